This is an optimization exercise on Yosys and OpenROAD, whose aim is small area, a short achievable clock period and few clock cycles per item, not a production implementation.
Where RTL was checked, it was by simulation tests only, not by an equivalence proof against the original.
The runs stand in the order in which they began. Some may have run side by side, so a run need not build on the results above it, and the first need not be the original design.
The series may have gaps, and a smaller design here may also do less where the tests do not look.
The RTL of runs 2 to 4 was laid out without a check of its function.
Power is estimated from default activity; no workload was simulated.

### design/flow/run.sh
#!/bin/bash
# synth_recipe.tcl (not shown) runs the flow's synth.tcl, then flattens the netlist and writes it again
# the make line also repeats each setting of config.mk as NAME=value (left out here)
make -C /OpenROAD-flow-scripts/flow DESIGN_CONFIG=/design/flow/config.mk WORK_HOME=/design/flow/orfs CLKGATE_MAP_FILE= SYNTH_SCRIPT=/design/flow/synth_recipe.tcl finish
### design/flow/config.mk
export PLATFORM = sky130hd
export DESIGN_NAME = mars_core
export DESIGN_NICKNAME = mars_core
export VERILOG_FILES = /design/flow/design.v
export SDC_FILE = /design/flow/constraint.sdc
export NUM_CORES = 4
export LEC_CHECK = 0
export CAP_MARGIN = 20
export CELL_PAD_IN_SITES_DETAIL_PLACEMENT = 1
export CELL_PAD_IN_SITES_GLOBAL_PLACEMENT = 1
export CORE_MARGIN = 2
export CORE_UTILIZATION = 30
export SLEW_MARGIN = 20
### design/flow/constraint.sdc
create_clock -name core_clock -period 10.0 [get_ports {clk}]
set_input_delay 2.0000 -clock core_clock [delete_from_list [all_inputs] [get_ports {clk}]]
set_output_delay 2.0000 -clock core_clock [all_outputs]
set_load 0.01 [all_outputs]
### design/flow/design.v
module mars_core (
    input  wire        clk,
    input  wire        rst,
    input  wire        cmd_valid,
    output wire        cmd_ready,
    input  wire [2:0]  cmd_op,
    input  wire [15:0] cmd_a,
    input  wire [31:0] cmd_data,
    output reg         rsp_valid,
    output reg  [3:0]  rsp_code,
    output reg  [31:0] rsp_data,
    output reg  [1:0]  rsp_h,
    output reg  [7:0]  rsp_id,
    output reg  [5:0]  rsp_addr
);
    localparam OP_CREATE = 3'd0, OP_LOAD = 3'd1, OP_TICK = 3'd2, OP_REMOVE = 3'd3,
               OP_READ_CELL = 3'd4, OP_READ_WARRIOR = 3'd5, OP_READ_STATUS = 3'd6,
               OP_READ_CONFIG = 3'd7;
    localparam C_NONE = 4'd0, C_DAT = 4'd1, C_INV_TYPE = 4'd2, C_INV_MODE_A = 4'd3,
               C_IMM_ADDR_A = 4'd4, C_INV_MODE_B = 4'd5, C_IMM_ADDR_B = 4'd6,
               C_ENDED = 4'd7, C_OUT_OF_RANGE = 4'd8, C_TABLE_FULL = 4'd9,
               C_NOT_IN_QUEUE = 4'd10;
    localparam T_DAT = 4'd0, T_MOV = 4'd1, T_ADD = 4'd2, T_SUB = 4'd3, T_JMP = 4'd4,
               T_JMZ = 4'd5, T_DJZ = 4'd6, T_CMP = 4'd7;
    localparam S_IDLE = 4'd0, S_LOADW = 4'd1, S_LOADF = 4'd2, S_FETCH = 4'd3,
               S_DECODE = 4'd4, S_AHOP = 4'd5, S_AVAL = 4'd6, S_BHOP = 4'd7,
               S_BVAL = 4'd8, S_DJZW = 4'd9, S_AHOP2 = 4'd10, S_EXEC = 4'd11;
    reg [31:0] core [0:63];
    reg [3:0]  blocks;
    reg [15:0] elapsed;
    reg [15:0] duration;
    reg [2:0]  alive;
    reg [3:0]  live;
    reg [7:0]  wid   [0:3];
    reg [5:0]  wpc   [0:3];
    reg [1:0]  wnext [0:3];
    reg [1:0]  entry;
    reg        entry_v;
    reg [3:0]  state;
    reg [5:0]  l_base;
    reg [7:0]  l_size;
    reg [7:0]  l_cnt;
    reg [7:0]  l_id;
    reg [1:0]  l_blk;
    reg [3:0]  l_code;       
    reg [1:0]  t_h;
    reg [5:0]  t_addr;
    reg [31:0] ir;
    reg [5:0]  aptr, bptr;    
    reg [31:0] aval, bval;
    wire [3:0]  ty    = ir[31:28];
    wire [1:0]  am    = ir[27:26];
    wire [1:0]  bm    = ir[25:24];
    wire [11:0] af    = ir[23:12];
    wire [11:0] bf    = ir[11:0];
    wire [31:0] a_imm = {{20{af[11]}}, af};
    wire [31:0] b_imm = {{20{bf[11]}}, bf};
    wire a_is_val  = (ty == T_MOV) || (ty == T_ADD) || (ty == T_SUB) || (ty == T_CMP);
    wire a_is_addr = (ty == T_JMP) || (ty == T_JMZ) || (ty == T_DJZ);
    wire b_is_val  = (ty == T_JMZ) || (ty == T_CMP);
    wire b_is_addr = (ty == T_MOV) || (ty == T_ADD) || (ty == T_SUB) || (ty == T_DJZ);
    reg [3:0] dec_code;
    always @(*) begin
        if (ty[3])                              dec_code = C_INV_TYPE;
        else if ((a_is_val || a_is_addr) && am == 2'd3) dec_code = C_INV_MODE_A;
        else if (a_is_addr && am == 2'd0)       dec_code = C_IMM_ADDR_A;
        else if ((b_is_val || b_is_addr) && bm == 2'd3) dec_code = C_INV_MODE_B;
        else if (b_is_addr && bm == 2'd0)       dec_code = C_IMM_ADDR_B;
        else if (ty == T_DAT)                   dec_code = C_DAT;
        else                                    dec_code = C_NONE;
    end
    wire need_ahop  = (am == 2'd2) && (a_is_val || ty == T_JMP);
    wire need_aval  = (am != 2'd0) && a_is_val;
    wire need_bhop  = (bm == 2'd2) && (b_is_val || b_is_addr);
    wire need_bval  = (ty == T_ADD) || (ty == T_SUB) || (ty == T_DJZ) ||
                      ((bm != 2'd0) && b_is_val);
    wire need_djzw  = (ty == T_DJZ);
    wire [5:0]  a_hop_addr = t_addr + af[5:0];
    wire [5:0]  b_hop_addr = t_addr + bf[5:0];
    wire [5:0]  a_ea       = (am == 2'd2) ? t_addr + aptr : a_hop_addr;
    wire [5:0]  b_ea       = (bm == 2'd2) ? t_addr + bptr : b_hop_addr;
    wire [31:0] a_value    = (am == 2'd0) ? a_imm : aval;
    wire [31:0] bval_cur   = (state == S_BVAL) ? rd_data : bval;
    wire [31:0] b_value    = (bm == 2'd0) ? b_imm : bval_cur;
    wire        jmz_zero   = (b_value == 32'd0);
    wire        djz_zero   = (bval_cur == 32'd1);
    wire        jump_taken = (ty == T_JMZ) ? jmz_zero : djz_zero;
    wire        need_ahop2 = (am == 2'd2) && (ty == T_JMZ || ty == T_DJZ) && jump_taken;
    function [3:0] next_step;
        input [3:0] from;
        begin
            if      (from < S_AHOP  && need_ahop)  next_step = S_AHOP;
            else if (from < S_AVAL  && need_aval)  next_step = S_AVAL;
            else if (from < S_BHOP  && need_bhop)  next_step = S_BHOP;
            else if (from < S_BVAL  && need_bval)  next_step = S_BVAL;
            else if (from < S_DJZW  && need_djzw)  next_step = S_DJZW;
            else if (from < S_AHOP2 && need_ahop2) next_step = S_AHOP2;
            else                                   next_step = S_EXEC;
        end
    endfunction
    reg [5:0] rd_addr;
    always @(*) begin
        case (state)
            S_FETCH:          rd_addr = wpc[entry];
            S_AHOP, S_AHOP2:  rd_addr = a_hop_addr;
            S_AVAL:           rd_addr = a_ea;
            S_BHOP:           rd_addr = b_hop_addr;
            S_BVAL:           rd_addr = b_ea;
            default:          rd_addr = cmd_a[5:0];
        endcase
    end
    wire [31:0] rd_data = core[rd_addr];
    assign cmd_ready = (state == S_IDLE) || (state == S_LOADW);
    wire [12:0] ld_base = {1'b0, cmd_a[15:8], 4'b0} + {5'b0, cmd_a[7:0]};
    wire        ld_range_bad = (cmd_a[15:8] >= 8'd4) || (ld_base >= 13'd64);
    reg [1:0] free_h;
    always @(*) begin
        if      (!live[0]) free_h = 2'd0;
        else if (!live[1]) free_h = 2'd1;
        else if (!live[2]) free_h = 2'd2;
        else               free_h = 2'd3;
    end
    wire [1:0] rm_h    = cmd_a[1:0];
    wire       rm_ok   = (cmd_a[15:2] == 14'd0) && live[rm_h];
    reg  [1:0] rm_pred;
    always @(*) begin
        rm_pred = rm_h;
        if (live[0] && wnext[0] == rm_h) rm_pred = 2'd0;
        if (live[1] && wnext[1] == rm_h) rm_pred = 2'd1;
        if (live[2] && wnext[2] == rm_h) rm_pred = 2'd2;
        if (live[3] && wnext[3] == rm_h) rm_pred = 2'd3;
    end
    wire [1:0]  rw_h  = cmd_a[1:0];
    wire        rw_ok = (cmd_a[15:2] == 14'd0) && live[rw_h];
    integer i;
    always @(posedge clk) begin
        rsp_valid <= 1'b0;
        if (rst) begin
            state    <= S_IDLE;
            for (i = 0; i < 64; i = i + 1) core[i] <= 32'd0;
            blocks   <= 4'd0;
            elapsed  <= 16'd0;
            duration <= 16'd0;
            alive    <= 3'd0;
            live     <= 4'd0;
            entry    <= 2'd0;
            entry_v  <= 1'b0;
            for (i = 0; i < 4; i = i + 1) begin
                wid[i] <= 8'd0; wpc[i] <= 6'd0; wnext[i] <= 2'd0;
            end
            rsp_code <= 4'd0; rsp_data <= 32'd0; rsp_h <= 2'd0; rsp_id <= 8'd0; rsp_addr <= 6'd0;
        end else begin
            case (state)
            S_IDLE: if (cmd_valid) begin
                rsp_code <= C_NONE;
                rsp_data <= 32'd0;
                case (cmd_op)
                OP_CREATE: begin
                    for (i = 0; i < 64; i = i + 1) core[i] <= 32'd0;
                    blocks   <= 4'd0;
                    elapsed  <= 16'd0;
                    duration <= cmd_a;
                    alive    <= 3'd0;
                    live     <= 4'd0;
                    entry_v  <= 1'b0;
                    rsp_valid <= 1'b1;
                end
                OP_LOAD: begin
                    l_base <= ld_base[5:0];
                    l_blk  <= cmd_a[9:8];
                    l_id   <= cmd_data[7:0];
                    l_size <= cmd_data[15:8];
                    l_cnt  <= 8'd0;
                    if (ld_range_bad)        l_code <= C_OUT_OF_RANGE;
                    else if (alive == 3'd4)  l_code <= C_TABLE_FULL;
                    else                     l_code <= C_NONE;
                    state <= (cmd_data[15:8] == 8'd0) ? S_LOADF : S_LOADW;
                end
                OP_TICK: begin
                    if (!entry_v || elapsed == duration) begin
                        rsp_code  <= C_ENDED;
                        rsp_valid <= 1'b1;
                    end else begin
                        state <= S_FETCH;
                    end
                end
                OP_REMOVE: begin
                    if (rm_ok) begin
                        live[rm_h] <= 1'b0;
                        alive      <= alive - 3'd1;
                        if (wnext[rm_h] == rm_h) begin
                            entry_v <= 1'b0;
                        end else begin
                            wnext[rm_pred] <= wnext[rm_h];
                            if (entry == rm_h) entry <= wnext[rm_h];
                        end
                    end else begin
                        rsp_code <= C_NOT_IN_QUEUE;
                    end
                    rsp_valid <= 1'b1;
                end
                OP_READ_CELL: begin
                    rsp_data  <= rd_data;
                    rsp_valid <= 1'b1;
                end
                OP_READ_WARRIOR: begin
                    if (rw_ok)
                        rsp_data <= {15'd0, 1'b1, wnext[rw_h], wpc[rw_h], wid[rw_h]};
                    rsp_valid <= 1'b1;
                end
                OP_READ_STATUS: begin
                    rsp_data  <= {elapsed, 4'd0, blocks, 1'b0, alive, 1'b0, entry_v, entry};
                    rsp_valid <= 1'b1;
                end
                OP_READ_CONFIG: begin
                    rsp_data  <= {duration, 8'd16, 8'd64};
                    rsp_valid <= 1'b1;
                end
                default: ;
                endcase
            end
            S_LOADW: if (cmd_valid) begin
                if (l_code == C_NONE)
                    core[l_base + l_cnt[5:0]] <= cmd_data;
                l_cnt <= l_cnt + 8'd1;
                if (l_cnt == l_size - 8'd1) state <= S_LOADF;
            end
            S_LOADF: begin
                rsp_code  <= l_code;
                rsp_data  <= 32'd0;
                rsp_valid <= 1'b1;
                if (l_code == C_NONE) begin
                    blocks[l_blk] <= 1'b1;
                    live[free_h]  <= 1'b1;
                    wid[free_h]   <= l_id;
                    wpc[free_h]   <= l_base;
                    alive         <= alive + 3'd1;
                    entry         <= free_h;
                    entry_v       <= 1'b1;
                    if (entry_v) begin
                        wnext[free_h] <= wnext[entry];
                        wnext[entry]  <= free_h;
                    end else begin
                        wnext[free_h] <= free_h;
                    end
                    rsp_h <= free_h;
                end
                state <= S_IDLE;
            end
            S_FETCH: begin
                t_h    <= entry;
                t_addr <= wpc[entry];
                ir     <= rd_data;
                state  <= S_DECODE;
            end
            S_DECODE: begin
                if (dec_code != C_NONE) begin
                    if (dec_code == C_DAT) begin
                        elapsed <= elapsed + 16'd1;
                        entry   <= wnext[t_h];
                    end
                    rsp_code  <= dec_code;
                    rsp_data  <= ir;
                    rsp_h     <= t_h;
                    rsp_id    <= wid[t_h];
                    rsp_addr  <= t_addr;
                    rsp_valid <= 1'b1;
                    state     <= S_IDLE;
                end else begin
                    state <= next_step(S_DECODE);
                end
            end
            S_AHOP: begin
                aptr  <= rd_data[5:0];
                state <= next_step(S_AHOP);
            end
            S_AVAL: begin
                aval  <= rd_data;
                state <= next_step(S_AVAL);
            end
            S_BHOP: begin
                bptr  <= rd_data[5:0];
                state <= next_step(S_BHOP);
            end
            S_BVAL: begin
                bval  <= rd_data;
                state <= next_step(S_BVAL);
            end
            S_DJZW: begin
                core[b_ea] <= bval - 32'd1;
                state      <= next_step(S_DJZW);
            end
            S_AHOP2: begin
                aptr  <= rd_data[5:0];
                state <= S_EXEC;
            end
            S_EXEC: begin
                case (ty)
                T_MOV: begin
                    core[b_ea]  <= a_value;
                    wpc[t_h]    <= t_addr + 6'd1;
                end
                T_ADD: begin
                    core[b_ea]  <= bval + a_value;
                    wpc[t_h]    <= t_addr + 6'd1;
                end
                T_SUB: begin
                    core[b_ea]  <= bval - a_value;
                    wpc[t_h]    <= t_addr + 6'd1;
                end
                T_JMP: wpc[t_h] <= a_ea;
                T_CMP: wpc[t_h] <= (a_value == b_value) ? t_addr + 6'd2 : t_addr + 6'd1;
                default:  
                       wpc[t_h] <= jump_taken ? a_ea : t_addr + 6'd1;
                endcase
                elapsed   <= elapsed + 16'd1;
                entry     <= wnext[t_h];
                rsp_code  <= C_NONE;
                rsp_data  <= ir;
                rsp_h     <= t_h;
                rsp_id    <= wid[t_h];
                rsp_addr  <= t_addr;
                rsp_valid <= 1'b1;
                state     <= S_IDLE;
            end
            default: state <= S_IDLE;
            endcase
        end
    end
endmodule
==> flow_summary_export.csv, run 1 <==
group,metric,value,unit
power_and_ir_drop,seq_power_share,47.4,%
global_routing,tot_gr_track_use,26.9,%
floorplanning,io_pins,108,
timing,fin_setup_tns,0,ns
cells_and_area,areaGrowthSynthToFinish,14.5,%
critical_path,reg2reg_depth,20,
power_and_ir_drop,portion_of_total_power_attributed_to_combinational_logic,10.9,%
drt,via_per_inst,6.07,
min_path,min-delay-path-class,"reg2reg",
power_and_ir_drop,power.density,181,nW/um2
power_and_ir_drop,internal-power,17.6,mW
power_and_ir_drop,clockPowerShare,41.7,%
global_routing,grt_max_degree,122,
min_path,min_delay_worst_endpoint,"rsp_id[7]$_SDFFE_PP0P_",
run_status,outcome,"finished clean",
critical_path,element_type_at_the_critical_path_end,"flop",
critical_path,timing.critical_path.slowest_cell_delay,0.78,ns
timing,slew_headroom,3.39,%
cts,cts_hold_buffers,0,
global_routing,initial_antenna_violation_count,35,
yosys,postSynth.asyncResetShare,0,%
cts,worst_setup_hold_path_clk_slew,0.07,ns
floorplanning,fp.dieW,629,um
critical_path,cp_data_arrival_time,9.85,ns
floorplanning,fp.dieArea,396000,um2
yosys,synth.largest_area_cell,"sky130_fd_sc_hd__edfxtp_1",
critical_path,crit_required,10.66,ns
cells_and_area,utilization,34.5,%
floorplanning,core,389000,um2
timing,clock.fmax,109,MHz
timing,finClkSkew,0.0598,ns
cts,cts_inserted_buffers,281,
timing,report.final.setup_viol,0,
yosys,synthesis.nets,11000,
yosys,synth_ff_type,"sky130_fd_sc_hd__edfxtp_1",
critical_path,critical_path.cell_chain,"nor2b_1, mux2_4, a221oi_4, buf_4, nand2_8, buf_12, buf_4, a221oi_1, nor2_1, o22ai_1, a22oi_1, and4_1, nor4_1, nand4_1, a21o_1, a221oi_1, nor2_1, or3_1, a32oi_1, a211oi_1",
critical_path,regToRegSetupSlack,0.81,ns
placed_design,hpwlAfterDp,349000,um
drt,routed-via-count,97900,
flow_run,maxCapViolCount,0,
timing,timing.final.crit_share,91.9,%
cts,htree_num_levels,5,
global_routing,overflow,0,
critical_path,regToRegEndpoint,"wpc[2][3]$_SDFFCE_PN0P_",
critical_path,timing.critical_path.from_type,"flop",
timing,hold_viol_final,0,
yosys,ys.warnings.count,1,
timing,final_critical_delay_including_setup_and_external_delays,9.19,ns
cts,max-clock-path-buffers,4,
timing,unrepaired_setup_endpoints_after_global_routing,"no",
power_and_ir_drop,max-vdd-ir-drop,0.128,mV
yosys,synth.lib_cells_used.distinct,112,
yosys,synth.most_common_cell,"sky130_fd_sc_hd__nor2_1",
critical_path,r2r_start,"ir[25]$_DFFE_PP_",
placed_design,place_congestion,0.940,
cells_and_area,fillers,42900,
power_and_ir_drop,total_leakage_power,46.9,nW
floorplanning,site_rows,229,
yosys,avg_synthesized_cell_area,10.8,um2
yosys,syn_area,117000,um2
drt,drt_iter0_drc,12900,
yosys,count_of_flip_flops_with_a_built_in_enable_after_synthesis,2262,
power_and_ir_drop,total_power,24.3,mW
drt,wire_length_per_cell_after_detailed_routing,34.1,um
yosys,synth_top_cells_by_count,"2268 x sky130_fd_sc_hd__nor2_1, 2262 x sky130_fd_sc_hd__edfxtp_1, 1214 x sky130_fd_sc_hd__nand2_1",
yosys,synth_seq_cells,2369,
floorplanning,start_util,30.1,%
cts,clock_tree_from_tritoncts,"done",
placed_design,io_buffer_count,107,
cts,root_buffer,"sky130_fd_sc_hd__clkbuf_16",
timing,worst_slew_pin_slew,1.45,ns
cts,clock_sinks,2369,
drt,drt_drc_violations_left,0,
critical_path,slowest_stage,"sky130_fd_sc_hd__edfxtp_1",
cells_and_area,finalNetCount,10900,
drt,drt_first_pass_iters,8,
critical_path,cp_max_fo,72,
min_path,hold_startpoint,"rsp_id[7]$_SDFFE_PP0P_",
floorplanning,chipHeight,629,um
drt,routed_wirelength,550000,um
min_path,holdPathStages,2,
global_routing,first_pass_grt_wire_length,764000,um
global_routing,vias_in_the_first_global_route,97100,
drt,drtAntennaViolNets,0,
critical_path,timing.setup.critical_path_class,"reg2reg",
yosys,syn_inst,10900,
power_and_ir_drop,power.switching,6.67,mW
yosys,synth_top_area_share,58.0,%
cts,clk_latency,0.95,ns
timing,timing_max_transition_violations_final,0,
cells_and_area,drive_above_1_share,10.9,%
cts,cts_setup_buffers,0,
power_and_ir_drop,power_switching_share,27.5,%
yosys,synth.top_cells.by_area,"sky130_fd_sc_hd__edfxtp_1 58%, sky130_fd_sc_hd__nor2_1 7.3%, sky130_fd_sc_hd__nand2_1 3.9%",
cts,postCtsResizedCells,0,
yosys,seq_area_frac_synth,59.8,%
[power groups by stage]
stage	Sequential [mW]	Clock (mW)	Combinational, mW
after floorplan	11.6	0	1.28
after global placement	11.7	0	2.52
after detailed placement	11.7	0	2.57
after CTS	11.5	10.2	2.58
after global routing	11.5	10.5	2.71
final	11.5	10.1	2.65
[kinds of logic (layout without fill, tap and decap cells)]
kind of cell / count (synthesis) / count (layout) / synth area share [%]
AO/OA/AOI/OAI: 2299 / 2299 / 14.3
XOR/XNOR: 142 / 142 / 1.06
adder cells (fa/ha/maj): 110 / 110 / 1.22
buffers and inverters: 1163 / 1199 / 4.32
flip-flops: 2369 / 2369 / 59.8
multiplexers: 346 / 346 / 3.47
other: 0 / 23 / 0
AND/OR/NAND/NOR: 4449 / 4449 / 15.8
[area by class of cell]
| class | instances | area (um2) | share of cell area [%] |
|---|---|---|---|
| sequential | 2369 | 70100 | 52.2 |
| multi-input combinational | 7346 | 43200 | 32.2 |
| clock buffer | 346 | 7370 | 5.49 |
| tap | 5197 | 6500 | 4.85 |
| timing repair buffer | 596 | 5250 | 3.91 |
| clock inverter | 155 | 1380 | 1.03 |
| inverter | 102 | 383 | 0.285 |
| antenna | 23 | 57.6 | 0.0429 |
[state kept, by name, summed over array words and instances, names as in the netlist, 16 cells and up, named ones only]
signal and count:
ir 32, aval 32, core 2048, wid 32, bval 32, duration 16, elapsed 16, rsp_data 32
wpc 24
[metal layers]
layer / wire length, um / track usage, % / vias to the layer above
met5: 156 / 0 / -
met4: 40200 / 16.9 / 22
met3: 55700 / 5.87 / 1344
met2: 241000 / 41.2 / 5670
met1: 214000 / 34.4 / 50900
li1: - / - / 40000
[cells in the final DEF (no fill, tap or decap), types with 214 or more instances in the layout]
cell / Yosys / final
sky130_fd_sc_hd__edfxtp_1: 2262 / 2262
sky130_fd_sc_hd__a21oi_1: 438 / 416
sky130_fd_sc_hd__a221oi_1: 359 / 357
sky130_fd_sc_hd__nand2_1: 1214 / 1147
sky130_fd_sc_hd__clkbuf_16: 0 / 284
sky130_fd_sc_hd__nor3_1: 217 / 214
sky130_fd_sc_hd__buf_4: 54 / 448
sky130_fd_sc_hd__nor2_1: 2268 / 2253
sky130_fd_sc_hd__mux2i_1: 275 / 273
sky130_fd_sc_hd__a211oi_1: 239 / 231
sky130_fd_sc_hd__nand3_1: 390 / 389
[worst max-delay path, delay by kind of cell (launching register included)]
kind | cells | cell delay [ns]
AOI/OAI and AO/OA | 8 | 3.23
buffers and inverters | 3 | 0.95
DFF | 1 | 0.78
muxes | 1 | 0.40
and+or+nand+nor | 8 | 3.31
[worst max-delay path by stage]
stage	start	to	slack (ns)	depth (start not counted)
3_3_place_gp	cmd_a[5]	wpc[3][3]$_DFFE_PP_	-0.26	16
4_1_cts	t_addr[0]$_DFFE_PP_	wpc[3][3]$_DFFE_PP_	1.28	21
5_1_grt	ir[25]$_DFFE_PP_	wpc[2][3]$_SDFFCE_PN0P_	0.85	20
6_report	ir[25]$_DFFE_PP_	wpc[2][3]$_SDFFCE_PN0P_	0.81	20
2_1_floorplan	cmd_a[1]	wpc[0][4]$_SDFFCE_PN0P_	3.42	19
3_5_place_dp	cmd_a[2]	wpc[1][3]$_SDFFCE_PN0P_	0.79	18
[through the flow]
stage          setup slack, ns  hold slack, ns  instances  cell area [um2]
2_1_floorplan             3.42           0.403      10900           117000
3_5_place_dp             0.791           0.476      15600           125000
6_report                 0.805           0.490      16100           134000
3_3_place_gp            -0.262           0.469      15600           125000
5_1_grt                  0.850           0.520      16100           134000
4_1_cts                   1.28           0.499      16100           134000
Testbench counts, summed over its fixed seeds: cycles 29,425, ticks 5,572.
==> run 2: changes to the inputs <==
==> design/flow/design.v (replaced) <==
module mars_core (
    input  wire        clk,
    input  wire        rst,
    input  wire        cmd_valid,
    output wire        cmd_ready,
    input  wire [2:0]  cmd_op,
    input  wire [15:0] cmd_a,
    input  wire [31:0] cmd_data,
    output reg         rsp_valid,
    output reg  [3:0]  rsp_code,
    output reg  [31:0] rsp_data,
    output reg  [1:0]  rsp_h,
    output reg  [7:0]  rsp_id,
    output reg  [5:0]  rsp_addr
);
    localparam OP_CREATE = 3'd0, OP_LOAD = 3'd1, OP_TICK = 3'd2, OP_REMOVE = 3'd3,
               OP_READ_CELL = 3'd4, OP_READ_WARRIOR = 3'd5, OP_READ_STATUS = 3'd6,
               OP_READ_CONFIG = 3'd7;
    localparam C_NONE = 4'd0, C_DAT = 4'd1, C_INV_TYPE = 4'd2, C_INV_MODE_A = 4'd3,
               C_IMM_ADDR_A = 4'd4, C_INV_MODE_B = 4'd5, C_IMM_ADDR_B = 4'd6,
               C_ENDED = 4'd7, C_OUT_OF_RANGE = 4'd8, C_TABLE_FULL = 4'd9,
               C_NOT_IN_QUEUE = 4'd10;
    localparam T_DAT = 4'd0, T_MOV = 4'd1, T_ADD = 4'd2, T_SUB = 4'd3, T_JMP = 4'd4,
               T_JMZ = 4'd5, T_DJZ = 4'd6, T_CMP = 4'd7;
    localparam S_IDLE = 3'd0, S_LOADW = 3'd1, S_T0 = 3'd2, S_TVA = 3'd3, S_TVB = 3'd4,
               S_RC = 3'd5;
    reg [63:0] cv;            
    reg [3:0]  blocks;
    reg [15:0] elapsed;
    reg [15:0] duration;
    reg [2:0]  alive;
    reg [3:0]  live;
    reg [7:0]  wid   [0:3];
    reg [5:0]  wpc   [0:3];
    reg [1:0]  wnext [0:3];
    reg [1:0]  entry;
    reg        entry_v;
    reg [2:0]  state;
    reg [5:0]  l_addr;        
    reg [7:0]  l_left;        
    reg        l_ok;          
    reg [3:0]  l_code;
    reg [1:0]  l_h;
    reg [31:0] ir;
    reg        ir_v;
    reg [5:0]  tp;            
    reg [5:0]  ra, rb;        
    reg [5:0]  rv;            
    reg [5:0]  vaddr;         
    reg [5:0]  ea_b_r;
    reg [31:0] aval_r;
    reg  [5:0]  pf_addr;
    wire        we;
    wire [5:0]  waddr;
    wire [31:0] wdata;
    wire [2047:0] cells;
    function [63:0] onehot;
        input [5:0] a;
        integer k;
        begin
            for (k = 0; k < 64; k = k + 1) onehot[k] = (a == k);
        end
    endfunction
    wire [63:0] w_sel  = onehot(waddr) & {64{we}};
    wire [63:0] pf_sel = onehot(pf_addr) & cv;
    wire [63:0] v_sel  = onehot(vaddr) & cv;
    wire [63:0] ha_sel = onehot(ra) & cv;
    wire [63:0] hb_sel = onehot(rb) & cv;
    genvar g;
    generate for (g = 0; g < 64; g = g + 1) begin : mem
        reg [31:0] q;
        always @(posedge clk) if (w_sel[g]) q <= wdata;
        assign cells[32*g +: 32] = q;
    end endgenerate
    reg [31:0] pf_q, v_q;
    reg [5:0]  ha_q, hb_q;
    integer k;
    always @(*) begin
        pf_q = 32'd0; v_q = 32'd0; ha_q = 6'd0; hb_q = 6'd0;
        for (k = 0; k < 64; k = k + 1) begin
            pf_q = pf_q | (cells[32*k +: 32] & {32{pf_sel[k]}});
            v_q  = v_q  | (cells[32*k +: 32] & {32{v_sel[k]}});
            ha_q = ha_q | (cells[32*k +: 6]  & {6{ha_sel[k]}});
            hb_q = hb_q | (cells[32*k +: 6]  & {6{hb_sel[k]}});
        end
    end
    function [31:0] add32;
        input [31:0] a, b;
        input        cin;
        reg   [31:0] g, p, gg, pp;
        integer i, l;
        begin
            g  = a & b;
            p  = a ^ b;
            gg = g;
            pp = p;
            gg[0] = g[0] | (p[0] & cin);
            for (l = 1; l < 32; l = l * 2)
                for (i = 31; i >= l; i = i - 1) begin
                    gg[i] = gg[i] | (pp[i] & gg[i-l]);
                    pp[i] = pp[i] & pp[i-l];
                end
            add32 = p ^ {gg[30:0], cin};
        end
    endfunction
    wire [1:0]  h     = entry;
    wire [5:0]  t     = tp;
    wire [1:0]  nh    = wnext[h];
    wire [3:0]  ty    = ir[31:28];
    wire [1:0]  am    = ir[27:26];
    wire [1:0]  bm    = ir[25:24];
    wire [11:0] af    = ir[23:12];
    wire [11:0] bf    = ir[11:0];
    wire [31:0] a_imm = {{20{af[11]}}, af};
    wire [31:0] b_imm = {{20{bf[11]}}, bf};
    wire a_is_val  = (ty == T_MOV) || (ty == T_ADD) || (ty == T_SUB) || (ty == T_CMP);
    wire a_is_addr = (ty == T_JMP) || (ty == T_JMZ) || (ty == T_DJZ);
    wire b_is_val  = (ty == T_JMZ) || (ty == T_CMP);
    wire b_is_addr = (ty == T_MOV) || (ty == T_ADD) || (ty == T_SUB) || (ty == T_DJZ);
    wire b_rmw     = (ty == T_ADD) || (ty == T_SUB) || (ty == T_DJZ);
    reg [3:0] dec_code;
    always @(*) begin
        if (ty[3])                                      dec_code = C_INV_TYPE;
        else if ((a_is_val || a_is_addr) && am == 2'd3) dec_code = C_INV_MODE_A;
        else if (a_is_addr && am == 2'd0)               dec_code = C_IMM_ADDR_A;
        else if ((b_is_val || b_is_addr) && bm == 2'd3) dec_code = C_INV_MODE_B;
        else if (b_is_addr && bm == 2'd0)               dec_code = C_IMM_ADDR_B;
        else if (ty == T_DAT)                           dec_code = C_DAT;
        else                                            dec_code = C_NONE;
    end
    wire need_a = a_is_val && (am != 2'd0);
    wire need_b = (b_is_val && (bm != 2'd0)) || b_rmw;
    wire fast   = !(need_a && need_b) && !(need_a && am == 2'd2) && !(need_b && bm == 2'd2);
    wire [5:0] ea_b = (bm == 2'd2) ? t + hb_q : rb;
    assign cmd_ready = (state == S_IDLE) || (state == S_LOADW);
    wire fire   = cmd_valid && (state == S_IDLE);
    wire ended  = !entry_v || (elapsed == duration);
    wire go_now = fire && (cmd_op == OP_TICK) && !ended && ir_v;
    wire start  = go_now || (state == S_T0);      
    wire in_tva = (state == S_TVA);
    wire in_tvb = (state == S_TVB);
    wire exec   = (start && dec_code == C_NONE && fast) ||
                  (in_tva && !need_b) || in_tvb;
    wire [12:0] ld_base      = {1'b0, cmd_a[15:8], 4'b0} + {5'b0, cmd_a[7:0]};
    wire        ld_range_bad = (cmd_a[15:8] >= 8'd4) || (ld_base >= 13'd64);
    reg [1:0] free_h;
    always @(*) begin
        if      (!live[0]) free_h = 2'd0;
        else if (!live[1]) free_h = 2'd1;
        else if (!live[2]) free_h = 2'd2;
        else               free_h = 2'd3;
    end
    wire [1:0] rm_h    = cmd_a[1:0];
    wire       rm_ok   = (cmd_a[15:2] == 14'd0) && live[rm_h];
    reg  [1:0] rm_pred;
    always @(*) begin
        rm_pred = rm_h;
        if (live[0] && wnext[0] == rm_h) rm_pred = 2'd0;
        if (live[1] && wnext[1] == rm_h) rm_pred = 2'd1;
        if (live[2] && wnext[2] == rm_h) rm_pred = 2'd2;
        if (live[3] && wnext[3] == rm_h) rm_pred = 2'd3;
    end
    wire [1:0] rw_h  = cmd_a[1:0];
    wire       rw_ok = (cmd_a[15:2] == 14'd0) && live[rw_h];
    wire [31:0] aval  = (am == 2'd0) ? a_imm : (in_tvb ? aval_r : v_q);
    wire [31:0] bval  = (bm == 2'd0 && !b_rmw) ? b_imm : v_q;
    wire [31:0] add_op = (ty == T_DJZ) ? 32'hFFFFFFFF : (ty == T_SUB) ? ~aval : aval;
    wire [31:0] sum    = add32(v_q, add_op, ty == T_SUB);
    wire [5:0]  ha_f  = (ty == T_DJZ && ra == ea_b) ? sum[5:0] : ha_q;
    wire [5:0]  ea_a  = (am == 2'd2) ? t + ha_f : ra;
    wire [5:0]  t1    = t + 6'd1;
    reg        x_we;
    reg [5:0]  x_pc;
    always @(*) begin
        x_we = 1'b0;
        x_pc = t1;
        case (ty)
        T_MOV: x_we = 1'b1;
        T_ADD: x_we = 1'b1;
        T_SUB: x_we = 1'b1;
        T_JMP: x_pc = ea_a;
        T_JMZ: if (bval == 32'd0) x_pc = ea_a;
        T_DJZ: begin x_we = 1'b1; if (v_q == 32'd1) x_pc = ea_a; end
        default: if (aval == bval) x_pc = t + 6'd2;    
        endcase
    end
    wire        in_load = (state == S_LOADW);
    wire        ld_we   = in_load && cmd_valid && l_ok;
    assign we    = ld_we || (exec && x_we);
    assign waddr = in_load ? l_addr : ea_b;
    assign wdata = in_load ? cmd_data : (ty == T_MOV) ? aval : sum;
    reg       x_pf_ok;
    reg [5:0] x_pf;
    always @(*) begin
        x_pf_ok = 1'b1;
        x_pf    = wpc[nh];
        if (nh == h && ty != T_DAT) begin
            if (ty == T_MOV || ty == T_ADD || ty == T_SUB) x_pf = t1;
            else if (ty == T_JMP && am == 2'd1)            x_pf = ra;
            else                                           x_pf_ok = 1'b0;
        end
    end
    wire refresh = in_load || !ir_v;
    always @(*) begin
        if (refresh) pf_addr = wpc[entry];
        else         pf_addr = x_pf;
    end
    wire        pf_hit = we && (waddr == pf_addr);
    wire [31:0] pf_fwd = pf_hit ? (in_load ? cmd_data : aval) : pf_q;
    wire        pf_bad = pf_hit && !in_load && (ty != T_MOV);
    wire [3:0]  pf_ty  = pf_fwd[31:28];
    wire        pf_need_a = (pf_ty == T_MOV || pf_ty == T_ADD || pf_ty == T_SUB || pf_ty == T_CMP) &&
                            (pf_fwd[27:26] != 2'd0);
    wire [5:0]  pf_ra  = pf_addr + pf_fwd[17:12];
    wire [5:0]  pf_rb  = pf_addr + pf_fwd[5:0];
    wire [5:0]  pf_rv  = pf_need_a ? pf_ra : pf_rb;
    wire ir_take = exec || (start && dec_code == C_DAT) || refresh;
    always @(posedge clk) begin
        rsp_valid <= 1'b0;
        if (rst) begin
            state    <= S_IDLE;
            cv       <= 64'd0;
            blocks   <= 4'd0;
            elapsed  <= 16'd0;
            duration <= 16'd0;
            alive    <= 3'd0;
            live     <= 4'd0;
            entry    <= 2'd0;
            entry_v  <= 1'b0;
            ir_v     <= 1'b0;
        end else begin
            if (we) cv[waddr] <= 1'b1;
            if (ir_take) begin
                ir   <= pf_fwd;
                ir_v <= !(exec && (!x_pf_ok || pf_bad));
                tp   <= pf_addr;
                ra   <= pf_ra;
                rb   <= pf_rb;
                rv   <= pf_rv;
            end
            vaddr <= ir_take ? pf_rv : rv;
            case (state)
            S_IDLE: if (cmd_valid) begin
                rsp_code <= C_NONE;
                rsp_data <= 32'd0;
                case (cmd_op)
                OP_CREATE: begin
                    cv       <= 64'd0;
                    blocks   <= 4'd0;
                    elapsed  <= 16'd0;
                    duration <= cmd_a;
                    alive    <= 3'd0;
                    live     <= 4'd0;
                    entry_v  <= 1'b0;
                    ir_v     <= 1'b0;
                    rsp_valid <= 1'b1;
                end
                OP_LOAD: begin
                    l_addr <= ld_base[5:0];
                    l_left <= cmd_data[15:8];
                    l_h    <= free_h;
                    l_ok   <= 1'b0;
                    if (ld_range_bad)        l_code <= C_OUT_OF_RANGE;
                    else if (alive == 3'd4)  l_code <= C_TABLE_FULL;
                    else begin
                        l_code         <= C_NONE;
                        l_ok           <= 1'b1;
                        blocks[cmd_a[9:8]] <= 1'b1;
                        live[free_h]   <= 1'b1;
                        wid[free_h]    <= cmd_data[7:0];
                        wpc[free_h]    <= ld_base[5:0];
                        alive          <= alive + 3'd1;
                        entry          <= free_h;
                        entry_v        <= 1'b1;
                        if (entry_v) begin
                            wnext[free_h] <= wnext[entry];
                            wnext[entry]  <= free_h;
                        end else begin
                            wnext[free_h] <= free_h;
                        end
                        ir_v <= 1'b0;
                    end
                    if (cmd_data[15:8] == 8'd0) begin
                        rsp_valid <= 1'b1;
                        rsp_h     <= free_h;
                        if (ld_range_bad)        rsp_code <= C_OUT_OF_RANGE;
                        else if (alive == 3'd4)  rsp_code <= C_TABLE_FULL;
                    end else begin
                        state <= S_LOADW;
                    end
                end
                OP_TICK: begin
                    if (ended) begin
                        rsp_code  <= C_ENDED;
                        rsp_valid <= 1'b1;
                    end else if (!ir_v) begin
                        state <= S_T0;
                    end
                end
                OP_REMOVE: begin
                    if (rm_ok) begin
                        live[rm_h] <= 1'b0;
                        alive      <= alive - 3'd1;
                        if (wnext[rm_h] == rm_h) begin
                            entry_v <= 1'b0;
                        end else begin
                            wnext[rm_pred] <= wnext[rm_h];
                            if (entry == rm_h) entry <= wnext[rm_h];
                        end
                        if (entry == rm_h) ir_v <= 1'b0;
                    end else begin
                        rsp_code <= C_NOT_IN_QUEUE;
                    end
                    rsp_valid <= 1'b1;
                end
                OP_READ_CELL: begin
                    vaddr <= cmd_a[5:0];
                    state <= S_RC;
                end
                OP_READ_WARRIOR: begin
                    if (rw_ok)
                        rsp_data <= {15'd0, 1'b1, wnext[rw_h], wpc[rw_h], wid[rw_h]};
                    rsp_valid <= 1'b1;
                end
                OP_READ_STATUS: begin
                    rsp_data  <= {elapsed, 4'd0, blocks, 1'b0, alive, 1'b0, entry_v, entry};
                    rsp_valid <= 1'b1;
                end
                OP_READ_CONFIG: begin
                    rsp_data  <= {duration, 8'd16, 8'd64};
                    rsp_valid <= 1'b1;
                end
                default: ;
                endcase
            end
            S_LOADW: if (cmd_valid) begin
                l_addr <= l_addr + 6'd1;
                l_left <= l_left - 8'd1;
                if (l_left == 8'd1) begin
                    rsp_code  <= l_code;
                    rsp_h     <= l_h;
                    rsp_valid <= 1'b1;
                    state     <= S_IDLE;
                end
            end
            S_RC: begin
                rsp_data  <= v_q;
                rsp_valid <= 1'b1;
                state     <= S_IDLE;
            end
            S_TVA: begin
                aval_r <= v_q;
                if (need_b) begin
                    vaddr <= ea_b_r;
                    state <= S_TVB;
                end else begin
                    state <= S_IDLE;
                end
            end
            S_TVB: state <= S_IDLE;
            default: state <= S_IDLE;    
            endcase
            if (start) begin
                if (state == S_T0) state <= S_IDLE;
                if (dec_code != C_NONE) begin
                    if (dec_code == C_DAT) begin
                        elapsed <= elapsed + 16'd1;
                        entry   <= nh;
                    end
                    rsp_code  <= dec_code;
                    rsp_data  <= ir;
                    rsp_h     <= h;
                    rsp_id    <= wid[h];
                    rsp_addr  <= t;
                    rsp_valid <= 1'b1;
                end else if (!fast) begin
                    ea_b_r <= ea_b;
                    aval_r <= v_q;
                    if (need_a && am == 2'd2) begin
                        vaddr <= t + ha_q;
                        state <= S_TVA;
                    end else begin
                        vaddr <= ea_b;
                        state <= S_TVB;
                    end
                end
            end
            if (exec) begin
                wpc[h]    <= x_pc;
                elapsed   <= elapsed + 16'd1;
                entry     <= nh;
                rsp_code  <= C_NONE;
                rsp_valid <= 1'b1;
            end
        end
    end
endmodule
--- a/design/flow/config.mk
+++ b/design/flow/config.mk
@@ -9,5 +9,6 @@
 export CELL_PAD_IN_SITES_DETAIL_PLACEMENT = 1
 export CELL_PAD_IN_SITES_GLOBAL_PLACEMENT = 1
 export CORE_MARGIN = 2
-export CORE_UTILIZATION = 30
+export CORE_UTILIZATION = 60
+export SETUP_SLACK_MARGIN = 1.0
 export SLEW_MARGIN = 20
==> run 2 against run 1 <==
Against the previous run: the run now fails in global routing (5_1_grt); area after synthesis grew 1.0%; synthesized cell count shrank 9.0%.
==> flow_summary_export.csv, run 2 <==
group,metric,value,unit
yosys,synth.most_common_cell,"sky130_fd_sc_hd__edfxtp_1",
yosys,synth.top_cells.by_area,"sky130_fd_sc_hd__edfxtp_1 58%, sky130_fd_sc_hd__a22oi_1 7.1%, sky130_fd_sc_hd__nand3_1 4.6%",
yosys,seq_area_frac_synth,59.9,%
floorplanning,start_util,60.2,%
yosys,ys.warnings.count,1,
yosys,syn_area,118000,um2
global_routing,vias_in_the_first_global_route,147000,
placed_design,io_buffer_count,107,
yosys,postSynth.asyncResetShare,0,%
cts,max-clock-path-buffers,3,
yosys,synth_ff_type,"sky130_fd_sc_hd__edfxtp_1",
floorplanning,fp.dieW,448,um
yosys,synth.largest_area_cell,"sky130_fd_sc_hd__edfxtp_1",
floorplanning,io_pins,108,
cts,cts_inserted_buffers,239,
placed_design,cell_total_after_placement,12600,
yosys,count_of_flip_flops_with_a_built_in_enable_after_synthesis,2283,
global_routing,first_pass_grt_wire_length,1440000,um
floorplanning,chipHeight,448,um
yosys,avg_synthesized_cell_area,12.0,um2
yosys,synth_top_area_share,57.9,%
run_status,failing_step,"global routing (5_1_grt)",
global_routing,tot_gr_track_use,104,%
global_routing,overflow,16100,
yosys,synth.lib_cells_used.distinct,103,
yosys,synth_seq_cells,2398,
run_status,first-error,"[ERROR GRT-0116] Global routing finished with congestion. Check the congestion regions in the DRC Viewer.",
run_status,outcome,"did not finish",
yosys,synthesis.nets,10000,
cts,root_buffer,"sky130_fd_sc_hd__clkbuf_16",
cts,clock_sinks,2398,
yosys,synth_top_cells_by_count,"2283 x sky130_fd_sc_hd__edfxtp_1, 1118 x sky130_fd_sc_hd__a22oi_1, 1090 x sky130_fd_sc_hd__nand3_1",
floorplanning,site_rows,163,
placed_design,place_congestion,1.77,
cts,cts_hold_buffers,0,
global_routing,grt_max_degree,71,
placed_design,hpwlAfterDp,645000,um
placed_design,minimum_setup_slack_after_placement,-1.14,ns
yosys,syn_inst,9901,
cts,htree_num_levels,4,
[run 2: changes by cell type after synthesis, moves of 139 or more]
cell                       change
sky130_fd_sc_hd__a21oi_1     -153
sky130_fd_sc_hd__clkbuf_1    -139
sky130_fd_sc_hd__and4_1      +189
sky130_fd_sc_hd__a22oi_1    +1031
sky130_fd_sc_hd__a211oi_1    -217
sky130_fd_sc_hd__nand2_1     -785
sky130_fd_sc_hd__mux2i_1     -227
sky130_fd_sc_hd__nand3_1     +700
sky130_fd_sc_hd__a22o_1      +358
sky130_fd_sc_hd__nor2_1     -1799
sky130_fd_sc_hd__nand4_1     +428
sky130_fd_sc_hd__and3_1      +281
[run 2: repair_timing]
action,CTS
resized for setup,33
setup buffers,23
gates cloned,0
pin swaps,6
endpoints found under the setup margin,405
[run 2: power groups by stage]
stage	logic (mW)	clock network (mW)	registers, mW
CTS	1.35	9.40	11.3
detailed placement	1.30	0	11.5
global placement	1.25	0	11.5
floorplan	0.634	0	11.5
[run 2: worst max-delay path by stage]
stage / start / end / slack [ns] / cells past startpoint
2_1_floorplan: vaddr[5]$_DFFE_PN_ / mem[0].q[18]$_DFFE_PP_ / 1.08 / 29
3_5_place_dp: rb[2]$_DFFE_PP_ / vaddr[4]$_DFFE_PN_ / -1.14 / 30
3_3_place_gp: rb[0]$_DFFE_PP_ / vaddr[4]$_DFFE_PN_ / -1.62 / 30
4_1_cts: rb[0]$_DFFE_PP_ / vaddr[5]$_DFFE_PN_ / 1.01 / 31
[run 2: kinds of logic after synthesis]
| group | count (synthesis) | synth area share [%] |
|---|---|---|
| AND/OR/NAND/NOR | 3636 | 17.0 |
| AO/OA/AOI/OAI | 2577 | 16.6 |
| flip-flops | 2398 | 59.9 |
| buffers and inverters | 942 | 3.21 |
| XOR/XNOR | 167 | 1.24 |
| multiplexers | 101 | 1.23 |
| adder cells (fa/ha/maj) | 80 | 0.902 |
[run 2: per-layer routing]
layer	overflow	GRT usage [%]
met4	2900	106
met1	3006	100
met3	2272	96.6
met5	329	86.6
met2	7562	116
[run 2: stage by stage]
stage               power [mW]  setup TNS, ns  area (um2)
global placement          12.8          -9.64      127000
CTS                       22.0              0      136000
floorplan                 12.1              0      118000
detailed placement        12.8          -5.85      127000
==> run 3: changes to the inputs <==
--- a/design/flow/design.v
+++ b/design/flow/design.v
@@ -49,6 +49,11 @@
     reg [5:0]  vaddr;         
     reg [5:0]  ea_b_r;
     reg [31:0] aval_r;
+    reg        p_we;
+    reg        p_sum;         
+    reg [5:0]  p_addr;
+    reg [31:0] p_val, p_op;
+    reg        p_cin;
     reg  [5:0]  pf_addr;
     wire        we;
     wire [5:0]  waddr;
@@ -72,18 +77,24 @@
         always @(posedge clk) if (w_sel[g]) q <= wdata;
         assign cells[32*g +: 32] = q;
     end endgenerate
-    reg [31:0] pf_q, v_q;
-    reg [5:0]  ha_q, hb_q;
+    reg [31:0] pf_m, v_m;
+    reg [5:0]  ha_m, hb_m;
     integer k;
     always @(*) begin
-        pf_q = 32'd0; v_q = 32'd0; ha_q = 6'd0; hb_q = 6'd0;
+        pf_m = 32'd0; v_m = 32'd0; ha_m = 6'd0; hb_m = 6'd0;
         for (k = 0; k < 64; k = k + 1) begin
-            pf_q = pf_q | (cells[32*k +: 32] & {32{pf_sel[k]}});
-            v_q  = v_q  | (cells[32*k +: 32] & {32{v_sel[k]}});
-            ha_q = ha_q | (cells[32*k +: 6]  & {6{ha_sel[k]}});
-            hb_q = hb_q | (cells[32*k +: 6]  & {6{hb_sel[k]}});
+            pf_m = pf_m | (cells[32*k +: 32] & {32{pf_sel[k]}});
+            v_m  = v_m  | (cells[32*k +: 32] & {32{v_sel[k]}});
+            ha_m = ha_m | (cells[32*k +: 6]  & {6{ha_sel[k]}});
+            hb_m = hb_m | (cells[32*k +: 6]  & {6{hb_sel[k]}});
         end
     end
+    wire        p_byp = p_we && !p_sum;
+    wire [31:0] pf_q  = (p_byp && p_addr == pf_addr) ? p_val : pf_m;
+    wire [31:0] v_q   = (p_byp && p_addr == vaddr) ? p_val : v_m;
+    wire [5:0]  ha_q  = (p_byp && p_addr == ra) ? p_val[5:0] : ha_m;
+    wire [5:0]  hb_q  = (p_byp && p_addr == rb) ? p_val[5:0] : hb_m;
+    wire        p_blk = p_we && p_sum;
     function [31:0] add32;
         input [31:0] a, b;
         input        cin;
@@ -136,11 +147,13 @@
     wire fire   = cmd_valid && (state == S_IDLE);
     wire ended  = !entry_v || (elapsed == duration);
     wire go_now = fire && (cmd_op == OP_TICK) && !ended && ir_v;
-    wire start  = go_now || (state == S_T0);      
+    wire start  = go_now || (state == S_T0 && ir_v);    
     wire in_tva = (state == S_TVA);
     wire in_tvb = (state == S_TVB);
-    wire exec   = (start && dec_code == C_NONE && fast) ||
-                  (in_tva && !need_b) || in_tvb;
+    wire hz     = p_blk && (((need_a || need_b) && p_addr == vaddr) ||
+                            (am == 2'd2 && p_addr == ra) || (bm == 2'd2 && p_addr == rb));
+    wire run    = start && dec_code == C_NONE && !hz;
+    wire exec   = (run && fast) || (in_tva && !need_b) || in_tvb;
     wire [12:0] ld_base      = {1'b0, cmd_a[15:8], 4'b0} + {5'b0, cmd_a[7:0]};
     wire        ld_range_bad = (cmd_a[15:8] >= 8'd4) || (ld_base >= 13'd64);
     reg [1:0] free_h;
@@ -165,8 +178,8 @@
     wire [31:0] aval  = (am == 2'd0) ? a_imm : (in_tvb ? aval_r : v_q);
     wire [31:0] bval  = (bm == 2'd0 && !b_rmw) ? b_imm : v_q;
     wire [31:0] add_op = (ty == T_DJZ) ? 32'hFFFFFFFF : (ty == T_SUB) ? ~aval : aval;
-    wire [31:0] sum    = add32(v_q, add_op, ty == T_SUB);
-    wire [5:0]  ha_f  = (ty == T_DJZ && ra == ea_b) ? sum[5:0] : ha_q;
+    wire [5:0]  dec6   = v_q[5:0] - 6'd1;
+    wire [5:0]  ha_f  = (ty == T_DJZ && ra == ea_b) ? dec6 : ha_q;
     wire [5:0]  ea_a  = (am == 2'd2) ? t + ha_f : ra;
     wire [5:0]  t1    = t + 6'd1;
     reg        x_we;
@@ -186,9 +199,11 @@
     end
     wire        in_load = (state == S_LOADW);
     wire        ld_we   = in_load && cmd_valid && l_ok;
-    assign we    = ld_we || (exec && x_we);
-    assign waddr = in_load ? l_addr : ea_b;
-    assign wdata = in_load ? cmd_data : (ty == T_MOV) ? aval : sum;
+    wire [31:0] p_data  = p_sum ? add32(p_val, p_op, p_cin) : p_val;
+    assign we    = ld_we || p_we;
+    assign waddr = in_load ? l_addr : p_addr;
+    assign wdata = in_load ? cmd_data : p_data;
+    wire        x_wr    = exec && x_we;      
     reg       x_pf_ok;
     reg [5:0] x_pf;
     always @(*) begin
@@ -205,9 +220,11 @@
         if (refresh) pf_addr = wpc[entry];
         else         pf_addr = x_pf;
     end
-    wire        pf_hit = we && (waddr == pf_addr);
-    wire [31:0] pf_fwd = pf_hit ? (in_load ? cmd_data : aval) : pf_q;
-    wire        pf_bad = pf_hit && !in_load && (ty != T_MOV);
+    wire        pf_ld  = ld_we && (l_addr == pf_addr);
+    wire        pf_mov = x_wr && ty == T_MOV && bm == 2'd1 && (rb == pf_addr);
+    wire [31:0] pf_fwd = pf_ld ? cmd_data : pf_mov ? aval : pf_q;
+    wire        pf_bad = (x_wr && !pf_mov && (ea_b == pf_addr)) ||
+                         (p_blk && p_addr == pf_addr);
     wire [3:0]  pf_ty  = pf_fwd[31:28];
     wire        pf_need_a = (pf_ty == T_MOV || pf_ty == T_ADD || pf_ty == T_SUB || pf_ty == T_CMP) &&
                             (pf_fwd[27:26] != 2'd0);
@@ -228,11 +245,20 @@
             entry    <= 2'd0;
             entry_v  <= 1'b0;
             ir_v     <= 1'b0;
+            p_we     <= 1'b0;
         end else begin
             if (we) cv[waddr] <= 1'b1;
+            p_we <= x_wr;
+            if (x_wr) begin
+                p_addr <= ea_b;
+                p_sum  <= (ty != T_MOV);
+                p_val  <= (ty == T_MOV) ? aval : v_q;
+                p_op   <= add_op;
+                p_cin  <= (ty == T_SUB);
+            end
             if (ir_take) begin
                 ir   <= pf_fwd;
-                ir_v <= !(exec && (!x_pf_ok || pf_bad));
+                ir_v <= !((exec && !x_pf_ok) || pf_bad);
                 tp   <= pf_addr;
                 ra   <= pf_ra;
                 rb   <= pf_rb;
@@ -358,11 +384,13 @@
                 end
             end
             S_TVB: state <= S_IDLE;
-            default: state <= S_IDLE;    
+            S_T0:  if (ir_v) state <= S_IDLE;    
+            default: state <= S_IDLE;
             endcase
             if (start) begin
-                if (state == S_T0) state <= S_IDLE;
-                if (dec_code != C_NONE) begin
+                if (dec_code == C_NONE && hz) begin
+                    state <= S_T0;
+                end else if (dec_code != C_NONE) begin
                     if (dec_code == C_DAT) begin
                         elapsed <= elapsed + 16'd1;
                         entry   <= nh;
--- a/design/flow/config.mk
+++ b/design/flow/config.mk
@@ -9,6 +9,7 @@
 export CELL_PAD_IN_SITES_DETAIL_PLACEMENT = 1
 export CELL_PAD_IN_SITES_GLOBAL_PLACEMENT = 1
 export CORE_MARGIN = 2
-export CORE_UTILIZATION = 60
-export SETUP_SLACK_MARGIN = 1.0
+export CORE_UTILIZATION = 45
+export SETUP_SLACK_MARGIN = 4
 export SLEW_MARGIN = 20
+export TNS_END_PERCENT = 10
==> run 3 against run 2 <==
Against the previous run: the run again fails in global routing (5_1_grt); synthesized cell count is 0.37% lower; area after synthesis rose by 1.8%.
==> flow_summary_export.csv, run 3 <==
group,metric,value,unit
placed_design,minimum_setup_slack_after_placement,0.702,ns
global_routing,vias_in_the_first_global_route,158000,
yosys,syn_inst,9864,
yosys,synth_top_area_share,58.7,%
yosys,synth.top_cells.by_area,"sky130_fd_sc_hd__edfxtp_1 59%, sky130_fd_sc_hd__a22oi_1 7.8%, sky130_fd_sc_hd__a22o_1 2.4%",
placed_design,hpwlAfterDp,742000,um
run_status,first-error,"[ERROR GRT-0116] Global routing finished with congestion. Check the congestion regions in the DRC Viewer.",
yosys,count_of_flip_flops_with_a_built_in_enable_after_synthesis,2355,
floorplanning,io_pins,108,
global_routing,grt_max_degree,71,
placed_design,place_congestion,1.29,
yosys,avg_synthesized_cell_area,12.2,um2
cts,clock_sinks,2471,
cts,root_buffer,"sky130_fd_sc_hd__clkbuf_16",
cts,max-clock-path-buffers,4,
yosys,seq_area_frac_synth,60.6,%
floorplanning,chipHeight,522,um
cts,cts_inserted_buffers,279,
yosys,synthesis.nets,9998,
yosys,synth.most_common_cell,"sky130_fd_sc_hd__edfxtp_1",
floorplanning,fp.dieW,522,um
global_routing,first_pass_grt_wire_length,1730000,um
floorplanning,site_rows,190,
run_status,failing_step,"global routing (5_1_grt)",
global_routing,overflow,5558,
run_status,outcome,"did not finish",
yosys,synth.lib_cells_used.distinct,108,
yosys,synth_top_cells_by_count,"2355 x sky130_fd_sc_hd__edfxtp_1, 1250 x sky130_fd_sc_hd__a22oi_1, 646 x sky130_fd_sc_hd__clkbuf_1",
cts,cts_hold_buffers,0,
global_routing,tot_gr_track_use,92.6,%
cts,htree_num_levels,5,
yosys,ys.warnings.count,1,
floorplanning,start_util,45.1,%
yosys,synth_seq_cells,2471,
yosys,synth_ff_type,"sky130_fd_sc_hd__edfxtp_1",
yosys,synth.largest_area_cell,"sky130_fd_sc_hd__edfxtp_1",
yosys,syn_area,121000,um2
placed_design,io_buffer_count,107,
yosys,postSynth.asyncResetShare,0,%
-- run 3: cells by family after synthesis --
kind of cell | Yosys count | synth area share (%)
buffers and inverters | 959 | 3.15
and+or+nand+nor | 2908 | 12.9
muxes | 127 | 1.40
adders and majority gates | 80 | 0.886
AOI/OAI and AO/OA | 3119 | 19.7
xor gates and xnor gates | 200 | 1.45
DFF | 2471 | 60.6
-- run 3: routing by layer --
| layer | track usage, % | overflow |
|---|---|---|
| met1 | 92.2 | 607 |
| met2 | 101 | 2579 |
| met3 | 85.5 | 743 |
| met4 | 92.3 | 1520 |
| met5 | 72.9 | 109 |
-- run 3: timing repair --
item                                    4_1_cts
endpoints found under the setup margin      292
pin swaps                                   202
gates cloned                                 29
resized for setup                           904
setup buffers                               614
-- run 3: how the worst min path moves through the flow --
stage	from	to	slack, ns	cells past startpoint
floorplan	tp[5]$_DFFE_PP_	rsp_addr[5]$_DFFE_PP_	0.42	0
global placement	blocks[0]$_SDFFE_PP0P_	blocks[0]$_SDFFE_PP0P_	0.45	2
detailed placement	blocks[2]$_SDFFE_PP0P_	blocks[2]$_SDFFE_PP0P_	0.49	2
CTS	duration[8]$_SDFFE_PP0P_	duration[8]$_SDFFE_PP0P_	0.50	2
-- run 3: power by group through the flow --
stage	combinational [mW]	clock, mW	sequential (mW)
after detailed placement	1.02	0	11.6
after floorplan	0.465	0	11.6
after global placement	0.993	0	11.6
after CTS	1.30	10.6	11.4
-- run 3: through the flow --
| step | std cells | cell area [um2] | total power [mW] | util, % |
|---|---|---|---|---|
| 2_1_floorplan | 9864 | 121000 | 12.1 | - |
| 3_3_place_gp | 13500 | 131000 | 12.6 | 49.1 |
| 3_5_place_dp | 13600 | 131000 | 12.7 | 49.2 |
| 4_1_cts | 14700 | 150000 | 23.3 | 56.2 |
==> run 4: changes to the inputs <==
--- a/design/flow/design.v
+++ b/design/flow/design.v
@@ -47,6 +47,8 @@
     reg [5:0]  ra, rb;        
     reg [5:0]  rv;            
     reg [5:0]  vaddr;         
+    reg [1:0]  nh_r;          
+    reg [5:0]  npc_r;         
     reg [5:0]  ea_b_r;
     reg [31:0] aval_r;
     reg        p_we;
@@ -116,7 +118,7 @@
     endfunction
     wire [1:0]  h     = entry;
     wire [5:0]  t     = tp;
-    wire [1:0]  nh    = wnext[h];
+    wire [1:0]  nh    = nh_r;
     wire [3:0]  ty    = ir[31:28];
     wire [1:0]  am    = ir[27:26];
     wire [1:0]  bm    = ir[25:24];
@@ -178,9 +180,8 @@
     wire [31:0] aval  = (am == 2'd0) ? a_imm : (in_tvb ? aval_r : v_q);
     wire [31:0] bval  = (bm == 2'd0 && !b_rmw) ? b_imm : v_q;
     wire [31:0] add_op = (ty == T_DJZ) ? 32'hFFFFFFFF : (ty == T_SUB) ? ~aval : aval;
-    wire [5:0]  dec6   = v_q[5:0] - 6'd1;
-    wire [5:0]  ha_f  = (ty == T_DJZ && ra == ea_b) ? dec6 : ha_q;
-    wire [5:0]  ea_a  = (am == 2'd2) ? t + ha_f : ra;
+    wire [5:0]  ea_a  = (am == 2'd2) ? t + ha_q : ra;
+    wire [5:0]  ea_a_djz = (am == 2'd2 && ra == ea_b) ? t : ea_a;
     wire [5:0]  t1    = t + 6'd1;
     reg        x_we;
     reg [5:0]  x_pc;
@@ -193,7 +194,7 @@
         T_SUB: x_we = 1'b1;
         T_JMP: x_pc = ea_a;
         T_JMZ: if (bval == 32'd0) x_pc = ea_a;
-        T_DJZ: begin x_we = 1'b1; if (v_q == 32'd1) x_pc = ea_a; end
+        T_DJZ: begin x_we = 1'b1; if (v_q == 32'd1) x_pc = ea_a_djz; end
         default: if (aval == bval) x_pc = t + 6'd2;    
         endcase
     end
@@ -208,7 +209,7 @@
     reg [5:0] x_pf;
     always @(*) begin
         x_pf_ok = 1'b1;
-        x_pf    = wpc[nh];
+        x_pf    = npc_r;
         if (nh == h && ty != T_DAT) begin
             if (ty == T_MOV || ty == T_ADD || ty == T_SUB) x_pf = t1;
             else if (ty == T_JMP && am == 2'd1)            x_pf = ra;
@@ -248,14 +249,12 @@
             p_we     <= 1'b0;
         end else begin
             if (we) cv[waddr] <= 1'b1;
-            p_we <= x_wr;
-            if (x_wr) begin
-                p_addr <= ea_b;
-                p_sum  <= (ty != T_MOV);
-                p_val  <= (ty == T_MOV) ? aval : v_q;
-                p_op   <= add_op;
-                p_cin  <= (ty == T_SUB);
-            end
+            p_we   <= x_wr;
+            p_addr <= ea_b;
+            p_sum  <= (ty != T_MOV);
+            p_val  <= (ty == T_MOV) ? aval : v_q;
+            p_op   <= add_op;
+            p_cin  <= (ty == T_SUB);
             if (ir_take) begin
                 ir   <= pf_fwd;
                 ir_v <= !((exec && !x_pf_ok) || pf_bad);
@@ -265,6 +264,13 @@
                 rv   <= pf_rv;
             end
             vaddr <= ir_take ? pf_rv : rv;
+            if (refresh) begin
+                nh_r  <= wnext[entry];
+                npc_r <= wpc[wnext[entry]];
+            end else if (exec || (start && dec_code == C_DAT)) begin
+                nh_r  <= wnext[nh_r];
+                npc_r <= (exec && wnext[nh_r] == h) ? x_pc : wpc[wnext[nh_r]];
+            end
             case (state)
             S_IDLE: if (cmd_valid) begin
                 rsp_code <= C_NONE;
@@ -332,6 +338,10 @@
                         end else begin
                             wnext[rm_pred] <= wnext[rm_h];
                             if (entry == rm_h) entry <= wnext[rm_h];
+                            if (wnext[entry] == rm_h) begin
+                                nh_r  <= wnext[rm_h];
+                                npc_r <= wpc[wnext[rm_h]];
+                            end
                         end
                         if (entry == rm_h) ir_v <= 1'b0;
                     end else begin
--- a/design/flow/config.mk
+++ b/design/flow/config.mk
@@ -9,7 +9,7 @@
 export CELL_PAD_IN_SITES_DETAIL_PLACEMENT = 1
 export CELL_PAD_IN_SITES_GLOBAL_PLACEMENT = 1
 export CORE_MARGIN = 2
-export CORE_UTILIZATION = 45
+export CORE_UTILIZATION = 40
 export SETUP_SLACK_MARGIN = 4
 export SLEW_MARGIN = 20
 export TNS_END_PERCENT = 10
==> run 4 against run 3 <==
Against the previous run: the flow again stops in global routing (5_1_grt); area after synthesis grew 5.3%; synthesized cell count grew 10%.
==> flow_summary_export.csv, run 4 <==
group,metric,value,unit
placed_design,place_congestion,1.28,
yosys,seq_area_frac_synth,57.7,%
placed_design,detailed_place.area,139000,um2
yosys,synth.largest_area_cell,"sky130_fd_sc_hd__edfxtp_1",
yosys,ys.warnings.count,1,
yosys,syn_inst,10900,
yosys,synth.top_cells.by_area,"sky130_fd_sc_hd__edfxtp_1 56%, sky130_fd_sc_hd__a22oi_1 5.5%, sky130_fd_sc_hd__nand2_1 2.6%",
floorplanning,chipHeight,567,um
cts,max-clock-path-buffers,4,
global_routing,tot_gr_track_use,84.5,%
yosys,postSynth.asyncResetShare,0,%
yosys,synth.lib_cells_used.distinct,129,
run_status,outcome,"did not finish",
cts,cts_inserted_buffers,296,
global_routing,overflow,472,
floorplanning,site_rows,206,
placed_design,io_buffer_count,107,
yosys,synth_top_area_share,55.9,%
cts,clock_sinks,2481,
global_routing,first_pass_grt_wire_length,1820000,um
yosys,avg_synthesized_cell_area,11.7,um2
cts,htree_num_levels,5,
yosys,synth.most_common_cell,"sky130_fd_sc_hd__edfxtp_1",
floorplanning,io_pins,108,
global_routing,grt_max_degree,74,
yosys,syn_area,127000,um2
yosys,synth_ff_type,"sky130_fd_sc_hd__edfxtp_1",
yosys,count_of_flip_flops_with_a_built_in_enable_after_synthesis,2363,
floorplanning,fp.dieW,567,um
floorplanning,start_util,40.3,%
yosys,synthesis.nets,11000,
yosys,synth_top_cells_by_count,"2363 x sky130_fd_sc_hd__edfxtp_1, 931 x sky130_fd_sc_hd__a22oi_1, 896 x sky130_fd_sc_hd__nand2_1",
placed_design,hpwlAfterDp,873000,um
global_routing,vias_in_the_first_global_route,158000,
run_status,first-error,"[ERROR GRT-0116] Global routing finished with congestion. Check the congestion regions in the DRC Viewer.",
run_status,failing_step,"global routing (5_1_grt)",
yosys,synth_seq_cells,2481,
cts,root_buffer,"sky130_fd_sc_hd__clkbuf_16",
[run 4: worst min-delay path by stage]
| stage | startpoint | endpoint | slack, ns | cells past startpoint |
|---|---|---|---|---|
| floorplan | tp[5]$_DFFE_PP_ | rsp_addr[5]$_DFFE_PP_ | 0.42 | 0 |
| global placement | blocks[2]$_SDFFE_PP0P_ | blocks[2]$_SDFFE_PP0P_ | 0.46 | 2 |
| detailed placement | blocks[3]$_SDFFE_PP0P_ | blocks[3]$_SDFFE_PP0P_ | 0.47 | 2 |
| CTS | duration[6]$_SDFFE_PP0P_ | duration[6]$_SDFFE_PP0P_ | 0.49 | 2 |
[run 4: repair_timing]
action                                  CTS
setup buffers                           386
endpoints found under the hold margin     0
hold buffers                              0
pin swaps                               198
endpoints found under the setup margin  533
resized for setup                       746
gates cloned                             12
[run 4: metrics by stage]
step,std cells,hold WS [ns],setup WS (ns),power [mW],util [%]
CTS,16100,0.487,3.57,26.0,49.2
detailed placement,15200,0.471,1.23,14.7,43.9
global placement,15200,0.456,1.02,14.6,43.8
floorplan,10900,0.424,3.34,13.3,-
[run 4: cells by family after synthesis]
logic type / count (synthesis) / synth area share [%]
simple gates: 3687 / 15.5
compound gates: 3203 / 19.1
flops: 2481 / 57.7
buf+inv: 1088 / 3.82
xor+xnor: 188 / 1.30
mux: 171 / 1.84
fa+ha+maj: 73 / 0.765
[run 4: power groups by stage]
| stage | sequential (mW) | clock, mW | combinational, mW |
|---|---|---|---|
| floorplan | 12.2 | 0 | 1.05 |
| global placement | 12.2 | 0 | 2.35 |
| detailed placement | 12.2 | 0 | 2.41 |
| CTS | 12.0 | 11.3 | 2.70 |
[run 4: layer usage]
layer	GRT usage, %	GRT overflow
met1	85.5	46
met2	93.5	193
met3	75.6	50
met4	82.4	172
met5	61.3	11
==> run 5: changes to the inputs <==
--- a/design/flow/design.v
+++ b/design/flow/design.v
@@ -24,6 +24,12 @@
                T_JMZ = 4'd5, T_DJZ = 4'd6, T_CMP = 4'd7;
     localparam S_IDLE = 3'd0, S_LOADW = 3'd1, S_T0 = 3'd2, S_TVA = 3'd3, S_TVB = 3'd4,
                S_RC = 3'd5;
+    reg        q_v;
+    reg [2:0]  q_op;
+    reg [15:0] q_a;
+    reg [31:0] q_data;
+    wire       q_take;
+    assign cmd_ready = q_take;
     reg [63:0] cv;            
     reg [3:0]  blocks;
     reg [15:0] elapsed;
@@ -49,6 +55,9 @@
     reg [5:0]  vaddr;         
     reg [1:0]  nh_r;          
     reg [5:0]  npc_r;         
+    reg        nself;         
+    reg [5:0]  tp1;           
+    reg [5:0]  spf;           
     reg [5:0]  ea_b_r;
     reg [31:0] aval_r;
     reg        p_we;
@@ -69,28 +78,20 @@
         end
     endfunction
     wire [63:0] w_sel  = onehot(waddr) & {64{we}};
-    wire [63:0] pf_sel = onehot(pf_addr) & cv;
-    wire [63:0] v_sel  = onehot(vaddr) & cv;
-    wire [63:0] ha_sel = onehot(ra) & cv;
-    wire [63:0] hb_sel = onehot(rb) & cv;
     genvar g;
     generate for (g = 0; g < 64; g = g + 1) begin : mem
         reg [31:0] q;
         always @(posedge clk) if (w_sel[g]) q <= wdata;
         assign cells[32*g +: 32] = q;
     end endgenerate
-    reg [31:0] pf_m, v_m;
-    reg [5:0]  ha_m, hb_m;
-    integer k;
-    always @(*) begin
-        pf_m = 32'd0; v_m = 32'd0; ha_m = 6'd0; hb_m = 6'd0;
-        for (k = 0; k < 64; k = k + 1) begin
-            pf_m = pf_m | (cells[32*k +: 32] & {32{pf_sel[k]}});
-            v_m  = v_m  | (cells[32*k +: 32] & {32{v_sel[k]}});
-            ha_m = ha_m | (cells[32*k +: 6]  & {6{ha_sel[k]}});
-            hb_m = hb_m | (cells[32*k +: 6]  & {6{hb_sel[k]}});
-        end
-    end
+    wire [31:0] pf_c = cells[32*pf_addr +: 32];
+    wire [31:0] v_c  = cells[32*vaddr +: 32];
+    wire [5:0]  ha_c = cells[32*ra +: 6];
+    wire [5:0]  hb_c = cells[32*rb +: 6];
+    wire [31:0] pf_m = cv[pf_addr] ? pf_c : 32'd0;
+    wire [31:0] v_m  = cv[vaddr] ? v_c : 32'd0;
+    wire [5:0]  ha_m = cv[ra] ? ha_c : 6'd0;
+    wire [5:0]  hb_m = cv[rb] ? hb_c : 6'd0;
     wire        p_byp = p_we && !p_sum;
     wire [31:0] pf_q  = (p_byp && p_addr == pf_addr) ? p_val : pf_m;
     wire [31:0] v_q   = (p_byp && p_addr == vaddr) ? p_val : v_m;
@@ -145,10 +146,9 @@
     wire need_b = (b_is_val && (bm != 2'd0)) || b_rmw;
     wire fast   = !(need_a && need_b) && !(need_a && am == 2'd2) && !(need_b && bm == 2'd2);
     wire [5:0] ea_b = (bm == 2'd2) ? t + hb_q : rb;
-    assign cmd_ready = (state == S_IDLE) || (state == S_LOADW);
-    wire fire   = cmd_valid && (state == S_IDLE);
+    wire fire   = q_v && (state == S_IDLE);
     wire ended  = !entry_v || (elapsed == duration);
-    wire go_now = fire && (cmd_op == OP_TICK) && !ended && ir_v;
+    wire go_now = fire && (q_op == OP_TICK) && !ended && ir_v;
     wire start  = go_now || (state == S_T0 && ir_v);    
     wire in_tva = (state == S_TVA);
     wire in_tvb = (state == S_TVB);
@@ -156,8 +156,8 @@
                             (am == 2'd2 && p_addr == ra) || (bm == 2'd2 && p_addr == rb));
     wire run    = start && dec_code == C_NONE && !hz;
     wire exec   = (run && fast) || (in_tva && !need_b) || in_tvb;
-    wire [12:0] ld_base      = {1'b0, cmd_a[15:8], 4'b0} + {5'b0, cmd_a[7:0]};
-    wire        ld_range_bad = (cmd_a[15:8] >= 8'd4) || (ld_base >= 13'd64);
+    wire [12:0] ld_base      = {1'b0, q_a[15:8], 4'b0} + {5'b0, q_a[7:0]};
+    wire        ld_range_bad = (q_a[15:8] >= 8'd4) || (ld_base >= 13'd64);
     reg [1:0] free_h;
     always @(*) begin
         if      (!live[0]) free_h = 2'd0;
@@ -165,8 +165,8 @@
         else if (!live[2]) free_h = 2'd2;
         else               free_h = 2'd3;
     end
-    wire [1:0] rm_h    = cmd_a[1:0];
-    wire       rm_ok   = (cmd_a[15:2] == 14'd0) && live[rm_h];
+    wire [1:0] rm_h    = q_a[1:0];
+    wire       rm_ok   = (q_a[15:2] == 14'd0) && live[rm_h];
     reg  [1:0] rm_pred;
     always @(*) begin
         rm_pred = rm_h;
@@ -175,14 +175,14 @@
         if (live[2] && wnext[2] == rm_h) rm_pred = 2'd2;
         if (live[3] && wnext[3] == rm_h) rm_pred = 2'd3;
     end
-    wire [1:0] rw_h  = cmd_a[1:0];
-    wire       rw_ok = (cmd_a[15:2] == 14'd0) && live[rw_h];
+    wire [1:0] rw_h  = q_a[1:0];
+    wire       rw_ok = (q_a[15:2] == 14'd0) && live[rw_h];
     wire [31:0] aval  = (am == 2'd0) ? a_imm : (in_tvb ? aval_r : v_q);
     wire [31:0] bval  = (bm == 2'd0 && !b_rmw) ? b_imm : v_q;
     wire [31:0] add_op = (ty == T_DJZ) ? 32'hFFFFFFFF : (ty == T_SUB) ? ~aval : aval;
     wire [5:0]  ea_a  = (am == 2'd2) ? t + ha_q : ra;
     wire [5:0]  ea_a_djz = (am == 2'd2 && ra == ea_b) ? t : ea_a;
-    wire [5:0]  t1    = t + 6'd1;
+    wire [5:0]  t1    = tp1;
     reg        x_we;
     reg [5:0]  x_pc;
     always @(*) begin
@@ -199,31 +199,22 @@
         endcase
     end
     wire        in_load = (state == S_LOADW);
-    wire        ld_we   = in_load && cmd_valid && l_ok;
+    wire        ld_we   = in_load && q_v && l_ok;
     wire [31:0] p_data  = p_sum ? add32(p_val, p_op, p_cin) : p_val;
     assign we    = ld_we || p_we;
     assign waddr = in_load ? l_addr : p_addr;
-    assign wdata = in_load ? cmd_data : p_data;
+    assign wdata = in_load ? q_data : p_data;
     wire        x_wr    = exec && x_we;      
-    reg       x_pf_ok;
-    reg [5:0] x_pf;
-    always @(*) begin
-        x_pf_ok = 1'b1;
-        x_pf    = npc_r;
-        if (nh == h && ty != T_DAT) begin
-            if (ty == T_MOV || ty == T_ADD || ty == T_SUB) x_pf = t1;
-            else if (ty == T_JMP && am == 2'd1)            x_pf = ra;
-            else                                           x_pf_ok = 1'b0;
-        end
-    end
+    wire       x_pf_ok = !nself || (x_pc == spf);
+    wire [5:0] x_pf    = nself ? spf : npc_r;
     wire refresh = in_load || !ir_v;
     always @(*) begin
         if (refresh) pf_addr = wpc[entry];
         else         pf_addr = x_pf;
     end
-    wire        pf_ld  = ld_we && (l_addr == pf_addr);
-    wire        pf_mov = x_wr && ty == T_MOV && bm == 2'd1 && (rb == pf_addr);
-    wire [31:0] pf_fwd = pf_ld ? cmd_data : pf_mov ? aval : pf_q;
+    wire        pf_ld  = in_load && l_ok && (l_addr == pf_addr);
+    wire        pf_mov = !refresh && ty == T_MOV && bm == 2'd1 && (rb == pf_addr);
+    wire [31:0] pf_fwd = pf_ld ? q_data : pf_mov ? aval : pf_q;
     wire        pf_bad = (x_wr && !pf_mov && (ea_b == pf_addr)) ||
                          (p_blk && p_addr == pf_addr);
     wire [3:0]  pf_ty  = pf_fwd[31:28];
@@ -232,7 +223,18 @@
     wire [5:0]  pf_ra  = pf_addr + pf_fwd[17:12];
     wire [5:0]  pf_rb  = pf_addr + pf_fwd[5:0];
     wire [5:0]  pf_rv  = pf_need_a ? pf_ra : pf_rb;
+    wire [5:0]  pf_a1  = pf_addr + 6'd1;
     wire ir_take = exec || (start && dec_code == C_DAT) || refresh;
+    assign q_take = !q_v || (state == S_IDLE) || (state == S_LOADW);
+    always @(posedge clk) begin
+        if (rst)         q_v <= 1'b0;
+        else if (q_take) q_v <= cmd_valid;
+        if (q_take) begin
+            q_op   <= cmd_op;
+            q_a    <= cmd_a;
+            q_data <= cmd_data;
+        end
+    end
     always @(posedge clk) begin
         rsp_valid <= 1'b0;
         if (rst) begin
@@ -262,25 +264,30 @@
                 ra   <= pf_ra;
                 rb   <= pf_rb;
                 rv   <= pf_rv;
+                tp1  <= pf_a1;
+                spf  <= (pf_ty == T_DAT) ? pf_addr :
+                        (pf_ty == T_JMP) ? ((pf_fwd[27:26] == 2'd1) ? pf_ra : pf_addr) : pf_a1;
             end
             vaddr <= ir_take ? pf_rv : rv;
             if (refresh) begin
                 nh_r  <= wnext[entry];
                 npc_r <= wpc[wnext[entry]];
+                nself <= (wnext[entry] == entry);
             end else if (exec || (start && dec_code == C_DAT)) begin
                 nh_r  <= wnext[nh_r];
                 npc_r <= (exec && wnext[nh_r] == h) ? x_pc : wpc[wnext[nh_r]];
+                nself <= (wnext[nh_r] == nh_r);
             end
             case (state)
-            S_IDLE: if (cmd_valid) begin
+            S_IDLE: if (q_v) begin
                 rsp_code <= C_NONE;
                 rsp_data <= 32'd0;
-                case (cmd_op)
+                case (q_op)
                 OP_CREATE: begin
                     cv       <= 64'd0;
                     blocks   <= 4'd0;
                     elapsed  <= 16'd0;
-                    duration <= cmd_a;
+                    duration <= q_a;
                     alive    <= 3'd0;
                     live     <= 4'd0;
                     entry_v  <= 1'b0;
@@ -289,7 +296,7 @@
                 end
                 OP_LOAD: begin
                     l_addr <= ld_base[5:0];
-                    l_left <= cmd_data[15:8];
+                    l_left <= q_data[15:8];
                     l_h    <= free_h;
                     l_ok   <= 1'b0;
                     if (ld_range_bad)        l_code <= C_OUT_OF_RANGE;
@@ -297,9 +304,9 @@
                     else begin
                         l_code         <= C_NONE;
                         l_ok           <= 1'b1;
-                        blocks[cmd_a[9:8]] <= 1'b1;
+                        blocks[q_a[9:8]] <= 1'b1;
                         live[free_h]   <= 1'b1;
-                        wid[free_h]    <= cmd_data[7:0];
+                        wid[free_h]    <= q_data[7:0];
                         wpc[free_h]    <= ld_base[5:0];
                         alive          <= alive + 3'd1;
                         entry          <= free_h;
@@ -312,7 +319,7 @@
                         end
                         ir_v <= 1'b0;
                     end
-                    if (cmd_data[15:8] == 8'd0) begin
+                    if (q_data[15:8] == 8'd0) begin
                         rsp_valid <= 1'b1;
                         rsp_h     <= free_h;
                         if (ld_range_bad)        rsp_code <= C_OUT_OF_RANGE;
@@ -341,6 +348,7 @@
                             if (wnext[entry] == rm_h) begin
                                 nh_r  <= wnext[rm_h];
                                 npc_r <= wpc[wnext[rm_h]];
+                                nself <= (wnext[rm_h] == entry);
                             end
                         end
                         if (entry == rm_h) ir_v <= 1'b0;
@@ -350,7 +358,7 @@
                     rsp_valid <= 1'b1;
                 end
                 OP_READ_CELL: begin
-                    vaddr <= cmd_a[5:0];
+                    vaddr <= q_a[5:0];
                     state <= S_RC;
                 end
                 OP_READ_WARRIOR: begin
@@ -369,7 +377,7 @@
                 default: ;
                 endcase
             end
-            S_LOADW: if (cmd_valid) begin
+            S_LOADW: if (q_v) begin
                 l_addr <= l_addr + 6'd1;
                 l_left <= l_left - 8'd1;
                 if (l_left == 8'd1) begin
--- a/design/flow/config.mk
+++ b/design/flow/config.mk
@@ -9,7 +9,7 @@
 export CELL_PAD_IN_SITES_DETAIL_PLACEMENT = 1
 export CELL_PAD_IN_SITES_GLOBAL_PLACEMENT = 1
 export CORE_MARGIN = 2
-export CORE_UTILIZATION = 40
+export CORE_UTILIZATION = 45
 export SETUP_SLACK_MARGIN = 4
 export SLEW_MARGIN = 20
 export TNS_END_PERCENT = 10
==> run 5 against run 4 <==
Against the previous run: now clean on timing, DRC and antenna; synthesized cell count down 18%; area after synthesis up 5.6%.
==> flow_summary_export.csv, run 5 <==
group,metric,value,unit
run_status,outcome,"finished clean",
min_path,min_delay_worst_endpoint,"duration[15]$_SDFFE_PP0P_",
critical_path,element_type_at_the_critical_path_end,"flop",
cells_and_area,multiInputGateArea,57600,um2
timing,fin_setup_tns,0,ns
placed_design,minimum_setup_slack_after_placement,1.86,ns
cts,root_buffer,"sky130_fd_sc_hd__clkbuf_16",
cts,cts_inserted_buffers,300,
placed_design,cell_total_after_placement,12700,
global_routing,grt_max_degree,135,
critical_path,timing.critical_path.from_type,"flop",
yosys,ys.warnings.count,1,
global_routing,first_pass_grt_wire_length,835000,um
min_path,holdPathStages,2,
critical_path,cp_max_fo,15,
timing,slew_headroom,14.4,%
yosys,count_of_flip_flops_with_a_built_in_enable_after_synthesis,2427,
drt,routed-via-count,98100,
yosys,synth_top_cells_by_count,"2427 x sky130_fd_sc_hd__edfxtp_1, 1275 x sky130_fd_sc_hd__mux4_2, 932 x sky130_fd_sc_hd__nand2_1",
cells_and_area,utilization,52.6,%
power_and_ir_drop,total_leakage_power,52.0,nW
floorplanning,site_rows,200,
yosys,synth_ff_type,"sky130_fd_sc_hd__edfxtp_1",
cells_and_area,drive_above_1_share,28.8,%
timing,clock.fmax,162,MHz
timing,fin_ws,3.83,ns
floorplanning,core,297000,um2
critical_path,crit_required,10.65,ns
timing,final_critical_delay_including_setup_and_external_delays,6.17,ns
timing,hold_viol_final,0,
yosys,synth.top_cells.by_area,"sky130_fd_sc_hd__edfxtp_1 54%, sky130_fd_sc_hd__mux4_2 21%, sky130_fd_sc_hd__nand2_1 2.6%",
timing,finClkSkew,0.0553,ns
timing,worst_slew_pin_slew,1.28,ns
global_routing,initial_antenna_violation_count,43,
critical_path,regToRegEndpoint,"vaddr[5]$_DFFE_PN_",
critical_path,reg2reg_depth,27,
global_routing,overflow,0,
cells_and_area,registers.top_by_ff_count,"mem.q",
timing,report.final.setup_viol,0,
cts,worst_setup_hold_path_clk_slew,0.06,ns
timing,fin_worst_hold_slack,0.491,ns
yosys,avg_synthesized_cell_area,15.0,um2
cells_and_area,areaGrowthSynthToFinish,16.3,%
timing,unrepaired_setup_endpoints_after_global_routing,"yes",
power_and_ir_drop,total_power,32.1,mW
cells_and_area,final_cell_area,156000,um2
floorplanning,start_util,45.2,%
floorplanning,fp.dieArea,303000,um2
drt,drt_drc_violations_left,0,
yosys,postSynth.asyncResetShare,0,%
cells_and_area,layout.cells.non_filler,13500,
drt,drt_first_pass_iters,8,
cts,cts_hold_buffers,0,
global_routing,tot_gr_track_use,40.3,%
cells_and_area,ff_latch_area,75300,um2
critical_path,timing.setup.critical_path_class,"reg2reg",
yosys,seq_area_frac_synth,56.1,%
yosys,synth_top_area_share,54.3,%
cts,htree_num_levels,5,
timing,timing.final.crit_share,61.7,%
floorplanning,chipHeight,550,um
power_and_ir_drop,max-vdd-ir-drop,0.166,mV
placed_design,hpwlAfterDp,385000,um
drt,drtAntennaViolNets,0,
cells_and_area,most_common_cell_after_layout_fill_and_taps_aside,"sky130_fd_sc_hd__edfxtp_1",
cts,clk_latency,0.95,ns
cells_and_area,number_of_flip_flops_under_the_largest_register_name,2048,
flow_run,maxCapViolCount,0,
yosys,synth_seq_cells,2548,
yosys,synth.largest_area_cell,"sky130_fd_sc_hd__edfxtp_1",
cts,clock_sinks,2548,
yosys,synthesis.nets,9056,
drt,routed_wirelength,619000,um
critical_path,cp_data_arrival_time,6.82,ns
power_and_ir_drop,power.density,205,nW/um2
drt,wire_length_per_cell_after_detailed_routing,46.0,um
cts,max-clock-path-buffers,4,
yosys,synth.most_common_cell,"sky130_fd_sc_hd__edfxtp_1",
yosys,syn_area,134000,um2
placed_design,detailed_place.area,141000,um2
cells_and_area,reg.largest.list,"mem.q: 2048 flops, cv: 64 flops",
cts,clock_tree_from_tritoncts,"done",
placed_design,io_buffer_count,107,
timing,timing_max_transition_violations_final,0,
critical_path,regToRegSetupSlack,3.83,ns
critical_path,r2r_start,"vaddr[0]$_DFFE_PN_",
placed_design,place_congestion,0.954,
cells_and_area,fillers,27700,
global_routing,vias_in_the_first_global_route,96100,
floorplanning,fp.dieW,550,um
yosys,synth.lib_cells_used.distinct,105,
yosys,syn_inst,8928,
min_path,min-delay-path-class,"reg2reg",
floorplanning,io_pins,108,
drt,drt_iter0_drc,14600,
cells_and_area,leading_cell_types_in_the_layout_fill_and_taps_excluded,"2427 x sky130_fd_sc_hd__edfxtp_1, 1276 x sky130_fd_sc_hd__mux4_2, 922 x sky130_fd_sc_hd__nand2_1, 436 x sky130_fd_sc_hd__buf_4, 431 x sky130_fd_sc_hd__nor2_1",
cells_and_area,finalNetCount,9377,
min_path,hold_startpoint,"duration[15]$_SDFFE_PP0P_",
drt,via_per_inst,7.29,
## run 5: metal layers
metal | share of wire [%] | track usage, %
met5 | 0.058 | 0
met4 | 7.9 | 26.1
met3 | 12 | 11.4
met2 | 44 | 60.4
met1 | 35 | 51.7
## run 5: logic make-up (layout without fill, tap and decap cells)
logic type	count (synthesis)	count (layout)	share of synthesized area [%]
adder cells (fa/ha/maj)	75	75	0.754
flip-flops	2548	2548	56.1
other	0	22	0
AND/OR/NAND/NOR	2319	2321	7.79
AO/OA/AOI/OAI	1353	1355	6.76
multiplexers	1636	1636	24.5
XOR/XNOR	211	211	1.38
buffers and inverters	786	1350	2.67
## run 5: critical path, cell delays in order (launching register included)
cell and delay, ns:
sky130_fd_sc_hd__edfxtp_1 0.41, sky130_fd_sc_hd__buf_12 0.17, sky130_fd_sc_hd__buf_4 0.17, sky130_fd_sc_hd__buf_12 0.14
sky130_fd_sc_hd__clkbuf_16 0.21, sky130_fd_sc_hd__nor2_2 0.41, sky130_fd_sc_hd__buf_4 0.36, sky130_fd_sc_hd__a22oi_1 0.13
sky130_fd_sc_hd__nand3_1 0.11, sky130_fd_sc_hd__o311ai_0 0.28, sky130_fd_sc_hd__nor3_4 0.30, sky130_fd_sc_hd__buf_12 0.18
sky130_fd_sc_hd__o31a_1 0.22, sky130_fd_sc_hd__nor2_1 0.10, sky130_fd_sc_hd__a311oi_4 0.34, sky130_fd_sc_hd__nand2_1 0.16
sky130_fd_sc_hd__and3_1 0.22, sky130_fd_sc_hd__a21oi_2 0.16, sky130_fd_sc_hd__inv_1 0.08, sky130_fd_sc_hd__ha_1 0.30
sky130_fd_sc_hd__a21o_1 0.19, sky130_fd_sc_hd__a21oi_2 0.20, sky130_fd_sc_hd__o21bai_1 0.09, sky130_fd_sc_hd__a21oi_1 0.19
sky130_fd_sc_hd__xnor2_1 0.12, sky130_fd_sc_hd__xnor2_2 0.19, sky130_fd_sc_hd__a211oi_2 0.31, sky130_fd_sc_hd__o31ai_1 0.10
## run 5: how the worst max path moves through the flow
stage / endpoint / slack (ns) / start / cells past startpoint
floorplan: mem[0].q[28]$_DFFE_PP_ / 3.34 / p_val[0]$_DFFE_PN_ / 20
global placement: vaddr[3]$_DFFE_PN_ / -0.44 / state[0]$_SDFF_PP0_ / 19
detailed placement: vaddr[3]$_DFFE_PN_ / 1.86 / state[0]$_SDFF_PP0_ / 20
CTS: vaddr[3]$_DFFE_PN_ / 3.98 / state[2]$_SDFF_PP0_ / 22
global route: npc_r[5]$_DFFE_PN_ / 3.63 / ra[0]$_DFFE_PP_ / 22
finish: vaddr[5]$_DFFE_PN_ / 3.83 / vaddr[0]$_DFFE_PN_ / 27
## run 5: area by class of cell
class                           count  area share [%]
Clock inverter                    186            1.25
Inverter                           91           0.242
Clock buffer                      363            5.10
Antenna cell                       22          0.0353
Timing Repair Buffer              710            5.04
Sequential cell                  2548            48.3
Multi-Input combinational cell   5598            36.9
Tap cell                         3939            3.16
## run 5: report_power, final
| part | leakage (nW) | internal (mW) | switching (mW) | total, mW |
|---|---|---|---|---|
| Clock | 4.81 | 6.58 | 4.77 | 11.3 |
| Combinational | 24.1 | 2.73 | 5.10 | 7.84 |
| Sequential | 23.1 | 12.7 | 0.155 | 12.9 |
## run 5: repair_timing
item,in CTS,in global routing
gates cloned,30,7
endpoints found under the setup margin,277,353
resized for setup,315,109
setup buffers,122,54
pin swaps,48,33
Testbench counts for the RTL of run 5, summed over its fixed seeds: cycles 7,615, ticks 5,572.
==> run 6: changes to the inputs <==
--- a/design/flow/design.v
+++ b/design/flow/design.v
@@ -156,6 +156,13 @@
                             (am == 2'd2 && p_addr == ra) || (bm == 2'd2 && p_addr == rb));
     wire run    = start && dec_code == C_NONE && !hz;
     wire exec   = (run && fast) || (in_tva && !need_b) || in_tvb;
+    wire next_idle =
+        (state == S_IDLE && (!q_v || (q_op != OP_LOAD && q_op != OP_READ_CELL &&
+            (q_op != OP_TICK || ended || (ir_v && (dec_code != C_NONE || (!hz && fast))))))) ||
+        (state == S_T0 && ir_v && (dec_code != C_NONE || (!hz && fast))) ||
+        (state == S_TVA && !need_b) || state == S_TVB || state == S_RC;
+    wire rc_go = q_take && cmd_valid && (cmd_op == OP_READ_CELL) && next_idle;
+    reg  rc_ready;
     wire [12:0] ld_base      = {1'b0, q_a[15:8], 4'b0} + {5'b0, q_a[7:0]};
     wire        ld_range_bad = (q_a[15:8] >= 8'd4) || (ld_base >= 13'd64);
     reg [1:0] free_h;
@@ -181,7 +188,8 @@
     wire [31:0] bval  = (bm == 2'd0 && !b_rmw) ? b_imm : v_q;
     wire [31:0] add_op = (ty == T_DJZ) ? 32'hFFFFFFFF : (ty == T_SUB) ? ~aval : aval;
     wire [5:0]  ea_a  = (am == 2'd2) ? t + ha_q : ra;
-    wire [5:0]  ea_a_djz = (am == 2'd2 && ra == ea_b) ? t : ea_a;
+    wire        b_hit_ra = (bm == 2'd2) ? (hb_q == af[5:0]) : (rb == ra);
+    wire [5:0]  ea_a_djz = (am == 2'd2 && b_hit_ra) ? t : ea_a;
     wire [5:0]  t1    = tp1;
     reg        x_we;
     reg [5:0]  x_pc;
@@ -205,7 +213,22 @@
     assign waddr = in_load ? l_addr : p_addr;
     assign wdata = in_load ? q_data : p_data;
     wire        x_wr    = exec && x_we;      
-    wire       x_pf_ok = !nself || (x_pc == spf);
+    wire [5:0] spf_off = spf - t;
+    wire       eq_t1   = (t1 == spf);
+    wire       eq_t2   = (spf_off == 6'd2);
+    wire       eq_t    = (spf_off == 6'd0);
+    wire       eq_ea   = (am == 2'd2) ? (ha_q == spf_off) : (ra == spf);
+    reg        x_pc_eq;
+    always @(*) begin
+        case (ty)
+        T_JMP:   x_pc_eq = eq_ea;
+        T_JMZ:   x_pc_eq = (bval == 32'd0) ? eq_ea : eq_t1;
+        T_DJZ:   x_pc_eq = (v_q == 32'd1) ? ((am == 2'd2 && b_hit_ra) ? eq_t : eq_ea) : eq_t1;
+        T_CMP:   x_pc_eq = (aval == bval) ? eq_t2 : eq_t1;
+        default: x_pc_eq = eq_t1;
+        endcase
+    end
+    wire       x_pf_ok = !nself || x_pc_eq;
     wire [5:0] x_pf    = nself ? spf : npc_r;
     wire refresh = in_load || !ir_v;
     always @(*) begin
@@ -215,7 +238,9 @@
     wire        pf_ld  = in_load && l_ok && (l_addr == pf_addr);
     wire        pf_mov = !refresh && ty == T_MOV && bm == 2'd1 && (rb == pf_addr);
     wire [31:0] pf_fwd = pf_ld ? q_data : pf_mov ? aval : pf_q;
-    wire        pf_bad = (x_wr && !pf_mov && (ea_b == pf_addr)) ||
+    wire [5:0]  pf_off = pf_addr - t;
+    wire        pf_bhit = (bm == 2'd2) ? (hb_q == pf_off) : (rb == pf_addr);
+    wire        pf_bad = (x_wr && !pf_mov && pf_bhit) ||
                          (p_blk && p_addr == pf_addr);
     wire [3:0]  pf_ty  = pf_fwd[31:28];
     wire        pf_need_a = (pf_ty == T_MOV || pf_ty == T_ADD || pf_ty == T_SUB || pf_ty == T_CMP) &&
@@ -249,6 +274,7 @@
             entry_v  <= 1'b0;
             ir_v     <= 1'b0;
             p_we     <= 1'b0;
+            rc_ready <= 1'b0;
         end else begin
             if (we) cv[waddr] <= 1'b1;
             p_we   <= x_wr;
@@ -358,8 +384,13 @@
                     rsp_valid <= 1'b1;
                 end
                 OP_READ_CELL: begin
-                    vaddr <= q_a[5:0];
-                    state <= S_RC;
+                    if (rc_ready && !(p_blk && p_addr == vaddr)) begin
+                        rsp_data  <= v_q;
+                        rsp_valid <= 1'b1;
+                    end else begin
+                        vaddr <= q_a[5:0];
+                        state <= S_RC;
+                    end
                 end
                 OP_READ_WARRIOR: begin
                     if (rw_ok)
@@ -431,6 +462,8 @@
                     end
                 end
             end
+            rc_ready <= rc_go;
+            if (rc_go) vaddr <= cmd_a[5:0];
             if (exec) begin
                 wpc[h]    <= x_pc;
                 elapsed   <= elapsed + 16'd1;
--- a/design/flow/config.mk
+++ b/design/flow/config.mk
@@ -9,7 +9,7 @@
 export CELL_PAD_IN_SITES_DETAIL_PLACEMENT = 1
 export CELL_PAD_IN_SITES_GLOBAL_PLACEMENT = 1
 export CORE_MARGIN = 2
-export CORE_UTILIZATION = 45
-export SETUP_SLACK_MARGIN = 4
+export CORE_UTILIZATION = 50
+export SETUP_SLACK_MARGIN = 4.5
 export SLEW_MARGIN = 20
-export TNS_END_PERCENT = 10
+export TNS_END_PERCENT = 0
==> run 6 against run 5 <==
Against the previous run: die area shrank 8.7%; non-clock buffer count grew 127; global-route usage rose by 7.8 points; via count rose by 8.5%; register-to-register slack better by 0.02 ns; setup slack better by 0.020 ns; first-iteration DRC count is 28% higher; sequential share of layout area shrank 1.1 points; wire length up 9.5%; clock power about the same; largest cell class unchanged; power rose by 12%; largest power group unchanged; design area is 2.3% higher; still clean on timing, DRC and antenna.
==> flow_summary_export.csv, run 6 <==
group,metric,value,unit
drt,drt_drc_violations_left,0,
timing,unrepaired_setup_endpoints_after_global_routing,"yes",
cells_and_area,fillers,24800,
yosys,synth_top_cells_by_count,"2427 x sky130_fd_sc_hd__edfxtp_1, 1152 x sky130_fd_sc_hd__mux4_2, 1009 x sky130_fd_sc_hd__nand2_1",
drt,wire_length_per_cell_after_detailed_routing,49.8,um
cts,cts_hold_buffers,0,
cells_and_area,utilization,59.0,%
critical_path,reg2reg_depth,16,
yosys,synth.most_common_cell,"sky130_fd_sc_hd__edfxtp_1",
min_path,min-delay-path-class,"reg2reg",
global_routing,first_pass_grt_wire_length,906000,um
yosys,synth_top_area_share,53.6,%
cells_and_area,areaGrowthSynthToFinish,17.5,%
placed_design,io_buffer_count,107,
floorplanning,chipHeight,526,um
critical_path,cp_max_fo,36,
critical_path,r2r_start,"vaddr[5]$_DFFE_PN_",
drt,drtAntennaViolNets,0,
global_routing,vias_in_the_first_global_route,104000,
timing,final_critical_delay_including_setup_and_external_delays,6.15,ns
floorplanning,fp.dieArea,276000,um2
cts,worst_setup_hold_path_clk_slew,0.06,ns
power_and_ir_drop,total_power,36.0,mW
timing,timing.final.crit_share,61.5,%
critical_path,regToRegSetupSlack,3.85,ns
global_routing,overflow,0,
cts,clock_sinks,2549,
cells_and_area,most_common_cell_after_layout_fill_and_taps_aside,"sky130_fd_sc_hd__edfxtp_1",
cells_and_area,finalNetCount,9911,
cts,root_buffer,"sky130_fd_sc_hd__clkbuf_16",
floorplanning,io_pins,108,
timing,finClkSkew,0.0783,ns
critical_path,timing.setup.critical_path_class,"reg2reg",
floorplanning,site_rows,191,
power_and_ir_drop,power.density,225,nW/um2
drt,via_per_inst,7.83,
power_and_ir_drop,max-vdd-ir-drop,0.192,mV
yosys,ys.warnings.count,1,
timing,worst_slew_pin_slew,1.32,ns
cells_and_area,number_of_flip_flops_under_the_largest_register_name,2048,
global_routing,initial_antenna_violation_count,66,
critical_path,cp_data_arrival_time,6.79,ns
run_status,outcome,"finished clean",
cts,max-clock-path-buffers,4,
cells_and_area,ff_latch_area,75300,um2
placed_design,detailed_place.area,143000,um2
yosys,synth.top_cells.by_area,"sky130_fd_sc_hd__edfxtp_1 54%, sky130_fd_sc_hd__mux4_2 19%, sky130_fd_sc_hd__nand2_1 2.8%",
floorplanning,fp.dieW,526,um
floorplanning,core,271000,um2
drt,routed-via-count,106000,
placed_design,place_congestion,0.967,
timing,timing_max_transition_violations_final,0,
yosys,syn_area,136000,um2
global_routing,tot_gr_track_use,48.2,%
cells_and_area,registers.top_by_ff_count,"mem.q",
placed_design,hpwlAfterDp,411000,um
floorplanning,start_util,50.2,%
cells_and_area,final_cell_area,160000,um2
drt,routed_wirelength,678000,um
flow_run,maxCapViolCount,0,
yosys,count_of_flip_flops_with_a_built_in_enable_after_synthesis,2427,
cells_and_area,multiInputGateArea,59800,um2
drt,drt_first_pass_iters,7,
critical_path,element_type_at_the_critical_path_end,"flop",
yosys,avg_synthesized_cell_area,14.5,um2
cells_and_area,leading_cell_types_in_the_layout_fill_and_taps_excluded,"2427 x sky130_fd_sc_hd__edfxtp_1, 1157 x sky130_fd_sc_hd__mux4_2, 985 x sky130_fd_sc_hd__nand2_1, 508 x sky130_fd_sc_hd__buf_4, 437 x sky130_fd_sc_hd__nor2_1",
critical_path,timing.critical_path.from_type,"flop",
yosys,synthesis.nets,9507,
global_routing,grt_max_degree,107,
timing,report.final.setup_viol,0,
yosys,postSynth.asyncResetShare,0,%
cts,cts_inserted_buffers,293,
drt,drt_iter0_drc,18800,
yosys,synth.lib_cells_used.distinct,105,
timing,clock.fmax,163,MHz
timing,slew_headroom,12.0,%
cts,htree_num_levels,5,
timing,hold_viol_final,0,
yosys,synth_ff_type,"sky130_fd_sc_hd__edfxtp_1",
critical_path,regToRegEndpoint,"wpc[0][5]$_DFFE_PP_",
yosys,syn_inst,9369,
cts,clock_tree_from_tritoncts,"done",
yosys,synth_seq_cells,2549,
critical_path,worstSetupStartpoint,"vaddr[5]$_DFFE_PN_",
yosys,seq_area_frac_synth,55.4,%
power_and_ir_drop,total_leakage_power,53.9,nW
timing,fin_setup_tns,0,ns
yosys,synth.largest_area_cell,"sky130_fd_sc_hd__edfxtp_1",
critical_path,crit_required,10.63,ns
critical_path,endpoint,"wpc[0][5]$_DFFE_PP_",
cts,clk_latency,0.96,ns
cells_and_area,reg.largest.list,"mem.q: 2048 flops, cv: 64 flops",
cells_and_area,drive_above_1_share,28.8,%
-- run 6: worst min-delay path by stage --
stage / from / endpoint / slack (ns) / depth (start not counted)
after global placement: blocks[2]$_SDFFE_PP0P_ / blocks[2]$_SDFFE_PP0P_ / 0.45 / 2
after detailed placement: blocks[0]$_SDFFE_PP0P_ / blocks[0]$_SDFFE_PP0P_ / 0.46 / 2
after CTS: blocks[0]$_SDFFE_PP0P_ / blocks[0]$_SDFFE_PP0P_ / 0.48 / 2
final: blocks[0]$_SDFFE_PP0P_ / blocks[0]$_SDFFE_PP0P_ / 0.48 / 2
after floorplan: tp[5]$_DFFE_PP_ / rsp_addr[5]$_DFFE_PP_ / 0.42 / 0
after global routing: duration[3]$_SDFFE_PP0P_ / duration[3]$_SDFFE_PP0P_ / 0.51 / 2
-- run 6: metal layers --
layer	track usage (%)	share of wire (%)	wire length (um)
met4	38.8	10	67500
met3	18.0	15	101000
met5	0.121	0.072	491
met1	58.2	33	221000
met2	69.2	42	288000
-- run 6: stage by stage --
| step | hold slack (ns) | std cells | setup WS, ns |
|---|---|---|---|
| 2_1_floorplan | 0.424 | 9369 | 3.51 |
| 3_3_place_gp | 0.452 | 12700 | 1.79 |
| 3_5_place_dp | 0.464 | 12700 | 2.00 |
| 4_1_cts | 0.476 | 13500 | 4.23 |
| 5_1_grt | 0.509 | 13600 | 4.06 |
| 6_report | 0.482 | 13600 | 3.85 |
-- run 6: kinds of logic after synthesis --
logic type	Yosys count	synth area share (%)
adders and majority gates	86	0.843
muxes	1606	22.9
and+or+nand+nor	2395	8.02
AOI/OAI and AO/OA	1693	8.60
buffers and inverters	838	2.92
DFF	2549	55.4
xor gates and xnor gates	202	1.30
-- run 6: report_power, final --
part / total [mW] / switching (mW) / internal (mW)
logic: 11.2 / 7.55 / 3.64
clock network: 11.2 / 4.73 / 6.48
registers: 13.6 / 0.237 / 13.3
-- run 6: layout make-up --
class | instances | share of cell area [%]
timing repair inverter | 1 | 0.00548
clock buffer | 354 | 4.91
inverter | 106 | 0.306
timing repair buffer | 837 | 6.20
multi-input combinational | 5985 | 37.4
clock inverter | 172 | 1.14
sequential | 2549 | 47.2
tap | 3570 | 2.80
antenna | 31 | 0.0486
-- run 6: worst max-delay path, stage by stage (launching register included) --
cell	delay, ns
sky130_fd_sc_hd__edfxtp_1	0.38
sky130_fd_sc_hd__buf_4	0.20
sky130_fd_sc_hd__buf_16	0.18
sky130_fd_sc_hd__nand2_1	0.54
sky130_fd_sc_hd__buf_4	0.54
sky130_fd_sc_hd__a31oi_1	0.15
sky130_fd_sc_hd__a22oi_1	0.52
sky130_fd_sc_hd__o211ai_1	0.17
sky130_fd_sc_hd__buf_4	0.20
sky130_fd_sc_hd__nand2_2	0.18
sky130_fd_sc_hd__o221a_2	0.24
sky130_fd_sc_hd__o211ai_1	0.08
sky130_fd_sc_hd__or4_1	0.58
sky130_fd_sc_hd__a221o_2	0.49
sky130_fd_sc_hd__or3_4	0.41
sky130_fd_sc_hd__a32o_2	0.29
sky130_fd_sc_hd__o41a_1	0.46
-- run 6: timing repair --
action / 4_1_cts / 5_1_grt
setup endpoints to repair: 625 / 600
pin swaps: 76 / 55
endpoints found under the hold margin: 0 / 0
resized for setup: 480 / 148
cloned: 58 / 12
setup buffers: 192 / 58
Testbench counts for the RTL of run 6, summed over its fixed seeds: cycles 7,283, ticks 5,572.
==> run 7: changes to the inputs <==
--- a/design/flow/config.mk
+++ b/design/flow/config.mk
@@ -10,6 +10,8 @@
 export CELL_PAD_IN_SITES_GLOBAL_PLACEMENT = 1
 export CORE_MARGIN = 2
 export CORE_UTILIZATION = 50
+export CTS_CLUSTER_DIAMETER = 100
+export CTS_CLUSTER_SIZE = 18
 export SETUP_SLACK_MARGIN = 4.5
 export SLEW_MARGIN = 20
 export TNS_END_PERCENT = 0
==> run 7 against run 6 <==
Against the previous run: first-iteration DRC count decreased by 4.2%; via count decreased by 1.4%; power decreased by 12%; register-to-register slack got worse by 0.09 ns; cell count decreased by 2.6%; synthesized cell count unchanged; critical path type unchanged; largest cell class unchanged; highest routed layer unchanged.
==> flow_summary_export.csv, run 7 <==
group,metric,value,unit
cells_and_area,reg.largest.list,"mem.q: 2048 flops, cv: 64 flops",
power_and_ir_drop,total_leakage_power,51.1,nW
cells_and_area,drive_above_1_share,26.4,%
yosys,synth.most_common_cell,"sky130_fd_sc_hd__edfxtp_1",
timing,finClkSkew,0.0909,ns
flow_run,maxCapViolCount,0,
cells_and_area,fillers,25000,
yosys,synth.lib_cells_used.distinct,105,
cts,worst_setup_hold_path_clk_slew,0.09,ns
timing,worst_slew_pin_slew,1.34,ns
drt,drtAntennaViolNets,0,
placed_design,hpwlAfterDp,411000,um
power_and_ir_drop,power.density,206,nW/um2
floorplanning,core,271000,um2
critical_path,cp_data_arrival_time,6.89,ns
cts,clock_tree_from_tritoncts,"done",
critical_path,timing.setup.critical_path_class,"reg2reg",
cells_and_area,leading_cell_types_in_the_layout_fill_and_taps_excluded,"2427 x sky130_fd_sc_hd__edfxtp_1, 1155 x sky130_fd_sc_hd__mux4_2, 991 x sky130_fd_sc_hd__nand2_1, 469 x sky130_fd_sc_hd__buf_4, 440 x sky130_fd_sc_hd__nor2_1",
yosys,synth_top_area_share,53.6,%
cells_and_area,finalNetCount,9727,
min_path,holdPathStages,2,
min_path,min_delay_worst_endpoint,"blocks[0]$_SDFFE_PP0P_",
timing,timing.final.crit_share,62.4,%
global_routing,first_pass_grt_wire_length,894000,um
drt,routed_wirelength,666000,um
timing,unrepaired_setup_endpoints_after_global_routing,"yes",
drt,via_per_inst,7.92,
power_and_ir_drop,total_power,31.7,mW
floorplanning,io_pins,108,
yosys,synth_top_cells_by_count,"2427 x sky130_fd_sc_hd__edfxtp_1, 1152 x sky130_fd_sc_hd__mux4_2, 1009 x sky130_fd_sc_hd__nand2_1",
drt,wire_length_per_cell_after_detailed_routing,50.3,um
placed_design,place_congestion,0.967,
placed_design,io_buffer_count,107,
yosys,count_of_flip_flops_with_a_built_in_enable_after_synthesis,2427,
yosys,avg_synthesized_cell_area,14.5,um2
yosys,synth.largest_area_cell,"sky130_fd_sc_hd__edfxtp_1",
floorplanning,fp.dieArea,276000,um2
global_routing,vias_in_the_first_global_route,102000,
floorplanning,chipHeight,526,um
global_routing,gr-usage-met3,17.9,%
cts,clk_latency,0.97,ns
critical_path,element_type_at_the_critical_path_end,"flop",
yosys,syn_inst,9369,
drt,drt_drc_violations_left,0,
critical_path,crit_required,10.65,ns
cells_and_area,number_of_flip_flops_under_the_largest_register_name,2048,
global_routing,grt_use_met1,58.2,%
critical_path,reg2reg_depth,14,
yosys,synth_seq_cells,2549,
global_routing,global_route.peak_usage_layer,"met2",
cells_and_area,registers.top_by_ff_count,"mem.q",
timing,report.final.setup_viol,0,
min_path,hold_startpoint,"blocks[0]$_SDFFE_PP0P_",
timing,hold_viol_final,0,
global_routing,grt.met2_usage,68.6,%
cells_and_area,most_common_cell_after_layout_fill_and_taps_aside,"sky130_fd_sc_hd__edfxtp_1",
global_routing,initial_antenna_violation_count,61,
cts,cts_hold_buffers,0,
drt,drt_iter0_drc,18000,
min_path,min-delay-path-class,"reg2reg",
cells_and_area,areaGrowthSynthToFinish,13.1,%
global_routing,grt_max_degree,107,
global_routing,tot_gr_track_use,47.6,%
yosys,synth_ff_type,"sky130_fd_sc_hd__edfxtp_1",
cts,htree_num_levels,4,
cts,clock_sinks,2549,
critical_path,cp_max_fo,34,
critical_path,r2r_start,"entry[0]$_SDFF_PP0_",
yosys,seq_area_frac_synth,55.4,%
floorplanning,fp.dieW,526,um
yosys,ys.warnings.count,1,
cts,max-clock-path-buffers,4,
run_status,outcome,"finished clean",
drt,drt_first_pass_iters,9,
yosys,synth.top_cells.by_area,"sky130_fd_sc_hd__edfxtp_1 54%, sky130_fd_sc_hd__mux4_2 19%, sky130_fd_sc_hd__nand2_1 2.8%",
critical_path,regToRegEndpoint,"spf[0]$_DFFE_PP_",
cts,root_buffer,"sky130_fd_sc_hd__clkbuf_16",
power_and_ir_drop,max-vdd-ir-drop,0.208,mV
yosys,syn_area,136000,um2
yosys,synthesis.nets,9507,
timing,final_critical_delay_including_setup_and_external_delays,6.24,ns
timing,slew_headroom,10.7,%
cells_and_area,utilization,56.8,%
critical_path,regToRegSetupSlack,3.76,ns
floorplanning,site_rows,191,
global_routing,overflow,0,
timing,clock.fmax,160,MHz
critical_path,timing.critical_path.from_type,"flop",
timing,fin_setup_tns,0,ns
yosys,postSynth.asyncResetShare,0,%
timing,timing_max_transition_violations_final,0,
cts,cts_inserted_buffers,171,
floorplanning,start_util,50.2,%
drt,routed-via-count,105000,
## run 7: worst max path at each step
stage,start,end
after floorplan,state[1]$_SDFF_PP0_,vaddr[4]$_DFFE_PN_
after CTS,vaddr[0]$_DFFE_PN_,wpc[3][5]$_DFFE_PP_
after detailed placement,vaddr[2]$_DFFE_PN_,npc_r[1]$_DFFE_PN_
after global routing,vaddr[0]$_DFFE_PN_,wpc[0][5]$_DFFE_PP_
after global placement,vaddr[2]$_DFFE_PN_,npc_r[1]$_DFFE_PN_
final,entry[0]$_SDFF_PP0_,spf[0]$_DFFE_PP_
## run 7: kinds of logic after synthesis
family / count (synthesis) / synth area share, %
muxes: 1606 / 22.9
adders and majority gates: 86 / 0.843
AOI/OAI and AO/OA: 1693 / 8.60
buffers and inverters: 838 / 2.92
xor gates and xnor gates: 202 / 1.30
and+or+nand+nor: 2395 / 8.02
DFF: 2549 / 55.4
## run 7: critical path, cell delays in order, from the launching register on
cell                       delay (ns)
sky130_fd_sc_hd__dfxtp_4         0.45
sky130_fd_sc_hd__mux4_2          0.63
sky130_fd_sc_hd__a21o_1          0.26
sky130_fd_sc_hd__nand2_4         0.23
sky130_fd_sc_hd__inv_12          0.15
sky130_fd_sc_hd__buf_6           0.34
sky130_fd_sc_hd__nor2_1          0.93
sky130_fd_sc_hd__a221oi_1        0.32
sky130_fd_sc_hd__a31oi_1         0.92
sky130_fd_sc_hd__and4_1          0.39
sky130_fd_sc_hd__o22ai_1         0.11
sky130_fd_sc_hd__buf_4           0.19
sky130_fd_sc_hd__nand3_1         0.41
sky130_fd_sc_hd__nor3b_1         0.13
sky130_fd_sc_hd__a211oi_2        0.44
## run 7: power by group
part	internal [mW]	total, mW	switching [mW]	leakage [nW]
combinational	3.52	10.9	7.43	25.6
sequential	13.3	13.6	0.236	23.1
clock	3.26	7.19	3.93	2.35
total	20.1	31.7	11.6	51.1
## run 7: layout make-up
type	count	area, um2	share of cell area (%)
Antenna cell	48	120	0.0781
Timing Repair Buffer	776	9190	5.97
Sequential cell	2549	75300	49.0
Clock inverter	26	305	0.198
Tap cell	3570	4470	2.90
Clock buffer	194	4490	2.92
Timing Repair inverter	1	8.76	0.00569
Inverter	106	478	0.311
Multi-Input combinational cell	5984	59500	38.6
## run 7: layer usage
metal | vias to the layer above | wire (um)
met4 | 42 | 61400
met5 | - | 683
li1 | 38600 | -
met3 | 2513 | 98900
met2 | 9346 | 285000
met1 | 54500 | 220000
## run 7: what timing repair did
| item | 4_1_cts | 5_1_grt |
|---|---|---|
| resized for setup | 450 | 90 |
| pin swaps | 56 | 42 |
| setup buffers | 143 | 49 |
| cloned | 56 | 10 |
| setup endpoints to repair | 630 | 722 |
## run 7: metrics by stage
stage,hold slack (ns),instance area [um2],setup WS [ns],std cells
finish,0.489,154000,3.76,13300
global route,0.512,154000,3.98,13200
CTS,0.482,153000,4.18,13100
detailed placement,0.464,143000,2.00,12700
global placement,0.452,143000,1.79,12700
floorplan,0.424,136000,3.51,9369
==> run 8: changes to the inputs <==
--- a/design/flow/config.mk
+++ b/design/flow/config.mk
@@ -12,6 +12,6 @@
 export CORE_UTILIZATION = 50
 export CTS_CLUSTER_DIAMETER = 100
 export CTS_CLUSTER_SIZE = 18
-export SETUP_SLACK_MARGIN = 4.5
+export SETUP_SLACK_MARGIN = 5
 export SLEW_MARGIN = 20
 export TNS_END_PERCENT = 0
==> run 8 against run 7 <==
Against the previous run: highest routed layer unchanged; via count is 1.3% lower; utilization is 0.23 points lower; maximum frequency is 2.2% higher; power is 0.56% lower; critical path type unchanged; non-clock buffer count is 22 lower; still clean on timing, DRC and antenna; area after synthesis stayed put.
==> flow_summary_export.csv, run 8 <==
group,metric,value,unit
run_status,outcome,"finished clean",
floorplanning,start_util,50.2,%
power_and_ir_drop,total_power,31.5,mW
yosys,synthAdderAreaFrac,0.843,%
cells_and_area,registers.top_by_ff_count,"mem.q",
timing,finClkSkew,0.0870,ns
cells_and_area,number_of_flip_flops_under_the_largest_register_name,2048,
critical_path,timing.critical_path.from_type,"flop",
timing,final_critical_delay_including_setup_and_external_delays,6.11,ns
min_path,holdPathStages,2,
timing,timing_max_transition_violations_final,0,
cts,clock_tree_from_tritoncts,"done",
drt,drt_drc_violations_left,0,
timing,slew_headroom,10.1,%
global_routing,vias_in_the_first_global_route,100000,
cells_and_area,fillers,25000,
yosys,seq_area_frac_synth,55.4,%
placed_design,minimum_setup_slack_after_placement,1.83,ns
global_routing,global_route.peak_usage_layer,"met2",
drt,drt_iter0_drc,17000,
cts,worst_setup_hold_path_clk_slew,0.09,ns
global_routing,grt.met2_usage,68.1,%
drt,routed_wirelength,655000,um
yosys,synth_top_area_share,53.6,%
drt,drtAntennaViolNets,0,
cells_and_area,finalNetCount,9707,
power_and_ir_drop,total_leakage_power,50.8,nW
cts,clock_sinks,2549,
drt,routed-via-count,104000,
yosys,synth.largest_area_cell,"sky130_fd_sc_hd__edfxtp_1",
yosys,avg_synthesized_cell_area,14.5,um2
floorplanning,site_rows,191,
yosys,synth.lib_cells_used.distinct,105,
timing,worst_slew_pin_slew,1.35,ns
placed_design,cell_total_after_placement,12700,
global_routing,first_pass_grt_wire_length,875000,um
yosys,synth_ff_type,"sky130_fd_sc_hd__edfxtp_1",
timing,fin_ws,3.89,ns
global_routing,overflow,0,
yosys,synth_mux_area_share,22.9,%
floorplanning,chipHeight,526,um
yosys,synth.top_cells.by_area,"sky130_fd_sc_hd__edfxtp_1 54%, sky130_fd_sc_hd__mux4_2 19%, sky130_fd_sc_hd__nand2_1 2.8%",
global_routing,gr-usage-met3,15.5,%
min_path,min-delay-path-class,"reg2reg",
cts,max-clock-path-buffers,4,
power_and_ir_drop,max-vdd-ir-drop,0.190,mV
timing,clock.fmax,164,MHz
cts,cts_inserted_buffers,171,
yosys,synth.most_common_cell,"sky130_fd_sc_hd__edfxtp_1",
yosys,syn_inst,9369,
critical_path,timing.setup.critical_path_class,"reg2reg",
critical_path,cp_max_fo,32,
flow_run,maxCapViolCount,0,
drt,via_per_inst,7.83,
yosys,synthesis.nets,9507,
yosys,synth_top_cells_by_count,"2427 x sky130_fd_sc_hd__edfxtp_1, 1152 x sky130_fd_sc_hd__mux4_2, 1009 x sky130_fd_sc_hd__nand2_1",
global_routing,initial_antenna_violation_count,60,
drt,wire_length_per_cell_after_detailed_routing,49.6,um
cts,clk_latency,0.96,ns
timing,report.final.setup_viol,0,
placed_design,place_congestion,0.967,
cells_and_area,areaGrowthSynthToFinish,12.7,%
cells_and_area,layout.cells.non_filler,13200,
cells_and_area,leading_cell_types_in_the_layout_fill_and_taps_excluded,"2427 x sky130_fd_sc_hd__edfxtp_1, 1153 x sky130_fd_sc_hd__mux4_2, 983 x sky130_fd_sc_hd__nand2_1, 458 x sky130_fd_sc_hd__buf_4, 442 x sky130_fd_sc_hd__nor2_1",
placed_design,detailed_place.area,143000,um2
timing,unrepaired_setup_endpoints_after_global_routing,"yes",
floorplanning,core,271000,um2
cells_and_area,final_cell_area,153000,um2
critical_path,crit_required,10.65,ns
yosys,synth_seq_cells,2549,
yosys,synthXorXnorAreaFrac,1.30,%
timing,timing.final.crit_share,61.1,%
placed_design,hpwlAfterDp,407000,um
critical_path,cp_data_arrival_time,6.76,ns
floorplanning,io_pins,108,
floorplanning,fp.dieArea,276000,um2
timing,hold_viol_final,0,
power_and_ir_drop,power.density,206,nW/um2
timing,fin_setup_tns,0,ns
cells_and_area,reg.largest.list,"mem.q: 2048 flops, cv: 64 flops",
yosys,synthSimpleGateAreaFrac,8.02,%
critical_path,element_type_at_the_critical_path_end,"flop",
cts,htree_num_levels,4,
drt,drt_first_pass_iters,6,
yosys,count_of_flip_flops_with_a_built_in_enable_after_synthesis,2427,
cts,root_buffer,"sky130_fd_sc_hd__clkbuf_16",
critical_path,reg2reg_depth,19,
yosys,syn_area,136000,um2
global_routing,grt_max_degree,99,
cells_and_area,drive_above_1_share,26.0,%
global_routing,tot_gr_track_use,46.3,%
placed_design,io_buffer_count,107,
floorplanning,fp.dieW,526,um
yosys,postSynth.asyncResetShare,0,%
cells_and_area,most_common_cell_after_layout_fill_and_taps_aside,"sky130_fd_sc_hd__edfxtp_1",
yosys,ys.warnings.count,1,
yosys,synth_compound_gate_area_share,8.60,%
yosys,main_combinational_cell_family_by_area_after_synthesis,"multiplexers",
global_routing,grt_use_met1,57.6,%
-- run 8: cell counts after synthesis --
Identical to the previous run, type by type.
-- run 8: kinds of logic (layout without fill, tap and decap cells) --
group | after synthesis | count (layout)
other | 0 | 40
buffers and inverters | 838 | 1078
muxes | 1606 | 1606
xor gates and xnor gates | 202 | 202
and+or+nand+nor | 2395 | 2400
DFF | 2549 | 2549
AOI/OAI and AO/OA | 1693 | 1693
adders and majority gates | 86 | 86
-- run 8: metrics by stage --
stage / hold WS, ns / utilization [%]
detailed placement: 0.472 / 52.7
finish: 0.493 / 56.6
global placement: 0.455 / 52.7
global route: 0.515 / 56.6
CTS: 0.493 / 55.9
floorplan: 0.424 / -
-- run 8: cell type report --
cell class	count	area [um2]	share of cell area (%)
flip-flops and latches	2549	75300	49.2
multi-input cells	5987	59300	38.7
repair buffers	754	8800	5.74
well taps	3570	4470	2.91
clock buffers	186	4400	2.87
inverters	106	475	0.310
clock inverters	32	380	0.248
diodes	40	100	0.0653
-- run 8: worst paths after layout --
kind,from,end,slack [ns]
max,vaddr[5]$_DFFE_PN_,wpc[1][2]$_DFFE_PP_,3.89
min,duration[4]$_SDFFE_PP0P_,duration[4]$_SDFFE_PP0P_,0.49
max reg2reg,vaddr[5]$_DFFE_PN_,wpc[1][2]$_DFFE_PP_,3.89
min reg2reg,duration[4]$_SDFFE_PP0P_,duration[4]$_SDFFE_PP0P_,0.49
-- run 8: metal layers --
layer | wire length (um) | vias up
met2 | 285000 | 8759
met3 | 92300 | 2386
met4 | 58200 | 38
met5 | 483 | -
li1 | - | 38500
met1 | 219000 | 53900
-- run 8: timing repair --
action	in CTS	in global routing
setup endpoints to repair	1699	1689
cloned	43	23
pin swaps	39	45
endpoints found under the hold margin	0	0
resized for setup	379	150
setup buffers	101	69
hold buffers	0	0
-- run 8: worst max-delay path, stage by stage, from the launching register on --
cell and delay (ns):
sky130_fd_sc_hd__edfxtp_1 0.46, sky130_fd_sc_hd__buf_4 0.21, sky130_fd_sc_hd__clkbuf_8 0.26, sky130_fd_sc_hd__inv_4 0.25, sky130_fd_sc_hd__buf_6 0.28, sky130_fd_sc_hd__buf_8 0.30
sky130_fd_sc_hd__mux4_2 0.60, sky130_fd_sc_hd__a32o_1 0.24, sky130_fd_sc_hd__a211oi_2 0.32, sky130_fd_sc_hd__buf_4 0.31, sky130_fd_sc_hd__a2bb2oi_2 0.15, sky130_fd_sc_hd__buf_4 0.24
sky130_fd_sc_hd__a2111o_1 0.17, sky130_fd_sc_hd__o2111ai_1 0.13, sky130_fd_sc_hd__or4_4 0.63, sky130_fd_sc_hd__nor4_4 0.32, sky130_fd_sc_hd__buf_6 0.19, sky130_fd_sc_hd__a221o_1 0.21
sky130_fd_sc_hd__nor2_1 0.07, sky130_fd_sc_hd__o22ai_1 0.37
-- run 8: where the power goes --
part / internal (mW) / switching, mW
logic: 3.45 / 7.34
registers: 13.3 / 0.246
clock network: 3.25 / 3.90
==> run 9: changes to the inputs <==
--- a/design/flow/config.mk
+++ b/design/flow/config.mk
@@ -9,7 +9,7 @@
 export CELL_PAD_IN_SITES_DETAIL_PLACEMENT = 1
 export CELL_PAD_IN_SITES_GLOBAL_PLACEMENT = 1
 export CORE_MARGIN = 2
-export CORE_UTILIZATION = 50
+export CORE_UTILIZATION = 45
 export CTS_CLUSTER_DIAMETER = 100
 export CTS_CLUSTER_SIZE = 18
 export SETUP_SLACK_MARGIN = 5
==> run 9 against run 8 <==
Against the previous run: die area grew 11%; wire length up 4.0%; register-to-register slack got worse by 0.08 ns; sequential share of layout area fell by 0.56 points; synthesized cell count is the same; setup slack got worse by 0.083 ns; non-clock buffer count increased by 56; design area increased by 1.2%; critical path type unchanged; critical endpoint is now wpc[2][5]$_DFFE_PP_; largest cell class unchanged.
==> flow_summary_export.csv, run 9 <==
group,metric,value,unit
run_status,outcome,"finished clean",
cells_and_area,finalNetCount,9764,
global_routing,tot_gr_track_use,43.4,%
power_and_ir_drop,total_power,31.8,mW
critical_path,cp_max_fo,12,
yosys,synthesis.nets,9507,
floorplanning,fp.dieArea,307000,um2
cells_and_area,most_common_cell_after_layout_fill_and_taps_aside,"sky130_fd_sc_hd__edfxtp_1",
critical_path,element_type_at_the_critical_path_end,"flop",
critical_path,timing.setup.critical_path_class,"reg2reg",
placed_design,io_buffer_count,107,
timing,slew_headroom,9.79,%
timing,hold_viol_final,0,
timing,timing.final.crit_share,61.9,%
yosys,postSynth.asyncResetShare,0,%
drt,drtAntennaViolNets,0,
timing,fin_worst_hold_slack,0.477,ns
cts,htree_num_levels,4,
cts,root_buffer,"sky130_fd_sc_hd__clkbuf_16",
power_and_ir_drop,power.switching,11.6,mW
global_routing,grt_max_degree,84,
min_path,hold_startpoint,"blocks[2]$_SDFFE_PP0P_",
cts,clock_sinks,2549,
power_and_ir_drop,clockPowerShare,22.5,%
floorplanning,site_rows,201,
cells_and_area,utilization,51.6,%
timing,clock.fmax,162,MHz
critical_path,timing.critical_path.from_type,"flop",
critical_path,cp_data_arrival_time,6.76,ns
cells_and_area,reg.largest.list,"mem.q: 2048 flops, cv: 64 flops",
flow_run,maxCapViolCount,0,
yosys,synth_top_cells_by_count,"2427 x sky130_fd_sc_hd__edfxtp_1, 1152 x sky130_fd_sc_hd__mux4_2, 1009 x sky130_fd_sc_hd__nand2_1",
floorplanning,core,300000,um2
power_and_ir_drop,total_leakage_power,51.4,nW
power_and_ir_drop,max-vdd-ir-drop,0.171,mV
cells_and_area,number_of_flip_flops_under_the_largest_register_name,2048,
critical_path,timing.critical_path.slowest_cell_delay,0.56,ns
critical_path,slowest_stage,"sky130_fd_sc_hd__o22a_1",
yosys,synth.most_common_cell,"sky130_fd_sc_hd__edfxtp_1",
yosys,count_of_flip_flops_with_a_built_in_enable_after_synthesis,2427,
power_and_ir_drop,seq_power_share,42.6,%
critical_path,critical_path.cell_chain,"buf_12, buf_12, buf_16, inv_1, mux2_2, nand2_1, o2111ai_1, o22a_1, a211oi_2, nand4_1, buf_4, o41ai_4, buf_4, nand2_2, a32o_2, a221oi_2, nor2b_1, o41a_1",
cells_and_area,registers.top_by_ff_count,"mem.q",
drt,drt_drc_violations_left,0,
timing,final_critical_delay_including_setup_and_external_delays,6.19,ns
drt,drt_first_pass_iters,9,
timing,fin_setup_tns,0,ns
yosys,synth.top_cells.by_area,"sky130_fd_sc_hd__edfxtp_1 54%, sky130_fd_sc_hd__mux4_2 19%, sky130_fd_sc_hd__nand2_1 2.8%",
timing,report.final.setup_viol,0,
placed_design,place_congestion,0.983,
cells_and_area,areaGrowthSynthToFinish,14.0,%
critical_path,r2r_start,"vaddr[0]$_DFFE_PN_",
floorplanning,start_util,45.3,%
floorplanning,fp.dieW,554,um
cells_and_area,leading_cell_types_in_the_layout_fill_and_taps_excluded,"2427 x sky130_fd_sc_hd__edfxtp_1, 1152 x sky130_fd_sc_hd__mux4_2, 986 x sky130_fd_sc_hd__nand2_1, 484 x sky130_fd_sc_hd__buf_4, 439 x sky130_fd_sc_hd__nor2_1",
yosys,synth_ff_type,"sky130_fd_sc_hd__edfxtp_1",
global_routing,overflow,0,
cts,cts_inserted_buffers,170,
cells_and_area,fillers,28600,
yosys,seq_area_frac_synth,55.4,%
min_path,min-delay-path-class,"reg2reg",
global_routing,vias_in_the_first_global_route,102000,
global_routing,initial_antenna_violation_count,46,
timing,unrepaired_setup_endpoints_after_global_routing,"yes",
yosys,synth.largest_area_cell,"sky130_fd_sc_hd__edfxtp_1",
yosys,syn_area,136000,um2
yosys,ys.warnings.count,1,
timing,worst_slew_pin_slew,1.35,ns
power_and_ir_drop,portion_of_total_power_attributed_to_combinational_logic,34.9,%
yosys,avg_synthesized_cell_area,14.5,um2
cts,cts_hold_buffers,0,
floorplanning,chipHeight,554,um
yosys,synth.lib_cells_used.distinct,105,
cells_and_area,layout.cells.non_filler,13700,
cts,clock_tree_from_tritoncts,"done",
drt,routed_wirelength,681000,um
drt,drt_iter0_drc,17500,
drt,wire_length_per_cell_after_detailed_routing,49.9,um
cells_and_area,drive_above_1_share,27.0,%
power_and_ir_drop,power_switching_share,36.6,%
cts,clk_latency,0.95,ns
placed_design,cell_total_after_placement,13100,
drt,routed-via-count,104000,
power_and_ir_drop,power.density,205,nW/um2
cts,worst_setup_hold_path_clk_slew,0.09,ns
placed_design,hpwlAfterDp,422000,um
yosys,syn_inst,9369,
global_routing,first_pass_grt_wire_length,906000,um
yosys,synth_seq_cells,2549,
drt,via_per_inst,7.63,
floorplanning,io_pins,108,
critical_path,worstSetupStartpoint,"vaddr[0]$_DFFE_PN_",
yosys,synth_top_area_share,53.6,%
cts,max-clock-path-buffers,4,
power_and_ir_drop,internal-power,20.2,mW
timing,timing_max_transition_violations_final,0,
critical_path,crit_required,10.57,ns
timing,finClkSkew,0.0995,ns
-- run 9: through the flow --
| step | worst slack, ns | cell area, um2 |
|---|---|---|
| floorplan | 3.95 | 136000 |
| global placement | 0.296 | 143000 |
| detailed placement | 1.71 | 143000 |
| CTS | 3.98 | 153000 |
| global route | 3.86 | 155000 |
| finish | 3.81 | 155000 |
-- run 9: critical path, delay by kind of cell (launching register included) --
family	cells	cell delay (ns)
DFF	1	0.43
muxes	1	0.42
AOI/OAI and AO/OA	7	2.97
and+or+nand+nor	4	0.52
buffers and inverters	6	1.46
-- run 9: final timing paths --
check	to	slack (ns)	cells past startpoint
setup / recovery	wpc[2][5]$_DFFE_PP_	3.81	18
hold / removal	blocks[2]$_SDFFE_PP0P_	0.48	2
setup reg to reg	wpc[2][5]$_DFFE_PP_	3.81	18
hold reg to reg	blocks[2]$_SDFFE_PP0P_	0.48	2
-- run 9: final cells by class --
class                   instances  area (um2)  share of cell area [%]
repair inverters                3        28.8                  0.0186
multi-input cells            5986       59700                    38.5
inverters                     106         495                   0.320
well taps                    3958        4950                    3.19
clock buffers                 193        4410                    2.84
diodes                         25        62.6                  0.0404
flip-flops and latches       2549       75300                    48.6
clock inverters                26         348                   0.224
repair buffers                810        9670                    6.24
-- run 9: repair_timing --
item,CTS,global route
pin swaps,42,79
gates cloned,59,17
setup buffers,137,84
hold endpoints to repair,0,0
gates resized for setup,388,183
endpoints found under the setup margin,1559,2202
-- run 9: layer usage --
metal | wire, um | up-vias | global-route usage, %
met4 | 62200 | 36 | 31.6
met2 | 291000 | 8662 | 63.3
met1 | 235000 | 54700 | 54.8
li1 | - | 38600 | -
met5 | 687 | - | 0.0156
met3 | 92700 | 2268 | 13.4
-- run 9: cells by family (layout without fill, tap and decap cells) --
group | Yosys count | after routing | share of synthesized area, %
AO/OA/AOI/OAI | 1693 | 1693 | 8.60
XOR/XNOR | 202 | 202 | 1.30
adder cells (fa/ha/maj) | 86 | 86 | 0.843
buffers and inverters | 838 | 1138 | 2.92
flip-flops | 2549 | 2549 | 55.4
multiplexers | 1606 | 1606 | 22.9
other | 0 | 25 | 0
AND/OR/NAND/NOR | 2395 | 2399 | 8.02
-- run 9: power groups by stage --
stage	Combinational, mW	Clock (mW)	Sequential, mW
global route	11.3	7.47	13.6
finish	11.1	7.15	13.6
floorplan	5.21	0	13.8
detailed placement	9.42	0	13.8
CTS	10.4	7.16	13.5
global placement	9.27	0	13.8
==> run 10: changes to the inputs <==
==> design/flow/config.mk (replaced) <==
export PLATFORM = sky130hd
export DESIGN_NAME = mars_core
export DESIGN_NICKNAME = mars_core
export VERILOG_FILES = /design/flow/design.v
export SDC_FILE = /design/flow/constraint.sdc
export NUM_CORES = 4
export LEC_CHECK = 0
export CAP_MARGIN = 10
export CELL_PAD_IN_SITES_DETAIL_PLACEMENT = 1
export CELL_PAD_IN_SITES_GLOBAL_PLACEMENT = 1
export CORE_MARGIN = 2
export CORE_UTILIZATION = 50
export CTS_CLUSTER_DIAMETER = 100
export CTS_CLUSTER_SIZE = 18
export SETUP_SLACK_MARGIN = 5
export SLEW_MARGIN = 10
export TNS_END_PERCENT = 0
==> run 10 against run 9 <==
Against the previous run: the layout now fails its checks (capacitance limit, slew limit); worst hold slack better by 0.0086 ns; sequential share of layout area up 0.43 points; setup slack better by 0.042 ns; largest cell class unchanged.
==> flow_summary_export.csv, run 10 <==
group,metric,value,unit
floorplanning,site_rows,191,
timing,clock.fmax,163,MHz
yosys,synthAdderAreaFrac,0.843,%
global_routing,tot_gr_track_use,46.6,%
cts,worst_setup_hold_path_clk_slew,0.09,ns
placed_design,cell_total_after_placement,12700,
yosys,synth.lib_cells_used.distinct,105,
drt,via_per_inst,7.91,
drt,drt_iter0_drc,18200,
power_and_ir_drop,power.density,206,nW/um2
timing,report.final.setup_viol,0,
timing,worst_slew_pin_slew,1.50,ns
critical_path,cp_max_fo,24,
timing,final_critical_delay_including_setup_and_external_delays,6.15,ns
drt,routed_wirelength,661000,um
cells_and_area,ff_latch_area,75300,um2
timing,unrepaired_setup_endpoints_after_global_routing,"yes",
cells_and_area,most_common_cell_after_layout_fill_and_taps_aside,"sky130_fd_sc_hd__edfxtp_1",
yosys,synth_seq_cells,2549,
floorplanning,io_pins,108,
critical_path,timing.setup.critical_path_class,"reg2reg",
power_and_ir_drop,max-vdd-ir-drop,0.186,mV
global_routing,grt_max_degree,99,
yosys,count_of_flip_flops_with_a_built_in_enable_after_synthesis,2427,
cells_and_area,registers.top_by_ff_count,"mem.q",
timing,timing.final.crit_share,61.5,%
yosys,seq_area_frac_synth,55.4,%
yosys,syn_inst,9369,
cells_and_area,drive_above_1_share,26.3,%
timing,fin_setup_tns,0,ns
cts,root_buffer,"sky130_fd_sc_hd__clkbuf_16",
floorplanning,core,271000,um2
drt,drt_first_pass_iters,8,
placed_design,hpwlAfterDp,406000,um
run_status,layout.failed_checks,"capacitance limit, slew limit",
cells_and_area,leading_cell_types_in_the_layout_fill_and_taps_excluded,"2427 x sky130_fd_sc_hd__edfxtp_1, 1152 x sky130_fd_sc_hd__mux4_2, 983 x sky130_fd_sc_hd__nand2_1, 460 x sky130_fd_sc_hd__buf_4, 443 x sky130_fd_sc_hd__nor2_1",
cells_and_area,reg.largest.list,"mem.q: 2048 flops, cv: 64 flops",
yosys,synthSimpleGateAreaFrac,8.02,%
cts,clock_sinks,2549,
power_and_ir_drop,total_power,31.6,mW
drt,wire_length_per_cell_after_detailed_routing,49.9,um
floorplanning,fp.dieArea,276000,um2
yosys,synth.most_common_cell,"sky130_fd_sc_hd__edfxtp_1",
drt,drtAntennaViolNets,0,
yosys,synthesis.nets,9507,
flow_run,maxCapViolCount,1,
cells_and_area,multiInputGateArea,59400,um2
timing,timing_max_transition_violations_final,2,
yosys,synth_ff_type,"sky130_fd_sc_hd__edfxtp_1",
critical_path,element_type_at_the_critical_path_end,"flop",
yosys,synth.top_cells.by_area,"sky130_fd_sc_hd__edfxtp_1 54%, sky130_fd_sc_hd__mux4_2 19%, sky130_fd_sc_hd__nand2_1 2.8%",
global_routing,overflow,0,
global_routing,vias_in_the_first_global_route,101000,
yosys,syn_area,136000,um2
timing,slew_headroom,-0.00930,%
yosys,avg_synthesized_cell_area,14.5,um2
global_routing,initial_antenna_violation_count,57,
cells_and_area,number_of_flip_flops_under_the_largest_register_name,2048,
cts,clk_latency,0.97,ns
yosys,synth_top_cells_by_count,"2427 x sky130_fd_sc_hd__edfxtp_1, 1152 x sky130_fd_sc_hd__mux4_2, 1009 x sky130_fd_sc_hd__nand2_1",
critical_path,reg2reg_depth,16,
cts,htree_num_levels,4,
floorplanning,fp.dieW,526,um
timing,fin_worst_hold_slack,0.486,ns
min_path,holdPathStages,2,
cts,max-clock-path-buffers,4,
yosys,postSynth.asyncResetShare,0,%
critical_path,timing.critical_path.from_type,"flop",
placed_design,minimum_setup_slack_after_placement,1.83,ns
yosys,synth_mux_area_share,22.9,%
floorplanning,start_util,50.2,%
cts,cts_inserted_buffers,170,
drt,routed-via-count,105000,
yosys,ys.warnings.count,1,
critical_path,cp_data_arrival_time,6.77,ns
placed_design,place_congestion,0.967,
min_path,min-delay-path-class,"reg2reg",
timing,fin_ws,3.85,ns
yosys,main_combinational_cell_family_by_area_after_synthesis,"multiplexers",
critical_path,crit_required,10.62,ns
floorplanning,chipHeight,526,um
yosys,synth.largest_area_cell,"sky130_fd_sc_hd__edfxtp_1",
yosys,synth_top_area_share,53.6,%
cells_and_area,areaGrowthSynthToFinish,13.0,%
run_status,outcome,"finished with violations",
cells_and_area,finalNetCount,9727,
yosys,synthXorXnorAreaFrac,1.30,%
global_routing,first_pass_grt_wire_length,880000,um
drt,drt_drc_violations_left,0,
timing,finClkSkew,0.101,ns
placed_design,io_buffer_count,107,
cells_and_area,fillers,25000,
timing,hold_viol_final,0,
power_and_ir_drop,total_leakage_power,51.0,nW
cells_and_area,layout.cells.non_filler,13200,
yosys,synth_compound_gate_area_share,8.60,%
cts,clock_tree_from_tritoncts,"done",
run 10: cell types whose count changed in the layout (fill, tap and decap cells not counted), sizes merged, moves of 8 or more:
| cell | before | now |
|---|---|---|
| diode | 25 | 33 |
| buf | 644 | 608 |
| bufbuf | 44 | 33 |
| clkbuf | 209 | 217 |
run 10: repair_timing:
action,CTS,global route
cloned,46,25
hold buffers,0,0
setup buffers,122,68
resized for setup,409,160
pin swaps,41,56
endpoints found under the setup margin,1759,1921
run 10: cells by family (layout without fill, tap and decap cells):
logic type / after synthesis / after routing
AO/OA/AOI/OAI: 1693 / 1693
multiplexers: 1606 / 1606
buffers and inverters: 838 / 1099
XOR/XNOR: 202 / 202
adder cells (fa/ha/maj): 86 / 86
AND/OR/NAND/NOR: 2395 / 2399
flip-flops: 2549 / 2549
other: 0 / 33
run 10: critical path: stages (launching register included):
cell                       delay [ns]
sky130_fd_sc_hd__edfxtp_1        0.44
sky130_fd_sc_hd__buf_12          0.28
sky130_fd_sc_hd__nand2b_2        1.15
sky130_fd_sc_hd__nor3_1          0.29
sky130_fd_sc_hd__nor4_4          0.22
sky130_fd_sc_hd__buf_4           0.32
sky130_fd_sc_hd__a21o_2          0.26
sky130_fd_sc_hd__nand2_1         0.24
sky130_fd_sc_hd__xnor2_1         0.26
sky130_fd_sc_hd__o221ai_1        0.14
sky130_fd_sc_hd__o31a_1          0.35
sky130_fd_sc_hd__or4_4           0.51
sky130_fd_sc_hd__nor4_4          0.33
sky130_fd_sc_hd__buf_6           0.18
sky130_fd_sc_hd__o21ai_1         0.16
sky130_fd_sc_hd__a311oi_1        0.34
sky130_fd_sc_hd__o31ai_1         0.13
run 10: per-stage QoR:
stage / area [um2] / utilization (%)
floorplan: 136000 / -
global placement: 143000 / 52.7
detailed placement: 143000 / 52.7
CTS: 152000 / 56.0
global route: 154000 / 56.7
finish: 154000 / 56.8
run 10: path summary, 6_finish.rpt:
| kind | from | to | slack (ns) |
|---|---|---|---|
| worst max register to register | vaddr[3]$_DFFE_PN_ | npc_r[4]$_DFFE_PN_ | 3.85 |
| worst max-delay path | vaddr[3]$_DFFE_PN_ | npc_r[4]$_DFFE_PN_ | 3.85 |
| worst min register to register | blocks[3]$_SDFFE_PP0P_ | blocks[3]$_SDFFE_PP0P_ | 0.49 |
| worst min-delay path | blocks[3]$_SDFFE_PP0P_ | blocks[3]$_SDFFE_PP0P_ | 0.49 |
run 10: power by group:
part	switching [mW]	total, mW	internal, mW
combinational	7.44	10.9	3.50
clock	3.90	7.14	3.24
sequential	0.242	13.6	13.3
total	11.6	31.6	20.1
run 10: cell type report:
| class | instances | area share [%] |
|---|---|---|
| Clock inverter | 27 | 0.202 |
| Timing Repair Buffer | 774 | 5.92 |
| Inverter | 106 | 0.314 |
| Clock buffer | 190 | 2.88 |
| Sequential cell | 2549 | 49.0 |
| Tap cell | 3570 | 2.91 |
| Antenna cell | 33 | 0.0537 |
| Multi-Input combinational cell | 5986 | 38.7 |
| Timing Repair inverter | 2 | 0.0114 |
run 10: metal layers:
metal	routed length (um)	track usage (%)	vias up
li1	-	-	38500
met1	220000	58.0	54500
met2	285000	67.6	9286
met3	96400	16.0	2396
met4	58800	34.5	41
met5	346	0	-
==> run 11: changes to the inputs <==
==> design/flow/config.mk (replaced) <==
export PLATFORM = sky130hd
export DESIGN_NAME = mars_core
export DESIGN_NICKNAME = mars_core
export VERILOG_FILES = /design/flow/design.v
export SDC_FILE = /design/flow/constraint.sdc
export NUM_CORES = 4
export LEC_CHECK = 0
export CAP_MARGIN = 20
export CELL_PAD_IN_SITES_DETAIL_PLACEMENT = 1
export CELL_PAD_IN_SITES_GLOBAL_PLACEMENT = 1
export CORE_MARGIN = 2
export CORE_UTILIZATION = 50
export CTS_CLUSTER_DIAMETER = 110
export CTS_CLUSTER_SIZE = 22
export SETUP_SLACK_MARGIN = 5
export SLEW_MARGIN = 20
export TNS_END_PERCENT = 0
==> run 11 against run 10 <==
Against the previous run: now clean on timing, DRC and antenna; sequential cell count did not move; combinational power barely moved; design area shrank 0.33%; maximum frequency shrank 0.60%; power is 2.0% lower; sequential power barely moved; cell count rose by 0.11%; global-route usage fell by 0.33 points; first-iteration DRC count about the same; critical path type unchanged; critical endpoint is now vaddr[5]$_DFFE_PN_.
==> flow_summary_export.csv, run 11 <==
group,metric,value,unit
run_status,outcome,"finished clean",
timing,clock.fmax,162,MHz
yosys,synth.largest_area_cell,"sky130_fd_sc_hd__edfxtp_1",
yosys,synth.most_common_cell,"sky130_fd_sc_hd__edfxtp_1",
yosys,syn_area,136000,um2
critical_path,crit_required,10.75,ns
cells_and_area,most_common_cell_after_layout_fill_and_taps_aside,"sky130_fd_sc_hd__edfxtp_1",
floorplanning,site_rows,191,
drt,wire_length_per_cell_after_detailed_routing,49.6,um
critical_path,element_type_at_the_critical_path_end,"flop",
floorplanning,io_pins,108,
yosys,seq_area_frac_synth,55.4,%
timing,hold_viol_final,0,
global_routing,overflow,0,
placed_design,io_buffer_count,107,
drt,via_per_inst,7.86,
flow_run,maxCapViolCount,0,
yosys,synth.lib_cells_used.distinct,105,
yosys,synth.top_cells.by_area,"sky130_fd_sc_hd__edfxtp_1 54%, sky130_fd_sc_hd__mux4_2 19%, sky130_fd_sc_hd__nand2_1 2.8%",
yosys,synth_ff_type,"sky130_fd_sc_hd__edfxtp_1",
cells_and_area,registers.top_by_ff_count,"mem.q",
drt,drt_first_pass_iters,8,
yosys,ys.warnings.count,1,
floorplanning,fp.dieW,526,um
cells_and_area,number_of_flip_flops_under_the_largest_register_name,2048,
cts,clock_sinks,2549,
drt,routed-via-count,104000,
power_and_ir_drop,max-vdd-ir-drop,0.185,mV
placed_design,place_congestion,0.967,
yosys,synth_seq_cells,2549,
timing,report.final.setup_viol,0,
cells_and_area,reg.largest.list,"mem.q: 2048 flops, cv: 64 flops",
global_routing,initial_antenna_violation_count,61,
cells_and_area,drive_above_1_share,26.4,%
cells_and_area,areaGrowthSynthToFinish,12.6,%
critical_path,crit_top_cell,"sky130_fd_sc_hd__buf_4",
placed_design,cell_total_after_placement,12700,
critical_path,cp_max_fo,19,
timing,slew_headroom,11.0,%
critical_path,critical_path.cell_chain,"or3b_4, buf_4, nand3_1, nand2_8, inv_4, buf_4, nand2_1, a211oi_1, a211o_1, a221oi_2, o21ai_0, xnor2_1, nand4_1, a21bo_2, a31oi_2",
drt,drtAntennaViolNets,0,
floorplanning,core,271000,um2
timing,fin_setup_tns,0,ns
timing,timing.final.crit_share,61.8,%
cts,worst_setup_hold_path_clk_slew,0.11,ns
cells_and_area,finalNetCount,9729,
cells_and_area,fillers,25100,
critical_path,slowest_stage,"sky130_fd_sc_hd__o21ai_0",
cts,cts_hold_buffers,0,
yosys,postSynth.asyncResetShare,0,%
timing,finClkSkew,0.0407,ns
yosys,synthesis.nets,9507,
yosys,synth_top_cells_by_count,"2427 x sky130_fd_sc_hd__edfxtp_1, 1152 x sky130_fd_sc_hd__mux4_2, 1009 x sky130_fd_sc_hd__nand2_1",
timing,unrepaired_setup_endpoints_after_global_routing,"yes",
drt,drt_drc_violations_left,0,
critical_path,timing.setup.critical_path_class,"reg2reg",
drt,drt_iter0_drc,18200,
critical_path,timing.critical_path.slowest_cell_delay,0.69,ns
placed_design,hpwlAfterDp,407000,um
floorplanning,chipHeight,526,um
power_and_ir_drop,total_leakage_power,50.7,nW
critical_path,cp_data_arrival_time,6.93,ns
power_and_ir_drop,power.density,202,nW/um2
yosys,synth_top_area_share,53.6,%
yosys,avg_synthesized_cell_area,14.5,um2
global_routing,grt_max_degree,99,
timing,worst_slew_pin_slew,1.33,ns
timing,final_critical_delay_including_setup_and_external_delays,6.18,ns
yosys,syn_inst,9369,
yosys,count_of_flip_flops_with_a_built_in_enable_after_synthesis,2427,
cts,max-clock-path-buffers,4,
cells_and_area,layout.cells.non_filler,13300,
cts,clk_latency,0.90,ns
cts,htree_num_levels,4,
floorplanning,start_util,50.2,%
critical_path,timing.critical_path.from_type,"flop",
min_path,min-delay-path-class,"reg2reg",
cts,cts_inserted_buffers,144,
cells_and_area,leading_cell_types_in_the_layout_fill_and_taps_excluded,"2427 x sky130_fd_sc_hd__edfxtp_1, 1153 x sky130_fd_sc_hd__mux4_2, 982 x sky130_fd_sc_hd__nand2_1, 491 x sky130_fd_sc_hd__buf_4, 441 x sky130_fd_sc_hd__nor2_1",
global_routing,first_pass_grt_wire_length,873000,um
global_routing,vias_in_the_first_global_route,99700,
timing,timing_max_transition_violations_final,0,
floorplanning,fp.dieArea,276000,um2
drt,routed_wirelength,658000,um
cts,clock_tree_from_tritoncts,"done",
cts,root_buffer,"sky130_fd_sc_hd__clkbuf_16",
global_routing,tot_gr_track_use,46.3,%
-- run 11: metal layers --
metal	wire length (um)	share of wire, %	vias to the layer above	global-route usage [%]
li1	-	-	38500	-
met1	221000	34	54300	57.9
met2	284000	43	8946	67.9
met3	93600	14	2392	15.4
met4	58700	8.9	34	32.8
met5	345	0.052	-	0.277
-- run 11: final timing paths --
path         cells past startpoint  slack [ns]                     start                       end
max                             15        3.82       state[0]$_SDFF_PP0_        vaddr[5]$_DFFE_PN_
min                              2        0.49  duration[9]$_SDFFE_PP0P_  duration[9]$_SDFFE_PP0P_
max reg2reg                     15        3.82       state[0]$_SDFF_PP0_        vaddr[5]$_DFFE_PN_
min reg2reg                      2        0.49  duration[9]$_SDFFE_PP0P_  duration[9]$_SDFFE_PP0P_
-- run 11: cell type report --
cell class	instances	area, um2	share of cell area [%]
timing repair inverter	1	11.3	0.00735
antenna	53	133	0.0866
timing repair buffer	802	9240	6.04
multi-input combinational	5987	59400	38.8
inverter	106	494	0.323
tap	3570	4470	2.92
clock inverter	25	318	0.208
clock buffer	159	3700	2.42
sequential	2549	75300	49.2
-- run 11: where the power goes --
group | switching (mW) | internal [mW]
sequential | 0.239 | 13.3
clock | 3.76 | 2.77
combinational | 7.41 | 3.49
total | 11.4 | 19.6
-- run 11: cell families (layout without fill, tap and decap cells) --
logic type | after synthesis | after routing | share of synthesized area, %
flops | 2549 | 2549 | 55.4
other cells | 0 | 53 | 0
buf+inv | 838 | 1093 | 2.92
xor+xnor | 202 | 202 | 1.30
mux | 1606 | 1606 | 22.9
simple gates | 2395 | 2400 | 8.02
fa+ha+maj | 86 | 86 | 0.843
compound gates | 1693 | 1693 | 8.60
-- run 11: repair_timing --
action	CTS	global route
pin swaps	41	66
gates resized for setup	344	236
setup buffers	92	126
gates cloned	40	27
endpoints found under the setup margin	1832	1991
endpoints found under the hold margin	0	0
-- run 11: worst max-delay path, delay by kind of cell (launching register included) --
family                 cells  cell delay (ns)
AND/OR/NAND/NOR            5             1.61
AO/OA/AOI/OAI              6             2.37
buffers and inverters      3             1.31
XOR/XNOR                   1             0.25
flip-flops                 1             0.41
-- run 11: stage by stage --
stage	setup slack [ns]	utilization (%)	instance area, um2	total power, mW	hold slack, ns
after global placement	1.19	52.7	143000	22.9	0.455
final	3.82	56.6	153000	31.0	0.493
after floorplan	3.95	-	136000	19.0	0.424
after detailed placement	1.83	52.7	143000	23.1	0.472
after CTS	3.96	55.5	150000	30.0	0.494
after global routing	3.85	56.5	153000	31.4	0.519

afterwards: timing with drivers on the ports:
Ports are ideal in the flow. The routed layouts listed here were re-timed in OpenROAD. Step 1 sets driving cells, clkbuf_16 on the clock port and buf_2 on the other inputs (assumed; they add their load-dependent delay and slew). Step 2 also shifts input and output timing later by t, the mid clock arrival at the registers, as if the neighbouring blocks saw the same clock. a / b / c = no drivers / after step 1 / after step 2; a / b = the first two.
run	t (ns)	slack for setup (ns)	hold slack, ns	clock arrival spread, ns	worst data-port slew with drivers (ns)
run 1	1.032	0.805 / 0.805 / 0.447	0.490 / 0.490 / 0.490	0.069 / 0.068	0.16
run 5	1.030	3.826 / 3.826 / 3.826	0.491 / 0.491 / 0.491	0.058 / 0.058	0.22
run 6	1.042	3.846 / 3.846 / 3.846	0.482 / 0.482 / 0.482	0.079 / 0.079	0.16
run 7	1.038	3.758 / 3.758 / 3.758	0.489 / 0.489 / 0.489	0.094 / 0.094	0.18
run 8	1.024	3.895 / 3.895 / 3.895	0.493 / 0.493 / 0.493	0.088 / 0.087	0.16
run 9	1.010	3.812 / 3.812 / 3.812	0.477 / 0.477 / 0.477	0.101 / 0.101	0.12
run 10	1.027	3.853 / 3.853 / 3.853	0.486 / 0.486 / 0.486	0.102 / 0.102	0.16
run 11	0.998	3.816 / 3.816 / 3.816	0.493 / 0.493 / 0.493	0.041 / 0.041	0.15
For run 1, which loses most, drivers alone change the setup slack by 0.000 ns; drivers and shift together by -0.358 ns.
